Source: an optimization exercise on an open RTL-to-GDS flow (aim: small area, a short achievable clock period and few clock cycles per item). Production flows keep margins and buffers that such runs may drop. At most, simulation tests tie the RTL to the original design; equivalence was not proved. Order is by start time. A run may have started before the one above it ended, and the first run may already hold edits. Not every run is shown, and edits may drop behaviour that the tests do not exercise. No functional check of the RTL was part of runs 2 and 14. Power and IR drop assume default switching activity.

### run.sh
#!/bin/bash
# synth_recipe.tcl (not shown) runs the flow's synth.tcl, then flattens the netlist and writes it again
# the make line also repeats each setting of config.mk as NAME=value (left out here)
make -C /OpenROAD-flow-scripts/flow DESIGN_CONFIG=/design/flow/config.mk WORK_HOME=/design/flow/orfs CLKGATE_MAP_FILE= SYNTH_SCRIPT=/design/flow/synth_recipe.tcl finish
### config.mk
export PLATFORM = sky130hd
export DESIGN_NAME = lora_tx_encoder
export DESIGN_NICKNAME = lora_tx_encoder
export VERILOG_FILES = /design/flow/design.v
export SDC_FILE = /design/flow/constraint.sdc
export NUM_CORES = 4
export LEC_CHECK = 0
export CAP_MARGIN = 20
export CORE_MARGIN = 2
export CORE_UTILIZATION = 40
export SLEW_MARGIN = 20
### constraint.sdc
create_clock -name core_clock -period 14.0 [get_ports {clk}]
set_input_delay 2.8000 -clock core_clock [delete_from_list [all_inputs] [get_ports {clk}]]
set_output_delay 2.8000 -clock core_clock [all_outputs]
set_load 0.01 [all_outputs]
### design.v
module lora_tx_encoder (
    input  wire        clk,
    input  wire        rst,           
    input  wire        start,
    input  wire [3:0]  cfg_sf,        
    input  wire [3:0]  cfg_ppm,       
    input  wire [2:0]  cfg_rdd,       
    input  wire        cfg_explicit,  
    input  wire        nib_valid,
    output wire        nib_ready,
    input  wire [3:0]  nib_data,
    output wire        sym_valid,
    input  wire        sym_ready,
    output wire [15:0] sym_data
);
    localparam [63:0] SEED0_N = 64'h6572D100E85C2EFF;
    localparam [63:0] SEED1_N = 64'hE85C2EFFFFFFFFFF;
    localparam [63:0] SEED0_1 = 64'h05121100F8ECFEEF;
    localparam [63:0] SEED1_1 = 64'hF8ECFEEFEFEFEFEF;
    localparam [2:0] S_IDLE = 3'd0,
                     S_SKIP = 3'd1,
                     S_LOAD = 3'd2,
                     S_ILV  = 3'd3,
                     S_OUT  = 3'd4;
    reg  [2:0]  state;
    reg  [3:0]  sf;
    reg  [3:0]  ppm;
    reg  [2:0]  rdd;
    reg         expl;
    reg         header;               
    reg  [7:0]  cwbuf  [0:11];        
    reg  [11:0] symbuf [0:7];         
    reg  [3:0]  idx;                  
    reg  [3:0]  skip_cnt;
    reg  [63:0] wr0, wr1;
    reg         widx;
    function [63:0] lfsr_step(input [63:0] r);
        lfsr_step = {r[39:32] ^ r[31:24] ^ r[23:16] ^ r[7:0], r[63:8]};
    endfunction
    function [15:0] igray16(input [15:0] n);
        reg [15:0] x;
        begin
            x = n ^ (n >> 8);
            x = x ^ (x >> 4);
            x = x ^ (x >> 2);
            igray16 = x ^ (x >> 1);
        end
    endfunction
    wire [3:0] cur_w    = header ? 4'd8 : (4'd4 + {1'b0, rdd});
    wire [2:0] cur_rdd  = header ? 3'd4 : rdd;
    wire [3:0] hdr_skip = expl ? 4'd5 : 4'd0;
    wire [3:0] ppm_eff  = (cfg_ppm == 4'd0) ? cfg_sf : cfg_ppm;
    wire [3:0] d  = nib_data;
    wire       e4 = d[0] ^ d[1] ^ d[2];
    wire       e5 = d[1] ^ d[2] ^ d[3];
    wire       e6 = d[0] ^ d[1] ^ d[3];
    wire       e7 = d[0] ^ d[2] ^ d[3];
    reg [7:0] enc;
    always @* begin
        case (cur_rdd)
            3'd0:    enc = {4'h0, d};
            3'd1:    enc = {3'b000, ^d, d};
            3'd2:    enc = {2'b00, e5, e4, d};
            3'd3:    enc = {1'b0, e6, e5, e4, d};
            default: enc = {e7, e6, e5, e4, d};
        endcase
    end
    wire [7:0] key     = widx ? wr1[7:0] : wr0[7:0];
    wire [7:0] wmask   = (cur_rdd == 3'd4) ? 8'hFF : ((8'd16 << cur_rdd) - 8'd1);
    wire       use_key = !(header && (idx < hdr_skip));
    wire [7:0] cw      = use_key ? (enc ^ (key & wmask)) : enc;
    reg [11:0] ilv [0:7];
    reg [4:0]  j;
    integer k, t, m;
    always @* begin
        for (k = 0; k < 8; k = k + 1) begin
            ilv[k] = 12'd0;
            for (m = 0; m < 12; m = m + 1) begin
                j = m[4:0] + k[4:0];
                for (t = 0; t < 8; t = t + 1)
                    if (j >= {1'b0, ppm}) j = j - {1'b0, ppm};
                if (k < cur_w && m < ppm)
                    ilv[k][m] = cwbuf[j[3:0]][k];
            end
        end
    end
    wire [3:0]  sh    = sf - ppm;
    wire [15:0] sym_i = igray16({4'd0, symbuf[idx[2:0]]});
    assign sym_data  = sym_i << sh;
    assign sym_valid = (state == S_OUT);
    assign nib_ready = (state == S_LOAD);
    integer i;
    always @(posedge clk) begin
        if (rst) begin
            state    <= S_IDLE;
            header   <= 1'b1;
            idx      <= 4'd0;
            skip_cnt <= 4'd0;
            wr0      <= SEED0_N;
            wr1      <= SEED1_N;
            widx     <= 1'b0;
        end else if (start) begin
            sf       <= cfg_sf;
            ppm      <= ppm_eff;
            rdd      <= cfg_rdd;
            expl     <= cfg_explicit;
            header   <= 1'b1;
            idx      <= 4'd0;
            skip_cnt <= 4'd0;
            wr0      <= SEED0_N;
            wr1      <= SEED1_N;
            widx     <= 1'b0;
            state    <= S_LOAD;
        end else begin
            case (state)
                S_SKIP: begin
                    if (widx) wr1 <= lfsr_step(wr1);
                    else      wr0 <= lfsr_step(wr0);
                    widx     <= ~widx;
                    skip_cnt <= skip_cnt - 4'd1;
                    if (skip_cnt == 4'd1)
                        state <= S_LOAD;
                end
                S_LOAD: if (nib_valid) begin
                    cwbuf[idx] <= cw;
                    if (use_key) begin
                        if (widx) wr1 <= lfsr_step(wr1);
                        else      wr0 <= lfsr_step(wr0);
                        widx <= ~widx;
                    end
                    if (idx == ppm - 4'd1) begin
                        idx   <= 4'd0;
                        state <= S_ILV;
                    end else begin
                        idx <= idx + 4'd1;
                    end
                end
                S_ILV: begin
                    for (i = 0; i < 8; i = i + 1)
                        symbuf[i] <= ilv[i];
                    state <= S_OUT;
                end
                S_OUT: if (sym_ready) begin
                    if (idx == cur_w - 4'd1) begin
                        idx <= 4'd0;
                        if (header) begin
                            header   <= 1'b0;
                            skip_cnt <= ppm - hdr_skip;
                            widx     <= 1'b0;
                            if (rdd == 3'd1) begin
                                wr0 <= SEED0_1;
                                wr1 <= SEED1_1;
                            end else begin
                                wr0 <= SEED0_N;
                                wr1 <= SEED1_N;
                            end
                            state <= (ppm != hdr_skip) ? S_SKIP : S_LOAD;
                        end else begin
                            state <= S_LOAD;
                        end
                    end else begin
                        idx <= idx + 4'd1;
                    end
                end
                default: ;
            endcase
        end
    end
endmodule
==> flow_summary_export.csv, run 1 <==
group,metric,value,unit
outcome,outcome,"finished clean",
finish,design_area,65000,um^2
logic_synthesis,yosys.area.top_type,"ha_1",
floorplanning,die_area,146000,um^2
finish,final_cell_mix,"580 x mux2i_1, 496 x nand2_1, 476 x ha_1",
drt,route.detailed.drc,0,
clock_tree,clk_latency,600,ps
sta,hold_viol,0,
finish,syn_to_final_growth,13.9,%
floorplanning,fp.dieW,382,um
logic_synthesis,synth_edf_count,204,
logic_synthesis,synthCells,6900,
finish,layout.nets,7543,
worst_setup_path,path_buf_inv,5,
drt,wire_per_inst,26.5,um
clock_tree,clk_pin_slew_worst_paths,60,ps
drt,num_vias,57100,
logic_synthesis,async_reset_ff_share,0,%
hold_path,min-delay-start,"wr1[56]",
worst_setup_path,rr_startpoint,"ppm[2]",
sta,holdWs,465,ps
drt,drt_iter0_markers,7014,
finish,drive_gt1_share,17.5,%
logic_synthesis,ys_types,129,
global_route,grt_pass1_vias,53400,
sta,fin_crit_sh,96.7,%
sta,finalSetupViolCount,0,
sta,skew,17.8,ps
sta,fin_crit,13540,ps
worst_setup_path,path_max_fanout,21,
worst_setup_path,arrival,13910,ps
clock_tree,cts_made_buffers,39,
finish,final_common_cell,"mux2i_1",
drt,vias_per_cell,6.47,
floorplanning,core_region_area,142000,um^2
worst_setup_path,critical_path_class,"reg -> reg",
global_route,grt_max_degree,71,
drt,wl,234,mm
worst_setup_path,slowest_stage,"fa_1",
floorplanning,die_h,382,um
sta,fmax,0.0739,GHz
logic_synthesis,post-synth-top-area-fraction,10.9,%
worst_setup_path,crit_top_cell,"ha_1",
floorplanning,io_pins,39,
logic_synthesis,ys_warn_count,3,
worst_setup_path,worst_ep_required_time,14380,ps
drt,drtAntennaViolNets,0,
logic_synthesis,avgSynthCellArea,8.27,um^2
clock_tree,ctsHoldBuffers,0,
global_route,grt.overflow.total,0,
clock_tree,cts_tree,"done",
clock_tree,cts-root-buf,"clkbuf_16",
logic_synthesis,ys.flop_type,"edfxtp_1",
drt,drt-pass1-iter-count,7,
flow_run,cap_violations,0,
worst_setup_path,crit_family,"compound AO/OA/AOI/OAI gates",
sta,setup_tns,0,ps
worst_setup_path,endpoint_kind,"register",
placed_design,dp_hpwl,161,mm
clock_tree,clock-sinks,345,
sta,rsz0062_at_grt,"true",
global_route,grt_use_total,30.2,%
logic_synthesis,synthesis.area,57000,um^2
sta,slew_viol_final,0,
clock_tree,htreeDepth,2,
global_route,grt_pass1_wl,339,mm
hold_path,hp-class,"reg -> reg",
worst_setup_path,startpoint_type,"register",
sta,worst_slew_pin_slew,1390,ps
global_route,antenna_found_initial,14,
logic_synthesis,synth-seq-cells,345,
clock_tree,cts_buffer_depth,3,
floorplanning,rows,138,
logic_synthesis,synth.area.top_cells,"ha_1 11%, edfxtp_1 11%, mux2i_1 11%, mux2_2 5.3%, dfxtp_1 4.9%",
worst_setup_path,critical_path.max_stage_delay,470,ps
worst_setup_path,startpoint,"ppm[2]",
logic_synthesis,yosysSeqAreaShare,15.7,%
placed_design,gp_routability_congestion,1.04,
placed_design,place_area,61500,um^2
sta,maxSlewHeadroom,7.52,%
placed_design,io_buffers,38,
floorplanning,initial_core_util,40.3,%
worst register-to-register path, delay by kind of cell (launching register included):
family | cells | cell delay (ps)
compound gates | 35 | 6740
fa+ha+maj | 9 | 2830
simple gates | 9 | 1750
buf+inv | 5 | 830
mux | 3 | 830
flops | 1 | 350
metrics by stage:
step | util, % | cells | worst slack [ps]
after floorplan | - | 6900 | -3490
after global placement | 43.5 | 8624 | 15.0
after detailed placement | 43.5 | 8625 | -193
after CTS | 44.5 | 8704 | 52.1
after global routing | 45.9 | 8831 | -174
final | 45.9 | 8837 | 464
cells by family (layout without fill, tap and decap cells):
family | count (synthesis) | in the layout | synth area share [%]
fa+ha+maj | 612 | 612 | 14.9
simple gates | 1911 | 1911 | 16.6
compound gates | 2037 | 2041 | 24.8
xor+xnor | 360 | 360 | 5.53
buf+inv | 726 | 757 | 5.41
mux | 909 | 915 | 17.0
flops | 345 | 345 | 15.7
other cells | 0 | 6 | 0
path summary, 6_finish.rpt:
kind                        to  slack [ps]  cells past startpoint
hold / removal         wr1[56]         470                      2
setup reg to reg  symbuf[6][6]         460                     61
hold reg to reg        wr1[56]         470                      2
setup / recovery  symbuf[6][6]         460                     61
flip-flops by register name, indices dropped and copies added, names as in the netlist:
name      count
sf            4
rdd           3
symbuf       96
cwbuf        96
wr0          64
expl          1
state         3
idx           4
header        1
skip_cnt      4
ppm           4
widx          1
wr1          64
layout make-up:
class                           count  area (um^2)
Fill cell                       13800        76600
Multi-Input combinational cell   5839        47700
Sequential cell                   345         8950
Timing Repair Buffer              375         3340
Tap cell                         1890         2360
Inverter                          310         1210
Clock buffer                       53         1100
Clock inverter                     19          244
Antenna cell                        6         15.0
cells in the mapped netlist (74+ instances only):
cell,n
nor2_1,472
a21oi_1,405
o22ai_1,74
xor2_1,113
a22oi_1,97
edfxtp_1,204
nand2_1,507
a31oi_1,79
inv_1,297
a211oi_1,129
nor3_1,110
fa_1,113
nand2b_1,138
ha_1,499
nor2b_1,187
mux2i_1,607
buf_2,86
mux2_2,269
dfxtp_1,141
xnor2_1,247
o211ai_1,99
nand3_1,152
o21ai_0,315
a21o_1,173
clkbuf_1,252
metal layers:
| layer | up-vias | GRT usage, % | wire (um) |
|---|---|---|---|
| met5 | - | 1.06 | 296 |
| met4 | 16 | 16.0 | 15000 |
| met3 | 823 | 8.90 | 26000 |
| met2 | 3036 | 45.7 | 98400 |
| met1 | 27400 | 38.6 | 94200 |
| li1 | 25900 | - | - |
what timing repair did:
item / 4_1_cts / 5_1_grt
pin swaps: 2 / 34
endpoints found under the setup margin: 6 / 89
gates resized for setup: 4 / 166
hold endpoints to repair: 0 / 0
setup buffers: 6 / 107
gates cloned: 1 / 10
Testbench counts, summed over its fixed seeds: cycles 12,722, symbols 5,535.
Power of run 1 is left out: the tool's default activity adds up to more than one toggle a clock period on the data nets, which glitch-free logic cannot reach.
==> run 2: changes to the inputs <==
==> design.v (replaced) <==
module lora_tx_encoder (
    input  wire        clk,
    input  wire        rst,           
    input  wire        start,
    input  wire [3:0]  cfg_sf,        
    input  wire [3:0]  cfg_ppm,       
    input  wire [2:0]  cfg_rdd,       
    input  wire        cfg_explicit,  
    input  wire        nib_valid,
    output wire        nib_ready,
    input  wire [3:0]  nib_data,
    output wire        sym_valid,
    input  wire        sym_ready,
    output wire [15:0] sym_data
);
    localparam [63:0] SEED_N = 64'hE85C2EFFFFFFFFFF;
    localparam [63:0] SEED_1 = 64'hF8ECFEEFEFEFEFEF;
    reg  [3:0]  sf;
    reg  [3:0]  ppm;
    reg  [2:0]  rdd;
    reg         expl;
    reg  [11:0] bp [0:7];             
    reg  [3:0]  j;                    
    reg         b_hdr;                
    reg         b_full;
    reg         b_hdr_out;            
    reg         reseed;               
    reg  [2:0]  skip;                 
    reg  [63:0] s;
    reg         widx;
    reg  [11:0] ap [0:7];             
    reg  [2:0]  k;                    
    reg         a_hdr;
    reg         a_full;
    wire [3:0] d   = nib_data;
    wire       hdr_plain = b_hdr && expl && (j < 4'd5);
    wire [7:0] key = (widx ? s[7:0] : s[39:32]) & {8{!hdr_plain}};
    wire       b4  = d[0] ^ d[1] ^ d[2] ^ (d[3] & !b_hdr && (rdd == 3'd1));
    wire [7:0] cw  = {d[0] ^ d[2] ^ d[3], d[0] ^ d[1] ^ d[3], d[1] ^ d[2] ^ d[3], b4, d} ^ key;
    wire       accept = nib_valid && nib_ready;
    wire       b_last = (j == ppm - 4'd1);
    assign nib_ready = (!b_full || !a_full) && !reseed && (skip == 3'd0);
    wire [2:0] a_wm1  = a_hdr ? 3'd7 : (3'd3 + rdd);
    wire       a_last = (k == a_wm1);
    wire       sel_b  = !a_full || a_last;      
    wire       a_en   = a_full ? sym_ready : b_full;
    wire       xfer   = b_full && (!a_full || (a_last && sym_ready));
    wire [3:0] wsel = 4'd12 - ppm;              
    reg [11:0] anext [0:7];
    integer p;
    always @* begin
        for (p = 0; p < 7; p = p + 1)
            anext[p] = sel_b ? bp[p] : {ap[p+1][wsel], ap[p+1][11:1]};
        anext[7] = bp[7];
    end
    reg [11:0] g;
    integer q;
    always @* begin
        g[11] = anext[0][11];
        for (q = 10; q >= 0; q = q - 1)
            g[q] = g[q+1] ^ anext[0][q];
        for (q = 0; q < 12; q = q + 1)
            if (q < wsel) g[q] = 1'b0;
    end
    wire [11:0] sym_n = g >> (4'd12 - sf);
    assign sym_valid = a_full;
    assign sym_data  = {4'd0, ap[0]};
    wire [3:0] nskip = ppm - (expl ? 4'd5 : 4'd0);    
    integer i;
    always @(posedge clk) begin
        if (accept)
            for (i = 0; i < 8; i = i + 1)
                bp[i] <= {cw[i], bp[i][11:1]};
        if (a_en) begin
            ap[0] <= sym_n;
            for (i = 1; i < 8; i = i + 1)
                ap[i] <= anext[i];
        end
        if (rst) begin
            a_full <= 1'b0;
            b_full <= 1'b0;
            reseed <= 1'b0;
            skip   <= 3'd0;
        end else if (start) begin
            sf     <= cfg_sf;
            ppm    <= (cfg_ppm == 4'd0) ? cfg_sf : cfg_ppm;
            rdd    <= cfg_rdd;
            expl   <= cfg_explicit;
            a_full <= 1'b0;
            b_full <= 1'b0;
            reseed <= 1'b0;
            skip   <= 3'd0;
            b_hdr  <= 1'b1;
            b_hdr_out <= 1'b1;
            j      <= 4'd0;
            s      <= SEED_N;
            widx   <= 1'b0;
        end else begin
            if (a_en) begin
                k <= sel_b ? 3'd0 : k + 3'd1;
                if (sel_b) a_hdr <= b_hdr_out;
            end
            if (xfer)
                b_hdr_out <= 1'b0;
            if (xfer)
                a_full <= 1'b1;
            else if (a_full && a_last && sym_ready)
                a_full <= 1'b0;
            if (accept) begin
                if (!hdr_plain) begin
                    if (widx) s <= {s[39:32] ^ s[31:24] ^ s[23:16] ^ s[7:0], s[63:8]};
                    widx <= ~widx;
                end
                if (b_last) begin
                    j <= 4'd0;
                    if (b_hdr) begin
                        b_hdr  <= 1'b0;
                        reseed <= (rdd == 3'd1);
                    end
                end else begin
                    j <= j + 4'd1;
                end
            end
            if (accept && b_last)
                b_full <= 1'b1;
            else if (xfer)
                b_full <= 1'b0;
            if (reseed) begin
                reseed <= 1'b0;
                s      <= SEED_1;
                widx   <= nskip[0];
                skip   <= nskip[3:1];
            end else if (skip != 3'd0) begin
                s    <= {s[39:32] ^ s[31:24] ^ s[23:16] ^ s[7:0], s[63:8]};
                skip <= skip - 3'd1;
            end
        end
    end
endmodule
==> run 2 against run 1 <==
Net effect: worst hold slack got worse by 38 ps; global-route usage fell by 16 points; via count fell by 88%; die area fell by 77%; core utilization rose by 0.56 points; sequential cell count fell by 60; highest routed layer is now met4.
==> flow_summary_export.csv, run 2 <==
group,metric,value,unit
sta,holdWs,427,ps
pwr,power_leakage,4.85,nW
global_route,grt_pass1_vias,7113,
sta,setup_tns,0,ps
logic_synthesis,synth_fa_ha_area_share,1.36,%
placed_design,dp_cells,1274,
worst_setup_path,worstPathCellList,"inv_1 -> ha_1 -> nand2b_1 -> a211oi_1 -> clkdlybuf4s50_1",
global_route,antenna_found_initial,0,
floorplanning,io_pins,39,
hold_path,hp-class,"reg -> reg",
clock_tree,cts_made_buffers,30,
logic_synthesis,synth-compound-area-share,5.03,%
finish,drive_gt1_share,17.1,%
clock_tree,clk_pin_slew_worst_paths,60,ps
placed_design,place_ws,8430,ps
worst_setup_path,endpoint_kind,"primary output",
clock_tree,cts_tree,"done",
placed_design,gp_routability_congestion,0.827,
drt,met3_length,987,um
logic_synthesis,avgSynthCellArea,14.8,um^2
floorplanning,core_region_area,31600,um^2
drt,wire_per_inst,17.7,um
logic_synthesis,ys.flop_type,"edfxtp_1",
drt,vias_per_cell,5.27,
logic_synthesis,ys_warn_count,4,
global_route,grt_use_total,14.3,%
clock_tree,cts-resized-gates,0,
drt,route.detailed.drc,0,
logic_synthesis,yosysSeqAreaShare,65.8,%
drt,wl_met1,11.5,mm
worst_setup_path,path_max_fanout,5,
logic_synthesis,synthTopCellsByCount,"279 x edfxtp_1, 70 x mux2_2, 57 x nor2_1, 52 x xnor2_1, 47 x or3_1",
drt,wl_met2,10.6,mm
sta,rsz0062_at_grt,"false",
pwr,p_switching,0.000473,W
finish,instances_no_fill,1330,
global_route,grt.overflow.total,0,
pwr,combPwrFrac,11.6,%
sta,fmax,0.190,GHz
finish,nFillCells,2750,
logic_synthesis,synthXorXnorAreaFrac,6.22,%
finish,syn_to_final_growth,13.8,%
worst_setup_path,critical_path_class,"reg -> out",
worst_setup_path,path_buf_inv,2,
sta,worst_slew_pin_slew,1010,ps
clock_tree,cts_setup_buffers,0,
pwr,pwr-share-clk,39.1,%
logic_synthesis,ys_types,65,
floorplanning,initial_core_util,40.8,%
pwr,p_int,0.00159,W
drt,drt_iter0_markers,472,
logic_synthesis,synthesis.area,12900,um^2
sta,hold_viol,0,
global_route,grt_max_degree,76,
placed_design,dp_hpwl,14.4,mm
flow_run,cap_violations,0,
pwr,peakVddDrop,0.0000857,V
worst_setup_path,crit_family,"buffers and inverters",
clock_tree,clock-sinks,285,
sta,finalSetupViolCount,0,
drt,drt-pass1-iter-count,5,
clock_tree,ctsHoldBuffers,0,
floorplanning,die_area,33700,um^2
logic_synthesis,synth-seq-cells,285,
outcome,outcome,"finished clean",
worst_setup_path,arrival,2450,ps
finish,final_cell_mix,"279 x edfxtp_1, 69 x mux2_2, 57 x nor2_1",
drt,wl,23.5,mm
pwr,powerDensity,141,nW/um^2
pwr,power.total,0.00207,W
sta,skew,11.8,ps
finish,reg.largest.list,"ap (96), bp (96), s (64)",
clock_tree,htreeDepth,1,
logic_synthesis,synth_comb_area_leader,"multiplexers",
floorplanning,fp.dieW,184,um
global_route,grt_pass1_wl,38.6,mm
sta,fin_crit_sh,37.5,%
worst_setup_path,critical_path.max_stage_delay,640,ps
logic_synthesis,async_reset_ff_share,0,%
logic_synthesis,post-synth-top-area-fraction,64.9,%
clock_tree,cts_buffer_depth,3,
finish,layout.nets,939,
sta,slew_viol_final,0,
sta,maxSlewHeadroom,32.2,%
floorplanning,rows,65,
logic_synthesis,synth.area.top_cells,"edfxtp_1 65%, mux2_2 6.1%, xnor2_1 3.5%, mux4_2 2.6%, or3_1 2.3%",
logic_synthesis,synth_edf_count,279,
logic_synthesis,synthMuxAreaShare,11.0,%
placed_design,io_buffers,34,
worst_setup_path,worst_ep_required_time,11200,ps
drt,drtAntennaViolNets,0,
pwr,seqPwrFrac,49.3,%
logic_synthesis,synthCells,871,
clock_tree,clk_latency,540,ps
worst_setup_path,slowest_stage,"clkdlybuf4s50_1",
finish,diodes,0,
logic_synthesis,synthSimpleGateAreaFrac,8.42,%
finish,final_common_cell,"edfxtp_1",
drt,top_layer_used,"met4",
worst_setup_path,startpoint_type,"register",
drt,num_vias,7004,
logic_synthesis,yosys.area.top_type,"edfxtp_1",
sta,fin_crit,5250,ps
sta,timing.final.ws_setup,8750,ps
logic_synthesis,yosysMostFrequentCell,"edfxtp_1",
clock_tree,cts-root-buf,"clkbuf_16",
floorplanning,die_h,184,um
pwr,swShare,22.9,%
run 2: cell types whose count changed in the layout (fill, tap and decap cells not counted), moves of 175 or more:
cell     previous run  this run
mux2i_1           580        29
nand2_1           496        31
nor2b_1           181         6
inv_1             280        20
buf_4             289        11
nor2_1            446        57
a21oi_1           336        24
ha_1              476        14
xnor2_1           242        52
o21ai_0           254        14
run 2: power by group through the flow:
| stage | Clock (W) | Combinational [W] | Sequential (W) |
|---|---|---|---|
| after detailed placement | 0 | 0.000239 | 0.00104 |
| final | 0.000808 | 0.000240 | 0.00102 |
| after floorplan | 0 | 0.000184 | 0.00103 |
| after global routing | 0.000857 | 0.000268 | 0.00102 |
| after CTS | 0.000827 | 0.000242 | 0.00102 |
| after global placement | 0 | 0.000238 | 0.00103 |
run 2: final cells by class:
class                      instances  area [um^2]  area share (%)
multi-input combinational        521         4180            28.4
sequential                       285         8500            57.9
inverter                          21         78.8           0.537
clock buffer                      44          855            5.82
clock inverter                    12          159            1.08
timing repair buffer              45          418            2.84
tap                              402          503            3.42
run 2: worst paths after layout:
kind	start	endpoint	slack (ps)	depth (start not counted)
max	skip[0]	nib_ready	8750	5
min reg2reg	bp[7][0]	ap[7][0]	430	0
max reg2reg	ppm[0]	ap[0][5]	9090	13
min	bp[7][0]	ap[7][0]	430	0
run 2: per-layer routing:
layer	up-vias	GRT usage [%]
met3	37	2.26
met5	-	0
li1	3353	-
met2	137	22.2
met1	3477	21.2
met4	0	3.01
run 2: logic make-up (layout without fill, tap and decap cells):
family | after synthesis | in the layout
fa+ha+maj | 14 | 14
other cells | 1 | 4
buf+inv | 68 | 122
xor+xnor | 86 | 86
compound gates | 96 | 96
mux | 114 | 114
flops | 285 | 285
simple gates | 207 | 207
run 2: metrics by stage:
step | utilization [%] | area, um^2
6_report | 46.4 | 14700
5_1_grt | 46.4 | 14700
3_3_place_gp | 43.2 | 13700
2_1_floorplan | - | 12900
3_5_place_dp | 43.2 | 13700
4_1_cts | 46.4 | 14700
==> run 3: changes to the inputs <==
==> design.v (replaced) <==
module lora_tx_encoder (
    input  wire        clk,
    input  wire        rst,           
    input  wire        start,
    input  wire [3:0]  cfg_sf,        
    input  wire [3:0]  cfg_ppm,       
    input  wire [2:0]  cfg_rdd,       
    input  wire        cfg_explicit,  
    input  wire        nib_valid,
    output wire        nib_ready,
    input  wire [3:0]  nib_data,
    output wire        sym_valid,
    input  wire        sym_ready,
    output wire [15:0] sym_data
);
    localparam [63:0] SEED_N = 64'hE85C2EFFFFFFFFFF;
    localparam [63:0] SEED_1 = 64'hF8ECFEEFEFEFEFEF;
    reg  [2:0]  sh;                   
    reg  [3:0]  wsel;                 
    reg  [3:0]  pm1;                  
    reg  [2:0]  bw1;                  
    reg         rdd1;                 
    reg         expl;
    reg  [11:0] bp [0:7];             
    reg  [3:0]  j;                    
    reg         b_hdr;                
    reg         b_hdr_out;            
    reg         b_full;
    reg         reseed;               
    reg  [2:0]  skip;                 
    reg         fresh;                
    reg         nr;                   
    reg  [63:0] s;
    reg         widx;
    reg  [11:0] ap [0:7];             
    reg  [2:0]  k;                    
    reg         a_full;
    wire [3:0] d   = nib_data;
    wire       plain = b_hdr && expl && (j < 4'd5);
    wire [7:0] skey = fresh ? SEED_N[39:32] : (widx ? s[7:0] : s[39:32]);
    wire [7:0] key = skey & {8{!plain}};
    wire       b4  = d[0] ^ d[1] ^ d[2] ^ (d[3] & !b_hdr & rdd1);
    wire [7:0] cw  = {d[0] ^ d[2] ^ d[3], d[0] ^ d[1] ^ d[3], d[1] ^ d[2] ^ d[3], b4, d} ^ key;
    wire       accept = nib_valid && nr;
    wire       b_last = (j == pm1);
    assign nib_ready = nr;
    wire       a_last = (k == 3'd0);
    wire       sel_b  = !a_full || a_last;      
    wire       a_en   = a_full ? sym_ready : b_full;
    wire       xfer   = b_full && (!a_full || (a_last && sym_ready));
    reg [11:0] anext [0:6];
    integer p;
    always @* begin
        for (p = 0; p < 7; p = p + 1)
            anext[p] = sel_b ? bp[p] : {ap[p+1][wsel], ap[p+1][11:1]};
    end
    reg [11:0] g;
    integer q;
    always @* begin
        g[11] = anext[0][11];
        for (q = 10; q >= 0; q = q - 1)
            g[q] = g[q+1] ^ anext[0][q];
        for (q = 0; q < 12; q = q + 1)
            if (q < wsel) g[q] = 1'b0;
    end
    wire [11:0] sym_n = g >> sh;
    assign sym_valid = a_full;
    assign sym_data  = {4'd0, ap[0]};
    wire       a_full_n = xfer || (a_full && !(a_last && sym_ready));
    wire       b_full_n = (accept && b_last) || (b_full && !xfer);
    wire       reseed_n = accept && b_last && b_hdr && rdd1;
    wire [2:0] skip_n   = reseed ? nskip[3:1] : (skip != 3'd0) ? skip - 3'd1 : 3'd0;
    wire [3:0] nskip    = pm1 + 4'd1 - (expl ? 4'd5 : 4'd0);    
    wire [3:0] ppm_in   = (cfg_ppm == 4'd0) ? cfg_sf : cfg_ppm;
    function [63:0] step(input [63:0] r);
        step = {r[39:32] ^ r[31:24] ^ r[23:16] ^ r[7:0], r[63:8]};
    endfunction
    integer i;
    always @(posedge clk) begin
        if (accept)
            for (i = 0; i < 8; i = i + 1)
                bp[i] <= {cw[i], bp[i][11:1]};
        if (a_en) begin
            ap[0] <= sym_n;
            for (i = 1; i < 7; i = i + 1)
                ap[i] <= anext[i];
            ap[7] <= bp[7];
            k <= sel_b ? (b_hdr_out ? 3'd7 : bw1) : k - 3'd1;
        end
        if (fresh)
            s <= SEED_N;
        else if (reseed)
            s <= SEED_1;
        else if (skip != 3'd0 || (accept && !plain && widx))
            s <= step(s);
        if (rst) begin
            a_full <= 1'b0;
            b_full <= 1'b0;
            reseed <= 1'b0;
            skip   <= 3'd0;
            fresh  <= 1'b0;
            nr     <= 1'b0;
        end else if (start) begin
            sh     <= 3'd4 - cfg_sf[2:0];       
            wsel   <= 4'd12 - ppm_in;
            pm1    <= ppm_in - 4'd1;
            bw1    <= 3'd3 + cfg_rdd;
            rdd1   <= (cfg_rdd == 3'd1);
            expl   <= cfg_explicit;
            a_full <= 1'b0;
            b_full <= 1'b0;
            reseed <= 1'b0;
            skip   <= 3'd0;
            fresh  <= 1'b1;
            nr     <= 1'b1;
            b_hdr  <= 1'b1;
            b_hdr_out <= 1'b1;
            j      <= 4'd0;
            widx   <= 1'b0;
        end else begin
            fresh  <= 1'b0;
            a_full <= a_full_n;
            b_full <= b_full_n;
            reseed <= reseed_n;
            skip   <= skip_n;
            nr     <= (!b_full_n || !a_full_n) && !reseed_n && (skip_n == 3'd0);
            if (xfer)
                b_hdr_out <= 1'b0;
            if (accept) begin
                if (!plain)
                    widx <= ~widx;
                if (b_last) begin
                    j     <= 4'd0;
                    b_hdr <= 1'b0;
                end else begin
                    j <= j + 4'd1;
                end
            end
            if (reseed)
                widx <= nskip[0];
        end
    end
endmodule
==> run 3 against run 2 <==
Net effect: clock skew grew 14 ps; critical endpoint is now wsel[3]; first-iteration DRC count rose by 31%; clock-buffer cell count fell by 12; non-clock buffer count shrank 1; global-route usage is 0.16 points higher; critical path depth rose by 3; register-to-register slack better by 1400 ps; synthesized cell count is 27% higher; die area shrank 1.0%; sequential share of layout area is 2.8 points lower; sequential cell count grew 4; combinational power fell by 8%.
==> flow_summary_export.csv, run 3 <==
group,metric,value,unit
logic_synthesis,post-synth-top-area-fraction,51.0,%
worst_setup_path,timing.rr.end,"ap[0][0]",
worst_setup_path,endpoint_kind,"register",
worst_setup_path,critical_path_class,"in -> reg",
logic_synthesis,yosysMostFrequentCell,"nand2_1",
pwr,pwr-share-clk,38.9,%
worst_setup_path,arrival,5170,ps
floorplanning,die_area,33400,um^2
finish,syn_to_final_growth,13.1,%
sta,setup_tns,0,ps
finish,final_cell_mix,"332 x nand2_1, 217 x edfxtp_1, 72 x dfxtp_1",
worst_setup_path,rrSetupSlack,10530,ps
sta,finalSetupViolCount,0,
pwr,seqPwrFrac,50.2,%
pwr,power_leakage,5.53,nW
finish,drive_gt1_share,9.00,%
floorplanning,fp.dieW,183,um
drt,route.detailed.drc,0,
sta,holdWs,418,ps
global_route,grt_max_degree,85,
pwr,combPwrFrac,11.0,%
clock_tree,clk_latency,560,ps
finish,diodes,0,
logic_synthesis,yosysSeqAreaShare,62.3,%
worst_setup_path,worst_ep_required_time,14270,ps
worst_setup_path,startpoint_type,"primary input",
global_route,grt_pass1_wl,39.6,mm
global_route,grt_pass1_vias,7604,
pwr,swShare,23.9,%
finish,regArea,7960,um^2
clock_tree,clk_pin_slew_worst_paths,60,ps
drt,wire_per_inst,15.3,um
drt,wl,23.7,mm
worst_setup_path,rr_startpoint,"wsel[2]",
drt,vias_per_cell,4.99,
sta,rsz0062_at_grt,"false",
finish,nFillCells,2838,
pwr,power.total,0.00203,W
clock_tree,cts_setup_buffers,0,
clock_tree,cts_buffer_depth,3,
sta,fmax,0.204,GHz
worst_setup_path,slowest_stage,"nor4_1",
pwr,p_int,0.00154,W
pwr,p_switching,0.000484,W
clock_tree,cts_tree,"done",
logic_synthesis,synth.area.top_cells,"edfxtp_1 51%, dfxtp_1 11%, nand2_1 9.8%, xnor2_1 3.8%, mux4_2 3.3%",
clock_tree,ctsHoldBuffers,0,
placed_design,gp_routability_congestion,0.788,
hold_path,hp-class,"reg -> reg",
logic_synthesis,ys_types,64,
clock_tree,cts_made_buffers,31,
pwr,powerDensity,140,nW/um^2
logic_synthesis,synth-seq-cells,289,
sta,fin_crit,4890,ps
worst_setup_path,r2r_cells,8,
floorplanning,initial_core_util,40.6,%
flow_run,cap_violations,0,
sta,maxSlewHeadroom,40.0,%
pwr,peakVddDrop,0.0000962,V
global_route,grt.overflow.total,0,
sta,fin_crit_sh,35.0,%
logic_synthesis,ys_warn_count,4,
finish,multi_input_area,4500,um^2
hold_path,worstHoldPathCells,0,
finish,instances_no_fill,1547,
logic_synthesis,ys.flop_type,"edfxtp_1",
clock_tree,htreeDepth,1,
worst_setup_path,worstPathCellList,"clkdlybuf4s50_1 -> nor4_1 -> a21oi_1 -> nand2_1 -> nand2_1 -> mux2_2 -> o21ai_0 -> a21oi_1",
finish,final_common_cell,"nand2_1",
drt,drt_iter0_markers,618,
finish,final_util,45.9,%
global_route,antenna_found_initial,0,
finish,reg.largest.list,"ap (96), bp (96), s (64)",
sta,slew_viol_final,0,
placed_design,dp_cells,1489,
placed_design,dp_hpwl,14.3,mm
logic_synthesis,synthesis.area,12800,um^2
sta,hold_viol,0,
clock_tree,clock-sinks,289,
logic_synthesis,synthCells,1104,
hold_path,min_to,"ap[7][0]",
finish,layout.nets,1155,
logic_synthesis,synthTopCellsByCount,"333 x nand2_1, 217 x edfxtp_1, 72 x dfxtp_1, 55 x xnor2_1, 50 x clkbuf_1",
clock_tree,cts-root-buf,"clkbuf_16",
placed_design,io_buffers,34,
sta,worst_slew_pin_slew,900,ps
worst_setup_path,path_max_fanout,6,
clock_tree,cts-resized-gates,0,
hold_path,min-delay-start,"bp[7][0]",
floorplanning,rows,65,
drt,drt-pass1-iter-count,4,
logic_synthesis,yosys.area.top_type,"edfxtp_1",
sta,skew,25.6,ps
logic_synthesis,synth_edf_count,217,
worst_setup_path,critical_path.max_stage_delay,720,ps
floorplanning,io_pins,39,
drt,num_vias,7721,
logic_synthesis,async_reset_ff_share,0,%
logic_synthesis,avgSynthCellArea,11.6,um^2
floorplanning,die_h,183,um
global_route,grt_use_total,14.4,%
drt,drtAntennaViolNets,0,
outcome,outcome,"finished clean",
floorplanning,core_region_area,31500,um^2
## run 3: cell families (layout without fill, tap and decap cells)
| kind of cell | Yosys count | after routing | synth area share, % |
|---|---|---|---|
| AO/OA/AOI/OAI | 104 | 104 | 5.29 |
| adder cells (fa/ha/maj) | 14 | 14 | 1.37 |
| flip-flops | 289 | 289 | 62.3 |
| AND/OR/NAND/NOR | 464 | 464 | 15.0 |
| other | 1 | 4 | 0.0294 |
| multiplexers | 63 | 63 | 6.97 |
| buffers and inverters | 88 | 126 | 2.80 |
| XOR/XNOR | 81 | 81 | 6.21 |
## run 3: how the worst max path moves through the flow
stage,slack (ps),from,cells past startpoint,endpoint
after floorplan,7000,nib_valid,9,s[32]
after global placement,8610,nib_valid,7,s[60]
after CTS,9140,cfg_ppm[3],8,wsel[3]
after detailed placement,8600,cfg_ppm[3],8,wsel[3]
final,9110,cfg_ppm[3],8,wsel[3]
after global routing,9010,cfg_ppm[3],8,wsel[3]
## run 3: power groups by stage
| stage | Clock, W | Combinational [W] | Sequential [W] |
|---|---|---|---|
| global route | 0.000845 | 0.000249 | 0.00102 |
| finish | 0.000788 | 0.000222 | 0.00102 |
| detailed placement | 0 | 0.000223 | 0.00104 |
| global placement | 0 | 0.000219 | 0.00103 |
| floorplan | 0 | 0.000179 | 0.00103 |
| CTS | 0.000810 | 0.000225 | 0.00102 |
## run 3: through the flow
stage,setup WS [ps],area (um^2)
finish,9110,14400
global route,9010,14400
CTS,9140,14400
detailed placement,8600,13500
global placement,8610,13500
floorplan,7000,12800
## run 3: routing by layer
metal	routed length (um)	vias to the layer above	track usage [%]
met5	0	-	0
met4	401	0	3.10
met3	779	32	2.14
met2	10900	108	23.5
met1	11600	3717	20.6
li1	-	3864	-
## run 3: layout make-up
| cell class | instances | area share [%] |
|---|---|---|
| sequential | 289 | 55.1 |
| multi-input combinational | 730 | 31.1 |
| clock buffer | 32 | 5.40 |
| tap | 402 | 3.48 |
| timing repair buffer | 44 | 2.88 |
| clock inverter | 26 | 1.40 |
| inverter | 24 | 0.624 |
## run 3: critical path, delay by kind of cell
kind	cells	cell delay, ps
AND/OR/NAND/NOR	3	980
buffers and inverters	1	510
AO/OA/AOI/OAI	3	600
multiplexers	1	270
Testbench counts for the RTL of run 3, summed over its fixed seeds: cycles 7,660, symbols 5,535.
==> run 4: changes to the inputs <==
==> flow/run.sh (new file) <==
#!/bin/bash
# Standard layout, with repair_timing asked to leave extra setup slack so that
# the achieved period (clock period less setup slack) comes out short.
set -euo pipefail
bash standard.sh SETUP_SLACK_MARGIN=12 finish > make.log 2>&1
==> standard.sh (new file) <==
#!/bin/bash
# synth_recipe.tcl (not shown) runs the flow's synth.tcl, then flattens the netlist and writes it again
# the make line also repeats each setting of config.mk as NAME=value (left out here)
make -C /OpenROAD-flow-scripts/flow DESIGN_CONFIG=/design/flow/config.mk WORK_HOME=/design/flow/orfs CLKGATE_MAP_FILE= SYNTH_SCRIPT=/design/flow/synth_recipe.tcl "${@:-finish}"
removed: run.sh
==> run 4 against run 3 <==
Net effect: clock-buffer cell count rose by 7; synthesized cell count stayed put; critical endpoint is now sym_data[6]; critical path type is now reg -> out; sequential cell count unchanged; wire length rose by 37%; worst setup slack improved by 1000 ps; core utilization up 11 points.
==> flow_summary_export.csv, run 4 <==
group,metric,value,unit
outcome,outcome,"finished clean",
floorplanning,core_region_area,31500,um^2
worst_setup_path,worstPathCellList,"buf_2",
sta,finalSetupViolCount,0,
sta,fin_crit_sh,27.6,%
global_route,grt_use_total,18.7,%
sta,fmax,0.259,GHz
global_route,grt_pass1_wl,49.3,mm
logic_synthesis,ys.flop_type,"edfxtp_1",
logic_synthesis,ys_warn_count,4,
floorplanning,rows,65,
clock_tree,clk_latency,560,ps
finish,final_common_cell,"nand2_1",
finish,syn_to_final_growth,40.3,%
worst_setup_path,path_depth,1,
logic_synthesis,synth-compound-area-share,5.29,%
logic_synthesis,synthesis.area,12800,um^2
logic_synthesis,synth_comb_area_leader,"simple AND/OR/NAND/NOR gates",
placed_design,dp_cells,1487,
logic_synthesis,async_reset_ff_share,0,%
sta,setup_tns,0,ps
finish,reg.largest.list,"ap (96), bp (96), s (64)",
logic_synthesis,synth-seq-cells,289,
worst_setup_path,startpoint_type,"register",
placed_design,place_area,13700,um^2
worst_setup_path,worst_ep_required_time,11200,ps
worst_setup_path,rrSetupSlack,11120,ps
floorplanning,die_h,183,um
finish,final_cell_mix,"256 x nand2_1, 217 x edfxtp_1, 70 x dfxtp_1",
clock_tree,ctsHoldBuffers,0,
worst_setup_path,path_buf_inv,1,
logic_synthesis,yosys.area.top_type,"edfxtp_1",
drt,route.detailed.drc,0,
floorplanning,io_pins,39,
pwr,powerDensity,123,nW/um^2
placed_design,gp_routability_congestion,0.801,
drt,wl,32.5,mm
clock_tree,cts-root-buf,"clkbuf_16",
global_route,grt_pass1_vias,8881,
drt,num_vias,8989,
floorplanning,fp.dieW,183,um
worst_setup_path,startpoint,"ap[0][6]",
logic_synthesis,synthXorXnorAreaFrac,6.21,%
floorplanning,die_area,33400,um^2
sta,worst_slew_pin_slew,1110,ps
drt,drt_iter0_markers,582,
finish,design_area,17900,um^2
global_route,antenna_found_initial,0,
worst_setup_path,r2r_cells,11,
drt,drtAntennaViolNets,0,
finish,drive_gt1_share,39.2,%
clock_tree,htreeDepth,1,
clock_tree,cts_made_buffers,31,
sta,fin_crit,3860,ps
logic_synthesis,yosysMostFrequentCell,"nand2_1",
sta,rsz0062_at_grt,"true",
global_route,grt_max_degree,40,
floorplanning,initial_core_util,40.6,%
pwr,power_leakage,7.05,nW
drt,drt-pass1-iter-count,5,
finish,final_util,57.0,%
worst_setup_path,path_max_fanout,1,
worst_setup_path,endpoint_kind,"primary output",
logic_synthesis,synthTopCellsByCount,"333 x nand2_1, 217 x edfxtp_1, 72 x dfxtp_1, 55 x xnor2_1, 50 x clkbuf_1",
sta,skew,17.8,ps
placed_design,io_buffers,34,
logic_synthesis,ys_types,64,
drt,wire_per_inst,19.2,um
worst_setup_path,timing.rr.end,"ap[0][1]",
logic_synthesis,avgSynthCellArea,11.6,um^2
logic_synthesis,synthCells,1104,
drt,vias_per_cell,5.31,
finish,layout.nets,1304,
sta,hold_viol,0,
worst_setup_path,rr_startpoint,"wsel[0]",
finish,instances_no_fill,1692,
worst_setup_path,arrival,1060,ps
logic_synthesis,post-synth-top-area-fraction,51.0,%
worst_setup_path,critical_path.endpoint,"sym_data[6]",
finish,diodes,0,
worst_setup_path,slowest_stage,"edfxtp_1",
logic_synthesis,synthSimpleGateAreaFrac,15.0,%
sta,slew_viol_final,0,
logic_synthesis,synth.area.top_cells,"edfxtp_1 51%, dfxtp_1 11%, nand2_1 9.8%, xnor2_1 3.8%, mux4_2 3.3%",
pwr,peakVddDrop,0.000114,V
logic_synthesis,yosysSeqAreaShare,62.3,%
worst_setup_path,critical_path_class,"reg -> out",
global_route,grt.overflow.total,0,
placed_design,dp_hpwl,13.9,mm
clock_tree,cts_buffer_depth,3,
hold_path,hp-class,"reg -> reg",
logic_synthesis,synthMuxAreaShare,6.97,%
sta,maxSlewHeadroom,26.0,%
logic_synthesis,synth_edf_count,217,
logic_synthesis,synth_fa_ha_area_share,1.37,%
worst_setup_path,critical_path.max_stage_delay,360,ps
flow_run,cap_violations,0,
clock_tree,clock-sinks,289,
clock_tree,clk_pin_slew_worst_paths,60,ps
worst_setup_path,crit_family,"flip-flops",
clock_tree,cts_tree,"done",
run 4: cell counts after synthesis:
No cell type changed its count.
run 4: worst min path at each step:
stage / from / end / cells after the start
floorplan: bp[7][0] / ap[7][0] / 0
global placement: bp[7][0] / ap[7][0] / 0
detailed placement: bp[7][0] / ap[7][0] / 0
CTS: bp[7][0] / ap[7][0] / 0
global route: bp[7][0] / ap[7][0] / 0
finish: bp[7][0] / ap[7][0] / 0
run 4: cell families after synthesis:
family / after synthesis
muxes: 63
xor gates and xnor gates: 81
and+or+nand+nor: 464
AOI/OAI and AO/OA: 104
DFF: 289
adders and majority gates: 14
other: 1
buffers and inverters: 88
run 4: what timing repair did:
item / 4_1_cts / 5_1_grt
pin swaps: 126 / 88
endpoints found under the setup margin: 417 / 351
setup buffers: 67 / 36
gates cloned: 45 / 2
resized for setup: 398 / 159
run 4: metal layers:
| layer | GRT usage (%) | part of all wire [%] | vias to the layer above |
|---|---|---|---|
| met2 | 32.7 | 51 | 227 |
| li1 | - | - | 4231 |
| met5 | 0 | 0 | - |
| met3 | 2.59 | 4.5 | 59 |
| met1 | 24.7 | 42 | 4472 |
| met4 | 4.61 | 2.4 | 0 |
run 4: final cells by class:
class | count | area (um^2)
Clock buffer | 39 | 826
Multi-Input combinational cell | 764 | 6290
Tap cell | 402 | 503
Clock inverter | 15 | 154
Timing Repair Buffer | 159 | 2060
Inverter | 24 | 133
Sequential cell | 289 | 7970
Fill cell | 2434 | 13500
run 4: through the flow:
step	hold WS, ps	setup WS, ps	power (W)
after CTS	427	10110	0.00215
final	422	10140	0.00221
after global routing	429	10100	0.00229
after floorplan	400	9810	0.00122
after detailed placement	423	8870	0.00127
after global placement	406	8840	0.00126
run 4: power breakdown:
part / internal [W] / switching, W / leakage (nW)
logic: 0.000201 / 0.000178 / 3.97
registers: 0.000982 / 0.0000459 / 2.61
clock network: 0.000469 / 0.000331 / 0.477
total: 0.00165 / 0.000556 / 7.05
==> run 5: changes to the inputs <==
==> flow/run.sh (replaced) <==
#!/bin/bash
# Standard layout, with repair_timing asked to leave extra setup slack so that
# the achieved period (clock period less setup slack) comes out short.
set -euo pipefail
bash standard.sh SETUP_SLACK_MARGIN=10 finish > make.log 2>&1
==> run 5 against run 4 <==
Net effect: synthesized area unchanged; global-route usage down 3.8 points; largest cell class unchanged; critical path type unchanged; first-iteration DRC count down 16%; wire length down 25%; largest power group unchanged.
==> flow_summary_export.csv, run 5 <==
group,metric,value,unit
sta,finalSetupViolCount,0,
sta,hold_viol,0,
logic_synthesis,yosysMostFrequentCell,"nand2_1",
worst_setup_path,arrival,1200,ps
logic_synthesis,post-synth-top-area-fraction,51.0,%
sta,worst_slew_pin_slew,774,ps
pwr,powerDensity,137,nW/um^2
floorplanning,die_h,183,um
worst_setup_path,critical_path.max_stage_delay,390,ps
floorplanning,die_area,33400,um^2
logic_synthesis,yosys.area.top_type,"edfxtp_1",
logic_synthesis,avgSynthCellArea,11.6,um^2
worst_setup_path,path_buf_inv,1,
worst_setup_path,rr_startpoint,"k[0]",
logic_synthesis,synthTopCellsByCount,"333 x nand2_1, 217 x edfxtp_1, 72 x dfxtp_1, 55 x xnor2_1, 50 x clkbuf_1",
global_route,grt.overflow.total,0,
floorplanning,initial_core_util,40.6,%
pwr,peakVddDrop,0.000110,V
worst_setup_path,rrSetupSlack,10200,ps
finish,final_common_cell,"nand2_1",
clock_tree,clk_pin_slew_worst_paths,60,ps
logic_synthesis,ys_warn_count,4,
global_route,grt_max_degree,86,
worst_setup_path,endpoint_kind,"primary output",
drt,drt_iter0_markers,491,
global_route,grt_use_total,14.9,%
drt,drt-pass1-iter-count,5,
clock_tree,clk_latency,570,ps
sta,rsz0062_at_grt,"true",
worst_setup_path,crit_family,"flip-flops",
hold_path,hp-class,"reg -> reg",
floorplanning,rows,65,
sta,slew_viol_final,0,
drt,vias_per_cell,5.03,
logic_synthesis,async_reset_ff_share,0,%
finish,reg.largest.list,"ap (96), bp (96), s (64)",
logic_synthesis,ys_types,64,
clock_tree,htreeDepth,1,
finish,final_cell_mix,"300 x nand2_1, 217 x edfxtp_1, 70 x dfxtp_1",
outcome,outcome,"finished clean",
worst_setup_path,path_max_fanout,5,
logic_synthesis,synth_edf_count,217,
worst_setup_path,worstPathCellList,"clkdlybuf4s15_1",
sta,fmax,0.250,GHz
clock_tree,cts_tree,"done",
logic_synthesis,ys.flop_type,"edfxtp_1",
global_route,antenna_found_initial,0,
worst_setup_path,startpoint,"a_full",
placed_design,gp_routability_congestion,0.788,
placed_design,dp_hpwl,14.3,mm
global_route,grt_pass1_vias,7902,
clock_tree,cts_buffer_depth,3,
sta,fin_crit_sh,28.6,%
worst_setup_path,r2r_cells,11,
logic_synthesis,synth-seq-cells,289,
floorplanning,fp.dieW,183,um
placed_design,io_buffers,34,
clock_tree,ctsHoldBuffers,0,
clock_tree,clock-sinks,289,
finish,syn_to_final_growth,14.0,%
flow_run,cap_violations,0,
finish,instances_no_fill,1556,
worst_setup_path,timing.rr.end,"ap[0][0]",
sta,setup_tns,0,ps
worst_setup_path,startpoint_type,"register",
global_route,grt_pass1_wl,40.6,mm
logic_synthesis,synthCells,1104,
logic_synthesis,synthesis.area,12800,um^2
sta,fin_crit,4000,ps
logic_synthesis,synth.area.top_cells,"edfxtp_1 51%, dfxtp_1 11%, nand2_1 9.8%, xnor2_1 3.8%, mux4_2 3.3%",
floorplanning,io_pins,39,
finish,layout.nets,1164,
drt,drtAntennaViolNets,0,
drt,wire_per_inst,15.7,um
sta,maxSlewHeadroom,48.4,%
floorplanning,core_region_area,31500,um^2
sta,skew,26.2,ps
finish,drive_gt1_share,13.9,%
worst_setup_path,slowest_stage,"dfxtp_4",
finish,diodes,0,
drt,route.detailed.drc,0,
drt,wl,24.4,mm
pwr,power_leakage,5.57,nW
worst_setup_path,critical_path_class,"reg -> out",
drt,num_vias,7822,
clock_tree,cts_made_buffers,31,
worst_setup_path,path_depth,1,
clock_tree,cts-root-buf,"clkbuf_16",
worst_setup_path,worst_ep_required_time,11200,ps
logic_synthesis,yosysSeqAreaShare,62.3,%
placed_design,dp_cells,1489,
worst_setup_path,critical_path.endpoint,"sym_valid",
## run 5: cell count changes in the layout (fill, tap and decap cells not counted), sizes merged, moves of 6 or more
| cell | previous run | this run |
|---|---|---|
| and2 | 17 | 8 |
| buf | 150 | 16 |
| clkbuf | 41 | 48 |
| clkdlybuf4s50 | 0 | 15 |
| clkinv | 10 | 17 |
| mux2 | 27 | 12 |
| nand2 | 340 | 334 |
## run 5: metal layers
layer / global-route usage [%] / wire [um] / part of all wire, % / up-vias
li1: - / - / - / 3895
met5: 0 / 0 / 0 / -
met1: 20.6 / 11600 / 47 / 3747
met4: 3.90 / 554 / 2.3 / 0
met2: 24.7 / 11400 / 47 / 131
met3: 2.37 / 895 / 3.7 / 49
## run 5: kinds of logic (layout without fill, tap and decap cells)
logic type	Yosys count	after routing	synth area share, %
other	1	4	0.0294
adders and majority gates	14	14	1.37
muxes	63	63	6.97
and+or+nand+nor	464	468	15.0
AOI/OAI and AO/OA	104	104	5.29
buffers and inverters	88	131	2.80
DFF	289	289	62.3
xor gates and xnor gates	81	81	6.21
## run 5: what timing repair did
item,CTS,global route
pin swaps,4,0
setup endpoints to repair,241,12
gates resized for setup,44,12
setup buffers,5,0
gates cloned,3,1
## run 5: metrics by stage
step	instance area [um^2]	total power, W	setup slack, ps	hold slack, ps	util [%]
5_1_grt	14600	0.00209	9950	444	46.3
4_1_cts	14600	0.00202	9910	427	46.4
3_3_place_gp	13600	0.00126	9010	403	43.2
2_1_floorplan	13000	0.00121	9790	400	-
6_report	14600	0.00200	10000	427	46.3
3_5_place_dp	13600	0.00127	8970	415	43.2
## run 5: where the power goes
group,leakage (nW),switching (W),internal [W]
sequential,2.60,0.0000382,0.000982
clock,0.459,0.000325,0.000424
combinational,2.50,0.000120,0.000109
## run 5: worst min-delay path by stage
stage | endpoint | cells after the start | from
after global routing | ap[7][0] | 0 | bp[7][0]
after CTS | ap[7][0] | 0 | bp[7][0]
after detailed placement | ap[7][0] | 0 | bp[7][0]
final | ap[7][2] | 0 | bp[7][2]
after floorplan | ap[7][0] | 0 | bp[7][0]
after global placement | ap[7][0] | 0 | bp[7][0]
## run 5: cell type report
cell class / count / area [um^2]
Timing Repair Buffer: 49 / 420
Clock buffer: 39 / 806
Multi-Input combinational cell: 734 / 4660
Inverter: 24 / 90.1
Tap cell: 402 / 503
Clock inverter: 19 / 121
Fill cell: 2887 / 16900
Sequential cell: 289 / 7960
==> run 6: changes to the inputs <==
==> flow/run.sh (replaced) <==
#!/bin/bash
# Standard layout, with repair_timing asked to leave extra setup slack so that
# the achieved period (clock period less setup slack) comes out short.
set -euo pipefail
bash standard.sh SETUP_SLACK_MARGIN=10 ABC_AREA=1 finish > make.log 2>&1
==> run 6 against run 5 <==
Net effect: total power is 0.31% higher; first-iteration DRC count is 44% higher; critical path depth stayed put; synthesized area is 0.99% lower; still clean; clock power is 4.4% higher; synthesized cell count is 12% higher.
==> flow_summary_export.csv, run 6 <==
group,metric,value,unit
finish,nFillCells,2837,
global_route,grt_use_total,15.7,%
worst_setup_path,worstPathCellList,"clkdlybuf4s15_1",
finish,reg.largest.list,"ap (96), bp (96), s (64)",
outcome,outcome,"finished clean",
clock_tree,cts-root-buf,"clkbuf_16",
floorplanning,core_region_area,31300,um^2
worst_setup_path,slowest_stage,"edfxtp_1",
worst_setup_path,arrival,1150,ps
clock_tree,cts_made_buffers,30,
global_route,grt.overflow.total,0,
sta,rsz0062_at_grt,"true",
drt,num_vias,8403,
worst_setup_path,critical_path_class,"reg -> out",
placed_design,dp_hpwl,15.3,mm
finish,drive_gt1_share,9.88,%
logic_synthesis,synthesis.area,12600,um^2
pwr,power_leakage,5.85,nW
logic_synthesis,ys.flop_type,"edfxtp_1",
placed_design,gp_routability_congestion,0.806,
worst_setup_path,path_depth,1,
logic_synthesis,ys_warn_count,4,
worst_setup_path,startpoint,"ap[0][11]",
clock_tree,clock-sinks,289,
logic_synthesis,synthTopCellsByCount,"288 x nand2_1, 217 x edfxtp_1, 129 x o21ai_0, 116 x inv_1, 72 x dfxtp_1",
worst_setup_path,path_max_fanout,1,
floorplanning,die_area,33100,um^2
logic_synthesis,yosysMostFrequentCell,"nand2_1",
finish,layout.nets,1297,
logic_synthesis,yosysSeqAreaShare,62.9,%
logic_synthesis,synth_edf_count,217,
placed_design,place_ws,7690,ps
sta,maxSlewHeadroom,50.7,%
sta,skew,13.6,ps
worst_setup_path,critical_path.endpoint,"sym_data[11]",
worst_setup_path,crit_family,"flip-flops",
sta,timing.final.ws_setup,10050,ps
drt,drt_iter0_markers,706,
finish,design_area,14500,um^2
clock_tree,cts_buffer_depth,3,
global_route,grt_max_degree,82,
placed_design,io_buffers,34,
worst_setup_path,rr_startpoint,"k[0]",
floorplanning,die_h,182,um
sta,fin_crit_sh,28.2,%
clock_tree,clk_pin_slew_worst_paths,60,ps
pwr,powerDensity,138,nW/um^2
drt,drt-pass1-iter-count,5,
global_route,grt_pass1_vias,8107,
clock_tree,htreeDepth,1,
worst_setup_path,critical_path.max_stage_delay,370,ps
sta,slew_viol_final,0,
worst_setup_path,path_buf_inv,1,
finish,final_util,46.4,%
logic_synthesis,yosys.area.top_type,"edfxtp_1",
worst_setup_path,worst_ep_required_time,11200,ps
floorplanning,rows,65,
flow_run,cap_violations,0,
logic_synthesis,post-synth-top-area-fraction,51.5,%
sta,fin_crit,3950,ps
drt,drtAntennaViolNets,0,
logic_synthesis,synthCells,1231,
pwr,peakVddDrop,0.000107,V
sta,finalSetupViolCount,0,
placed_design,place_area,13400,um^2
logic_synthesis,avgSynthCellArea,10.3,um^2
sta,hold_viol,0,
sta,setup_tns,0,ps
sta,fmax,0.253,GHz
clock_tree,ctsHoldBuffers,0,
finish,diodes,0,
worst_setup_path,r2r_cells,27,
floorplanning,io_pins,39,
worst_setup_path,rrSetupSlack,10370,ps
clock_tree,cts_tree,"done",
logic_synthesis,synth-seq-cells,289,
worst_setup_path,endpoint_kind,"primary output",
logic_synthesis,async_reset_ff_share,0,%
worst_setup_path,startpoint_type,"register",
global_route,grt_pass1_wl,42.3,mm
drt,vias_per_cell,4.98,
clock_tree,clk_latency,550,ps
global_route,antenna_found_initial,0,
finish,final_common_cell,"nand2_1",
drt,route.detailed.drc,0,
hold_path,hp-class,"reg -> reg",
floorplanning,initial_core_util,40.4,%
drt,wire_per_inst,15.2,um
worst_setup_path,timing.rr.end,"ap[0][0]",
finish,syn_to_final_growth,14.9,%
finish,final_cell_mix,"286 x nand2_1, 217 x edfxtp_1, 128 x o21ai_0",
sta,worst_slew_pin_slew,739,ps
floorplanning,fp.dieW,182,um
drt,wl,25.6,mm
logic_synthesis,ys_types,45,
logic_synthesis,synth.area.top_cells,"edfxtp_1 52%, dfxtp_1 11%, nand2_1 8.5%, o21ai_0 5.1%, inv_1 3.4%",
run 6: changes by cell type after synthesis, moves of 19 or more:
cell / delta
inv_1: +94
mux4_2: -19
mux2i_1: -28
nand2_1: -45
a21oi_1: +19
o21ai_0: +101
nand3_1: +20
run 6: kinds of logic after synthesis:
kind of cell             Yosys count  synth area share (%)
AND/OR/NAND/NOR                  451                  15.4
flip-flops                       289                  62.9
AO/OA/AOI/OAI                    237                  10.6
buffers and inverters            183                  5.79
XOR/XNOR                          54                  3.74
adder cells (fa/ha/maj)           14                  1.38
multiplexers                       2                 0.158
other                              1                0.0296
run 6: where the power goes:
group | internal [W] | switching [W] | leakage, nW
combinational | 0.0000816 | 0.000120 | 2.77
sequential | 0.000984 | 0.0000371 | 2.61
clock | 0.000460 | 0.000322 | 0.476
run 6: layout make-up:
type                       instances  area, um^2  share of cell area (%)
sequential                       289        7960                    54.8
clock buffer                      35         801                    5.51
timing repair inverter             1        5.00                  0.0344
clock inverter                    21         169                    1.16
multi-input combinational        765        4110                    28.2
inverter                         125         509                    3.50
tap                              402         503                    3.46
timing repair buffer              50         485                    3.34
run 6: worst reg2reg max path, stage by stage, from the launching register on:
cell and delay, ps:
edfxtp_1 350, inv_1 60, ha_1 230, a21oi_4 200
buf_6 370, nand2_1 140, nor2_2 180, nand3_2 130
nand2_2 110, nand2_1 90, nand3_2 90, nand3_1 130
nand2_2 130, nand2_2 70, nand3_1 90, nand3_2 110
nand2_2 110, nand2_2 80, nand3_2 120, nand3_2 90
nand3_1 110, nand2_1 60, nand2_1 80, nand2_1 60
nand2_1 80, inv_2 30, nand2_1 50, nand2_1 40
run 6: what timing repair did:
action | CTS | global route
hold endpoints to repair | 0 | 0
setup endpoints to repair | 256 | 66
pin swaps | 2 | 2
resized for setup | 44 | 12
setup buffers | 4 | 4
gates cloned | 3 | 1
run 6: worst min path at each step:
stage | to | slack (ps) | start | depth (start not counted)
2_1_floorplan | ap[7][0] | 400 | bp[7][0] | 0
3_3_place_gp | ap[7][0] | 410 | bp[7][0] | 0
3_5_place_dp | ap[7][0] | 420 | bp[7][0] | 0
4_1_cts | ap[7][0] | 420 | bp[7][0] | 0
5_1_grt | ap[7][0] | 430 | bp[7][0] | 0
6_report | ap[7][0] | 420 | bp[7][0] | 0
run 6: stage by stage:
stage	power, W	std cells	hold WS, ps
2_1_floorplan	0.00118	1234	400
3_3_place_gp	0.00123	1619	406
3_5_place_dp	0.00123	1619	417
4_1_cts	0.00202	1682	423
5_1_grt	0.00209	1688	428
6_report	0.00200	1688	419
run 6: metal layers:
layer  routed length (um)  share of wire (%)  up-vias  global-route usage, %
li1                     -                  -     4244                      -
met3                 1240                4.9       29                   2.43
met5                    0                  0        -                      0
met4                  351                1.4        0                   3.19
met1                12300                 48     3980                   22.6
met2                11700                 46      150                   25.2
==> run 7: changes to the inputs <==
==> flow/run.sh (replaced) <==
#!/bin/bash
# Standard layout, with repair_timing asked to leave extra setup slack so that
# the achieved period (clock period less setup slack) comes out short.
set -euo pipefail
bash standard.sh SETUP_SLACK_MARGIN=10 ABC_AREA=1 CTS_BUF_LIST=sky130_fd_sc_hd__clkbuf_8 finish > make.log 2>&1
==> run 7 against run 6 <==
Net effect: combinational power hardly changed; fmax fell by 0.27%; clock-buffer cell count grew 14; critical path depth unchanged; via count increased by 0.70%; still clean; die area unchanged; sequential share of layout area up 0.37 points; global-route usage is 0.16 points higher; final area shrank 0.64%.
==> flow_summary_export.csv, run 7 <==
group,metric,value,unit
outcome,outcome,"finished clean",
clock_tree,clk_pin_slew_worst_paths,60,ps
worst_setup_path,timing.rr.end,"ap[0][0]",
finish,final_util,46.1,%
worst_setup_path,worstPathCellList,"clkdlybuf4s15_2",
sta,slew_viol_final,0,
floorplanning,rows,65,
pwr,power_leakage,5.88,nW
sta,fin_crit_sh,28.3,%
floorplanning,core_region_area,31300,um^2
logic_synthesis,avgSynthCellArea,10.3,um^2
placed_design,io_buffers,34,
finish,drive_gt1_share,10.8,%
worst_setup_path,rr_startpoint,"k[0]",
drt,route.detailed.drc,0,
logic_synthesis,synth_edf_count,217,
drt,num_vias,8462,
finish,syn_to_final_growth,14.2,%
logic_synthesis,ys_types,45,
floorplanning,die_area,33100,um^2
sta,finalSetupViolCount,0,
pwr,seqPwrFrac,52.9,%
pwr,powerDensity,134,nW/um^2
floorplanning,die_h,182,um
floorplanning,io_pins,39,
global_route,grt_use_total,15.9,%
finish,regArea,7960,um^2
logic_synthesis,post-synth-top-area-fraction,51.5,%
worst_setup_path,path_buf_inv,1,
logic_synthesis,synth.area.top_cells,"edfxtp_1 52%, dfxtp_1 11%, nand2_1 8.5%, o21ai_0 5.1%, inv_1 3.4%",
global_route,antenna_found_initial,0,
logic_synthesis,synthMuxAreaShare,0.158,%
worst_setup_path,path_depth,1,
drt,drt_iter0_markers,703,
worst_setup_path,startpoint,"ap[0][10]",
pwr,power.total,0.00193,W
floorplanning,fp.dieW,182,um
global_route,grt_pass1_wl,42.4,mm
logic_synthesis,ys_warn_count,4,
drt,drt-pass1-iter-count,5,
logic_synthesis,synthXorXnorAreaFrac,3.74,%
global_route,grt.overflow.total,0,
sta,setup_tns,0,ps
pwr,swShare,25.0,%
worst_setup_path,crit_family,"flip-flops",
finish,nFillCells,2869,
sta,skew,39.9,ps
logic_synthesis,yosysSeqAreaShare,62.9,%
flow_run,cap_violations,0,
logic_synthesis,synthSimpleGateAreaFrac,15.4,%
logic_synthesis,ys.flop_type,"edfxtp_1",
worst_setup_path,slowest_stage,"edfxtp_1",
floorplanning,initial_core_util,40.4,%
logic_synthesis,yosysMostFrequentCell,"nand2_1",
clock_tree,cts_tree,"done",
drt,wire_per_inst,14.9,um
placed_design,place_area,13400,um^2
global_route,grt_max_degree,82,
worst_setup_path,rrSetupSlack,10350,ps
worst_setup_path,critical_path_class,"reg -> out",
worst_setup_path,worst_ep_required_time,11200,ps
finish,design_area,14400,um^2
placed_design,place_ws,7690,ps
logic_synthesis,synth_comb_area_leader,"simple AND/OR/NAND/NOR gates",
finish,layout.nets,1310,
worst_setup_path,critical_path.endpoint,"sym_data[10]",
logic_synthesis,async_reset_ff_share,0,%
pwr,p_int,0.00145,W
clock_tree,cts-root-buf,"clkbuf_8",
logic_synthesis,yosys.area.top_type,"edfxtp_1",
logic_synthesis,synthCells,1231,
clock_tree,clock-sinks,289,
finish,final_common_cell,"nand2_1",
sta,rsz0062_at_grt,"true",
clock_tree,cts_buffer_depth,3,
logic_synthesis,synth-seq-cells,289,
clock_tree,ctsHoldBuffers,0,
logic_synthesis,synthesis.area,12600,um^2
finish,reg.largest.list,"ap (96), bp (96), s (64)",
clock_tree,clk_latency,570,ps
sta,fmax,0.253,GHz
pwr,pwr-share-clk,36.7,%
worst_setup_path,r2r_cells,27,
worst_setup_path,arrival,1160,ps
drt,vias_per_cell,4.94,
worst_setup_path,startpoint_type,"register",
pwr,p_switching,0.000483,W
global_route,grt_pass1_vias,8243,
finish,multi_input_area,4100,um^2
clock_tree,cts_made_buffers,47,
logic_synthesis,synth_fa_ha_area_share,1.38,%
worst_setup_path,endpoint_kind,"primary output",
sta,worst_slew_pin_slew,741,ps
drt,wl,25.6,mm
logic_synthesis,synth-compound-area-share,10.6,%
sta,maxSlewHeadroom,50.6,%
worst_setup_path,path_max_fanout,1,
placed_design,gp_routability_congestion,0.806,
pwr,combPwrFrac,10.4,%
clock_tree,htreeDepth,2,
hold_path,hp-class,"reg -> reg",
worst_setup_path,critical_path.max_stage_delay,370,ps
placed_design,dp_hpwl,15.3,mm
logic_synthesis,synthTopCellsByCount,"288 x nand2_1, 217 x edfxtp_1, 129 x o21ai_0, 116 x inv_1, 72 x dfxtp_1",
sta,fin_crit,3960,ps
pwr,peakVddDrop,0.0000842,V
drt,drtAntennaViolNets,0,
sta,timing.final.ws_setup,10040,ps
sta,hold_viol,0,
finish,diodes,0,
finish,final_cell_mix,"286 x nand2_1, 217 x edfxtp_1, 131 x inv_1",
run 7: cell counts after synthesis:
No cell type changed its count.
run 7: power groups by stage:
stage / clock network [W] / registers [W] / logic [W]
3_3_place_gp: 0 / 0.00104 / 0.000191
4_1_cts: 0.000728 / 0.00102 / 0.000201
6_report: 0.000708 / 0.00102 / 0.000200
5_1_grt: 0.000765 / 0.00103 / 0.000228
2_1_floorplan: 0 / 0.00103 / 0.000156
3_5_place_dp: 0 / 0.00104 / 0.000196
run 7: cell families (layout without fill, tap and decap cells):
group,Yosys count,after routing
simple gates,451,453
flops,289,289
compound gates,237,237
buf+inv,183,257
xor+xnor,54,54
fa+ha+maj,14,14
mux,2,2
other cells,1,4
run 7: worst min-delay path by stage:
stage,depth (start not counted),start,endpoint
after floorplan,0,bp[7][0],ap[7][0]
after global placement,0,bp[7][0],ap[7][0]
after detailed placement,0,bp[7][0],ap[7][0]
after CTS,0,bp[5][8],bp[5][7]
after global routing,0,bp[7][0],ap[7][0]
final,0,bp[7][0],ap[7][0]
run 7: what timing repair did:
| action | in CTS | in global routing |
|---|---|---|
| setup buffers | 5 | 0 |
| endpoints found under the hold margin | 0 | 0 |
| cloned | 3 | 0 |
| endpoints found under the setup margin | 240 | 29 |
| pin swaps | 2 | 0 |
| gates resized for setup | 47 | 15 |
run 7: metrics by stage:
| stage | std cells | hold slack (ps) |
|---|---|---|
| after floorplan | 1234 | 400 |
| after global placement | 1619 | 406 |
| after detailed placement | 1619 | 417 |
| after CTS | 1711 | 413 |
| after global routing | 1712 | 429 |
| final | 1712 | 419 |
run 7: layout make-up:
cell class,instances,share of cell area (%)
Inverter,125,3.53
Timing Repair Buffer,47,3.16
Timing Repair inverter,1,0.0346
Sequential cell,289,55.1
Clock buffer,49,4.67
Multi-Input combinational cell,764,28.4
Clock inverter,35,1.63
Tap cell,402,3.48
run 7: layer usage:
layer | vias up | track usage [%] | wire (um)
li1 | 4283 | - | -
met1 | 3988 | 22.5 | 12500
met2 | 154 | 25.1 | 11500
met3 | 37 | 2.91 | 1130
met4 | 0 | 4.07 | 405
met5 | - | 0 | 0
==> run 8: changes to the inputs <==
==> flow/run.sh (replaced) <==
#!/bin/bash
# Standard layout, with repair_timing asked to leave extra setup slack so that
# the achieved period (clock period less setup slack) comes out short.
set -euo pipefail
bash standard.sh SETUP_SLACK_MARGIN=10 ABC_AREA=1 CTS_CLUSTER_SIZE=20 CTS_CLUSTER_DIAMETER=80 finish > make.log 2>&1
==> run 8 against run 7 <==
Net effect: clock skew fell by 23 ps; sequential share of layout area up 1.4 points; clock power fell by 26%; die area unchanged; sequential cell count stayed put; first-iteration DRC count grew 3.6%; non-clock buffer count is 3 higher; register-to-register slack about the same; final cell count is 3.3% lower; final area decreased by 2.5%; worst hold slack improved by 7.1 ps; critical path type unchanged; largest power group unchanged.
==> flow_summary_export.csv, run 8 <==
group,metric,value,unit
outcome,outcome,"finished clean",
logic_synthesis,ys_types,45,
drt,route.detailed.drc,0,
clock_tree,clock-sinks,289,
logic_synthesis,yosys.area.top_type,"edfxtp_1",
sta,worst_slew_pin_slew,743,ps
finish,final_common_cell,"nand2_1",
logic_synthesis,ys_warn_count,4,
worst_setup_path,worstPathCellList,"dlygate4sd2_1",
floorplanning,fp.dieW,182,um
logic_synthesis,async_reset_ff_share,0,%
finish,multi_input_area,4100,um^2
placed_design,io_buffers,34,
logic_synthesis,synth_comb_area_leader,"simple AND/OR/NAND/NOR gates",
finish,reg.largest.list,"ap (96), bp (96), s (64)",
placed_design,dp_cells,1619,
logic_synthesis,synthesis.area,12600,um^2
drt,vias_per_cell,4.98,
global_route,grt_use_total,15.5,%
hold_path,hp-class,"reg -> reg",
global_route,grt_pass1_wl,41.6,mm
floorplanning,die_area,33100,um^2
sta,hold_viol,0,
clock_tree,cts_tree,"done",
sta,slew_viol_final,0,
drt,wl,25.2,mm
finish,instances_no_fill,1656,
logic_synthesis,avgSynthCellArea,10.3,um^2
finish,final_cell_mix,"286 x nand2_1, 217 x edfxtp_1, 127 x o21ai_0",
logic_synthesis,synth_edf_count,217,
global_route,grt_max_degree,82,
logic_synthesis,yosysMostFrequentCell,"nand2_1",
floorplanning,initial_core_util,40.4,%
logic_synthesis,synth.area.top_cells,"edfxtp_1 52%, dfxtp_1 11%, nand2_1 8.5%, o21ai_0 5.1%, inv_1 3.4%",
worst_setup_path,worst_ep_required_time,11200,ps
worst_setup_path,path_depth,1,
pwr,p_switching,0.000428,W
logic_synthesis,ys.flop_type,"edfxtp_1",
logic_synthesis,synthSimpleGateAreaFrac,15.4,%
logic_synthesis,synthTopCellsByCount,"288 x nand2_1, 217 x edfxtp_1, 129 x o21ai_0, 116 x inv_1, 72 x dfxtp_1",
worst_setup_path,endpoint_kind,"primary output",
floorplanning,core_region_area,31300,um^2
sta,rsz0062_at_grt,"true",
finish,syn_to_final_growth,11.4,%
pwr,powerDensity,124,nW/um^2
sta,fin_crit_sh,28.3,%
logic_synthesis,synth_fa_ha_area_share,1.38,%
logic_synthesis,synth-seq-cells,289,
worst_setup_path,rrSetupSlack,10360,ps
finish,diodes,0,
placed_design,place_area,13400,um^2
worst_setup_path,arrival,1160,ps
global_route,grt.overflow.total,0,
worst_setup_path,timing.rr.end,"ap[0][0]",
finish,drive_gt1_share,7.97,%
worst_setup_path,crit_family,"flip-flops",
finish,design_area,14100,um^2
finish,regArea,7960,um^2
pwr,power_leakage,5.63,nW
floorplanning,rows,65,
sta,finalSetupViolCount,0,
floorplanning,io_pins,39,
placed_design,gp_routability_congestion,0.806,
clock_tree,cts_made_buffers,18,
drt,drt-pass1-iter-count,5,
global_route,antenna_found_initial,0,
pwr,swShare,24.6,%
drt,drtAntennaViolNets,0,
worst_setup_path,path_max_fanout,1,
clock_tree,clk_latency,500,ps
logic_synthesis,post-synth-top-area-fraction,51.5,%
worst_setup_path,path_buf_inv,1,
pwr,combPwrFrac,11.5,%
worst_setup_path,startpoint_type,"register",
logic_synthesis,synthXorXnorAreaFrac,3.74,%
logic_synthesis,synthCells,1231,
sta,maxSlewHeadroom,50.4,%
clock_tree,htreeDepth,1,
flow_run,cap_violations,0,
pwr,peakVddDrop,0.0000752,V
worst_setup_path,startpoint,"ap[0][7]",
pwr,seqPwrFrac,58.6,%
logic_synthesis,synthMuxAreaShare,0.158,%
worst_setup_path,r2r_cells,27,
finish,final_util,45.0,%
floorplanning,die_h,182,um
clock_tree,clk_pin_slew_worst_paths,90,ps
pwr,p_int,0.00131,W
worst_setup_path,slowest_stage,"edfxtp_1",
drt,num_vias,8243,
clock_tree,cts-root-buf,"clkbuf_16",
sta,fmax,0.253,GHz
global_route,grt_pass1_vias,7987,
logic_synthesis,synth-compound-area-share,10.6,%
sta,skew,16.9,ps
worst_setup_path,critical_path_class,"reg -> out",
sta,fin_crit,3960,ps
finish,layout.nets,1284,
logic_synthesis,yosysSeqAreaShare,62.9,%
drt,drt_iter0_markers,728,
sta,setup_tns,0,ps
worst_setup_path,critical_path.max_stage_delay,360,ps
finish,nFillCells,2881,
worst_setup_path,rr_startpoint,"k[0]",
worst_setup_path,critical_path.endpoint,"sym_data[7]",
clock_tree,cts_buffer_depth,3,
drt,wire_per_inst,15.2,um
placed_design,dp_hpwl,15.3,mm
pwr,pwr-share-clk,29.9,%
[run 8: cell counts after synthesis]
No cell type changed its count.
[run 8: logic make-up after synthesis]
logic type,Yosys count
buf+inv,183
fa+ha+maj,14
xor+xnor,54
simple gates,451
compound gates,237
mux,2
flops,289
other cells,1
[run 8: area by class of cell]
class	count	share of cell area (%)
flip-flops and latches	289	56.5
multi-input cells	764	29.1
inverters	125	3.61
repair buffers	50	3.58
well taps	402	3.57
clock buffers	24	3.51
clock inverters	1	0.0799
repair inverters	1	0.0355
[run 8: timing repair]
action | CTS | global route
hold buffers | 0 | 0
setup buffers | 4 | 4
cloned | 3 | 0
pin swaps | 2 | 1
hold endpoints to repair | 0 | 0
setup endpoints to repair | 258 | 24
resized for setup | 34 | 14
[run 8: stage by stage]
step / power, W / hold WS [ps] / setup slack [ps]
after floorplan: 0.00118 / 400 / 8820
after global placement: 0.00123 / 406 / 7800
after detailed placement: 0.00123 / 417 / 7690
after CTS: 0.00176 / 427 / 10010
after global routing: 0.00182 / 435 / 9960
final: 0.00174 / 426 / 10040
[run 8: worst min-delay path by stage]
stage	start	endpoint	slack [ps]	cells after the start
2_1_floorplan	bp[7][0]	ap[7][0]	400	0
3_3_place_gp	bp[7][0]	ap[7][0]	410	0
4_1_cts	bp[7][0]	ap[7][0]	430	0
6_report	bp[7][0]	ap[7][0]	430	0
5_1_grt	bp[7][0]	ap[7][0]	430	0
3_5_place_dp	bp[7][0]	ap[7][0]	420	0
[run 8: per-layer routing]
layer / up-vias / track usage (%) / part of all wire [%]
li1: 4201 / - / -
met1: 3905 / 22.6 / 49
met2: 113 / 25.0 / 45
met3: 24 / 2.23 / 3.9
met4: 0 / 2.50 / 1.3
met5: - / 0 / 0
[run 8: power by group through the flow]
| stage | Combinational [W] | Sequential (W) | Clock [W] |
|---|---|---|---|
| floorplan | 0.000156 | 0.00103 | 0 |
| global placement | 0.000191 | 0.00104 | 0 |
| detailed placement | 0.000196 | 0.00104 | 0 |
| CTS | 0.000200 | 0.00102 | 0.000537 |
| global route | 0.000229 | 0.00103 | 0.000564 |
| finish | 0.000201 | 0.00102 | 0.000521 |
==> run 9: changes to the inputs <==
==> flow/run.sh (replaced) <==
#!/bin/bash
# Standard layout, with repair_timing asked to leave extra setup slack so that
# the achieved period (clock period less setup slack) comes out short.
set -euo pipefail
bash standard.sh SETUP_SLACK_MARGIN=10 ABC_AREA=1 CTS_CLUSTER_SIZE=28 CTS_CLUSTER_DIAMETER=100 finish > make.log 2>&1
==> run 9 against run 8 <==
Net effect: highest routed layer unchanged; worst setup slack improved by 3.1 ps; synthesized cell count unchanged; via count increased by 0.47%; clock-buffer cell count decreased by 6; still clean on timing, DRC and antenna.
==> flow_summary_export.csv, run 9 <==
group,metric,value,unit
logic_synthesis,synth_edf_count,217,
floorplanning,die_area,33100,um^2
global_route,antenna_found_initial,0,
clock_tree,htreeDepth,1,
sta,skew,16.0,ps
logic_synthesis,avgSynthCellArea,10.3,um^2
placed_design,dp_cells,1619,
sta,worst_slew_pin_slew,764,ps
global_route,grt_use_total,15.5,%
pwr,powerDensity,120,nW/um^2
logic_synthesis,synthesis.area,12600,um^2
sta,fmax,0.253,GHz
pwr,power_leakage,5.59,nW
global_route,grt_max_degree,82,
sta,hold_viol,0,
sta,fin_crit_sh,28.2,%
sta,rsz0062_at_grt,"true",
logic_synthesis,ys.flop_type,"edfxtp_1",
flow_run,cap_violations,0,
global_route,grt.overflow.total,0,
placed_design,dp_hpwl,15.3,mm
drt,drt-pass1-iter-count,4,
worst_setup_path,endpoint_kind,"register",
finish,drive_gt1_share,7.84,%
clock_tree,clock-sinks,289,
logic_synthesis,synthCells,1231,
floorplanning,core_region_area,31300,um^2
logic_synthesis,synth.area.top_cells,"edfxtp_1 52%, dfxtp_1 11%, nand2_1 8.5%, o21ai_0 5.1%, inv_1 3.4%",
outcome,outcome,"finished clean",
logic_synthesis,synth-seq-cells,289,
worst_setup_path,worst_ep_required_time,14180,ps
floorplanning,initial_core_util,40.4,%
global_route,grt_pass1_wl,41.6,mm
finish,final_cell_mix,"286 x nand2_1, 217 x edfxtp_1, 127 x o21ai_0",
drt,num_vias,8282,
worst_setup_path,arrival,4130,ps
finish,final_common_cell,"nand2_1",
sta,fin_crit,3950,ps
drt,drtAntennaViolNets,0,
clock_tree,cts_buffer_depth,3,
floorplanning,io_pins,39,
clock_tree,clk_pin_slew_worst_paths,100,ps
finish,diodes,0,
logic_synthesis,yosys.area.top_type,"edfxtp_1",
floorplanning,rows,65,
sta,setup_tns,0,ps
logic_synthesis,ys_types,45,
floorplanning,fp.dieW,182,um
logic_synthesis,yosysMostFrequentCell,"nand2_1",
clock_tree,cts_tree,"done",
finish,syn_to_final_growth,10.6,%
global_route,grt_pass1_vias,7928,
clock_tree,cts-root-buf,"clkbuf_16",
pwr,peakVddDrop,0.0000985,V
clock_tree,cts_made_buffers,14,
sta,maxSlewHeadroom,49.1,%
drt,wire_per_inst,15.2,um
worst_setup_path,critical_path_class,"in -> reg",
clock_tree,clk_latency,490,ps
logic_synthesis,yosysSeqAreaShare,62.9,%
drt,route.detailed.drc,0,
finish,layout.nets,1281,
finish,design_area,14000,um^2
placed_design,io_buffers,34,
floorplanning,die_h,182,um
sta,finalSetupViolCount,0,
finish,instances_no_fill,1652,
drt,wl,25.2,mm
logic_synthesis,ys_warn_count,4,
finish,reg.largest.list,"ap (96), bp (96), s (64)",
placed_design,place_area,13400,um^2
logic_synthesis,async_reset_ff_share,0,%
sta,slew_viol_final,0,
placed_design,gp_routability_congestion,0.806,
logic_synthesis,synthTopCellsByCount,"288 x nand2_1, 217 x edfxtp_1, 129 x o21ai_0, 116 x inv_1, 72 x dfxtp_1",
sta,holdWs,429,ps
drt,drt_iter0_markers,781,
logic_synthesis,post-synth-top-area-fraction,51.5,%
drt,vias_per_cell,5.01,
hold_path,hp-class,"reg -> reg",
clock_tree,ctsHoldBuffers,0,
worst_setup_path,path_max_fanout,48,
worst_setup_path,startpoint_type,"primary input",
run 9: cell counts after synthesis:
No cell type changed its count.
run 9: where the power goes:
| part | switching, W | internal [W] | leakage (nW) | total, W |
|---|---|---|---|---|
| Combinational | 0.000119 | 0.0000816 | 2.78 | 0.000201 |
| Clock | 0.000263 | 0.000201 | 0.200 | 0.000463 |
| Sequential | 0.0000369 | 0.000982 | 2.61 | 0.00102 |
run 9: path summary, 6_finish.rpt:
kind | start | to | slack (ps) | cells past startpoint
max | sym_ready | ap[6][0] | 10050 | 5
min | bp[7][0] | ap[7][0] | 430 | 0
max reg2reg | k[0] | ap[0][0] | 10380 | 27
min reg2reg | bp[7][0] | ap[7][0] | 430 | 0
run 9: per-layer routing:
| layer | part of all wire, % | routed length [um] | GRT usage, % | vias up |
|---|---|---|---|---|
| met5 | 0 | 0 | 0 | - |
| met4 | 1.4 | 354 | 2.93 | 0 |
| met3 | 4.0 | 1010 | 1.87 | 18 |
| met2 | 46 | 11500 | 25.1 | 141 |
| met1 | 49 | 12300 | 22.6 | 3927 |
| li1 | - | - | - | 4196 |
run 9: cell type report:
cell class | instances | area, um^2
repair inverters | 1 | 5.00
fillers | 2894 | 17300
clock inverters | 2 | 22.5
repair buffers | 50 | 499
clock buffers | 18 | 387
multi-input cells | 765 | 4110
inverters | 125 | 509
flip-flops and latches | 289 | 7960
well taps | 402 | 503
run 9: through the flow:
stage,worst slack (ps),power [W],util [%]
floorplan,8820,0.00118,-
global placement,7800,0.00123,42.7
detailed placement,7690,0.00123,42.7
CTS,10020,0.00170,44.4
global route,9950,0.00176,44.7
finish,10050,0.00168,44.7
run 9: critical path, stage by stage:
cell,delay (ps)
clkdlybuf4s50_1,510
nor2_4,50
a21oi_4,150
buf_12,250
buf_12,310
run 9: logic make-up (layout without fill, tap and decap cells):
group	Yosys count	after routing	synth area share [%]
flip-flops	289	289	62.9
adder cells (fa/ha/maj)	14	14	1.38
other	1	4	0.0296
AND/OR/NAND/NOR	451	454	15.4
buffers and inverters	183	196	5.79
multiplexers	2	2	0.158
XOR/XNOR	54	54	3.74
AO/OA/AOI/OAI	237	237	10.6
run 9: timing repair:
item	4_1_cts	5_1_grt
endpoints found under the setup margin	258	12
pin swaps	2	2
setup buffers	5	3
resized for setup	33	13
cloned	3	1
==> run 10: changes to the inputs <==
==> flow/run.sh (replaced) <==
#!/bin/bash
# Standard layout, with repair_timing asked to leave extra setup slack so that
# the achieved period (clock period less setup slack) comes out short.
set -euo pipefail
bash standard.sh SETUP_SLACK_MARGIN=10 ABC_AREA=1 CTS_CLUSTER_SIZE=24 CTS_CLUSTER_DIAMETER=120 finish > make.log 2>&1
==> run 10 against run 9 <==
Net effect: combinational power is essentially flat; clock skew grew 11 ps; still clean; clock power grew 7.1%; global-route usage shrank 0.069 points; core utilization grew 0.20 points; final area grew 0.46%; register-to-register slack is essentially flat; non-clock buffer count is the same; clock-buffer cell count grew 3; fmax shrank 0.18%.
==> flow_summary_export.csv, run 10 <==
group,metric,value,unit
worst_setup_path,path_max_fanout,1,
worst_setup_path,critical_path_class,"reg -> out",
global_route,antenna_found_initial,0,
drt,route.detailed.drc,0,
sta,hold_viol,0,
floorplanning,rows,65,
logic_synthesis,ys_types,45,
sta,worst_slew_pin_slew,744,ps
finish,instances_no_fill,1654,
logic_synthesis,synth.area.top_cells,"edfxtp_1 52%, dfxtp_1 11%, nand2_1 8.5%, o21ai_0 5.1%, inv_1 3.4%",
worst_setup_path,worstPathCellList,"dlygate4sd2_1",
finish,layout.nets,1283,
finish,nFillCells,2865,
finish,final_common_cell,"nand2_1",
sta,fin_crit_sh,28.3,%
global_route,grt_pass1_vias,7929,
worst_setup_path,path_buf_inv,1,
clock_tree,clock-sinks,289,
drt,vias_per_cell,4.98,
placed_design,dp_hpwl,15.3,mm
placed_design,io_buffers,34,
drt,drtAntennaViolNets,0,
drt,num_vias,8238,
sta,skew,26.7,ps
worst_setup_path,slowest_stage,"edfxtp_1",
drt,wire_per_inst,15.2,um
finish,drive_gt1_share,7.91,%
placed_design,dp_cells,1619,
clock_tree,htreeDepth,1,
logic_synthesis,yosys.area.top_type,"edfxtp_1",
global_route,grt_max_degree,82,
drt,drt_iter0_markers,760,
clock_tree,cts_made_buffers,16,
hold_path,worstHoldPathCells,0,
clock_tree,cts_buffer_depth,3,
hold_path,min-delay-start,"bp[7][0]",
clock_tree,cts_tree,"done",
logic_synthesis,avgSynthCellArea,10.3,um^2
worst_setup_path,critical_path.max_stage_delay,370,ps
sta,timing.final.ws_setup,10040,ps
finish,syn_to_final_growth,11.1,%
hold_path,hp-class,"reg -> reg",
worst_setup_path,rrSetupSlack,10390,ps
logic_synthesis,yosysSeqAreaShare,62.9,%
finish,reg.largest.list,"ap (96), bp (96), s (64)",
sta,fin_crit,3960,ps
floorplanning,fp.dieW,182,um
floorplanning,initial_core_util,40.4,%
drt,drt-pass1-iter-count,5,
worst_setup_path,worst_ep_required_time,11200,ps
sta,setup_tns,0,ps
logic_synthesis,ys.flop_type,"edfxtp_1",
floorplanning,die_area,33100,um^2
global_route,grt_pass1_wl,41.5,mm
clock_tree,clk_latency,500,ps
pwr,peakVddDrop,0.0000810,V
outcome,outcome,"finished clean",
logic_synthesis,synthesis.area,12600,um^2
worst_setup_path,endpoint_kind,"primary output",
worst_setup_path,r2r_cells,27,
pwr,power_leakage,5.61,nW
drt,wl,25.1,mm
logic_synthesis,yosysMostFrequentCell,"nand2_1",
logic_synthesis,async_reset_ff_share,0,%
placed_design,gp_routability_congestion,0.806,
global_route,grt.overflow.total,0,
clock_tree,ctsHoldBuffers,0,
global_route,grt_use_total,15.4,%
logic_synthesis,ys_warn_count,4,
floorplanning,die_h,182,um
logic_synthesis,synthTopCellsByCount,"288 x nand2_1, 217 x edfxtp_1, 129 x o21ai_0, 116 x inv_1, 72 x dfxtp_1",
logic_synthesis,synthCells,1231,
logic_synthesis,synth-seq-cells,289,
clock_tree,cts-root-buf,"clkbuf_16",
worst_setup_path,arrival,1160,ps
hold_path,min_to,"ap[7][0]",
worst_setup_path,timing.rr.end,"ap[0][0]",
worst_setup_path,rr_startpoint,"k[0]",
worst_setup_path,crit_family,"flip-flops",
flow_run,cap_violations,0,
floorplanning,core_region_area,31300,um^2
sta,fmax,0.252,GHz
sta,rsz0062_at_grt,"true",
finish,diodes,0,
sta,maxSlewHeadroom,50.4,%
sta,slew_viol_final,0,
logic_synthesis,synth_edf_count,217,
finish,final_cell_mix,"286 x nand2_1, 217 x edfxtp_1, 126 x o21ai_0",
floorplanning,io_pins,39,
logic_synthesis,post-synth-top-area-fraction,51.5,%
clock_tree,clk_pin_slew_worst_paths,100,ps
sta,finalSetupViolCount,0,
placed_design,place_ws,7690,ps
pwr,powerDensity,122,nW/um^2
worst_setup_path,startpoint_type,"register",
-- run 10: changes by cell type in the layout (fill, tap and decap cells not counted), sizes merged --
cell           delta
dlygate4sd2       -4
clkdlybuf4s15     +4
clkbuf            +3
inv               -2
clkinv            +1
-- run 10: worst max-delay path by stage --
stage | start | to | slack [ps] | cells after the start
6_report | ap[0][7] | sym_data[7] | 10040 | 1
5_1_grt | k[0] | ap[0][0] | 9950 | 27
4_1_cts | ap[0][2] | sym_data[2] | 10000 | 1
3_5_place_dp | nib_valid | s[55] | 7690 | 10
3_3_place_gp | nib_valid | s[53] | 7800 | 10
2_1_floorplan | nib_valid | s[12] | 8820 | 7
-- run 10: timing repair --
item                       4_1_cts  5_1_grt
cloned                           3        1
pin swaps                        2        3
gates resized for setup         33       16
setup buffers                    4        4
setup endpoints to repair      258       25
-- run 10: area by class of cell --
type / instances / area (um^2) / area share [%]
timing repair buffer: 50 / 504 / 3.59
multi-input combinational: 765 / 4110 / 29.2
clock inverter: 1 / 30.0 / 0.214
inverter: 125 / 509 / 3.62
timing repair inverter: 1 / 5.00 / 0.0356
sequential: 289 / 7960 / 56.6
tap: 402 / 503 / 3.58
clock buffer: 21 / 440 / 3.13
-- run 10: logic make-up (layout without fill, tap and decap cells) --
kind of cell	after synthesis	after routing	share of synthesized area (%)
mux	2	2	0.158
compound gates	237	237	10.6
other cells	1	4	0.0296
xor+xnor	54	54	3.74
buf+inv	183	198	5.79
simple gates	451	454	15.4
flops	289	289	62.9
fa+ha+maj	14	14	1.38
-- run 10: metal layers --
layer | vias up | GRT usage (%) | wire length (um)
li1 | 4188 | - | -
met1 | 3882 | 22.7 | 12400
met5 | - | 0 | 0
met2 | 138 | 24.7 | 11300
met3 | 30 | 1.97 | 997
met4 | 0 | 2.83 | 402
-- run 10: power breakdown --
part | internal [W] | leakage [nW] | switching [W]
combinational | 0.0000818 | 2.77 | 0.000119
sequential | 0.000982 | 2.61 | 0.0000372
clock | 0.000226 | 0.226 | 0.000270
total | 0.00129 | 5.61 | 0.000426
-- run 10: per-stage QoR --
step,total power (W),area [um^2],hold WS [ps],util (%)
global placement,0.00123,13400,406,42.7
global route,0.00179,14100,437,44.9
floorplan,0.00118,12800,400,-
detailed placement,0.00123,13400,417,42.7
finish,0.00172,14100,426,44.9
CTS,0.00173,14000,430,44.6
==> run 11: changes to the inputs <==
==> flow/run.sh (replaced) <==
#!/bin/bash
# Standard layout, with repair_timing asked to leave extra setup slack so that
# the achieved period (clock period less setup slack) comes out short.
set -euo pipefail
bash standard.sh SETUP_SLACK_MARGIN=9.6 ABC_AREA=1 CTS_CLUSTER_SIZE=24 CTS_CLUSTER_DIAMETER=120 finish > make.log 2>&1
==> run 11 against run 10 <==
Net effect: sequential share of layout area grew 0.22 points; die area is the same; register-to-register slack lost 210 ps; highest routed layer unchanged; final area shrank 0.40%; final cell count is essentially flat; worst setup slack lost 350 ps; synthesized cell count is the same; sequential cell count is the same; wire length grew 1.2%; combinational power is essentially flat.
==> flow_summary_export.csv, run 11 <==
group,metric,value,unit
outcome,outcome,"finished clean",
sta,maxSlewHeadroom,49.7,%
floorplanning,rows,65,
drt,vias_per_cell,4.97,
global_route,antenna_found_initial,0,
pwr,peakVddDrop,0.0000828,V
pwr,powerDensity,123,nW/um^2
worst_setup_path,crit_top_cell,"nand2_8",
sta,finalSetupViolCount,0,
clock_tree,clk_pin_slew_worst_paths,90,ps
finish,drive_gt1_share,7.35,%
worst_setup_path,slowest_stage,"clkdlybuf4s50_1",
worst_setup_path,critical_path.max_stage_delay,560,ps
logic_synthesis,ys_warn_count,4,
sta,worst_slew_pin_slew,754,ps
clock_tree,ctsHoldBuffers,0,
sta,rsz0062_at_grt,"true",
pwr,power.total,0.00172,W
logic_synthesis,synthTopCellsByCount,"288 x nand2_1, 217 x edfxtp_1, 129 x o21ai_0, 116 x inv_1, 72 x dfxtp_1",
finish,diodes,0,
floorplanning,die_area,33100,um^2
hold_path,hp-class,"reg -> reg",
finish,regArea,7960,um^2
clock_tree,clk_latency,500,ps
floorplanning,io_pins,39,
sta,fmax,0.232,GHz
logic_synthesis,ys_types,45,
sta,skew,25.4,ps
finish,reg.largest.list,"ap (96), bp (96), s (64)",
sta,slew_viol_final,0,
clock_tree,cts_buffer_depth,3,
logic_synthesis,ys.flop_type,"edfxtp_1",
finish,multi_input_area,4070,um^2
global_route,grt_pass1_wl,41.7,mm
logic_synthesis,post-synth-top-area-fraction,51.5,%
finish,syn_to_final_growth,10.7,%
worst_setup_path,path_max_fanout,53,
logic_synthesis,yosysSeqAreaShare,62.9,%
sta,holdWs,429,ps
logic_synthesis,avgSynthCellArea,10.3,um^2
clock_tree,cts_made_buffers,16,
worst_setup_path,timing.rr.end,"ap[0][0]",
global_route,grt_use_total,15.5,%
logic_synthesis,synth_edf_count,217,
clock_tree,htreeDepth,1,
sta,hold_viol,0,
worst_setup_path,arrival,4680,ps
placed_design,gp_routability_congestion,0.772,
sta,fin_crit_sh,30.8,%
clock_tree,cts_tree,"done",
drt,wl,25.4,mm
worst_setup_path,rr_startpoint,"k[0]",
worst_setup_path,startpoint,"nib_valid",
logic_synthesis,async_reset_ff_share,0,%
worst_setup_path,worstPathCellList,"clkdlybuf4s50_1 -> nand2_8 -> clkinvlp_4 -> nand3_2 -> nand2_8 -> clkinv_8 -> nor2_4 -> inv_1 -> o21ai_0 -> a21oi_1",
drt,drt_iter0_markers,667,
floorplanning,core_region_area,31300,um^2
worst_setup_path,r2r_cells,26,
placed_design,io_buffers,34,
worst_setup_path,rrSetupSlack,10180,ps
drt,num_vias,8211,
clock_tree,clock-sinks,289,
placed_design,place_ws,7710,ps
global_route,grt_max_degree,75,
worst_setup_path,critical_path.endpoint,"s[53]",
logic_synthesis,synth.area.top_cells,"edfxtp_1 52%, dfxtp_1 11%, nand2_1 8.5%, o21ai_0 5.1%, inv_1 3.4%",
pwr,power_leakage,5.57,nW
sta,setup_tns,0,ps
logic_synthesis,yosys.area.top_type,"edfxtp_1",
worst_setup_path,worst_ep_required_time,14370,ps
floorplanning,initial_core_util,40.4,%
floorplanning,fp.dieW,182,um
finish,final_common_cell,"nand2_1",
worst_setup_path,critical_path_class,"in -> reg",
placed_design,dp_hpwl,15.5,mm
logic_synthesis,yosysMostFrequentCell,"nand2_1",
logic_synthesis,synthCells,1231,
floorplanning,die_h,182,um
finish,final_cell_mix,"286 x nand2_1, 217 x edfxtp_1, 129 x o21ai_0",
drt,drt-pass1-iter-count,7,
drt,drtAntennaViolNets,0,
drt,route.detailed.drc,0,
logic_synthesis,synthesis.area,12600,um^2
global_route,grt.overflow.total,0,
worst_setup_path,startpoint_type,"primary input",
finish,nFillCells,2925,
clock_tree,cts-root-buf,"clkbuf_16",
sta,fin_crit,4310,ps
sta,timing.final.ws_setup,9690,ps
logic_synthesis,synth-seq-cells,289,
finish,layout.nets,1281,
flow_run,cap_violations,0,
global_route,grt_pass1_vias,7970,
drt,wire_per_inst,15.4,um
worst_setup_path,endpoint_kind,"register",
run 11: cells by family (layout without fill, tap and decap cells):
| logic type | Yosys count | after routing | share of synthesized area, % |
|---|---|---|---|
| buf+inv | 183 | 198 | 5.79 |
| mux | 2 | 2 | 0.158 |
| xor+xnor | 54 | 54 | 3.74 |
| compound gates | 237 | 237 | 10.6 |
| other cells | 1 | 4 | 0.0296 |
| fa+ha+maj | 14 | 14 | 1.38 |
| simple gates | 451 | 453 | 15.4 |
| flops | 289 | 289 | 62.9 |
run 11: layout make-up:
class	count	share of cell area, %
timing repair inverter	1	0.0357
sequential	289	56.8
multi-input combinational	764	29.1
tap	402	3.59
clock inverter	1	0.214
timing repair buffer	49	3.55
inverter	125	3.53
clock buffer	22	3.17
run 11: per-layer routing:
metal  track usage [%]  routed length, um  vias up
li1                  -                  -     4186
met1              22.7              12300     3866
met2              25.3              11700      138
met3              1.70               1060       21
met4              2.60                335        0
met5                 0                  0        -
run 11: what timing repair did:
| item | in CTS | in global routing |
|---|---|---|
| setup buffers | 3 | 3 |
| pin swaps | 1 | 1 |
| resized for setup | 9 | 2 |
| cloned | 3 | 0 |
| endpoints found under the setup margin | 181 | 122 |
run 11: metrics by stage:
stage / util, % / cell area, um^2 / std cells
floorplan: - / 12800 / 1234
CTS: 44.5 / 13900 / 1649
global route: 44.7 / 14000 / 1653
global placement: 42.7 / 13400 / 1620
detailed placement: 42.7 / 13400 / 1620
finish: 44.7 / 14000 / 1653
run 11: critical path, delay by kind of cell:
kind / cells / cell delay [ps]
buffers and inverters: 4 / 930
AND/OR/NAND/NOR: 4 / 720
AO/OA/AOI/OAI: 2 / 210
run 11: worst min-delay path by stage:
stage | start | end | slack [ps] | depth (start not counted)
global placement | bp[7][0] | ap[7][0] | 410 | 0
global route | bp[7][0] | ap[7][0] | 450 | 0
floorplan | bp[7][0] | ap[7][0] | 400 | 0
detailed placement | bp[7][0] | ap[7][0] | 410 | 0
finish | bp[7][0] | ap[7][0] | 430 | 0
CTS | bp[7][0] | ap[7][0] | 430 | 0
run 11: power breakdown:
part | total, W | switching, W | internal (W)
Clock | 0.000500 | 0.000272 | 0.000228
Combinational | 0.000199 | 0.000118 | 0.0000811
Sequential | 0.00102 | 0.0000375 | 0.000982
Total | 0.00172 | 0.000428 | 0.00129
==> run 12: changes to the inputs <==
==> flow/run.sh (replaced) <==
#!/bin/bash
# Standard layout, with repair_timing asked to leave extra setup slack so that
# the achieved period (clock period less setup slack) comes out short.
set -euo pipefail
bash standard.sh SETUP_SLACK_MARGIN=10.4 ABC_AREA=1 'BUFFER_PORTS_ARGS=-buffer_cell sky130_fd_sc_hd__buf_2' CTS_CLUSTER_SIZE=24 CTS_CLUSTER_DIAMETER=120 finish > make.log 2>&1
==> run 12 against run 11 <==
Net effect: clock skew increased by 0.57 ps; final cell count increased by 1.2%; first-iteration DRC count increased by 18%; clock power about the same; core utilization increased by 0.63 points; critical path type is now reg -> out; largest power group unchanged.
==> flow_summary_export.csv, run 12 <==
group,metric,value,unit
hold_path,worstHoldPathCells,0,
logic_synthesis,synth.area.top_cells,"edfxtp_1 52%, dfxtp_1 11%, nand2_1 8.5%, o21ai_0 5.1%, inv_1 3.4%",
hold_path,hp-class,"reg -> reg",
drt,wl_met2,11.9,mm
floorplanning,core_region_area,31300,um^2
drt,drtAntennaViolNets,0,
worst_setup_path,worst_ep_required_time,11200,ps
clock_tree,cts_buffer_depth,3,
drt,top_layer_used,"met4",
worst_setup_path,worstPathCellList,"buf_2",
drt,drt_iter0_markers,787,
logic_synthesis,synth-seq-cells,289,
logic_synthesis,ys_warn_count,4,
placed_design,place_ws,8270,ps
finish,instances_no_fill,1673,
clock_tree,htreeDepth,1,
logic_synthesis,yosysMostFrequentCell,"nand2_1",
drt,met3_length,1.16,mm
pwr,peakVddDrop,0.0000896,V
sta,fin_crit_sh,27.3,%
worst_setup_path,crit_family,"flip-flops",
finish,drive_gt1_share,12.7,%
sta,fmax,0.261,GHz
global_route,grt_pass1_wl,41.3,mm
placed_design,io_buffers,34,
drt,wl_met1,12.3,mm
logic_synthesis,synth_edf_count,217,
logic_synthesis,async_reset_ff_share,0,%
finish,diodes,0,
sta,hold_viol,0,
placed_design,gp_routability_congestion,0.774,
finish,layout.nets,1301,
clock_tree,cts-root-buf,"clkbuf_16",
finish,syn_to_final_growth,12.3,%
worst_setup_path,path_depth,1,
sta,timing.final.ws_setup,10170,ps
floorplanning,fp.dieW,182,um
pwr,powerDensity,122,nW/um^2
worst_setup_path,r2r_cells,27,
flow_run,cap_violations,0,
sta,finalSetupViolCount,0,
clock_tree,ctsHoldBuffers,0,
global_route,grt_pass1_vias,7911,
logic_synthesis,yosysSeqAreaShare,62.9,%
sta,fin_crit,3830,ps
sta,setup_tns,0,ps
worst_setup_path,path_buf_inv,1,
finish,reg.largest.list,"ap (96), bp (96), s (64)",
floorplanning,die_area,33100,um^2
worst_setup_path,slowest_stage,"edfxtp_1",
global_route,antenna_found_initial,0,
placed_design,dp_hpwl,15.0,mm
sta,slew_viol_final,0,
logic_synthesis,synthCells,1231,
drt,wl,25.8,mm
sta,worst_slew_pin_slew,832,ps
floorplanning,rows,65,
clock_tree,cts_tree,"done",
sta,skew,25.9,ps
worst_setup_path,critical_path.max_stage_delay,380,ps
drt,route.detailed.drc,0,
global_route,grt_use_total,15.4,%
worst_setup_path,critical_path_class,"reg -> out",
logic_synthesis,ys.flop_type,"edfxtp_1",
clock_tree,clk_pin_slew_worst_paths,100,ps
logic_synthesis,synthesis.area,12600,um^2
floorplanning,die_h,182,um
floorplanning,io_pins,39,
finish,final_common_cell,"nand2_1",
sta,rsz0062_at_grt,"true",
finish,final_cell_mix,"286 x nand2_1, 217 x edfxtp_1, 125 x o21ai_0",
sta,maxSlewHeadroom,44.5,%
placed_design,dp_cells,1619,
worst_setup_path,arrival,1030,ps
worst_setup_path,path_max_fanout,1,
drt,num_vias,8374,
logic_synthesis,ys_types,45,
pwr,power_leakage,5.71,nW
logic_synthesis,yosys.area.top_type,"edfxtp_1",
worst_setup_path,endpoint_kind,"primary output",
logic_synthesis,post-synth-top-area-fraction,51.5,%
logic_synthesis,synthTopCellsByCount,"288 x nand2_1, 217 x edfxtp_1, 129 x o21ai_0, 116 x inv_1, 72 x dfxtp_1",
clock_tree,cts_made_buffers,16,
worst_setup_path,startpoint_type,"register",
logic_synthesis,avgSynthCellArea,10.3,um^2
floorplanning,initial_core_util,40.4,%
global_route,grt_max_degree,93,
outcome,outcome,"finished clean",
drt,vias_per_cell,5.01,
global_route,grt.overflow.total,0,
drt,drt-pass1-iter-count,5,
finish,final_util,45.4,%
clock_tree,clock-sinks,289,
clock_tree,clk_latency,500,ps
drt,wire_per_inst,15.4,um
## run 12: cell counts after synthesis
Identical to the previous run, type by type.
## run 12: area by class of cell
cell class,instances,area (um^2)
tap,402,503
timing repair inverter,4,40.0
clock buffer,22,444
multi-input combinational,763,4110
inverter,125,527
sequential,289,7960
clock inverter,1,30.0
timing repair buffer,67,586
fill,2869,17100
## run 12: final timing paths
path	slack (ps)	from	endpoint
max	10170	ap[0][8]	sym_data[8]
min	430	bp[7][0]	ap[7][0]
max reg2reg	10690	k[0]	ap[0][0]
min reg2reg	430	bp[7][0]	ap[7][0]
## run 12: power by group
part	internal (W)	total, W	switching, W
Sequential	0.000982	0.00102	0.0000357
Clock	0.000227	0.000499	0.000271
Combinational	0.0000870	0.000210	0.000123
Total	0.00130	0.00173	0.000430
## run 12: per-stage QoR
stage	hold slack [ps]	total power, W	area [um^2]
final	427	0.00173	14200
after floorplan	400	0.00118	12800
after detailed placement	408	0.00123	13300
after global routing	442	0.00181	14200
after global placement	406	0.00123	13300
after CTS	429	0.00174	14000
## run 12: kinds of logic after synthesis
logic type               share of synthesized area, %
XOR/XNOR                                         3.74
multiplexers                                    0.158
buffers and inverters                            5.79
adder cells (fa/ha/maj)                          1.38
other                                          0.0296
flip-flops                                       62.9
AND/OR/NAND/NOR                                  15.4
AO/OA/AOI/OAI                                    10.6
## run 12: routing by layer
metal  vias to the layer above  global-route usage, %
met1                      3952                   22.3
met3                        21                   1.97
met2                       167                   25.4
li1                       4234                      -
met5                         -                      0
met4                         0                   2.50
## run 12: repair_timing
action,CTS,global route
cloned,6,2
gates resized for setup,20,18
setup buffers,11,11
pin swaps,2,5
endpoints found under the hold margin,0,0
setup endpoints to repair,278,67
==> run 13: changes to the inputs <==
==> flow/run.sh (replaced) <==
#!/bin/bash
# Standard layout, with repair_timing asked to leave extra setup slack so that
# the achieved period (clock period less setup slack) comes out short.
set -euo pipefail
bash standard.sh SETUP_SLACK_MARGIN=10 ABC_AREA=1 'BUFFER_PORTS_ARGS=-buffer_cell sky130_fd_sc_hd__buf_2' CTS_CLUSTER_SIZE=24 CTS_CLUSTER_DIAMETER=120 finish > make.log 2>&1
==> run 13 against run 12 <==
Net effect: sequential power is essentially flat; largest cell class unchanged; synthesized cell count unchanged; clock skew shrank 1.1 ps; clock-buffer cell count grew 4; sequential share of layout area rose by 1.5 points; wire length decreased by 3.2%; largest power group unchanged; core utilization decreased by 1.2 points; critical endpoint is now nib_ready; highest routed layer unchanged; clock power is 1% higher; non-clock buffer count decreased by 20.
==> flow_summary_export.csv, run 13 <==
group,metric,value,unit
outcome,outcome,"finished clean",
clock_tree,clk_pin_slew_worst_paths,100,ps
logic_synthesis,yosysSeqAreaShare,62.9,%
pwr,p_switching,0.000429,W
hold_path,min-delay-start,"bp[7][0]",
drt,wl,25.0,mm
pwr,powerDensity,124,nW/um^2
worst_setup_path,arrival,1100,ps
clock_tree,cts_tree,"done",
finish,instances_no_fill,1653,
placed_design,gp_routability_congestion,0.776,
sta,setup_tns,0,ps
logic_synthesis,yosysMostFrequentCell,"nand2_1",
finish,diodes,0,
logic_synthesis,post-synth-top-area-fraction,51.5,%
clock_tree,clk_latency,490,ps
sta,maxSlewHeadroom,47.1,%
logic_synthesis,ys_types,45,
floorplanning,rows,65,
logic_synthesis,avgSynthCellArea,10.3,um^2
sta,rsz0062_at_grt,"true",
logic_synthesis,synth.area.top_cells,"edfxtp_1 52%, dfxtp_1 11%, nand2_1 8.5%, o21ai_0 5.1%, inv_1 3.4%",
worst_setup_path,slowest_stage,"dfxtp_1",
logic_synthesis,synthMuxAreaShare,0.158,%
clock_tree,cts_buffer_depth,3,
logic_synthesis,synthXorXnorAreaFrac,3.74,%
pwr,power_leakage,5.56,nW
floorplanning,initial_core_util,40.4,%
clock_tree,ctsHoldBuffers,0,
logic_synthesis,ys_warn_count,4,
pwr,pwr-share-clk,29.4,%
logic_synthesis,synth_fa_ha_area_share,1.38,%
placed_design,dp_cells,1620,
finish,final_cell_mix,"286 x nand2_1, 217 x edfxtp_1, 129 x o21ai_0",
finish,nFillCells,2933,
clock_tree,clock-sinks,289,
sta,fin_crit,3900,ps
global_route,grt_pass1_vias,7887,
logic_synthesis,synthTopCellsByCount,"288 x nand2_1, 217 x edfxtp_1, 129 x o21ai_0, 116 x inv_1, 72 x dfxtp_1",
clock_tree,htreeDepth,1,
sta,worst_slew_pin_slew,792,ps
logic_synthesis,synthSimpleGateAreaFrac,15.4,%
floorplanning,fp.dieW,182,um
floorplanning,die_area,33100,um^2
sta,skew,24.8,ps
drt,drtAntennaViolNets,0,
pwr,p_int,0.00129,W
sta,fmax,0.257,GHz
flow_run,cap_violations,0,
clock_tree,cts_made_buffers,16,
finish,syn_to_final_growth,9.33,%
sta,hold_viol,0,
drt,route.detailed.drc,0,
drt,drt_iter0_markers,724,
global_route,grt_use_total,15.2,%
logic_synthesis,ys.flop_type,"edfxtp_1",
worst_setup_path,rr_startpoint,"k[0]",
worst_setup_path,critical_path_class,"reg -> out",
worst_setup_path,startpoint_type,"register",
placed_design,io_buffers,34,
pwr,peakVddDrop,0.0000668,V
sta,finalSetupViolCount,0,
pwr,seqPwrFrac,59.2,%
drt,wire_per_inst,15.1,um
worst_setup_path,endpoint_kind,"primary output",
sta,slew_viol_final,0,
floorplanning,io_pins,39,
worst_setup_path,path_max_fanout,2,
logic_synthesis,synthCells,1231,
finish,reg.largest.list,"ap (96), bp (96), s (64)",
worst_setup_path,crit_family,"flip-flops",
pwr,swShare,24.9,%
worst_setup_path,critical_path.max_stage_delay,430,ps
hold_path,hp-class,"reg -> reg",
finish,final_common_cell,"nand2_1",
logic_synthesis,yosys.area.top_type,"edfxtp_1",
worst_setup_path,worstPathCellList,"buf_2",
pwr,combPwrFrac,11.4,%
worst_setup_path,path_buf_inv,1,
global_route,antenna_found_initial,0,
global_route,grt.overflow.total,0,
global_route,grt_max_degree,82,
clock_tree,cts-root-buf,"clkbuf_16",
drt,num_vias,8180,
logic_synthesis,synthesis.area,12600,um^2
drt,vias_per_cell,4.95,
worst_setup_path,startpoint,"nr",
floorplanning,core_region_area,31300,um^2
placed_design,dp_hpwl,15.3,mm
drt,drt-pass1-iter-count,4,
global_route,grt_pass1_wl,40.8,mm
floorplanning,die_h,182,um
worst_setup_path,worst_ep_required_time,11200,ps
finish,layout.nets,1277,
sta,holdWs,434,ps
logic_synthesis,synth-compound-area-share,10.6,%
finish,drive_gt1_share,9.75,%
logic_synthesis,async_reset_ff_share,0,%
logic_synthesis,synth-seq-cells,289,
sta,fin_crit_sh,27.8,%
logic_synthesis,synth_edf_count,217,
logic_synthesis,synth_comb_area_leader,"simple AND/OR/NAND/NOR gates",
[run 13: changes by cell type in the layout (fill, tap and decap cells not counted), sizes merged]
cell and change:
bufbuf -2, clkinv -1, clkbuf +4, buf -18, a21oi -1, clkinvlp -1
inv -1
[run 13: per-layer routing]
layer / routed length (um) / vias up / global-route usage, %
met5: 0 / - / 0
met4: 441 / 0 / 3.25
met3: 807 / 29 / 1.66
met2: 11300 / 101 / 24.1
met1: 12400 / 3864 / 22.4
li1: - / 4186 / -
[run 13: power groups by stage]
stage | logic [W] | clock network (W) | registers [W]
floorplan | 0.000156 | 0 | 0.00103
finish | 0.000196 | 0.000506 | 0.00102
detailed placement | 0.000192 | 0 | 0.00104
CTS | 0.000195 | 0.000521 | 0.00102
global route | 0.000224 | 0.000549 | 0.00103
global placement | 0.000188 | 0 | 0.00104
[run 13: repair_timing]
action / in CTS / in global routing
pin swaps: 0 / 1
setup buffers: 2 / 1
cloned: 1 / 1
setup endpoints to repair: 182 / 8
gates resized for setup: 8 / 3
[run 13: kinds of logic (layout without fill, tap and decap cells)]
logic type / count (synthesis) / after routing
simple gates: 451 / 451
flops: 289 / 289
compound gates: 237 / 237
buf+inv: 183 / 200
xor+xnor: 54 / 54
fa+ha+maj: 14 / 14
mux: 2 / 2
other cells: 1 / 4
[run 13: final cells by class]
class                           count  area (um^2)  area share, %
Timing Repair inverter              1         5.00         0.0362
Inverter                          125          509           3.68
Multi-Input combinational cell    762         4030           29.1
Timing Repair Buffer               47          337           2.43
Clock inverter                      1         30.0          0.217
Clock buffer                       26          459           3.32
Tap cell                          402          503           3.64
Sequential cell                   289         7960           57.5
[run 13: final timing paths]
| path | to | slack [ps] | cells after the start |
|---|---|---|---|
| setup / recovery | nib_ready | 10100 | 1 |
| hold / removal | ap[7][0] | 430 | 0 |
| setup reg to reg | ap[0][0] | 10340 | 27 |
| hold reg to reg | ap[7][0] | 430 | 0 |
[run 13: per-stage QoR]
step / worst slack, ps / power, W / area, um^2 / util (%)
5_1_grt: 9960 / 0.00180 / 13800 / 44.2
3_5_place_dp: 8510 / 0.00123 / 13200 / 42.2
6_report: 10100 / 0.00172 / 13800 / 44.2
3_3_place_gp: 8600 / 0.00122 / 13200 / 42.2
4_1_cts: 10030 / 0.00173 / 13800 / 43.9
2_1_floorplan: 8820 / 0.00118 / 12800 / -
==> run 14: changes to the inputs <==
--- a/design.v
+++ b/design.v
@@ -16,8 +16,7 @@
     localparam [63:0] SEED_N = 64'hE85C2EFFFFFFFFFF;
     localparam [63:0] SEED_1 = 64'hF8ECFEEFEFEFEFEF;
     reg  [2:0]  sh;                   
-    reg  [3:0]  wsel;                 
-    reg  [3:0]  pm1;                  
+    reg  [3:0]  ppm;
     reg  [2:0]  bw1;                  
     reg         rdd1;                 
     reg         expl;
@@ -36,18 +35,19 @@
     reg  [2:0]  k;                    
     reg         a_full;
     wire [3:0] d   = nib_data;
-    wire       plain = b_hdr && expl && (j < 4'd5);
+    wire       plain = b_hdr && expl && (j < 4'd6);
     wire [7:0] skey = fresh ? SEED_N[39:32] : (widx ? s[7:0] : s[39:32]);
     wire [7:0] key = skey & {8{!plain}};
     wire       b4  = d[0] ^ d[1] ^ d[2] ^ (d[3] & !b_hdr & rdd1);
     wire [7:0] cw  = {d[0] ^ d[2] ^ d[3], d[0] ^ d[1] ^ d[3], d[1] ^ d[2] ^ d[3], b4, d} ^ key;
     wire       accept = nib_valid && nr;
-    wire       b_last = (j == pm1);
+    wire       b_last = (j == ppm);
     assign nib_ready = nr;
     wire       a_last = (k == 3'd0);
     wire       sel_b  = !a_full || a_last;      
     wire       a_en   = a_full ? sym_ready : b_full;
     wire       xfer   = b_full && (!a_full || (a_last && sym_ready));
+    wire [3:0] wsel = 4'd12 - ppm;              
     reg [11:0] anext [0:6];
     integer p;
     always @* begin
@@ -70,7 +70,7 @@
     wire       b_full_n = (accept && b_last) || (b_full && !xfer);
     wire       reseed_n = accept && b_last && b_hdr && rdd1;
     wire [2:0] skip_n   = reseed ? nskip[3:1] : (skip != 3'd0) ? skip - 3'd1 : 3'd0;
-    wire [3:0] nskip    = pm1 + 4'd1 - (expl ? 4'd5 : 4'd0);    
+    wire [3:0] nskip    = ppm - (expl ? 4'd5 : 4'd0);    
     wire [3:0] ppm_in   = (cfg_ppm == 4'd0) ? cfg_sf : cfg_ppm;
     function [63:0] step(input [63:0] r);
         step = {r[39:32] ^ r[31:24] ^ r[23:16] ^ r[7:0], r[63:8]};
@@ -102,8 +102,7 @@
             nr     <= 1'b0;
         end else if (start) begin
             sh     <= 3'd4 - cfg_sf[2:0];       
-            wsel   <= 4'd12 - ppm_in;
-            pm1    <= ppm_in - 4'd1;
+            ppm    <= ppm_in;
             bw1    <= 3'd3 + cfg_rdd;
             rdd1   <= (cfg_rdd == 3'd1);
             expl   <= cfg_explicit;
@@ -115,7 +114,7 @@
             nr     <= 1'b1;
             b_hdr  <= 1'b1;
             b_hdr_out <= 1'b1;
-            j      <= 4'd0;
+            j      <= 4'd1;
             widx   <= 1'b0;
         end else begin
             fresh  <= 1'b0;
@@ -130,7 +129,7 @@
                 if (!plain)
                     widx <= ~widx;
                 if (b_last) begin
-                    j     <= 4'd0;
+                    j     <= 4'd1;
                     b_hdr <= 1'b0;
                 end else begin
                     j <= j + 4'd1;
==> run 14 against run 13 <==
Net effect: still clean; wire length grew 7.5%; core utilization up 2.0 points; sequential cell count shrank 3; sequential share of layout area decreased by 2.1 points; synthesized area down 0.76%; global-route usage increased by 0.22 points; final cell count grew 1.7%; total power fell by 1.1%; worst setup slack lost 55 ps; final area rose by 2.7%; largest cell class unchanged.
==> flow_summary_export.csv, run 14 <==
group,metric,value,unit
clock_tree,cts_tree,"done",
finish,design_area,14200,um^2
logic_synthesis,synthTopCellsByCount,"342 x nand2_1, 214 x edfxtp_1, 91 x nand3_1, 89 x o21ai_0, 88 x inv_1",
worst_setup_path,critical_path.max_stage_delay,270,ps
global_route,grt.overflow.total,0,
floorplanning,io_pins,39,
logic_synthesis,synth-seq-cells,286,
sta,slew_viol_final,0,
clock_tree,clk_pin_slew_worst_paths,90,ps
logic_synthesis,async_reset_ff_share,0,%
worst_setup_path,arrival,4330,ps
floorplanning,initial_core_util,40.8,%
drt,drt-pass1-iter-count,5,
logic_synthesis,ys_warn_count,4,
logic_synthesis,post-synth-top-area-fraction,51.2,%
sta,fmax,0.253,GHz
global_route,grt_max_degree,83,
pwr,powerDensity,120,nW/um^2
logic_synthesis,yosys.area.top_type,"edfxtp_1",
sta,finalSetupViolCount,0,
pwr,power_leakage,5.69,nW
logic_synthesis,synthesis.area,12600,um^2
finish,reg.largest.list,"ap (96), bp (96), s (64)",
finish,final_cell_mix,"339 x nand2_1, 214 x edfxtp_1, 89 x o21ai_0",
worst_setup_path,path_max_fanout,27,
clock_tree,clk_latency,490,ps
logic_synthesis,synthCells,1248,
finish,nFillCells,2853,
placed_design,gp_routability_congestion,0.784,
global_route,grt_use_total,15.4,%
worst_setup_path,worstPathCellList,"buf_2 -> nand2_8 -> clkinvlp_4 -> nand3_1 -> nand2_4 -> buf_12 -> clkinv_16 -> nor2_4 -> buf_12 -> buf_4 -> a221o_1",
logic_synthesis,ys.flop_type,"edfxtp_1",
drt,wire_per_inst,16.0,um
floorplanning,core_region_area,30700,um^2
drt,num_vias,8487,
logic_synthesis,avgSynthCellArea,10.1,um^2
drt,vias_per_cell,5.05,
finish,layout.nets,1312,
sta,rsz0062_at_grt,"false",
drt,route.detailed.drc,0,
sta,fin_crit_sh,28.2,%
floorplanning,die_h,181,um
logic_synthesis,ys_types,41,
floorplanning,die_area,32800,um^2
finish,final_common_cell,"nand2_1",
global_route,antenna_found_initial,0,
worst_setup_path,critical_path_class,"in -> reg",
pwr,peakVddDrop,0.0000838,V
placed_design,place_area,13100,um^2
sta,setup_tns,0,ps
logic_synthesis,synth.area.top_cells,"edfxtp_1 51%, dfxtp_1 11%, nand2_1 10%, nand3_1 3.6%, o21ai_0 3.5%",
worst_setup_path,crit_top_cell,"buf_12",
drt,wl,26.8,mm
worst_setup_path,path_buf_inv,6,
clock_tree,htreeDepth,1,
worst_setup_path,endpoint_kind,"register",
sta,hold_viol,0,
sta,timing.final.ws_setup,10050,ps
finish,syn_to_final_growth,13.1,%
logic_synthesis,yosysSeqAreaShare,62.7,%
placed_design,io_buffers,34,
worst_setup_path,crit_family,"buffers and inverters",
clock_tree,clock-sinks,286,
worst_setup_path,slowest_stage,"a221o_1",
global_route,grt_pass1_vias,8066,
global_route,grt_pass1_wl,41.6,mm
logic_synthesis,yosysMostFrequentCell,"nand2_1",
clock_tree,cts_buffer_depth,3,
placed_design,dp_hpwl,15.1,mm
flow_run,cap_violations,0,
outcome,outcome,"finished clean",
logic_synthesis,synth_edf_count,214,
pwr,power.total,0.00170,W
worst_setup_path,startpoint_type,"primary input",
finish,drive_gt1_share,11.6,%
sta,skew,11.2,ps
clock_tree,cts_made_buffers,15,
drt,drtAntennaViolNets,0,
sta,maxSlewHeadroom,31.3,%
sta,worst_slew_pin_slew,1030,ps
clock_tree,ctsHoldBuffers,0,
floorplanning,rows,64,
drt,drt_iter0_markers,700,
worst_setup_path,worst_ep_required_time,14380,ps
hold_path,hp-class,"reg -> reg",
sta,fin_crit,3950,ps
floorplanning,fp.dieW,181,um
placed_design,place_ws,8380,ps
finish,diodes,0,
clock_tree,cts-root-buf,"clkbuf_16",
## run 14: cell type report
| type | instances | area [um^2] | area share (%) |
|---|---|---|---|
| clock buffers | 24 | 409 | 2.88 |
| flip-flops and latches | 286 | 7870 | 55.4 |
| clock inverters | 1 | 3.75 | 0.0264 |
| multi-input cells | 808 | 4270 | 30.1 |
| repair inverters | 3 | 23.8 | 0.167 |
| repair buffers | 65 | 703 | 4.95 |
| inverters | 98 | 420 | 2.96 |
| well taps | 396 | 495 | 3.49 |
## run 14: kinds of logic after synthesis
kind of cell,Yosys count,synth area share (%)
DFF,286,62.7
muxes,1,0.0797
xor gates and xnor gates,51,3.62
adders and majority gates,14,1.40
AOI/OAI and AO/OA,197,9.14
buffers and inverters,157,4.88
and+or+nand+nor,541,18.2
other,1,0.0299
## run 14: per-stage QoR
step / hold WS, ps / instances / utilization, %
floorplan: 400 / 1251 / -
global placement: 413 / 1630 / 42.6
detailed placement: 420 / 1630 / 42.6
CTS: 442 / 1661 / 44.6
global route: 447 / 1681 / 46.2
finish: 435 / 1681 / 46.2
## run 14: path summary, 6_finish.rpt
path	start	end	slack, ps	cells past startpoint
worst max-delay path	nib_valid	s[20]	10050	11
worst min-delay path	bp[7][0]	ap[7][0]	440	0
worst max register to register	ppm[0]	ap[0][0]	10310	32
worst min register to register	bp[7][0]	ap[7][0]	440	0
## run 14: metal layers
metal,routed length (um),track usage (%),vias to the layer above
li1,-,-,4290
met1,12200,21.0,4042
met2,13100,26.6,131
met3,1050,1.89,24
met4,503,2.80,0
met5,0,0,-
## run 14: timing repair
action,4_1_cts,5_1_grt
setup endpoints to repair,215,17
cloned,4,8
setup buffers,2,11
endpoints found under the hold margin,0,0
pin swaps,0,10
gates resized for setup,23,37
## run 14: power breakdown
group | internal [W] | leakage, nW | switching [W]
clock network | 0.000204 | 0.200 | 0.000256
registers | 0.000971 | 2.58 | 0.0000355
logic | 0.0000972 | 2.91 | 0.000139
total | 0.00127 | 5.69 | 0.000431
## run 14: worst register-to-register path, delay by kind of cell (launching register included)
family        cells  cell delay, ps
simple gates     27            2240
buf+inv           4             520
flops             1             470
fa+ha+maj         1             240
==> run 15: changes to the inputs <==
==> design.v (replaced) <==
module lora_tx_encoder (
    input  wire        clk,
    input  wire        rst,           
    input  wire        start,
    input  wire [3:0]  cfg_sf,        
    input  wire [3:0]  cfg_ppm,       
    input  wire [2:0]  cfg_rdd,       
    input  wire        cfg_explicit,  
    input  wire        nib_valid,
    output wire        nib_ready,
    input  wire [3:0]  nib_data,
    output wire        sym_valid,
    input  wire        sym_ready,
    output wire [15:0] sym_data
);
    localparam [63:0] MASK_N0 = {8'b00001011, 8'b00001101, 8'b00000111, 8'b00001110, 8'b00000001, 8'b00000010, 8'b00000100, 8'b00001000};
    localparam [63:0] MASK_N4 = {8'b10110000, 8'b11010000, 8'b01110000, 8'b11100000, 8'b00010000, 8'b00100000, 8'b01000000, 8'b10000000};
    localparam [63:0] MASK_10 = {8'b00000001, 8'b00000001, 8'b00000001, 8'b00001111, 8'b00000001, 8'b00000010, 8'b00000100, 8'b00001000};
    localparam [63:0] MASK_14 = {8'b00010000, 8'b00010000, 8'b00010000, 8'b11110000, 8'b00010000, 8'b00100000, 8'b01000000, 8'b10000000};
    localparam [7:0]  R_N     = 8'b11111111;
    localparam [55:0] R_1     = {8'b01000011, 8'b10000111, 8'b00001111, 8'b00011111, 8'b00111111, 8'b01111111, 8'b11111111};
    reg  [2:0]  sh;                   
    reg  [3:0]  ppm;
    reg  [2:0]  bw1;                  
    reg         rdd1;                 
    reg         expl;
    reg  [11:0] bp [0:7];             
    reg  [3:0]  j;                    
    reg         b_hdr;                
    reg         b_hdr_out;            
    reg         b_full;
    reg         nr;                   
    reg  [7:0]  r;
    reg         widx;
    reg         ws1;                  
    reg  [11:0] ap [0:7];             
    reg  [2:0]  k;                    
    reg         a_full;
    wire [63:0] mask = widx ? (ws1 ? MASK_10 : MASK_N0) : (ws1 ? MASK_14 : MASK_N4);
    reg  [7:0]  skey;
    integer l;
    always @* begin
        for (l = 0; l < 8; l = l + 1)
            skey[l] = ^(r & mask[8*l +: 8]);
    end
    wire [3:0] d   = nib_data;
    wire       plain = b_hdr && expl && (j < 4'd6);
    wire [7:0] key = skey & {8{!plain}};
    wire       b4  = d[0] ^ d[1] ^ d[2] ^ (d[3] & !b_hdr & rdd1);
    wire [7:0] cw  = {d[0] ^ d[2] ^ d[3], d[0] ^ d[1] ^ d[3], d[1] ^ d[2] ^ d[3], b4, d} ^ key;
    wire       accept = nib_valid && nr;
    wire       b_last = (j == ppm);
    assign nib_ready = nr;
    wire [3:0] nskip  = ppm - (expl ? 4'd5 : 4'd0);
    wire       reseed = accept && b_last && b_hdr && rdd1;
    wire       a_last = (k == 3'd0);
    wire       sel_b  = !a_full || a_last;      
    wire       a_en   = a_full ? sym_ready : b_full;
    wire       xfer   = b_full && (!a_full || (a_last && sym_ready));
    wire [3:0] wsel = 4'd12 - ppm;              
    reg [11:0] anext [0:6];
    integer p;
    always @* begin
        for (p = 0; p < 7; p = p + 1)
            anext[p] = sel_b ? bp[p] : {ap[p+1][wsel], ap[p+1][11:1]};
    end
    reg [11:0] g;
    integer q;
    always @* begin
        g[11] = anext[0][11];
        for (q = 10; q >= 0; q = q - 1)
            g[q] = g[q+1] ^ anext[0][q];
        for (q = 0; q < 12; q = q + 1)
            if (q < wsel) g[q] = 1'b0;
    end
    wire [11:0] sym_n = g >> sh;
    assign sym_valid = a_full;
    assign sym_data  = {4'd0, ap[0]};
    wire       a_full_n = xfer || (a_full && !(a_last && sym_ready));
    wire       b_full_n = (accept && b_last) || (b_full && !xfer);
    wire [3:0] ppm_in   = (cfg_ppm == 4'd0) ? cfg_sf : cfg_ppm;
    integer i;
    always @(posedge clk) begin
        if (accept)
            for (i = 0; i < 8; i = i + 1)
                bp[i] <= {cw[i], bp[i][11:1]};
        if (a_en) begin
            ap[0] <= sym_n;
            for (i = 1; i < 7; i = i + 1)
                ap[i] <= anext[i];
            ap[7] <= bp[7];
            k <= sel_b ? (b_hdr_out ? 3'd7 : bw1) : k - 3'd1;
        end
        if (rst) begin
            a_full <= 1'b0;
            b_full <= 1'b0;
            nr     <= 1'b0;
        end else if (start) begin
            sh     <= 3'd4 - cfg_sf[2:0];       
            ppm    <= ppm_in;
            bw1    <= 3'd3 + cfg_rdd;
            rdd1   <= (cfg_rdd == 3'd1);
            expl   <= cfg_explicit;
            a_full <= 1'b0;
            b_full <= 1'b0;
            nr     <= 1'b1;
            b_hdr  <= 1'b1;
            b_hdr_out <= 1'b1;
            j      <= 4'd1;
            r      <= R_N;
            widx   <= 1'b0;
            ws1    <= 1'b0;
        end else begin
            a_full <= a_full_n;
            b_full <= b_full_n;
            nr     <= !b_full_n || !a_full_n;
            if (xfer)
                b_hdr_out <= 1'b0;
            if (reseed) begin
                r    <= R_1[8*nskip[3:1] +: 8];
                widx <= nskip[0];
                ws1  <= 1'b1;
            end else if (accept && !plain) begin
                if (widx)
                    r <= {r[4] ^ r[3] ^ r[2] ^ r[0], r[7:1]};
                widx <= ~widx;
            end
            if (accept) begin
                if (b_last) begin
                    j     <= 4'd1;
                    b_hdr <= 1'b0;
                end else begin
                    j <= j + 4'd1;
                end
            end
        end
    end
endmodule
==> run 15 against run 14 <==
Net effect: largest power group unchanged; critical path depth fell by 10; core utilization fell by 1.2 points; clock skew rose by 9.2 ps.
==> flow_summary_export.csv, run 15 <==
group,metric,value,unit
clock_tree,ctsHoldBuffers,0,
logic_synthesis,async_reset_ff_share,0,%
floorplanning,io_pins,39,
sta,finalSetupViolCount,0,
placed_design,place_ws,9240,ps
pwr,power_leakage,4.52,nW
clock_tree,cts_buffer_depth,3,
worst_setup_path,critical_path_class,"reg -> out",
floorplanning,die_area,27500,um^2
sta,timing.final.ws_setup,10070,ps
drt,vias_per_cell,4.97,
drt,wire_per_inst,15.2,um
drt,drt_iter0_markers,613,
drt,wl,21.0,mm
finish,layout.nets,1069,
global_route,antenna_found_initial,0,
worst_setup_path,crit_family,"flip-flops",
flow_run,cap_violations,0,
floorplanning,die_h,166,um
finish,diodes,0,
worst_setup_path,arrival,1130,ps
sta,maxSlewHeadroom,30.5,%
worst_setup_path,worstPathCellList,"buf_2",
clock_tree,clk_latency,480,ps
worst_setup_path,r2r_cells,30,
clock_tree,htreeDepth,1,
clock_tree,cts_tree,"done",
finish,final_cell_mix,"269 x nand2_1, 223 x edfxtp_1, 105 x o21ai_0",
pwr,powerDensity,112,nW/um^2
logic_synthesis,synthesis.area,10500,um^2
outcome,outcome,"finished clean",
sta,slew_viol_final,0,
sta,rsz0062_at_grt,"true",
sta,skew,20.4,ps
logic_synthesis,ys_warn_count,4,
hold_path,min_to,"bp[4][9]",
clock_tree,clock-sinks,226,
sta,fmax,0.255,GHz
placed_design,dp_cells,1346,
logic_synthesis,yosysSeqAreaShare,64.4,%
floorplanning,core_region_area,25900,um^2
worst_setup_path,path_buf_inv,1,
clock_tree,cts-root-buf,"clkbuf_16",
finish,design_area,11700,um^2
worst_setup_path,path_max_fanout,2,
placed_design,gp_routability_congestion,0.811,
hold_path,worstHoldPathCells,0,
drt,num_vias,6840,
clock_tree,clk_pin_slew_worst_paths,100,ps
placed_design,place_area,11000,um^2
worst_setup_path,startpoint_type,"register",
logic_synthesis,synth_edf_count,223,
global_route,grt_use_total,14.7,%
worst_setup_path,rrSetupSlack,10310,ps
finish,syn_to_final_growth,11.1,%
hold_path,min-delay-start,"bp[4][10]",
logic_synthesis,ys.flop_type,"edfxtp_1",
pwr,power.total,0.00131,W
floorplanning,rows,59,
sta,setup_tns,0,ps
logic_synthesis,synthCells,1011,
logic_synthesis,yosys.area.top_type,"edfxtp_1",
worst_setup_path,timing.rr.end,"ap[0][0]",
logic_synthesis,post-synth-top-area-fraction,63.8,%
worst_setup_path,critical_path.max_stage_delay,460,ps
logic_synthesis,avgSynthCellArea,10.4,um^2
worst_setup_path,worst_ep_required_time,11200,ps
global_route,grt_max_degree,91,
worst_setup_path,rr_startpoint,"ppm[0]",
floorplanning,initial_core_util,40.5,%
placed_design,io_buffers,34,
logic_synthesis,synth.area.top_cells,"edfxtp_1 64%, nand2_1 9.7%, o21ai_0 5.0%, nor2_1 2.9%, inv_1 2.8%",
sta,fin_crit,3930,ps
finish,instances_no_fill,1375,
hold_path,hp-class,"reg -> reg",
worst_setup_path,slowest_stage,"dfxtp_1",
worst_setup_path,endpoint_kind,"primary output",
sta,worst_slew_pin_slew,1040,ps
sta,hold_viol,0,
logic_synthesis,synthTopCellsByCount,"270 x nand2_1, 223 x edfxtp_1, 105 x o21ai_0, 80 x nor2_1, 77 x inv_1",
clock_tree,cts_made_buffers,13,
logic_synthesis,synth-seq-cells,226,
global_route,grt_pass1_vias,6616,
finish,drive_gt1_share,11.8,%
global_route,grt.overflow.total,0,
pwr,peakVddDrop,0.0000577,V
logic_synthesis,yosysMostFrequentCell,"nand2_1",
drt,drt-pass1-iter-count,5,
placed_design,dp_hpwl,12.7,mm
drt,drtAntennaViolNets,0,
logic_synthesis,ys_types,40,
drt,route.detailed.drc,0,
finish,final_common_cell,"nand2_1",
sta,fin_crit_sh,28.0,%
floorplanning,fp.dieW,166,um
finish,reg.largest.list,"ap (96), bp (96), r (8)",
global_route,grt_pass1_wl,33.3,mm
-- run 15: how the worst max path moves through the flow --
stage               from         to  slack (ps)  depth (start not counted)
6_report              nr  nib_ready       10070                          1
5_1_grt           ppm[0]   ap[0][0]        9970                         30
2_1_floorplan  nib_valid       r[0]        8950                          4
3_5_place_dp   sym_ready   ap[6][0]        9240                          5
3_3_place_gp   sym_ready   ap[7][0]        9270                          5
4_1_cts           ppm[0]   ap[0][0]        9970                         29
-- run 15: per-stage QoR --
| step | hold slack [ps] | util (%) |
|---|---|---|
| global route | 444 | 45.0 |
| CTS | 443 | 44.1 |
| global placement | 407 | 42.5 |
| detailed placement | 409 | 42.5 |
| floorplan | 400 | - |
| finish | 436 | 45.0 |
-- run 15: power breakdown --
part	switching [W]	leakage, nW	internal, W
sequential	0.0000120	2.07	0.000766
combinational	0.0000909	2.28	0.0000513
clock	0.000213	0.176	0.000174
-- run 15: cells by family after synthesis --
logic type | after synthesis | share of synthesized area (%)
XOR/XNOR | 39 | 3.26
buffers and inverters | 130 | 4.94
adder cells (fa/ha/maj) | 11 | 1.31
AO/OA/AOI/OAI | 168 | 8.57
AND/OR/NAND/NOR | 435 | 17.4
other | 1 | 0.0358
multiplexers | 1 | 0.0954
flip-flops | 226 | 64.4
-- run 15: timing repair --
action                                  in CTS  in global routing
setup buffers                                1                  7
gates resized for setup                     13                 21
endpoints found under the setup margin     123                 69
gates cloned                                 0                  3
pin swaps                                    1                  0
-- run 15: metal layers --
layer,wire [um],GRT usage (%)
met4,311,2.99
met3,1050,1.79
met2,9710,24.8
met1,9890,20.8
met5,0,0
-- run 15: cell type report --
class,count,area (um^2)
inverters,85,357
clock inverters,3,26.3
multi-input cells,658,3320
well taps,335,419
repair buffers,53,439
clock buffers,15,333
fillers,2413,14300
flip-flops and latches,226,6760
Testbench counts for the RTL of run 15, summed over its fixed seeds: cycles 7,627, symbols 5,535.
==> run 16: changes to the inputs <==
==> flow/run.sh (replaced) <==
#!/bin/bash
# Standard layout, with repair_timing asked to leave extra setup slack so that
# the achieved period (clock period less setup slack) comes out short.
set -euo pipefail
bash standard.sh SETUP_SLACK_MARGIN=10 CORE_UTILIZATION=60 ABC_AREA=1 'BUFFER_PORTS_ARGS=-buffer_cell sky130_fd_sc_hd__buf_2' CTS_CLUSTER_SIZE=24 CTS_CLUSTER_DIAMETER=120 finish > make.log 2>&1
==> run 16 against run 15 <==
Net effect: sequential cell count unchanged; clock skew shrank 3.7 ps; sequential power about the same; register-to-register slack better by 60 ps; global-route usage grew 7.9 points; via count grew 1.1%; synthesized cell count stayed put.
==> flow_summary_export.csv, run 16 <==
group,metric,value,unit
sta,fmax,0.258,GHz
logic_synthesis,synthesis.area,10500,um^2
logic_synthesis,synthTopCellsByCount,"270 x nand2_1, 223 x edfxtp_1, 105 x o21ai_0, 80 x nor2_1, 77 x inv_1",
worst_setup_path,rr_startpoint,"ppm[0]",
worst_setup_path,r2r_cells,28,
sta,timing.final.ws_setup,10120,ps
logic_synthesis,ys_warn_count,4,
global_route,grt_use_total,22.6,%
clock_tree,clock-sinks,226,
floorplanning,core_region_area,17200,um^2
clock_tree,cts_buffer_depth,3,
floorplanning,fp.dieW,136,um
pwr,pwr-share-clk,29.7,%
sta,slew_viol_final,0,
placed_design,io_buffers,34,
finish,nFillCells,1377,
placed_design,place_ws,9140,ps
pwr,p_switching,0.000315,W
logic_synthesis,async_reset_ff_share,0,%
worst_setup_path,worst_ep_required_time,11200,ps
clock_tree,cts_tree,"done",
global_route,grt.overflow.total,0,
global_route,grt_pass1_vias,6544,
pwr,swShare,24.1,%
sta,hold_viol,0,
floorplanning,io_pins,39,
floorplanning,initial_core_util,61.1,%
logic_synthesis,avgSynthCellArea,10.4,um^2
drt,wire_per_inst,16.9,um
sta,rsz0062_at_grt,"false",
floorplanning,die_area,18600,um^2
drt,drt_iter0_markers,653,
placed_design,gp_routability_congestion,0.863,
sta,skew,16.8,ps
logic_synthesis,synth.area.top_cells,"edfxtp_1 64%, nand2_1 9.7%, o21ai_0 5.0%, nor2_1 2.9%, inv_1 2.8%",
worst_setup_path,critical_path_class,"reg -> out",
sta,maxSlewHeadroom,30.2,%
sta,setup_tns,0,ps
finish,final_cell_mix,"269 x nand2_1, 223 x edfxtp_1, 104 x o21ai_0",
clock_tree,clk_latency,470,ps
worst_setup_path,crit_family,"flip-flops",
clock_tree,ctsHoldBuffers,0,
global_route,antenna_found_initial,0,
worst_setup_path,arrival,1080,ps
drt,vias_per_cell,5.47,
clock_tree,htreeDepth,1,
pwr,powerDensity,113,nW/um^2
hold_path,worstHoldPathCells,0,
hold_path,min_to,"bp[6][1]",
sta,finalSetupViolCount,0,
global_route,grt_pass1_wl,32.8,mm
logic_synthesis,post-synth-top-area-fraction,63.8,%
hold_path,min-delay-start,"bp[6][2]",
floorplanning,rows,48,
hold_path,hp-class,"reg -> reg",
logic_synthesis,synth_edf_count,223,
drt,route.detailed.drc,0,
finish,layout.nets,1068,
finish,drive_gt1_share,11.3,%
logic_synthesis,synth-seq-cells,226,
worst_setup_path,startpoint_type,"register",
pwr,combPwrFrac,10.7,%
global_route,grt_max_degree,105,
clock_tree,clk_pin_slew_worst_paths,100,ps
pwr,peakVddDrop,0.000104,V
drt,drt-pass1-iter-count,5,
clock_tree,cts-root-buf,"clkbuf_16",
sta,worst_slew_pin_slew,1040,ps
drt,wl,21.3,mm
logic_synthesis,yosys.area.top_type,"edfxtp_1",
drt,num_vias,6914,
worst_setup_path,slowest_stage,"dfxtp_1",
worst_setup_path,endpoint_kind,"primary output",
worst_setup_path,timing.rr.end,"ap[0][1]",
pwr,power_leakage,4.53,nW
finish,diodes,0,
finish,final_common_cell,"nand2_1",
sta,fin_crit,3880,ps
floorplanning,die_h,136,um
pwr,seqPwrFrac,59.5,%
worst_setup_path,path_max_fanout,2,
drt,drtAntennaViolNets,0,
finish,syn_to_final_growth,9.89,%
worst_setup_path,rrSetupSlack,10370,ps
logic_synthesis,ys.flop_type,"edfxtp_1",
logic_synthesis,ys_types,40,
pwr,p_int,0.000992,W
outcome,outcome,"finished clean",
sta,fin_crit_sh,27.7,%
finish,reg.largest.list,"ap (96), bp (96), r (8)",
clock_tree,cts_made_buffers,13,
worst_setup_path,path_buf_inv,1,
placed_design,dp_hpwl,12.5,mm
worst_setup_path,worstPathCellList,"buf_2",
logic_synthesis,yosysSeqAreaShare,64.4,%
logic_synthesis,synthCells,1011,
flow_run,cap_violations,0,
logic_synthesis,yosysMostFrequentCell,"nand2_1",
worst_setup_path,critical_path.max_stage_delay,430,ps
run 16: cell counts after synthesis:
No cell type changed its count.
run 16: kinds of logic after synthesis:
kind of cell / Yosys count / synth area share [%]
compound gates: 168 / 8.57
xor+xnor: 39 / 3.26
fa+ha+maj: 11 / 1.31
buf+inv: 130 / 4.94
flops: 226 / 64.4
mux: 1 / 0.0954
other cells: 1 / 0.0358
simple gates: 435 / 17.4
run 16: cell type report:
cell class	count	area [um^2]	share of cell area, %
timing repair buffer	51	472	4.09
timing repair inverter	1	5.00	0.0434
inverter	85	344	2.99
clock buffer	16	337	2.92
multi-input combinational	658	3310	28.7
clock inverter	2	25.0	0.217
tap	225	282	2.44
sequential	226	6760	58.6
run 16: metrics by stage:
stage / area [um^2] / total power [W] / hold slack (ps) / instances / util (%)
after detailed placement: 10900 / 0.000920 / 428 / 1234 / 63.2
after global routing: 11500 / 0.00135 / 456 / 1264 / 67.1
final: 11500 / 0.00131 / 443 / 1264 / 67.1
after global placement: 10900 / 0.000918 / 403 / 1234 / 63.2
after floorplan: 10600 / 0.000886 / 400 / 1014 / -
after CTS: 11300 / 0.00130 / 441 / 1254 / 65.8
run 16: layer usage:
metal | global-route usage (%) | part of all wire, % | up-vias
met3 | 2.01 | 4.9 | 30
met2 | 36.9 | 48 | 157
met4 | 5.38 | 1.6 | 0
met1 | 33.4 | 45 | 3256
met5 | 0 | 0 | -
li1 | - | - | 3471
run 16: power groups by stage:
stage | Sequential, W | Clock (W) | Combinational (W)
floorplan | 0.000789 | 0 | 0.0000973
global placement | 0.000793 | 0 | 0.000125
detailed placement | 0.000794 | 0 | 0.000127
CTS | 0.000779 | 0.000394 | 0.000131
global route | 0.000781 | 0.000415 | 0.000157
finish | 0.000778 | 0.000389 | 0.000140
run 16: how the worst max path moves through the flow:
stage	depth (start not counted)	startpoint	end
finish	1	nr	nib_ready
floorplan	4	nib_valid	r[0]
global placement	4	nib_valid	bp[0][0]
global route	28	ppm[0]	ap[0][1]
detailed placement	4	sym_ready	ap[7][0]
CTS	4	nib_valid	bp[6][2]
run 16: repair_timing:
item	in CTS	in global routing
endpoints found under the hold margin	0	0
pin swaps	0	2
cloned	2	4
resized for setup	14	16
setup endpoints to repair	162	155
setup buffers	0	5
==> run 17: changes to the inputs <==
==> flow/run.sh (replaced) <==
#!/bin/bash
# Standard layout, with repair_timing asked to leave extra setup slack so that
# the achieved period (clock period less setup slack) comes out short.
set -euo pipefail
bash standard.sh SETUP_SLACK_MARGIN=10.2 CORE_UTILIZATION=60 ABC_AREA=1 'BUFFER_PORTS_ARGS=-buffer_cell sky130_fd_sc_hd__buf_2' CTS_CLUSTER_SIZE=24 CTS_CLUSTER_DIAMETER=120 finish > make.log 2>&1
==> run 17 against run 16 <==
Net effect: still clean on timing, DRC and antenna; largest power group unchanged; wire length increased by 2.0%; final area increased by 1.4%; sequential cell count unchanged; critical path depth unchanged; sequential power about the same; critical endpoint is now sym_data[7]; combinational power increased by 4%.
==> flow_summary_export.csv, run 17 <==
group,metric,value,unit
drt,drtAntennaViolNets,0,
placed_design,dp_hpwl,12.4,mm
floorplanning,io_pins,39,
sta,skew,19.3,ps
logic_synthesis,yosysSeqAreaShare,64.4,%
drt,vias_per_cell,5.57,
logic_synthesis,synth_edf_count,223,
logic_synthesis,yosys.area.top_type,"edfxtp_1",
pwr,powerDensity,112,nW/um^2
worst_setup_path,critical_path.max_stage_delay,380,ps
worst_setup_path,arrival,1010,ps
logic_synthesis,synthesis.area,10500,um^2
pwr,power.total,0.00131,W
worst_setup_path,startpoint_type,"register",
clock_tree,cts_made_buffers,13,
global_route,grt_use_met2,36.2,%
logic_synthesis,synthTopCellsByCount,"270 x nand2_1, 223 x edfxtp_1, 105 x o21ai_0, 80 x nor2_1, 77 x inv_1",
logic_synthesis,synth.area.top_cells,"edfxtp_1 64%, nand2_1 9.7%, o21ai_0 5.0%, nor2_1 2.9%, inv_1 2.8%",
sta,finalSetupViolCount,0,
logic_synthesis,ys_warn_count,4,
clock_tree,ctsHoldBuffers,0,
finish,instances_no_fill,1270,
worst_setup_path,slowest_stage,"edfxtp_1",
sta,slew_viol_final,0,
finish,syn_to_final_growth,11.4,%
logic_synthesis,ys_types,40,
hold_path,hp-class,"reg -> reg",
clock_tree,cts_buffer_depth,3,
finish,drive_gt1_share,12.8,%
finish,diodes,0,
sta,fin_crit,3810,ps
worst_setup_path,r2r_cells,30,
sta,fin_crit_sh,27.2,%
sta,hold_viol,0,
sta,rsz0062_at_grt,"true",
logic_synthesis,avgSynthCellArea,10.4,um^2
global_route,grt.overflow.total,0,
drt,drt-pass1-iter-count,5,
worst_setup_path,path_buf_inv,1,
global_route,grt_pass1_wl,33.1,mm
drt,drt_iter0_markers,601,
sta,fmax,0.263,GHz
sta,maxSlewHeadroom,33.0,%
drt,wl,21.8,mm
logic_synthesis,synthCells,1011,
global_route,use_met3,2.35,%
global_route,grt_max_degree,105,
drt,route.detailed.drc,0,
outcome,outcome,"finished clean",
worst_setup_path,path_depth,1,
clock_tree,clk_latency,480,ps
global_route,antenna_found_initial,0,
clock_tree,clock-sinks,226,
clock_tree,cts-root-buf,"clkbuf_16",
hold_path,worstHoldPathCells,0,
logic_synthesis,ys.flop_type,"edfxtp_1",
floorplanning,rows,48,
drt,num_vias,7075,
logic_synthesis,post-synth-top-area-fraction,63.8,%
floorplanning,core_region_area,17200,um^2
flow_run,cap_violations,0,
floorplanning,die_h,136,um
global_route,grt_util_met1,35.1,%
pwr,power_leakage,4.59,nW
logic_synthesis,yosysMostFrequentCell,"nand2_1",
placed_design,io_buffers,34,
finish,reg.largest.list,"ap (96), bp (96), r (8)",
clock_tree,cts_tree,"done",
finish,final_common_cell,"nand2_1",
global_route,grt.busiest_layer,"met2",
sta,worst_slew_pin_slew,1000,ps
drt,wire_per_inst,17.1,um
floorplanning,initial_core_util,61.1,%
placed_design,dp_cells,1235,
finish,layout.nets,1074,
worst_setup_path,worst_ep_required_time,11200,ps
floorplanning,die_area,18600,um^2
logic_synthesis,async_reset_ff_share,0,%
logic_synthesis,synth-seq-cells,226,
worst_setup_path,critical_path_class,"reg -> out",
global_route,grt_use_total,22.9,%
clock_tree,clk_pin_slew_worst_paths,100,ps
pwr,peakVddDrop,0.000108,V
finish,final_cell_mix,"267 x nand2_1, 223 x edfxtp_1, 104 x o21ai_0",
clock_tree,htreeDepth,1,
worst_setup_path,path_max_fanout,1,
worst_setup_path,worstPathCellList,"buf_2",
worst_setup_path,crit_family,"flip-flops",
placed_design,gp_routability_congestion,0.884,
worst_setup_path,endpoint_kind,"primary output",
sta,setup_tns,0,ps
global_route,grt_pass1_vias,6383,
floorplanning,fp.dieW,136,um
run 17: cell counts after synthesis:
No cell type changed its count.
run 17: stage by stage:
step | hold slack, ps | utilization (%) | area (um^2) | worst slack (ps)
3_5_place_dp | 405 | 63.3 | 10900 | 9000
6_report | 424 | 68.0 | 11700 | 10190
3_3_place_gp | 403 | 63.3 | 10900 | 9080
5_1_grt | 425 | 68.0 | 11700 | 10130
2_1_floorplan | 400 | - | 10600 | 8950
4_1_cts | 424 | 66.8 | 11500 | 10120
run 17: cell type report:
class	instances	area (um^2)
sequential	226	6760
inverter	85	357
clock buffer	16	337
timing repair inverter	2	12.5
fill	1370	5490
tap	225	282
multi-input combinational	658	3360
timing repair buffer	56	552
clock inverter	2	25.0
run 17: power by group:
part	switching (W)	internal (W)
Combinational	0.0000912	0.0000537
Clock	0.000213	0.000175
Sequential	0.0000123	0.000766
run 17: metal layers:
| layer | vias up | wire length (um) |
|---|---|---|
| li1 | 3489 | - |
| met4 | 0 | 321 |
| met3 | 20 | 956 |
| met2 | 161 | 10300 |
| met5 | - | 0 |
| met1 | 3405 | 10100 |
run 17: final timing paths:
kind | from | slack, ps | endpoint
setup reg to reg | ppm[0] | 10410 | ap[0][0]
hold / removal | bp[7][0] | 420 | ap[7][0]
setup / recovery | ap[0][7] | 10190 | sym_data[7]
hold reg to reg | bp[7][0] | 420 | ap[7][0]
run 17: logic make-up (layout without fill, tap and decap cells):
group	Yosys count	in the layout	share of synthesized area [%]
other cells	1	4	0.0358
simple gates	435	435	17.4
buf+inv	130	161	4.94
compound gates	168	168	8.57
xor+xnor	39	39	3.26
mux	1	1	0.0954
fa+ha+maj	11	11	1.31
flops	226	226	64.4
run 17: what timing repair did:
action	CTS	global route
gates cloned	4	4
pin swaps	1	4
setup endpoints to repair	230	83
resized for setup	29	18
setup buffers	4	5
==> run 18: changes to the inputs <==
==> flow/run.sh (replaced) <==
#!/bin/bash
# Standard layout, with repair_timing asked to leave extra setup slack so that
# the achieved period (clock period less setup slack) comes out short.
set -euo pipefail
bash standard.sh SETUP_SLACK_MARGIN=10.2 CORE_UTILIZATION=60 ABC_AREA=1 'BUFFER_PORTS_ARGS=-buffer_cell sky130_fd_sc_hd__buf_2' 'CTS_ARGS=-repair_clock_nets' finish > make.log 2>&1
==> run 18 against run 17 <==
Net effect: synthesized cell count did not move; total power increased by 40%; non-clock buffer count increased by 2; sequential share of layout area shrank 4.3 points; worst hold slack worse by 5.4 ps; first-iteration DRC count increased by 7.0%; synthesized area stayed put.
==> flow_summary_export.csv, run 18 <==
group,metric,value,unit
outcome,outcome,"finished clean",
floorplanning,die_h,136,um
hold_path,worstHoldPathCells,0,
logic_synthesis,synth_comb_area_leader,"simple AND/OR/NAND/NOR gates",
flow_run,cap_violations,0,
drt,drt_iter0_markers,643,
finish,layout.nets,1112,
worst_setup_path,startpoint,"ap[0][7]",
logic_synthesis,yosys.area.top_type,"edfxtp_1",
worst_setup_path,worst_ep_required_time,11200,ps
sta,slew_viol_final,0,
worst_setup_path,rr_startpoint,"k[0]",
worst_setup_path,r2r_cells,26,
sta,timing.final.ws_setup,10160,ps
placed_design,place_ws,9000,ps
placed_design,gp_routability_congestion,0.884,
logic_synthesis,ys_warn_count,4,
worst_setup_path,worstPathCellList,"buf_2",
sta,maxSlewHeadroom,34.4,%
finish,nFillCells,1244,
placed_design,dp_hpwl,12.4,mm
drt,drtAntennaViolNets,0,
worst_setup_path,path_buf_inv,1,
worst_setup_path,startpoint_type,"register",
global_route,grt_pass1_vias,6882,
finish,reg.largest.list,"ap (96), bp (96), r (8)",
drt,wire_per_inst,17.2,um
logic_synthesis,synth-compound-area-share,8.56,%
worst_setup_path,path_max_fanout,1,
clock_tree,clk_latency,540,ps
logic_synthesis,yosysMostFrequentCell,"nand2_1",
finish,drive_gt1_share,15.8,%
logic_synthesis,avgSynthCellArea,10.4,um^2
worst_setup_path,slowest_stage,"edfxtp_1",
finish,diodes,0,
logic_synthesis,synth-seq-cells,226,
logic_synthesis,synthMuxAreaShare,0.0954,%
finish,final_common_cell,"nand2_1",
worst_setup_path,arrival,1040,ps
logic_synthesis,yosysSeqAreaShare,64.4,%
global_route,grt_use_total,24.8,%
pwr,powerDensity,146,nW/um^2
logic_synthesis,synth_edf_count,223,
global_route,grt_pass1_wl,34.9,mm
drt,drt-pass1-iter-count,6,
clock_tree,cts-root-buf,"clkbuf_16",
clock_tree,htreeDepth,5,
pwr,peakVddDrop,0.000108,V
drt,wl,22.7,mm
logic_synthesis,post-synth-top-area-fraction,63.8,%
drt,vias_per_cell,5.57,
finish,syn_to_final_growth,20.3,%
worst_setup_path,critical_path.max_stage_delay,360,ps
logic_synthesis,synthXorXnorAreaFrac,3.26,%
hold_path,min-delay-start,"bp[7][0]",
pwr,power_leakage,5.06,nW
clock_tree,cts_buffer_depth,3,
logic_synthesis,synthesis.area,10500,um^2
clock_tree,clock-sinks,226,
hold_path,hp-class,"reg -> reg",
logic_synthesis,synthSimpleGateAreaFrac,17.4,%
logic_synthesis,async_reset_ff_share,0,%
clock_tree,clk_pin_slew_worst_paths,50,ps
clock_tree,cts_tree,"done",
sta,fin_crit_sh,27.4,%
clock_tree,cts_made_buffers,49,
global_route,antenna_found_initial,0,
logic_synthesis,synthCells,1011,
floorplanning,rows,48,
finish,final_cell_mix,"267 x nand2_1, 223 x edfxtp_1, 104 x o21ai_0",
floorplanning,fp.dieW,136,um
floorplanning,die_area,18600,um^2
logic_synthesis,synthTopCellsByCount,"270 x nand2_1, 223 x edfxtp_1, 105 x o21ai_0, 80 x nor2_1, 77 x inv_1",
floorplanning,initial_core_util,61.1,%
logic_synthesis,synth_fa_ha_area_share,1.31,%
global_route,grt.overflow.total,0,
sta,fin_crit,3840,ps
sta,worst_slew_pin_slew,981,ps
sta,skew,17.6,ps
logic_synthesis,ys_types,40,
worst_setup_path,crit_family,"flip-flops",
sta,rsz0062_at_grt,"true",
sta,finalSetupViolCount,0,
drt,route.detailed.drc,0,
logic_synthesis,synth.area.top_cells,"edfxtp_1 64%, nand2_1 9.7%, o21ai_0 5.0%, nor2_1 2.9%, inv_1 2.8%",
logic_synthesis,ys.flop_type,"edfxtp_1",
sta,fmax,0.261,GHz
worst_setup_path,endpoint_kind,"primary output",
sta,setup_tns,0,ps
floorplanning,io_pins,39,
worst_setup_path,path_depth,1,
global_route,grt_max_degree,105,
placed_design,io_buffers,34,
drt,num_vias,7335,
floorplanning,core_region_area,17200,um^2
worst_setup_path,critical_path_class,"reg -> out",
sta,hold_viol,0,
-- run 18: stage by stage --
step / util (%) / power, W / area (um^2) / hold WS [ps] / std cells
floorplan: - / 0.000886 / 10600 / 400 / 1014
global route: 73.4 / 0.00190 / 12600 / 420 / 1318
detailed placement: 63.3 / 0.000920 / 10900 / 405 / 1235
global placement: 63.3 / 0.000918 / 10900 / 403 / 1235
finish: 73.4 / 0.00184 / 12600 / 419 / 1318
CTS: 72.3 / 0.00184 / 12400 / 419 / 1308
-- run 18: logic make-up after synthesis --
family / after synthesis
buffers and inverters: 130
AOI/OAI and AO/OA: 168
adders and majority gates: 11
and+or+nand+nor: 435
DFF: 226
muxes: 1
other: 1
xor gates and xnor gates: 39
-- run 18: power by group --
part	switching, W	internal [W]	total [W]	leakage (nW)
clock	0.000296	0.000616	0.000911	0.634
sequential	0.0000124	0.000769	0.000781	2.07
combinational	0.0000919	0.0000541	0.000146	2.35
total	0.000400	0.00144	0.00184	5.06
-- run 18: final timing paths --
path / to / slack (ps)
worst max-delay path: sym_data[7] / 10160
worst min register to register: ap[7][0] / 420
worst min-delay path: ap[7][0] / 420
worst max register to register: ap[0][0] / 10440
-- run 18: repair_timing --
action / CTS / global route
pin swaps: 1 / 4
resized for setup: 29 / 17
cloned: 5 / 3
setup buffers: 4 / 7
hold buffers: 0 / 0
endpoints found under the setup margin: 174 / 49
-- run 18: cell type report --
type | count | area, um^2 | share of cell area [%]
clock buffers | 55 | 1250 | 9.90
clock inverters | 9 | 38.8 | 0.307
inverters | 85 | 357 | 2.83
multi-input cells | 658 | 3340 | 26.5
flip-flops and latches | 226 | 6760 | 53.6
well taps | 225 | 282 | 2.23
repair buffers | 58 | 573 | 4.54
repair inverters | 2 | 12.5 | 0.0992
-- run 18: metal layers --
| layer | track usage [%] | vias to the layer above | wire (um) |
|---|---|---|---|
| met5 | 0 | - | 0 |
| met4 | 8.85 | 0 | 393 |
| met3 | 4.40 | 40 | 996 |
| met2 | 37.9 | 182 | 10900 |
| met1 | 36.2 | 3532 | 10500 |
| li1 | - | 3581 | - |
==> run 19: changes to the inputs <==
==> flow/run.sh (replaced) <==
#!/bin/bash
# Standard layout, with repair_timing asked to leave extra setup slack so that
# the achieved period (clock period less setup slack) comes out short.
set -euo pipefail
bash standard.sh SETUP_SLACK_MARGIN=10.2 CORE_UTILIZATION=60 ABC_AREA=1 'BUFFER_PORTS_ARGS=-buffer_cell sky130_fd_sc_hd__buf_2' 'CTS_ARGS=-repair_clock_nets -sink_clustering_enable -sink_clustering_size 30 -sink_clustering_max_diameter 60 -dont_use_dummy_load' finish > make.log 2>&1
==> run 19 against run 18 <==
Net effect: sequential cell count unchanged; synthesized area stayed put; final cell count shrank 3.7%; sequential power barely moved; worst hold slack better by 2.9 ps; still clean on timing, DRC and antenna; critical path depth unchanged; non-clock buffer count down 1; first-iteration DRC count fell by 19%; highest routed layer unchanged; synthesized cell count stayed put.
==> flow_summary_export.csv, run 19 <==
group,metric,value,unit
outcome,outcome,"finished clean",
drt,wire_per_inst,17.2,um
drt,num_vias,7051,
logic_synthesis,synthCells,1011,
floorplanning,core_region_area,17200,um^2
logic_synthesis,synthesis.area,10500,um^2
sta,slew_viol_final,0,
worst_setup_path,crit_family,"flip-flops",
floorplanning,rows,48,
finish,syn_to_final_growth,12.1,%
worst_setup_path,worst_ep_required_time,11200,ps
drt,drtAntennaViolNets,0,
floorplanning,io_pins,39,
placed_design,gp_routability_congestion,0.884,
logic_synthesis,synth-seq-cells,226,
clock_tree,ctsHoldBuffers,0,
floorplanning,fp.dieW,136,um
sta,fin_crit_sh,26.9,%
worst_setup_path,path_buf_inv,1,
sta,finalSetupViolCount,0,
worst_setup_path,slowest_stage,"dfxtp_4",
clock_tree,clk_pin_slew_worst_paths,110,ps
sta,timing.final.ws_setup,10230,ps
global_route,grt_pass1_wl,32.8,mm
logic_synthesis,yosysMostFrequentCell,"nand2_1",
finish,multi_input_area,3370,um^2
logic_synthesis,avgSynthCellArea,10.4,um^2
finish,nFillCells,1356,
sta,maxSlewHeadroom,36.9,%
worst_setup_path,worstPathCellList,"buf_2",
global_route,antenna_found_initial,0,
drt,vias_per_cell,5.56,
logic_synthesis,yosys.area.top_type,"edfxtp_1",
logic_synthesis,synth.area.top_cells,"edfxtp_1 64%, nand2_1 9.7%, o21ai_0 5.0%, nor2_1 2.9%, inv_1 2.8%",
drt,wl,21.8,mm
sta,fmax,0.265,GHz
placed_design,place_ws,9000,ps
pwr,peakVddDrop,0.0000956,V
logic_synthesis,ys_types,40,
flow_run,cap_violations,0,
sta,rsz0062_at_grt,"true",
worst_setup_path,endpoint_kind,"primary output",
drt,drt-pass1-iter-count,5,
hold_path,hp-class,"reg -> reg",
logic_synthesis,ys.flop_type,"edfxtp_1",
clock_tree,cts_tree,"done",
logic_synthesis,synth_edf_count,223,
sta,hold_viol,0,
drt,route.detailed.drc,0,
global_route,grt.overflow.total,0,
logic_synthesis,yosysSeqAreaShare,64.4,%
worst_setup_path,critical_path_class,"reg -> out",
finish,regArea,6760,um^2
clock_tree,cts_made_buffers,16,
clock_tree,cts-root-buf,"clkbuf_16",
placed_design,io_buffers,34,
worst_setup_path,startpoint_type,"register",
finish,reg.largest.list,"ap (96), bp (96), r (8)",
clock_tree,clock-sinks,226,
clock_tree,htreeDepth,1,
clock_tree,clk_latency,510,ps
clock_tree,cts_buffer_depth,3,
worst_setup_path,path_max_fanout,2,
global_route,grt_use_total,22.7,%
sta,setup_tns,0,ps
floorplanning,die_h,136,um
worst_setup_path,arrival,970,ps
floorplanning,die_area,18600,um^2
drt,drt_iter0_markers,518,
sta,fin_crit,3770,ps
finish,instances_no_fill,1269,
logic_synthesis,ys_warn_count,4,
sta,skew,56.0,ps
finish,layout.nets,1078,
placed_design,dp_hpwl,12.4,mm
logic_synthesis,post-synth-top-area-fraction,63.8,%
finish,final_common_cell,"nand2_1",
logic_synthesis,async_reset_ff_share,0,%
global_route,grt_max_degree,105,
finish,final_cell_mix,"267 x nand2_1, 223 x edfxtp_1, 104 x o21ai_0",
logic_synthesis,synthTopCellsByCount,"270 x nand2_1, 223 x edfxtp_1, 105 x o21ai_0, 80 x nor2_1, 77 x inv_1",
pwr,power_leakage,4.63,nW
worst_setup_path,critical_path.max_stage_delay,370,ps
global_route,grt_pass1_vias,6368,
sta,worst_slew_pin_slew,943,ps
pwr,powerDensity,113,nW/um^2
placed_design,dp_cells,1235,
floorplanning,initial_core_util,61.1,%
finish,diodes,0,
finish,drive_gt1_share,13.1,%
-- run 19: area by class of cell --
class | instances | share of cell area (%)
repair inverters | 2 | 0.106
flip-flops and latches | 226 | 57.5
repair buffers | 57 | 4.91
inverters | 85 | 3.03
clock buffers | 16 | 3.41
multi-input cells | 658 | 28.7
well taps | 225 | 2.39
-- run 19: power breakdown --
group	total (W)	switching [W]	internal [W]
Combinational	0.000144	0.0000906	0.0000538
Clock	0.000411	0.000208	0.000203
Sequential	0.000779	0.0000124	0.000766
Total	0.00133	0.000311	0.00102
-- run 19: worst paths after layout --
| check | slack (ps) | cells after the start | start | endpoint |
|---|---|---|---|---|
| max | 10230 | 1 | nr | nib_ready |
| min | 420 | 0 | bp[2][8] | bp[2][7] |
| max reg2reg | 10420 | 29 | ppm[0] | ap[0][1] |
| min reg2reg | 420 | 0 | bp[2][8] | bp[2][7] |
-- run 19: stage by stage --
stage | util (%) | instance area (um^2) | hold slack, ps | power [W]
after global routing | 68.5 | 11800 | 423 | 0.00138
after CTS | 67.0 | 11500 | 423 | 0.00134
after global placement | 63.3 | 10900 | 403 | 0.000918
after detailed placement | 63.3 | 10900 | 405 | 0.000920
after floorplan | - | 10600 | 400 | 0.000886
final | 68.5 | 11800 | 422 | 0.00133
-- run 19: cell families after synthesis --
| kind of cell | count (synthesis) | synth area share (%) |
|---|---|---|
| simple gates | 435 | 17.4 |
| flops | 226 | 64.4 |
| compound gates | 168 | 8.57 |
| buf+inv | 130 | 4.94 |
| xor+xnor | 39 | 3.26 |
| fa+ha+maj | 11 | 1.31 |
| other cells | 1 | 0.0358 |
| mux | 1 | 0.0954 |
-- run 19: what timing repair did --
action | CTS | global route
setup endpoints to repair | 208 | 72
gates resized for setup | 28 | 21
gates cloned | 4 | 5
setup buffers | 3 | 6
pin swaps | 2 | 3
-- run 19: layer usage --
layer | up-vias | global-route usage, % | part of all wire (%)
met5 | - | 0 | 0
met4 | 0 | 4.46 | 1.8
met3 | 26 | 2.46 | 5.7
met2 | 198 | 35.5 | 46
met1 | 3343 | 35.1 | 46
li1 | 3484 | - | -
==> run 20: changes to the inputs <==
==> flow/run.sh (replaced) <==
#!/bin/bash
# Standard layout, with repair_timing asked to leave extra setup slack so that
# the achieved period (clock period less setup slack) comes out short.
set -euo pipefail
bash standard.sh SETUP_SLACK_MARGIN=10.2 CORE_UTILIZATION=60 ABC_AREA=1 'BUFFER_PORTS_ARGS=-buffer_cell sky130_fd_sc_hd__buf_2' CTS_BUF_LIST=sky130_fd_sc_hd__clkbuf_8 CTS_CLUSTER_SIZE=14 CTS_CLUSTER_DIAMETER=60 finish > make.log 2>&1
==> run 20 against run 19 <==
Net effect: still clean; worst hold slack better by 3.1 ps; die area unchanged; global-route usage up 0.082 points; via count up 0.13%; synthesized area unchanged; clock power down 11%; synthesized cell count unchanged; combinational power about the same; worst setup slack worse by 80 ps; critical endpoint is now sym_data[0]; largest cell class unchanged.
==> flow_summary_export.csv, run 20 <==
group,metric,value,unit
floorplanning,rows,48,
clock_tree,clock-sinks,226,
worst_setup_path,path_depth,1,
drt,wl,21.7,mm
drt,route.detailed.drc,0,
logic_synthesis,ys_warn_count,4,
placed_design,io_buffers,34,
worst_setup_path,arrival,1050,ps
finish,final_cell_mix,"267 x nand2_1, 223 x edfxtp_1, 104 x o21ai_0",
drt,drtAntennaViolNets,0,
drt,met3_length,1.20,mm
logic_synthesis,synth-seq-cells,226,
placed_design,dp_hpwl,12.4,mm
logic_synthesis,yosys.area.top_type,"edfxtp_1",
floorplanning,fp.dieW,136,um
clock_tree,clk_latency,550,ps
sta,rsz0062_at_grt,"true",
drt,vias_per_cell,5.51,
worst_setup_path,rrSetupSlack,10460,ps
pwr,powerDensity,110,nW/um^2
floorplanning,io_pins,39,
logic_synthesis,yosysSeqAreaShare,64.4,%
finish,diodes,0,
hold_path,worstHoldPathCells,0,
logic_synthesis,ys.flop_type,"edfxtp_1",
finish,syn_to_final_growth,11.2,%
drt,num_vias,7060,
drt,wl_met1,10.1,mm
finish,nFillCells,1377,
sta,fmax,0.260,GHz
worst_setup_path,crit_family,"flip-flops",
worst_setup_path,slowest_stage,"edfxtp_1",
drt,wl_met2,10.1,mm
outcome,outcome,"finished clean",
worst_setup_path,path_buf_inv,1,
worst_setup_path,path_max_fanout,1,
sta,hold_viol,0,
clock_tree,cts_buffer_depth,3,
sta,skew,35.8,ps
global_route,grt.overflow.total,0,
clock_tree,cts_tree,"done",
finish,final_common_cell,"nand2_1",
drt,top_layer_used,"met4",
clock_tree,htreeDepth,1,
sta,fin_crit,3850,ps
clock_tree,clk_pin_slew_worst_paths,100,ps
drt,wire_per_inst,17.0,um
finish,layout.nets,1082,
floorplanning,core_region_area,17200,um^2
global_route,grt_pass1_vias,6441,
floorplanning,die_h,136,um
pwr,power_leakage,4.61,nW
finish,reg.largest.list,"ap (96), bp (96), r (8)",
sta,finalSetupViolCount,0,
clock_tree,cts_made_buffers,20,
logic_synthesis,async_reset_ff_share,0,%
sta,setup_tns,0,ps
hold_path,hp-class,"reg -> reg",
worst_setup_path,worst_ep_required_time,11200,ps
floorplanning,die_area,18600,um^2
global_route,grt_pass1_wl,33.0,mm
finish,drive_gt1_share,13.3,%
worst_setup_path,worstPathCellList,"buf_2",
floorplanning,initial_core_util,61.1,%
flow_run,cap_violations,0,
logic_synthesis,yosysMostFrequentCell,"nand2_1",
logic_synthesis,synthesis.area,10500,um^2
pwr,peakVddDrop,0.0000939,V
clock_tree,cts-root-buf,"clkbuf_8",
worst_setup_path,critical_path_class,"reg -> out",
logic_synthesis,synth.area.top_cells,"edfxtp_1 64%, nand2_1 9.7%, o21ai_0 5.0%, nor2_1 2.9%, inv_1 2.8%",
finish,final_util,67.9,%
global_route,grt_max_degree,105,
logic_synthesis,synthCells,1011,
logic_synthesis,avgSynthCellArea,10.4,um^2
drt,drt-pass1-iter-count,5,
worst_setup_path,critical_path.max_stage_delay,370,ps
sta,fin_crit_sh,27.5,%
worst_setup_path,startpoint_type,"register",
sta,slew_viol_final,0,
drt,drt_iter0_markers,549,
logic_synthesis,synthTopCellsByCount,"270 x nand2_1, 223 x edfxtp_1, 105 x o21ai_0, 80 x nor2_1, 77 x inv_1",
worst_setup_path,r2r_cells,29,
logic_synthesis,synth_edf_count,223,
logic_synthesis,post-synth-top-area-fraction,63.8,%
worst_setup_path,endpoint_kind,"primary output",
logic_synthesis,ys_types,40,
sta,holdWs,425,ps
global_route,grt_use_total,22.8,%
sta,maxSlewHeadroom,34.9,%
sta,worst_slew_pin_slew,973,ps
global_route,antenna_found_initial,0,
placed_design,gp_routability_congestion,0.884,
run 20: cell counts after synthesis:
Identical to the previous run, type by type.
run 20: final timing paths:
check,start,end
setup / recovery,ap[0][0],sym_data[0]
hold / removal,bp[7][0],ap[7][0]
setup reg to reg,ppm[0],ap[0][0]
hold reg to reg,bp[7][0],ap[7][0]
run 20: through the flow:
stage | power [W] | std cells | cell area (um^2) | setup WS (ps)
2_1_floorplan | 0.000886 | 1014 | 10600 | 8950
3_3_place_gp | 0.000918 | 1235 | 10900 | 9080
3_5_place_dp | 0.000920 | 1235 | 10900 | 9000
4_1_cts | 0.00129 | 1271 | 11400 | 10120
5_1_grt | 0.00134 | 1281 | 11700 | 10080
6_report | 0.00129 | 1281 | 11700 | 10150
run 20: cell type report:
type / count / area [um^2] / share of cell area [%]
flip-flops and latches: 226 / 6760 / 58.0
multi-input cells: 658 / 3340 / 28.7
repair buffers: 57 / 564 / 4.84
inverters: 85 / 357 / 3.06
well taps: 225 / 282 / 2.41
clock buffers: 20 / 275 / 2.36
clock inverters: 8 / 72.6 / 0.622
repair inverters: 2 / 12.5 / 0.107
run 20: repair_timing:
action,4_1_cts,5_1_grt
hold buffers,0,0
resized for setup,30,16
setup buffers,4,5
pin swaps,1,3
endpoints found under the setup margin,137,50
cloned,4,4
run 20: power breakdown:
part	total, W	internal [W]	switching (W)
sequential	0.000778	0.000766	0.0000121
clock	0.000367	0.000152	0.000215
combinational	0.000144	0.0000527	0.0000909
run 20: cell families after synthesis:
logic type                 count (synthesis)  synth area share [%]
xor gates and xnor gates                  39                  3.26
AOI/OAI and AO/OA                        168                  8.57
adders and majority gates                 11                  1.31
other                                      1                0.0358
buffers and inverters                    130                  4.94
and+or+nand+nor                          435                  17.4
DFF                                      226                  64.4
muxes                                      1                0.0954
run 20: routing by layer:
layer	track usage [%]	up-vias
li1	-	3496
met4	5.84	0
met3	3.28	28
met1	34.1	3359
met5	0	-
met2	35.6	177

[what the ideal ports hide]
No port has a modelled driver above. Below, the same layouts with a new extraction and two added sets of constraints. Step 1 sets driving cells, clkbuf_16 on the clock port and buf_2 on the other inputs (assumed; they add their load-dependent delay and slew). Step 2 also shifts input and output timing later by t, the mid clock arrival at the registers, as if the neighbouring blocks saw the same clock. a / b / c = ideal ports / drivers / drivers and shift; a / b = the first two.
run | t, ns | setup slack, ns | slew at the worst register clock pin (ns) | cell pins on the clock port's net
run 1 | 0.657 | 0.464 / 0.464 / 0.464 | 0.07 / 0.07 | 1
run 2 | 0.581 | 8.749 / 8.702 / 8.486 | 0.06 / 0.06 | 1
run 3 | 0.595 | 9.106 / 9.131 / 8.536 | 0.06 / 0.06 | 1
run 4 | 0.602 | 10.137 / 10.086 / 9.717 | 0.06 / 0.06 | 1
run 5 | 0.604 | 9.997 / 9.948 / 9.492 | 0.06 / 0.06 | 1
run 6 | 0.590 | 10.052 / 10.002 / 9.524 | 0.06 / 0.06 | 1
run 7 | 0.592 | 10.041 / 9.996 / 9.497 | 0.07 / 0.07 | 1
run 8 | 0.542 | 10.044 / 9.996 / 9.539 | 0.09 / 0.09 | 1
run 9 | 0.534 | 10.047 / 10.005 / 9.533 | 0.11 / 0.11 | 1
run 10 | 0.534 | 10.040 / 9.992 / 9.549 | 0.10 / 0.10 | 1
run 11 | 0.535 | 9.694 / 9.648 / 9.184 | 0.10 / 0.10 | 1
run 12 | 0.540 | 10.172 / 10.124 / 9.930 | 0.10 / 0.10 | 1
run 13 | 0.541 | 10.104 / 10.052 / 9.648 | 0.10 / 0.10 | 1
run 14 | 0.526 | 10.049 / 10.069 / 9.543 | 0.10 / 0.10 | 1
run 15 | 0.523 | 10.074 / 10.026 / 9.589 | 0.10 / 0.10 | 1
run 16 | 0.512 | 10.123 / 10.078 / 9.653 | 0.11 / 0.11 | 1
run 17 | 0.516 | 10.192 / 10.147 / 9.772 | 0.10 / 0.10 | 1
run 18 | 0.575 | 10.164 / 10.124 / 9.713 | 0.06 / 0.06 | 1
run 19 | 0.520 | 10.231 / 10.188 / 9.758 | 0.11 / 0.11 | 1
run 20 | 0.576 | 10.150 / 10.110 / 9.721 | 0.10 / 0.10 | 1
After both steps every run listed still meets setup and hold. The setup slack of run 3, which loses most, moves by +0.025 ns with the drivers and by -0.570 ns with both steps.
